What follows belongs to an exercise in optimizing a design on an open flow for small area, a short achievable clock period and few clock cycles per item; a production flow would make more cautious choices.
Where RTL was checked, it was by simulation tests only, not by an equivalence proof against the original.
The runs stand in the order in which they began. Some may have run side by side, so a run need not build on the results above it, and the first need not be the original design.
Not every run is shown, and edits may drop behaviour that the tests do not exercise.
Function not checked in runs 2, 3 and 5 to 7: the RTL went through the layout flow alone.

File: design/flow/constraint.sdc
create_clock -name core_clock -period 14.0 [get_ports {clk}]
set_input_delay 2.8000 -clock core_clock [delete_from_list [all_inputs] [get_ports {clk}]]
set_output_delay 2.8000 -clock core_clock [all_outputs]
set_load 0.01 [all_outputs]
File: design/flow/run.sh
#!/bin/bash
# synth_recipe.tcl (not shown) runs the flow's synth.tcl, then flattens the netlist and writes it again
# the make line also repeats each setting of config.mk as NAME=value (left out here)
make -C /OpenROAD-flow-scripts/flow DESIGN_CONFIG=/design/flow/config.mk WORK_HOME=/design/flow/orfs CLKGATE_MAP_FILE= SYNTH_SCRIPT=/design/flow/synth_recipe.tcl finish
File: design/flow/config.mk
export PLATFORM = sky130hd
export DESIGN_NAME = gz_core
export DESIGN_NICKNAME = gz_core
export VERILOG_FILES = /design/flow/design.v
export SDC_FILE = /design/flow/constraint.sdc
export NUM_CORES = 4
export LEC_CHECK = 0
export CAP_MARGIN = 20
export CORE_MARGIN = 2
export CORE_UTILIZATION = 40
export PLACE_DENSITY = 0.6
export SLEW_MARGIN = 20
File: design/flow/design.v
module gz_isqrt (
  input  wire        clk,
  input  wire        load,
  input  wire [63:0] rad_in,
  input  wire        step,
  output wire [31:0] root
);
  reg [63:0] rad;
  reg [35:0] rem;
  reg [31:0] r;
  wire [35:0] rem_t = {rem[33:0], rad[63:62]};
  wire [35:0] trial = {2'b00, r, 2'b01};
  wire        ge    = (rem_t >= trial);
  always @(posedge clk) begin
    if (load) begin
      rad <= rad_in;
      rem <= 36'd0;
      r   <= 32'd0;
    end else if (step) begin
      rad <= {rad[61:0], 2'b00};
      rem <= ge ? (rem_t - trial) : rem_t;
      r   <= {r[30:0], ge};
    end
  end
  assign root = r;
endmodule
module gz_cordic (
  input  wire        clk,
  input  wire        load,
  input  wire [31:0] x0,
  input  wire [31:0] y0,
  input  wire        step,
  input  wire [3:0]  idx,
  output wire [15:0] angle
);
  reg signed [35:0] x;
  reg signed [35:0] y;
  reg        [15:0] z;
  wire signed [35:0] xs = {{4{x0[31]}}, x0};
  wire signed [35:0] ys = {{4{y0[31]}}, y0};
  reg [15:0] atan_i;
  always @(*) begin
    case (idx)
      4'd0:  atan_i = 16'd8192;
      4'd1:  atan_i = 16'd4836;
      4'd2:  atan_i = 16'd2555;
      4'd3:  atan_i = 16'd1297;
      4'd4:  atan_i = 16'd651;
      4'd5:  atan_i = 16'd326;
      4'd6:  atan_i = 16'd163;
      4'd7:  atan_i = 16'd81;
      4'd8:  atan_i = 16'd41;
      4'd9:  atan_i = 16'd20;
      4'd10: atan_i = 16'd10;
      4'd11: atan_i = 16'd5;
      4'd12: atan_i = 16'd3;
      4'd13: atan_i = 16'd1;
      4'd14: atan_i = 16'd1;
      default: atan_i = 16'd0;
    endcase
  end
  wire signed [35:0] xsh = x >>> idx;
  wire signed [35:0] ysh = y >>> idx;
  always @(posedge clk) begin
    if (load) begin
      if (xs < 0) begin
        x <= -xs;
        y <= -ys;
        z <= 16'h8000;
      end else begin
        x <= xs;
        y <= ys;
        z <= 16'h0000;
      end
    end else if (step) begin
      if (y >= 0) begin
        x <= x + ysh;
        y <= y - xsh;
        z <= z + atan_i;
      end else begin
        x <= x - ysh;
        y <= y + xsh;
        z <= z - atan_i;
      end
    end
  end
  assign angle = z;
endmodule
module gz_recur (
  input  wire        clk,
  input  wire        rst,
  input  wire [17:0] cfg_coef,
  input  wire [17:0] cfg_sin,
  input  wire [7:0]  cfg_nm1,
  input  wire        in_valid,
  output wire        in_ready,
  input  wire [15:0] in_data,
  output wire        hand_valid,
  input  wire        hand_ready,
  output wire [31:0] hand_d1,
  output wire [31:0] hand_d2,
  output wire [17:0] hand_coef,
  output wire [17:0] hand_sin
);
  reg  [7:0]         cnt;
  reg  [7:0]         nm1_q;
  reg  signed [17:0] coef_q;
  reg  signed [17:0] sin_q;
  reg  signed [31:0] d1;
  reg  signed [31:0] d2;
  wire               first = (cnt == 8'd0);
  wire [7:0]         nm1   = first ? cfg_nm1  : nm1_q;
  wire signed [17:0] coef  = first ? cfg_coef : coef_q;
  wire signed [17:0] sinw  = first ? cfg_sin  : sin_q;
  wire               last  = (cnt == nm1);
  assign in_ready = !last || hand_ready;
  wire fire = in_valid && in_ready;
  wire signed [49:0] prod = coef * d1;
  wire signed [31:0] x    = {{16{in_data[15]}}, in_data};
  wire signed [31:0] y    = x + prod[47:16] - d2;
  assign hand_valid = fire && last;
  assign hand_d1    = y;
  assign hand_d2    = d1;
  assign hand_coef  = coef;
  assign hand_sin   = sinw;
  always @(posedge clk) begin
    if (rst) begin
      cnt <= 8'd0;
      d1  <= 32'sd0;
      d2  <= 32'sd0;
    end else if (fire) begin
      if (first) begin
        nm1_q  <= cfg_nm1;
        coef_q <= cfg_coef;
        sin_q  <= cfg_sin;
      end
      if (last) begin
        cnt <= 8'd0;
        d1  <= 32'sd0;
        d2  <= 32'sd0;
      end else begin
        cnt <= cnt + 8'd1;
        d1  <= y;
        d2  <= d1;
      end
    end
  end
endmodule
module gz_post (
  input  wire        clk,
  input  wire        rst,
  input  wire        hand_valid,
  output wire        hand_ready,
  input  wire [31:0] hand_d1,
  input  wire [31:0] hand_d2,
  input  wire [17:0] hand_coef,
  input  wire [17:0] hand_sin,
  output wire        out_valid,
  input  wire        out_ready,
  output wire [31:0] out_re,
  output wire [31:0] out_im,
  output wire [31:0] out_mag,
  output wire [15:0] out_ph
);
  localparam S_IDLE = 2'd0, S_MUL = 2'd1, S_SQ = 2'd2, S_ITER = 2'd3;
  reg  [1:0]         state;
  reg                done;
  reg  [4:0]         it;
  reg  signed [31:0] d1;
  reg  signed [31:0] d2;
  reg  signed [17:0] coef;
  reg  signed [17:0] sinw;
  reg  signed [31:0] re;
  reg  signed [31:0] im;
  reg                zero;
  wire signed [49:0] p_re   = coef * d1;
  wire signed [49:0] p_im   = sinw * d1;
  wire signed [31:0] re_n   = p_re[48:17] - d2;
  wire signed [31:0] im_n   = p_im[47:16];
  wire signed [63:0] re_sq  = re * re;
  wire signed [63:0] im_sq  = im * im;
  wire        [63:0] rad    = re_sq + im_sq;
  wire        load  = (state == S_SQ);
  wire        step  = (state == S_ITER);
  wire [31:0] root;
  wire [15:0] angle;
  gz_isqrt u_sqrt (
    .clk(clk), .load(load), .rad_in(rad), .step(step), .root(root)
  );
  gz_cordic u_cordic (
    .clk(clk), .load(load), .x0(im), .y0(re),
    .step(step && !it[4]), .idx(it[3:0]), .angle(angle)
  );
  assign hand_ready = (state == S_IDLE) && !done;
  always @(posedge clk) begin
    if (rst) begin
      state <= S_IDLE;
      done  <= 1'b0;
      it    <= 5'd0;
    end else begin
      case (state)
        S_IDLE: begin
          if (done) begin
            if (out_ready) done <= 1'b0;
          end else if (hand_valid) begin
            d1    <= hand_d1;
            d2    <= hand_d2;
            coef  <= hand_coef;
            sinw  <= hand_sin;
            state <= S_MUL;
          end
        end
        S_MUL: begin
          re    <= re_n;
          im    <= im_n;
          state <= S_SQ;
        end
        S_SQ: begin
          zero  <= (re == 32'sd0) && (im == 32'sd0);
          it    <= 5'd0;
          state <= S_ITER;
        end
        S_ITER: begin
          it <= it + 5'd1;
          if (it == 5'd31) begin
            state <= S_IDLE;
            done  <= 1'b1;
          end
        end
      endcase
    end
  end
  assign out_valid = done;
  assign out_re    = re;
  assign out_im    = im;
  assign out_mag   = root;
  assign out_ph    = zero ? 16'h0000 : angle;
endmodule
module gz_core (
  input  wire        clk,
  input  wire        rst,
  input  wire [17:0] cfg_coef,
  input  wire [17:0] cfg_sin,
  input  wire [7:0]  cfg_nm1,
  input  wire        in_valid,
  output wire        in_ready,
  input  wire [15:0] in_data,
  output wire        out_valid,
  input  wire        out_ready,
  output wire [31:0] out_re,
  output wire [31:0] out_im,
  output wire [31:0] out_mag,
  output wire [15:0] out_ph
);
  wire        hand_valid;
  wire        hand_ready;
  wire [31:0] hand_d1;
  wire [31:0] hand_d2;
  wire [17:0] hand_coef;
  wire [17:0] hand_sin;
  gz_recur u_recur (
    .clk(clk), .rst(rst),
    .cfg_coef(cfg_coef), .cfg_sin(cfg_sin), .cfg_nm1(cfg_nm1),
    .in_valid(in_valid), .in_ready(in_ready), .in_data(in_data),
    .hand_valid(hand_valid), .hand_ready(hand_ready),
    .hand_d1(hand_d1), .hand_d2(hand_d2),
    .hand_coef(hand_coef), .hand_sin(hand_sin)
  );
  gz_post u_post (
    .clk(clk), .rst(rst),
    .hand_valid(hand_valid), .hand_ready(hand_ready),
    .hand_d1(hand_d1), .hand_d2(hand_d2),
    .hand_coef(hand_coef), .hand_sin(hand_sin),
    .out_valid(out_valid), .out_ready(out_ready),
    .out_re(out_re), .out_im(out_im), .out_mag(out_mag), .out_ph(out_ph)
  );
endmodule
==> reports/results.txt, run 1 <==
The flow ran to the end and the layout has no timing, DRC or antenna violations. Once the clock tree was built, the resizer swapped 0 gates to a different size. The worst register-to-register path ends at u_recur.d1[31]$_SDFFE_PP0P_. After clock tree synthesis, the flow added hold-fix buffers numbering 0. The critical path class is input port to register. The total I/O pin count is 178. Registers take 0.0141 mm2. The die extent in y works out to 630 um. The share of synthesized cell area in full adder, half adder and majority cells works out to 56.3%.

For this design, the slowest cell found on the critical path is sky130_fd_sc_hd__clkdlybuf4s50_1. Endpoint of the worst hold-timing path: u_post.d2[15]$_DFFE_PP_. The number of flops mapped to enable cells by yosys was 361; the worst path required time was 14.63 ns. The count of buffers added on input and output ports is 177. The clock period could shrink to 12.94 ns. TritonCTS built the clock tree.

The flip-flop cell with the highest count after synthesis was sky130_fd_sc_hd__edfxtp_1. The congestion estimate from routability-driven global placement came to 0.921. The run gives 73 as the largest net degree at the start of global routing.

After filler insertion, the fill cell instance count of the layout stands at 37867. For the insertion delay to the later sink of the worst-skew pair, the log shows 0.75 ns. In this run, synthesis produced a sequential element count of 521. Final non-filler cell area: 0.167 mm2.

The actual slew at the worst max-slew pin came out at 1.23 ns. Once the clock tree was built, the setup fixing pass inserted 0 buffers. Startpoint kind of the worst setup timing path: an input port. The worst hold path begins at u_recur.d1[15]$_SDFFE_PP0P_.

Count of max-cap constraint violations: 0. First-pass iteration count of the detailed router: 5. The main combinational cell family by area after synthesis is adder cells. For the count of different cell masters after synthesis, the log shows 99. For this block, the routed nets add up to 461000 um of wire. The floorplan has 229 rows. The via count of the first global-routing pass is 120196, and the placeable core area is 0.389 mm2. Global routing used 23.9% of the available tracks. The floorplan step defined a die boundary enclosing 0.397 mm2.

The mean cell area of the mapped netlist was 9.63 um2; the max-slew violation count was 0. In this run the tightest slew margin relative to its limit is 17.8%. The longest individual stage delay on the worst path came out at 0.59 ns. Setup repair after global routing left no endpoint under its margin. The maximum clock skew at final layout is 0.0451 ns, and the warning count from the yosys run is 4. Sequential elements use 8.96% of the synthesized area. The summed negative setup slack over all endpoints came out at 0 ns. For the peak clock frequency supported by timing, the log shows 77.3 MHz. TritonCTS created 74 clock buffers. In this run the worst path has a maximum fanout of 16. The H-tree generated during clock tree synthesis spans 3 levels. From left edge to right edge, the die measures 630 um. Together, buffers and inverters on the worst path number 10. The tools report the initial core utilization as 40.2%. Synthesis handed over a netlist of 16262 instances. For the maximum buffer depth of the clock tree, the log shows 3. The clock slew at the register clock pins of the worst setup and hold paths came out at 0.06 ns.

The run gives 0 as the number of DRC violations after detailed routing. After Yosys synthesis, and, or, nand and nor cells account for 12.2% of the synthesized area. The initial antenna violation count was 28; the worst slack after detailed placement was 0.411 ns. The run gives 0 as the total global routing overflow.

The worst hold path was traced through 0 stages. The tools report the worst flop-to-flop path startpoint as u_recur.cnt[0]$_SDFFE_PP0P_. The share of the synthesized area in compound gates (AO/OA/AOI/OAI) was 5.30%. The flop-to-flop setup slack was 1.77 ns; the final worst slack was 1.06 ns. The tools report the cell area after placement as 0.164 mm2. The multi-input combinational cells in the finished layout cover a total of 0.125 mm2. Setup violations remaining at the end of the flow were counted as 0. For the arrival time of data at the critical path endpoint, the log shows 13.57 ns. The xor and xnor area share after synthesis is 2.84%. The number of nets in the synthesized netlist is 21065. The share of cell area taken by muxes after synthesis was 2.75%. Average vias per placed instance: 5.15. Of the cells placed in the final design, the portion with a size suffix greater than 1 is 4.25%. After layout, the worst path uses 92.4% of the clock period.

The tree is rooted in a sky130_fd_sc_hd__clkbuf_16. The residual antenna-violating net count after detailed routing was 0; the post-synthesis instance area was 0.157 mm2. For this block, the via count after detailed routing is 109701. The core utilization of the finished layout was 42.9%; the routed length per placed instance was 21.6 um. The element type at the critical path end is a register.

The category of cells accounting for the largest share of critical-path delay is adder cells. For the final count of hold timing violations, the log shows 0. The number of cells on the worst reg-to-reg path is 42. The fraction of registers with async set/reset came out at 0%.

The first-pass GRT wire length was 723000 um; the post-DP HPWL was 367000 um. The path class of the tightest hold or removal check is register to register. The final layout contains 20846 nets. The clock drives 521 sinks. In this run, the number of DRC markers left after iteration 0 of detailed routing was 7338. Compared with the post-synthesis result, the final layout area differs by 6.54%.
## layout by cell type (no fill, tap or decap), types with 33 or more instances in the layout
cell type and n:
sky130_fd_sc_hd__inv_1 4039, sky130_fd_sc_hd__fa_1 3852, sky130_fd_sc_hd__nand2_1 2129, sky130_fd_sc_hd__ha_1 885, sky130_fd_sc_hd__and2_1 778, sky130_fd_sc_hd__nor2_1 548, sky130_fd_sc_hd__edfxtp_1 361, sky130_fd_sc_hd__xnor2_1 360
sky130_fd_sc_hd__a21oi_1 332, sky130_fd_sc_hd__o21ai_0 280, sky130_fd_sc_hd__buf_4 269, sky130_fd_sc_hd__clkdlybuf4s50_1 176, sky130_fd_sc_hd__a21o_1 156, sky130_fd_sc_hd__dfxtp_1 155, sky130_fd_sc_hd__xor2_1 143, sky130_fd_sc_hd__nand2b_1 123
sky130_fd_sc_hd__mux2_2 102, sky130_fd_sc_hd__nand3_1 95, sky130_fd_sc_hd__nor3_1 89, sky130_fd_sc_hd__nor2b_1 76, sky130_fd_sc_hd__clkbuf_16 75, sky130_fd_sc_hd__mux2i_1 73, sky130_fd_sc_hd__mux4_2 63, sky130_fd_sc_hd__a22oi_1 62
sky130_fd_sc_hd__o21a_1 61, sky130_fd_sc_hd__and3_1 49, sky130_fd_sc_hd__or2_2 48, sky130_fd_sc_hd__o31ai_1 47, sky130_fd_sc_hd__nand4_1 45, sky130_fd_sc_hd__o21bai_1 42, sky130_fd_sc_hd__mux4_1 38, sky130_fd_sc_hd__a31oi_1 35
sky130_fd_sc_hd__a311oi_1 33
## stage by stage
stage / cells / hold slack (ns)
2_1_floorplan: 16262 / 0.406
3_3_place_gp: 21161 / 0.413
3_5_place_dp: 21162 / 0.414
4_1_cts: 21297 / 0.429
5_1_grt: 21300 / 0.449
6_report: 21307 / 0.430
## Yosys cell counts (all sizes together), types with 27 or more instances
cell	n	area, um2
a311oi	33	289
a211oi	27	203
and3	49	307
ha	887	11100
nand2b	123	769
mux4	101	2420
dfxtp	160	3200
buf	94	480
a21o	156	1170
mux2i	74	741
edfxtp	361	10800
a21oi	332	1660
nand4	45	282
xor2	143	1250
nand2	2131	8000
nor2b	78	488
a31oi	35	219
o21ai	286	1440
mux2	102	1150
nor2	549	2060
or3	31	199
xnor2	360	3150
a22oi	62	465
clkbuf	655	2470
or2	48	300
fa	3852	77100
nand3	95	475
and2	779	4870
nor3	93	487
o21bai	42	315
o21a	61	458
o31ai	48	365
inv	4048	15200
## area by class of cell
type | count | area share (%)
diodes | 8 | 0.0120
clock buffers | 86 | 1.18
flip-flops and latches | 521 | 8.42
well taps | 5197 | 3.90
repair buffers | 454 | 2.39
inverters | 4065 | 9.15
clock inverters | 49 | 0.355
multi-input cells | 10927 | 74.6
## cell families (layout without fill, tap and decap cells)
| group | Yosys count | after routing |
|---|---|---|
| AOI/OAI and AO/OA | 1281 | 1281 |
| xor gates and xnor gates | 505 | 505 |
| adders and majority gates | 4739 | 4739 |
| buffers and inverters | 4814 | 4654 |
| DFF | 521 | 521 |
| muxes | 277 | 277 |
| other | 0 | 8 |
| and+or+nand+nor | 4125 | 4125 |
## sequential cells by signal, indices dropped and copies added (netlist names), 16 cells and up
name,flops
u_post.d1,32
u_post.sinw,18
u_post.u_sqrt.r,32
u_post.coef,18
u_post.u_cordic.z,16
u_post.u_cordic.x,36
u_post.u_sqrt.rad,64
u_post.u_cordic.y,36
u_post.im,32
u_recur.d1,32
u_post.d2,32
u_post.re,32
u_post.u_sqrt.rem,34
u_recur.coef_q,18
u_recur.d2,32
u_recur.sin_q,18
## metal layers
| metal | routed length (um) | share of wire, % | vias up | global-route usage (%) |
|---|---|---|---|---|
| met1 | 185000 | 40 | 57391 | 30.7 |
| met5 | 57 | 0.012 | - | 0 |
| met2 | 223000 | 48 | 3473 | 40.5 |
| met4 | 20300 | 4.4 | 10 | 8.76 |
| met3 | 32500 | 7.0 | 814 | 4.07 |
| li1 | - | - | 48013 | - |
## how the worst max path moves through the flow
stage / startpoint / end / slack, ns / cells after the start
global route: cfg_coef[3] / u_recur.d1[31]$_SDFFE_PP0P_ / 0.60 / 40
floorplan: cfg_coef[6] / u_recur.d1[31]$_SDFFE_PP0P_ / 2.14 / 34
finish: cfg_coef[3] / u_recur.d1[31]$_SDFFE_PP0P_ / 1.06 / 39
CTS: cfg_coef[3] / u_recur.d1[31]$_SDFFE_PP0P_ / 1.18 / 39
detailed placement: cfg_coef[3] / u_recur.d1[31]$_SDFFE_PP0P_ / 0.41 / 39
global placement: cfg_coef[3] / u_recur.d1[31]$_SDFFE_PP0P_ / 0.54 / 40
Testbench counts, summed over its fixed seeds: cycles 12,453, items 96.
Power of run 1 is left out: the tool's default activity adds up to more than one toggle a clock period on the data nets, which glitch-free logic cannot reach.
==> run 2: changes to the inputs <==
==> design/flow/design.v (replaced) <==
module gz_isqrt (
  input  wire [32:0] rem,
  input  wire [1:0]  rbits,
  input  wire [31:0] r,
  output wire [32:0] rem_n,
  output wire        bit_n
);
  wire [34:0] rem_t = {rem, rbits};
  wire [35:0] diff;
  gz_add #(36) u_sub (.a({1'b0, rem_t}), .b(~{2'b00, r, 2'b01}), .ci(1'b1), .s(diff));
  assign bit_n = !diff[35];
  assign rem_n = bit_n ? diff[32:0] : rem_t[32:0];
endmodule
module gz_add #(parameter W = 36) (
  input  wire [W-1:0] a,
  input  wire [W-1:0] b,
  input  wire         ci,
  output wire [W-1:0] s
);
  localparam L = $clog2(W);
  wire [W-1:0] p = a ^ b;
  wire [W-1:0] g0 = a & b;
  wire [W:0] gg [0:2*L];
  wire [W:0] pp [0:2*L];
  assign gg[0] = {g0, ci};
  assign pp[0] = {p, 1'b0};
  genvar lv, i;
  generate
    for (lv = 0; lv < L; lv = lv + 1) begin : up
      for (i = 0; i <= W; i = i + 1) begin : n
        if (((i + 1) % (2 << lv)) == 0) begin : c
          assign gg[lv+1][i] = gg[lv][i] | (pp[lv][i] & gg[lv][i - (1 << lv)]);
          assign pp[lv+1][i] = pp[lv][i] & pp[lv][i - (1 << lv)];
        end else begin : k
          assign gg[lv+1][i] = gg[lv][i];
          assign pp[lv+1][i] = pp[lv][i];
        end
      end
    end
    for (lv = L - 2; lv >= 0; lv = lv - 1) begin : dn
      for (i = 0; i <= W; i = i + 1) begin : n
        if (((i + 1) % (2 << lv)) == (1 << lv) && i >= (2 << lv)) begin : c
          assign gg[2*L-1-lv][i] = gg[2*L-2-lv][i] | (pp[2*L-2-lv][i] & gg[2*L-2-lv][i - (1 << lv)]);
          assign pp[2*L-1-lv][i] = pp[2*L-2-lv][i] & pp[2*L-2-lv][i - (1 << lv)];
        end else begin : k
          assign gg[2*L-1-lv][i] = gg[2*L-2-lv][i];
          assign pp[2*L-1-lv][i] = pp[2*L-2-lv][i];
        end
      end
    end
  endgenerate
  wire [W:0] cy = gg[2*L-1];
  assign s = p ^ cy[W-1:0];
endmodule
module gz_cordic (
  input  wire [33:0] x,
  input  wire [33:0] y,
  input  wire [15:0] z,
  input  wire [3:0]  i,
  input  wire        nm,
  output wire [33:0] xn,
  output wire [33:0] yn,
  output wire [15:0] zn
);
  reg [15:0] atan_i;
  always @(*) begin
    case (i)
      4'd0:  atan_i = 16'd8192;
      4'd1:  atan_i = 16'd4836;
      4'd2:  atan_i = 16'd2555;
      4'd3:  atan_i = 16'd1297;
      4'd4:  atan_i = 16'd651;
      4'd5:  atan_i = 16'd326;
      4'd6:  atan_i = 16'd163;
      4'd7:  atan_i = 16'd81;
      4'd8:  atan_i = 16'd41;
      4'd9:  atan_i = 16'd20;
      4'd10: atan_i = 16'd10;
      4'd11: atan_i = 16'd5;
      4'd12: atan_i = 16'd3;
      4'd13: atan_i = 16'd1;
      4'd14: atan_i = 16'd1;
      default: atan_i = 16'd0;
    endcase
  end
  wire signed [33:0] xs  = x;
  wire signed [33:0] ys  = y;
  wire        [33:0] fx  = xs >>> i;
  wire        [33:0] fy  = ys >>> i;
  wire        [14:0] msk = ~(15'h7fff << i);
  wire               sx  = nm & |(x[14:0] & msk);
  wire               sy  = nm & |(y[14:0] & msk);
  wire               yz  = (y == 34'd0);
  wire               d   = nm ? (y[33] | yz) : !y[33];
  gz_add #(34) u_xa (.a(x), .b(fy ^ {34{~d}}), .ci(sy ^ ~d), .s(xn));
  gz_add #(34) u_ya (.a(y), .b(fx ^ {34{d}}),  .ci(sx ^ d),  .s(yn));
  gz_add #(16) u_za (.a(z), .b(atan_i ^ {16{~d}}), .ci(~d), .s(zn));
endmodule
module gz_recur (
  input  wire        clk,
  input  wire        rst,
  input  wire [17:0] cfg_coef,
  input  wire [17:0] cfg_sin,
  input  wire [7:0]  cfg_nm1,
  input  wire        in_valid,
  output wire        in_ready,
  input  wire [15:0] in_data,
  input  wire        post_free,
  output wire        re_v,
  output wire        im_v,
  output wire [31:0] res_re,
  output wire [31:0] res_im
);
  reg  [31:0] d1;
  reg  [32:0] dr;       
  reg  [1:0]  dc;       
  reg         xen;      
  reg  [8:0]  c_one;    
  reg  [8:0]  c_two;    
  reg  [8:0]  c_neg;
  reg  [17:0] sq;
  reg  [7:0]  cnt;
  reg         first;
  reg         fin1;
  reg         fin2;
  assign in_ready = !fin1;
  wire fire  = in_valid && !fin1;
  wire go1   = fin1 && post_free;
  wire last  = first ? (cfg_nm1 == 8'd0) : (cnt == 8'd1);
  wire [8:0]  negs;
  wire [32:0] pr0, pr1, pr2, pr3, pr4, pr5, pr6, pr7, pr8;
  wire [32:0] prs [0:8];
  wire [17:0] cnew = fire ? cfg_coef : sq;
  wire [8:0]  n_one, n_two, n_neg;
  genvar j;
  generate
    for (j = 0; j < 9; j = j + 1) begin : g_booth
      wire b2 = cnew[2*j+1];
      wire b1 = cnew[2*j];
      wire b0 = (j == 0) ? 1'b0 : cnew[2*j-1];
      assign n_one[j] = b1 ^ b0;
      assign n_two[j] = (b2 & ~b1 & ~b0) | (~b2 & b1 & b0);
      assign n_neg[j] = b2;
      wire [32:0] mag = ({33{c_one[j]}} & {d1[31], d1}) | ({33{c_two[j]}} & {d1, 1'b0});
      wire [32:0] pp  = mag ^ {33{c_neg[j]}};
      assign prs[j]  = {~pp[32], pp[31:0]};
      assign negs[j] = c_neg[j];
    end
  endgenerate
  assign pr0 = prs[0]; assign pr1 = prs[1]; assign pr2 = prs[2];
  assign pr3 = prs[3]; assign pr4 = prs[4]; assign pr5 = prs[5];
  assign pr6 = prs[6]; assign pr7 = prs[7]; assign pr8 = prs[8];
  wire [48:0] xrow = {17'd0, ~(xen & in_data[15]), {15{xen}} & in_data[14:0], 16'd0};
  wire [48:0] drow = {dr, 16'd0};
  wire [48:0] crow = {31'd0, dc, 16'd0};
  wire [31:0] dv   = first ? 32'd0 : d1;
  wire [31:0] ndv  = ~dv;
  wire [1:0]  topf = ndv[31:30] + 2'd1;
  wire [32:0] dr_n = last ? {topf, ndv[29:0], 1'b0} : {1'b0, dv[31], ndv[30:0]};
  wire t1 = crow[16] ^ negs[8] ^ drow[16];
  wire t2 = (crow[16] & negs[8]) | (crow[16] & drow[16]) | (negs[8] & drow[16]);
  wire t3 = pr0[16] ^ pr1[14] ^ pr2[12];
  wire t4 = (pr0[16] & pr1[14]) | (pr0[16] & pr2[12]) | (pr1[14] & pr2[12]);
  wire t5 = crow[17] ^ drow[17] ^ pr0[17];
  wire t6 = (crow[17] & drow[17]) | (crow[17] & pr0[17]) | (drow[17] & pr0[17]);
  wire t7 = pr1[15] ^ pr2[13] ^ pr3[11];
  wire t8 = (pr1[15] & pr2[13]) | (pr1[15] & pr3[11]) | (pr2[13] & pr3[11]);
  wire t9 = pr4[9] ^ pr5[7];
  wire t10 = pr4[9] & pr5[7];
  wire t11 = drow[18] ^ pr0[18] ^ pr1[16];
  wire t12 = (drow[18] & pr0[18]) | (drow[18] & pr1[16]) | (pr0[18] & pr1[16]);
  wire t13 = pr2[14] ^ pr3[12] ^ pr4[10];
  wire t14 = (pr2[14] & pr3[12]) | (pr2[14] & pr4[10]) | (pr3[12] & pr4[10]);
  wire t15 = pr5[8] ^ pr6[6];
  wire t16 = pr5[8] & pr6[6];
  wire t17 = drow[19] ^ pr0[19] ^ pr1[17];
  wire t18 = (drow[19] & pr0[19]) | (drow[19] & pr1[17]) | (pr0[19] & pr1[17]);
  wire t19 = pr2[15] ^ pr3[13] ^ pr4[11];
  wire t20 = (pr2[15] & pr3[13]) | (pr2[15] & pr4[11]) | (pr3[13] & pr4[11]);
  wire t21 = pr5[9] ^ pr6[7];
  wire t22 = pr5[9] & pr6[7];
  wire t23 = drow[20] ^ pr0[20] ^ pr1[18];
  wire t24 = (drow[20] & pr0[20]) | (drow[20] & pr1[18]) | (pr0[20] & pr1[18]);
  wire t25 = pr2[16] ^ pr3[14] ^ pr4[12];
  wire t26 = (pr2[16] & pr3[14]) | (pr2[16] & pr4[12]) | (pr3[14] & pr4[12]);
  wire t27 = pr5[10] ^ pr6[8];
  wire t28 = pr5[10] & pr6[8];
  wire t29 = drow[21] ^ pr0[21] ^ pr1[19];
  wire t30 = (drow[21] & pr0[21]) | (drow[21] & pr1[19]) | (pr0[21] & pr1[19]);
  wire t31 = pr2[17] ^ pr3[15] ^ pr4[13];
  wire t32 = (pr2[17] & pr3[15]) | (pr2[17] & pr4[13]) | (pr3[15] & pr4[13]);
  wire t33 = pr5[11] ^ pr6[9];
  wire t34 = pr5[11] & pr6[9];
  wire t35 = drow[22] ^ pr0[22] ^ pr1[20];
  wire t36 = (drow[22] & pr0[22]) | (drow[22] & pr1[20]) | (pr0[22] & pr1[20]);
  wire t37 = pr2[18] ^ pr3[16] ^ pr4[14];
  wire t38 = (pr2[18] & pr3[16]) | (pr2[18] & pr4[14]) | (pr3[16] & pr4[14]);
  wire t39 = pr5[12] ^ pr6[10];
  wire t40 = pr5[12] & pr6[10];
  wire t41 = drow[23] ^ pr0[23] ^ pr1[21];
  wire t42 = (drow[23] & pr0[23]) | (drow[23] & pr1[21]) | (pr0[23] & pr1[21]);
  wire t43 = pr2[19] ^ pr3[17] ^ pr4[15];
  wire t44 = (pr2[19] & pr3[17]) | (pr2[19] & pr4[15]) | (pr3[17] & pr4[15]);
  wire t45 = pr5[13] ^ pr6[11];
  wire t46 = pr5[13] & pr6[11];
  wire t47 = drow[24] ^ pr0[24] ^ pr1[22];
  wire t48 = (drow[24] & pr0[24]) | (drow[24] & pr1[22]) | (pr0[24] & pr1[22]);
  wire t49 = pr2[20] ^ pr3[18] ^ pr4[16];
  wire t50 = (pr2[20] & pr3[18]) | (pr2[20] & pr4[16]) | (pr3[18] & pr4[16]);
  wire t51 = pr5[14] ^ pr6[12];
  wire t52 = pr5[14] & pr6[12];
  wire t53 = drow[25] ^ pr0[25] ^ pr1[23];
  wire t54 = (drow[25] & pr0[25]) | (drow[25] & pr1[23]) | (pr0[25] & pr1[23]);
  wire t55 = pr2[21] ^ pr3[19] ^ pr4[17];
  wire t56 = (pr2[21] & pr3[19]) | (pr2[21] & pr4[17]) | (pr3[19] & pr4[17]);
  wire t57 = pr5[15] ^ pr6[13];
  wire t58 = pr5[15] & pr6[13];
  wire t59 = drow[26] ^ pr0[26] ^ pr1[24];
  wire t60 = (drow[26] & pr0[26]) | (drow[26] & pr1[24]) | (pr0[26] & pr1[24]);
  wire t61 = pr2[22] ^ pr3[20] ^ pr4[18];
  wire t62 = (pr2[22] & pr3[20]) | (pr2[22] & pr4[18]) | (pr3[20] & pr4[18]);
  wire t63 = pr5[16] ^ pr6[14];
  wire t64 = pr5[16] & pr6[14];
  wire t65 = drow[27] ^ pr0[27] ^ pr1[25];
  wire t66 = (drow[27] & pr0[27]) | (drow[27] & pr1[25]) | (pr0[27] & pr1[25]);
  wire t67 = pr2[23] ^ pr3[21] ^ pr4[19];
  wire t68 = (pr2[23] & pr3[21]) | (pr2[23] & pr4[19]) | (pr3[21] & pr4[19]);
  wire t69 = pr5[17] ^ pr6[15];
  wire t70 = pr5[17] & pr6[15];
  wire t71 = drow[28] ^ pr0[28] ^ pr1[26];
  wire t72 = (drow[28] & pr0[28]) | (drow[28] & pr1[26]) | (pr0[28] & pr1[26]);
  wire t73 = pr2[24] ^ pr3[22] ^ pr4[20];
  wire t74 = (pr2[24] & pr3[22]) | (pr2[24] & pr4[20]) | (pr3[22] & pr4[20]);
  wire t75 = pr5[18] ^ pr6[16];
  wire t76 = pr5[18] & pr6[16];
  wire t77 = drow[29] ^ pr0[29] ^ pr1[27];
  wire t78 = (drow[29] & pr0[29]) | (drow[29] & pr1[27]) | (pr0[29] & pr1[27]);
  wire t79 = pr2[25] ^ pr3[23] ^ pr4[21];
  wire t80 = (pr2[25] & pr3[23]) | (pr2[25] & pr4[21]) | (pr3[23] & pr4[21]);
  wire t81 = pr5[19] ^ pr6[17];
  wire t82 = pr5[19] & pr6[17];
  wire t83 = drow[30] ^ pr0[30] ^ pr1[28];
  wire t84 = (drow[30] & pr0[30]) | (drow[30] & pr1[28]) | (pr0[30] & pr1[28]);
  wire t85 = pr2[26] ^ pr3[24] ^ pr4[22];
  wire t86 = (pr2[26] & pr3[24]) | (pr2[26] & pr4[22]) | (pr3[24] & pr4[22]);
  wire t87 = pr5[20] ^ pr6[18];
  wire t88 = pr5[20] & pr6[18];
  wire t89 = 1'b1 ^ drow[31] ^ pr0[31];
  wire t90 = (1'b1 & drow[31]) | (1'b1 & pr0[31]) | (drow[31] & pr0[31]);
  wire t91 = pr1[29] ^ pr2[27] ^ pr3[25];
  wire t92 = (pr1[29] & pr2[27]) | (pr1[29] & pr3[25]) | (pr2[27] & pr3[25]);
  wire t93 = pr4[23] ^ pr5[21] ^ pr6[19];
  wire t94 = (pr4[23] & pr5[21]) | (pr4[23] & pr6[19]) | (pr5[21] & pr6[19]);
  wire t95 = drow[32] ^ pr0[32] ^ pr1[30];
  wire t96 = (drow[32] & pr0[32]) | (drow[32] & pr1[30]) | (pr0[32] & pr1[30]);
  wire t97 = pr2[28] ^ pr3[26] ^ pr4[24];
  wire t98 = (pr2[28] & pr3[26]) | (pr2[28] & pr4[24]) | (pr3[26] & pr4[24]);
  wire t99 = 1'b1 ^ drow[33] ^ pr1[31];
  wire t100 = (1'b1 & drow[33]) | (1'b1 & pr1[31]) | (drow[33] & pr1[31]);
  wire t101 = pr2[29] ^ pr3[27];
  wire t102 = pr2[29] & pr3[27];
  wire t103 = drow[34] ^ pr1[32] ^ pr2[30];
  wire t104 = (drow[34] & pr1[32]) | (drow[34] & pr2[30]) | (pr1[32] & pr2[30]);
  wire t105 = 1'b1 ^ drow[35];
  wire t106 = 1'b1 & drow[35];
  wire t107 = negs[5] ^ pr0[10];
  wire t108 = negs[5] & pr0[10];
  wire t109 = pr0[11] ^ pr1[9];
  wire t110 = pr0[11] & pr1[9];
  wire t111 = negs[6] ^ pr0[12] ^ pr1[10];
  wire t112 = (negs[6] & pr0[12]) | (negs[6] & pr1[10]) | (pr0[12] & pr1[10]);
  wire t113 = pr2[8] ^ pr3[6];
  wire t114 = pr2[8] & pr3[6];
  wire t115 = pr0[13] ^ pr1[11] ^ pr2[9];
  wire t116 = (pr0[13] & pr1[11]) | (pr0[13] & pr2[9]) | (pr1[11] & pr2[9]);
  wire t117 = pr3[7] ^ pr4[5];
  wire t118 = pr3[7] & pr4[5];
  wire t119 = negs[7] ^ pr0[14] ^ pr1[12];
  wire t120 = (negs[7] & pr0[14]) | (negs[7] & pr1[12]) | (pr0[14] & pr1[12]);
  wire t121 = pr2[10] ^ pr3[8] ^ pr4[6];
  wire t122 = (pr2[10] & pr3[8]) | (pr2[10] & pr4[6]) | (pr3[8] & pr4[6]);
  wire t123 = pr5[4] ^ pr6[2];
  wire t124 = pr5[4] & pr6[2];
  wire t125 = pr0[15] ^ pr1[13] ^ pr2[11];
  wire t126 = (pr0[15] & pr1[13]) | (pr0[15] & pr2[11]) | (pr1[13] & pr2[11]);
  wire t127 = pr3[9] ^ pr4[7] ^ pr5[5];
  wire t128 = (pr3[9] & pr4[7]) | (pr3[9] & pr5[5]) | (pr4[7] & pr5[5]);
  wire t129 = pr6[3] ^ pr7[1];
  wire t130 = pr6[3] & pr7[1];
  wire t131 = pr3[10] ^ pr4[8] ^ pr5[6];
  wire t132 = (pr3[10] & pr4[8]) | (pr3[10] & pr5[6]) | (pr4[8] & pr5[6]);
  wire t133 = pr6[4] ^ pr7[2] ^ pr8[0];
  wire t134 = (pr6[4] & pr7[2]) | (pr6[4] & pr8[0]) | (pr7[2] & pr8[0]);
  wire t135 = t1 ^ t3;
  wire t136 = t1 & t3;
  wire t137 = pr6[5] ^ pr7[3] ^ pr8[1];
  wire t138 = (pr6[5] & pr7[3]) | (pr6[5] & pr8[1]) | (pr7[3] & pr8[1]);
  wire t139 = t2 ^ t9 ^ t4;
  wire t140 = (t2 & t9) | (t2 & t4) | (t9 & t4);
  wire t141 = t5 ^ t7;
  wire t142 = t5 & t7;
  wire t143 = pr7[4] ^ pr8[2] ^ t10;
  wire t144 = (pr7[4] & pr8[2]) | (pr7[4] & t10) | (pr8[2] & t10);
  wire t145 = t15 ^ t6 ^ t8;
  wire t146 = (t15 & t6) | (t15 & t8) | (t6 & t8);
  wire t147 = t11 ^ t13;
  wire t148 = t11 & t13;
  wire t149 = pr7[5] ^ pr8[3] ^ t16;
  wire t150 = (pr7[5] & pr8[3]) | (pr7[5] & t16) | (pr8[3] & t16);
  wire t151 = t21 ^ t12 ^ t14;
  wire t152 = (t21 & t12) | (t21 & t14) | (t12 & t14);
  wire t153 = t17 ^ t19;
  wire t154 = t17 & t19;
  wire t155 = pr7[6] ^ pr8[4] ^ t22;
  wire t156 = (pr7[6] & pr8[4]) | (pr7[6] & t22) | (pr8[4] & t22);
  wire t157 = t27 ^ t18 ^ t20;
  wire t158 = (t27 & t18) | (t27 & t20) | (t18 & t20);
  wire t159 = t23 ^ t25;
  wire t160 = t23 & t25;
  wire t161 = pr7[7] ^ pr8[5] ^ t28;
  wire t162 = (pr7[7] & pr8[5]) | (pr7[7] & t28) | (pr8[5] & t28);
  wire t163 = t33 ^ t24 ^ t26;
  wire t164 = (t33 & t24) | (t33 & t26) | (t24 & t26);
  wire t165 = t29 ^ t31;
  wire t166 = t29 & t31;
  wire t167 = pr7[8] ^ pr8[6] ^ t34;
  wire t168 = (pr7[8] & pr8[6]) | (pr7[8] & t34) | (pr8[6] & t34);
  wire t169 = t39 ^ t30 ^ t32;
  wire t170 = (t39 & t30) | (t39 & t32) | (t30 & t32);
  wire t171 = t35 ^ t37;
  wire t172 = t35 & t37;
  wire t173 = pr7[9] ^ pr8[7] ^ t40;
  wire t174 = (pr7[9] & pr8[7]) | (pr7[9] & t40) | (pr8[7] & t40);
  wire t175 = t45 ^ t36 ^ t38;
  wire t176 = (t45 & t36) | (t45 & t38) | (t36 & t38);
  wire t177 = t41 ^ t43;
  wire t178 = t41 & t43;
  wire t179 = pr7[10] ^ pr8[8] ^ t46;
  wire t180 = (pr7[10] & pr8[8]) | (pr7[10] & t46) | (pr8[8] & t46);
  wire t181 = t51 ^ t42 ^ t44;
  wire t182 = (t51 & t42) | (t51 & t44) | (t42 & t44);
  wire t183 = t47 ^ t49;
  wire t184 = t47 & t49;
  wire t185 = pr7[11] ^ pr8[9] ^ t52;
  wire t186 = (pr7[11] & pr8[9]) | (pr7[11] & t52) | (pr8[9] & t52);
  wire t187 = t57 ^ t48 ^ t50;
  wire t188 = (t57 & t48) | (t57 & t50) | (t48 & t50);
  wire t189 = t53 ^ t55;
  wire t190 = t53 & t55;
  wire t191 = pr7[12] ^ pr8[10] ^ t58;
  wire t192 = (pr7[12] & pr8[10]) | (pr7[12] & t58) | (pr8[10] & t58);
  wire t193 = t63 ^ t54 ^ t56;
  wire t194 = (t63 & t54) | (t63 & t56) | (t54 & t56);
  wire t195 = t59 ^ t61;
  wire t196 = t59 & t61;
  wire t197 = pr7[13] ^ pr8[11] ^ t64;
  wire t198 = (pr7[13] & pr8[11]) | (pr7[13] & t64) | (pr8[11] & t64);
  wire t199 = t69 ^ t60 ^ t62;
  wire t200 = (t69 & t60) | (t69 & t62) | (t60 & t62);
  wire t201 = t65 ^ t67;
  wire t202 = t65 & t67;
  wire t203 = pr7[14] ^ pr8[12] ^ t70;
  wire t204 = (pr7[14] & pr8[12]) | (pr7[14] & t70) | (pr8[12] & t70);
  wire t205 = t75 ^ t66 ^ t68;
  wire t206 = (t75 & t66) | (t75 & t68) | (t66 & t68);
  wire t207 = t71 ^ t73;
  wire t208 = t71 & t73;
  wire t209 = pr7[15] ^ pr8[13] ^ t76;
  wire t210 = (pr7[15] & pr8[13]) | (pr7[15] & t76) | (pr8[13] & t76);
  wire t211 = t81 ^ t72 ^ t74;
  wire t212 = (t81 & t72) | (t81 & t74) | (t72 & t74);
  wire t213 = t77 ^ t79;
  wire t214 = t77 & t79;
  wire t215 = pr7[16] ^ pr8[14] ^ t82;
  wire t216 = (pr7[16] & pr8[14]) | (pr7[16] & t82) | (pr8[14] & t82);
  wire t217 = t87 ^ t78 ^ t80;
  wire t218 = (t87 & t78) | (t87 & t80) | (t78 & t80);
  wire t219 = t83 ^ t85;
  wire t220 = t83 & t85;
  wire t221 = pr7[17] ^ pr8[15] ^ t88;
  wire t222 = (pr7[17] & pr8[15]) | (pr7[17] & t88) | (pr8[15] & t88);
  wire t223 = t84 ^ t86 ^ t89;
  wire t224 = (t84 & t86) | (t84 & t89) | (t86 & t89);
  wire t225 = t91 ^ t93;
  wire t226 = t91 & t93;
  wire t227 = pr5[22] ^ pr6[20] ^ pr7[18];
  wire t228 = (pr5[22] & pr6[20]) | (pr5[22] & pr7[18]) | (pr6[20] & pr7[18]);
  wire t229 = pr8[16] ^ t90 ^ t92;
  wire t230 = (pr8[16] & t90) | (pr8[16] & t92) | (t90 & t92);
  wire t231 = t94 ^ t95 ^ t97;
  wire t232 = (t94 & t95) | (t94 & t97) | (t95 & t97);
  wire t233 = pr4[25] ^ pr5[23] ^ pr6[21];
  wire t234 = (pr4[25] & pr5[23]) | (pr4[25] & pr6[21]) | (pr5[23] & pr6[21]);
  wire t235 = pr7[19] ^ pr8[17] ^ t101;
  wire t236 = (pr7[19] & pr8[17]) | (pr7[19] & t101) | (pr8[17] & t101);
  wire t237 = t96 ^ t98 ^ t99;
  wire t238 = (t96 & t98) | (t96 & t99) | (t98 & t99);
  wire t239 = pr3[28] ^ pr4[26] ^ pr5[24];
  wire t240 = (pr3[28] & pr4[26]) | (pr3[28] & pr5[24]) | (pr4[26] & pr5[24]);
  wire t241 = pr6[22] ^ pr7[20] ^ pr8[18];
  wire t242 = (pr6[22] & pr7[20]) | (pr6[22] & pr8[18]) | (pr7[20] & pr8[18]);
  wire t243 = t102 ^ t100 ^ t103;
  wire t244 = (t102 & t100) | (t102 & t103) | (t100 & t103);
  wire t245 = t105 ^ pr2[31] ^ pr3[29];
  wire t246 = (t105 & pr2[31]) | (t105 & pr3[29]) | (pr2[31] & pr3[29]);
  wire t247 = pr4[27] ^ pr5[25] ^ pr6[23];
  wire t248 = (pr4[27] & pr5[25]) | (pr4[27] & pr6[23]) | (pr5[25] & pr6[23]);
  wire t249 = pr7[21] ^ pr8[19] ^ t104;
  wire t250 = (pr7[21] & pr8[19]) | (pr7[21] & t104) | (pr8[19] & t104);
  wire t251 = drow[36] ^ t106 ^ pr2[32];
  wire t252 = (drow[36] & t106) | (drow[36] & pr2[32]) | (t106 & pr2[32]);
  wire t253 = pr3[30] ^ pr4[28] ^ pr5[26];
  wire t254 = (pr3[30] & pr4[28]) | (pr3[30] & pr5[26]) | (pr4[28] & pr5[26]);
  wire t255 = pr6[24] ^ pr7[22] ^ pr8[20];
  wire t256 = (pr6[24] & pr7[22]) | (pr6[24] & pr8[20]) | (pr7[22] & pr8[20]);
  wire t257 = 1'b1 ^ drow[37] ^ pr3[31];
  wire t258 = (1'b1 & drow[37]) | (1'b1 & pr3[31]) | (drow[37] & pr3[31]);
  wire t259 = pr4[29] ^ pr5[27] ^ pr6[25];
  wire t260 = (pr4[29] & pr5[27]) | (pr4[29] & pr6[25]) | (pr5[27] & pr6[25]);
  wire t261 = pr7[23] ^ pr8[21];
  wire t262 = pr7[23] & pr8[21];
  wire t263 = drow[38] ^ pr3[32] ^ pr4[30];
  wire t264 = (drow[38] & pr3[32]) | (drow[38] & pr4[30]) | (pr3[32] & pr4[30]);
  wire t265 = pr5[28] ^ pr6[26] ^ pr7[24];
  wire t266 = (pr5[28] & pr6[26]) | (pr5[28] & pr7[24]) | (pr6[26] & pr7[24]);
  wire t267 = 1'b1 ^ drow[39] ^ pr4[31];
  wire t268 = (1'b1 & drow[39]) | (1'b1 & pr4[31]) | (drow[39] & pr4[31]);
  wire t269 = pr5[29] ^ pr6[27];
  wire t270 = pr5[29] & pr6[27];
  wire t271 = drow[40] ^ pr4[32] ^ pr5[30];
  wire t272 = (drow[40] & pr4[32]) | (drow[40] & pr5[30]) | (pr4[32] & pr5[30]);
  wire t273 = 1'b1 ^ drow[41];
  wire t274 = 1'b1 & drow[41];
  wire t275 = t130 ^ t126;
  wire t276 = t130 & t126;
  wire t277 = t132 ^ t134 ^ t137;
  wire t278 = (t132 & t134) | (t132 & t137) | (t134 & t137);
  wire t279 = t138 ^ t142 ^ t143;
  wire t280 = (t138 & t142) | (t138 & t143) | (t142 & t143);
  wire t281 = t144 ^ t148 ^ t149;
  wire t282 = (t144 & t148) | (t144 & t149) | (t148 & t149);
  wire t283 = t150 ^ t154 ^ t155;
  wire t284 = (t150 & t154) | (t150 & t155) | (t154 & t155);
  wire t285 = t156 ^ t160 ^ t161;
  wire t286 = (t156 & t160) | (t156 & t161) | (t160 & t161);
  wire t287 = t162 ^ t166 ^ t167;
  wire t288 = (t162 & t166) | (t162 & t167) | (t166 & t167);
  wire t289 = t168 ^ t172 ^ t173;
  wire t290 = (t168 & t172) | (t168 & t173) | (t172 & t173);
  wire t291 = t174 ^ t178 ^ t179;
  wire t292 = (t174 & t178) | (t174 & t179) | (t178 & t179);
  wire t293 = t180 ^ t184 ^ t185;
  wire t294 = (t180 & t184) | (t180 & t185) | (t184 & t185);
  wire t295 = t186 ^ t190 ^ t191;
  wire t296 = (t186 & t190) | (t186 & t191) | (t190 & t191);
  wire t297 = t192 ^ t196 ^ t197;
  wire t298 = (t192 & t196) | (t192 & t197) | (t196 & t197);
  wire t299 = t198 ^ t202 ^ t203;
  wire t300 = (t198 & t202) | (t198 & t203) | (t202 & t203);
  wire t301 = t204 ^ t208 ^ t209;
  wire t302 = (t204 & t208) | (t204 & t209) | (t208 & t209);
  wire t303 = t210 ^ t214 ^ t215;
  wire t304 = (t210 & t214) | (t210 & t215) | (t214 & t215);
  wire t305 = t216 ^ t220 ^ t221;
  wire t306 = (t216 & t220) | (t216 & t221) | (t220 & t221);
  wire t307 = t227 ^ t222;
  wire t308 = t227 & t222;
  wire t309 = t228 ^ t233;
  wire t310 = t228 & t233;
  wire t311 = t234 ^ t239;
  wire t312 = t234 & t239;
  wire t313 = t240 ^ t242;
  wire t314 = t240 & t242;
  wire t315 = t246 ^ t248;
  wire t316 = t246 & t248;
  wire t317 = t261 ^ t252;
  wire t318 = t261 & t252;
  wire t319 = pr8[22] ^ t262;
  wire t320 = pr8[22] & t262;
  wire t321 = pr7[25] ^ pr8[23];
  wire t322 = pr7[25] & pr8[23];
  wire t323 = pr6[28] ^ pr7[26];
  wire t324 = pr6[28] & pr7[26];
  wire t325 = t273 ^ pr5[31];
  wire t326 = t273 & pr5[31];
  wire t327 = drow[42] ^ t274;
  wire t328 = drow[42] & t274;
  wire t329 = negs[3] ^ pr0[6];
  wire t330 = negs[3] & pr0[6];
  wire t331 = pr0[7] ^ pr1[5];
  wire t332 = pr0[7] & pr1[5];
  wire t333 = negs[4] ^ pr0[8] ^ pr1[6];
  wire t334 = (negs[4] & pr0[8]) | (negs[4] & pr1[6]) | (pr0[8] & pr1[6]);
  wire t335 = pr2[4] ^ pr3[2];
  wire t336 = pr2[4] & pr3[2];
  wire t337 = pr0[9] ^ pr1[7] ^ pr2[5];
  wire t338 = (pr0[9] & pr1[7]) | (pr0[9] & pr2[5]) | (pr1[7] & pr2[5]);
  wire t339 = pr3[3] ^ pr4[1];
  wire t340 = pr3[3] & pr4[1];
  wire t341 = pr1[8] ^ pr2[6] ^ pr3[4];
  wire t342 = (pr1[8] & pr2[6]) | (pr1[8] & pr3[4]) | (pr2[6] & pr3[4]);
  wire t343 = pr4[2] ^ pr5[0] ^ t107;
  wire t344 = (pr4[2] & pr5[0]) | (pr4[2] & t107) | (pr5[0] & t107);
  wire t345 = pr2[7] ^ pr3[5] ^ pr4[3];
  wire t346 = (pr2[7] & pr3[5]) | (pr2[7] & pr4[3]) | (pr3[5] & pr4[3]);
  wire t347 = pr5[1] ^ t108 ^ t109;
  wire t348 = (pr5[1] & t108) | (pr5[1] & t109) | (t108 & t109);
  wire t349 = pr4[4] ^ pr5[2] ^ pr6[0];
  wire t350 = (pr4[4] & pr5[2]) | (pr4[4] & pr6[0]) | (pr5[2] & pr6[0]);
  wire t351 = t110 ^ t113 ^ t111;
  wire t352 = (t110 & t113) | (t110 & t111) | (t113 & t111);
  wire t353 = pr5[3] ^ pr6[1] ^ t114;
  wire t354 = (pr5[3] & pr6[1]) | (pr5[3] & t114) | (pr6[1] & t114);
  wire t355 = t117 ^ t112 ^ t115;
  wire t356 = (t117 & t112) | (t117 & t115) | (t112 & t115);
  wire t357 = pr7[0] ^ t118 ^ t123;
  wire t358 = (pr7[0] & t118) | (pr7[0] & t123) | (t118 & t123);
  wire t359 = t116 ^ t119 ^ t121;
  wire t360 = (t116 & t119) | (t116 & t121) | (t119 & t121);
  wire t361 = t124 ^ t129 ^ t120;
  wire t362 = (t124 & t129) | (t124 & t120) | (t129 & t120);
  wire t363 = t122 ^ t125 ^ t127;
  wire t364 = (t122 & t125) | (t122 & t127) | (t125 & t127);
  wire t365 = t128 ^ t131 ^ t133;
  wire t366 = (t128 & t131) | (t128 & t133) | (t131 & t133);
  wire t367 = t275 ^ t135;
  wire t368 = t275 & t135;
  wire t369 = t276 ^ t136 ^ t141;
  wire t370 = (t276 & t136) | (t276 & t141) | (t136 & t141);
  wire t371 = t139 ^ t277;
  wire t372 = t139 & t277;
  wire t373 = t147 ^ t140 ^ t145;
  wire t374 = (t147 & t140) | (t147 & t145) | (t140 & t145);
  wire t375 = t278 ^ t279;
  wire t376 = t278 & t279;
  wire t377 = t153 ^ t146 ^ t151;
  wire t378 = (t153 & t146) | (t153 & t151) | (t146 & t151);
  wire t379 = t280 ^ t281;
  wire t380 = t280 & t281;
  wire t381 = t159 ^ t152 ^ t157;
  wire t382 = (t159 & t152) | (t159 & t157) | (t152 & t157);
  wire t383 = t282 ^ t283;
  wire t384 = t282 & t283;
  wire t385 = t165 ^ t158 ^ t163;
  wire t386 = (t165 & t158) | (t165 & t163) | (t158 & t163);
  wire t387 = t284 ^ t285;
  wire t388 = t284 & t285;
  wire t389 = t171 ^ t164 ^ t169;
  wire t390 = (t171 & t164) | (t171 & t169) | (t164 & t169);
  wire t391 = t286 ^ t287;
  wire t392 = t286 & t287;
  wire t393 = t177 ^ t170 ^ t175;
  wire t394 = (t177 & t170) | (t177 & t175) | (t170 & t175);
  wire t395 = t288 ^ t289;
  wire t396 = t288 & t289;
  wire t397 = t183 ^ t176 ^ t181;
  wire t398 = (t183 & t176) | (t183 & t181) | (t176 & t181);
  wire t399 = t290 ^ t291;
  wire t400 = t290 & t291;
  wire t401 = t189 ^ t182 ^ t187;
  wire t402 = (t189 & t182) | (t189 & t187) | (t182 & t187);
  wire t403 = t292 ^ t293;
  wire t404 = t292 & t293;
  wire t405 = t195 ^ t188 ^ t193;
  wire t406 = (t195 & t188) | (t195 & t193) | (t188 & t193);
  wire t407 = t294 ^ t295;
  wire t408 = t294 & t295;
  wire t409 = t201 ^ t194 ^ t199;
  wire t410 = (t201 & t194) | (t201 & t199) | (t194 & t199);
  wire t411 = t296 ^ t297;
  wire t412 = t296 & t297;
  wire t413 = t207 ^ t200 ^ t205;
  wire t414 = (t207 & t200) | (t207 & t205) | (t200 & t205);
  wire t415 = t298 ^ t299;
  wire t416 = t298 & t299;
  wire t417 = t213 ^ t206 ^ t211;
  wire t418 = (t213 & t206) | (t213 & t211) | (t206 & t211);
  wire t419 = t300 ^ t301;
  wire t420 = t300 & t301;
  wire t421 = t219 ^ t212 ^ t217;
  wire t422 = (t219 & t212) | (t219 & t217) | (t212 & t217);
  wire t423 = t302 ^ t303;
  wire t424 = t302 & t303;
  wire t425 = t225 ^ t218 ^ t223;
  wire t426 = (t225 & t218) | (t225 & t223) | (t218 & t223);
  wire t427 = t304 ^ t305;
  wire t428 = t304 & t305;
  wire t429 = t226 ^ t229 ^ t224;
  wire t430 = (t226 & t229) | (t226 & t224) | (t229 & t224);
  wire t431 = t231 ^ t307 ^ t306;
  wire t432 = (t231 & t307) | (t231 & t306) | (t307 & t306);
  wire t433 = t235 ^ t309 ^ t230;
  wire t434 = (t235 & t309) | (t235 & t230) | (t309 & t230);
  wire t435 = t232 ^ t237 ^ t308;
  wire t436 = (t232 & t237) | (t232 & t308) | (t237 & t308);
  wire t437 = t241 ^ t310 ^ t236;
  wire t438 = (t241 & t310) | (t241 & t236) | (t310 & t236);
  wire t439 = t311 ^ t238 ^ t243;
  wire t440 = (t311 & t238) | (t311 & t243) | (t238 & t243);
  wire t441 = t245 ^ t247 ^ t312;
  wire t442 = (t245 & t247) | (t245 & t312) | (t247 & t312);
  wire t443 = t313 ^ t249 ^ t244;
  wire t444 = (t313 & t249) | (t313 & t244) | (t249 & t244);
  wire t445 = t251 ^ t253 ^ t255;
  wire t446 = (t251 & t253) | (t251 & t255) | (t253 & t255);
  wire t447 = t314 ^ t315 ^ t250;
  wire t448 = (t314 & t315) | (t314 & t250) | (t315 & t250);
  wire t449 = t254 ^ t256 ^ t257;
  wire t450 = (t254 & t256) | (t254 & t257) | (t256 & t257);
  wire t451 = t259 ^ t316 ^ t317;
  wire t452 = (t259 & t316) | (t259 & t317) | (t316 & t317);
  wire t453 = t258 ^ t260 ^ t263;
  wire t454 = (t258 & t260) | (t258 & t263) | (t260 & t263);
  wire t455 = t265 ^ t319 ^ t318;
  wire t456 = (t265 & t319) | (t265 & t318) | (t319 & t318);
  wire t457 = t269 ^ t321 ^ t264;
  wire t458 = (t269 & t321) | (t269 & t264) | (t321 & t264);
  wire t459 = t266 ^ t267 ^ t320;
  wire t460 = (t266 & t267) | (t266 & t320) | (t267 & t320);
  wire t461 = pr8[24] ^ t270 ^ t322;
  wire t462 = (pr8[24] & t270) | (pr8[24] & t322) | (t270 & t322);
  wire t463 = t323 ^ t268 ^ t271;
  wire t464 = (t323 & t268) | (t323 & t271) | (t268 & t271);
  wire t465 = pr6[29] ^ pr7[27] ^ pr8[25];
  wire t466 = (pr6[29] & pr7[27]) | (pr6[29] & pr8[25]) | (pr7[27] & pr8[25]);
  wire t467 = t324 ^ t325 ^ t272;
  wire t468 = (t324 & t325) | (t324 & t272) | (t325 & t272);
  wire t469 = pr5[32] ^ pr6[30] ^ pr7[28];
  wire t470 = (pr5[32] & pr6[30]) | (pr5[32] & pr7[28]) | (pr6[30] & pr7[28]);
  wire t471 = pr8[26] ^ t327 ^ t326;
  wire t472 = (pr8[26] & t327) | (pr8[26] & t326) | (t327 & t326);
  wire t473 = 1'b1 ^ drow[43] ^ pr6[31];
  wire t474 = (1'b1 & drow[43]) | (1'b1 & pr6[31]) | (drow[43] & pr6[31]);
  wire t475 = pr7[29] ^ pr8[27] ^ t328;
  wire t476 = (pr7[29] & pr8[27]) | (pr7[29] & t328) | (pr8[27] & t328);
  wire t477 = drow[44] ^ pr6[32] ^ pr7[30];
  wire t478 = (drow[44] & pr6[32]) | (drow[44] & pr7[30]) | (pr6[32] & pr7[30]);
  wire t479 = 1'b1 ^ drow[45];
  wire t480 = 1'b1 & drow[45];
  wire t481 = t362 ^ t364;
  wire t482 = t362 & t364;
  wire t483 = t366 ^ t368 ^ t371;
  wire t484 = (t366 & t368) | (t366 & t371) | (t368 & t371);
  wire t485 = t370 ^ t372 ^ t373;
  wire t486 = (t370 & t372) | (t370 & t373) | (t372 & t373);
  wire t487 = t374 ^ t377 ^ t376;
  wire t488 = (t374 & t377) | (t374 & t376) | (t377 & t376);
  wire t489 = t378 ^ t381 ^ t380;
  wire t490 = (t378 & t381) | (t378 & t380) | (t381 & t380);
  wire t491 = t382 ^ t385 ^ t384;
  wire t492 = (t382 & t385) | (t382 & t384) | (t385 & t384);
  wire t493 = t386 ^ t389 ^ t388;
  wire t494 = (t386 & t389) | (t386 & t388) | (t389 & t388);
  wire t495 = t390 ^ t393 ^ t392;
  wire t496 = (t390 & t393) | (t390 & t392) | (t393 & t392);
  wire t497 = t394 ^ t397 ^ t396;
  wire t498 = (t394 & t397) | (t394 & t396) | (t397 & t396);
  wire t499 = t398 ^ t401 ^ t400;
  wire t500 = (t398 & t401) | (t398 & t400) | (t401 & t400);
  wire t501 = t402 ^ t405 ^ t404;
  wire t502 = (t402 & t405) | (t402 & t404) | (t405 & t404);
  wire t503 = t406 ^ t409 ^ t408;
  wire t504 = (t406 & t409) | (t406 & t408) | (t409 & t408);
  wire t505 = t410 ^ t413 ^ t412;
  wire t506 = (t410 & t413) | (t410 & t412) | (t413 & t412);
  wire t507 = t414 ^ t417 ^ t416;
  wire t508 = (t414 & t417) | (t414 & t416) | (t417 & t416);
  wire t509 = t418 ^ t421 ^ t420;
  wire t510 = (t418 & t421) | (t418 & t420) | (t421 & t420);
  wire t511 = t422 ^ t425 ^ t424;
  wire t512 = (t422 & t425) | (t422 & t424) | (t425 & t424);
  wire t513 = t426 ^ t429;
  wire t514 = t426 & t429;
  wire t515 = t430 ^ t433;
  wire t516 = t430 & t433;
  wire t517 = t437 ^ t434;
  wire t518 = t437 & t434;
  wire t519 = t438 ^ t441;
  wire t520 = t438 & t441;
  wire t521 = t445 ^ t442;
  wire t522 = t445 & t442;
  wire t523 = t446 ^ t449;
  wire t524 = t446 & t449;
  wire t525 = t450 ^ t453;
  wire t526 = t450 & t453;
  wire t527 = t457 ^ t454;
  wire t528 = t457 & t454;
  wire t529 = t461 ^ t458;
  wire t530 = t461 & t458;
  wire t531 = t465 ^ t462;
  wire t532 = t465 & t462;
  wire t533 = t466 ^ t469;
  wire t534 = t466 & t469;
  wire t535 = t470 ^ t473;
  wire t536 = t470 & t473;
  wire t537 = pr8[28] ^ t474;
  wire t538 = pr8[28] & t474;
  wire t539 = t479 ^ pr7[31];
  wire t540 = t479 & pr7[31];
  wire t541 = drow[46] ^ t480;
  wire t542 = drow[46] & t480;
  wire t543 = negs[2] ^ pr0[4];
  wire t544 = negs[2] & pr0[4];
  wire t545 = pr0[5] ^ pr1[3];
  wire t546 = pr0[5] & pr1[3];
  wire t547 = pr1[4] ^ pr2[2] ^ pr3[0];
  wire t548 = (pr1[4] & pr2[2]) | (pr1[4] & pr3[0]) | (pr2[2] & pr3[0]);
  wire t549 = pr2[3] ^ pr3[1] ^ t330;
  wire t550 = (pr2[3] & pr3[1]) | (pr2[3] & t330) | (pr3[1] & t330);
  wire t551 = pr4[0] ^ t332 ^ t335;
  wire t552 = (pr4[0] & t332) | (pr4[0] & t335) | (t332 & t335);
  wire t553 = t336 ^ t339 ^ t334;
  wire t554 = (t336 & t339) | (t336 & t334) | (t339 & t334);
  wire t555 = t340 ^ t338 ^ t341;
  wire t556 = (t340 & t338) | (t340 & t341) | (t338 & t341);
  wire t557 = t342 ^ t345 ^ t344;
  wire t558 = (t342 & t345) | (t342 & t344) | (t345 & t344);
  wire t559 = t346 ^ t349 ^ t348;
  wire t560 = (t346 & t349) | (t346 & t348) | (t349 & t348);
  wire t561 = t350 ^ t353 ^ t352;
  wire t562 = (t350 & t353) | (t350 & t352) | (t353 & t352);
  wire t563 = t354 ^ t357 ^ t356;
  wire t564 = (t354 & t357) | (t354 & t356) | (t357 & t356);
  wire t565 = t358 ^ t361 ^ t360;
  wire t566 = (t358 & t361) | (t358 & t360) | (t361 & t360);
  wire t567 = t365 ^ t367 ^ t481;
  wire t568 = (t365 & t367) | (t365 & t481) | (t367 & t481);
  wire t569 = t482 ^ t369 ^ t483;
  wire t570 = (t482 & t369) | (t482 & t483) | (t369 & t483);
  wire t571 = t375 ^ t484 ^ t485;
  wire t572 = (t375 & t484) | (t375 & t485) | (t484 & t485);
  wire t573 = t379 ^ t486 ^ t487;
  wire t574 = (t379 & t486) | (t379 & t487) | (t486 & t487);
  wire t575 = t383 ^ t488 ^ t489;
  wire t576 = (t383 & t488) | (t383 & t489) | (t488 & t489);
  wire t577 = t387 ^ t490 ^ t491;
  wire t578 = (t387 & t490) | (t387 & t491) | (t490 & t491);
  wire t579 = t391 ^ t492 ^ t493;
  wire t580 = (t391 & t492) | (t391 & t493) | (t492 & t493);
  wire t581 = t395 ^ t494 ^ t495;
  wire t582 = (t395 & t494) | (t395 & t495) | (t494 & t495);
  wire t583 = t399 ^ t496 ^ t497;
  wire t584 = (t399 & t496) | (t399 & t497) | (t496 & t497);
  wire t585 = t403 ^ t498 ^ t499;
  wire t586 = (t403 & t498) | (t403 & t499) | (t498 & t499);
  wire t587 = t407 ^ t500 ^ t501;
  wire t588 = (t407 & t500) | (t407 & t501) | (t500 & t501);
  wire t589 = t411 ^ t502 ^ t503;
  wire t590 = (t411 & t502) | (t411 & t503) | (t502 & t503);
  wire t591 = t415 ^ t504 ^ t505;
  wire t592 = (t415 & t504) | (t415 & t505) | (t504 & t505);
  wire t593 = t419 ^ t506 ^ t507;
  wire t594 = (t419 & t506) | (t419 & t507) | (t506 & t507);
  wire t595 = t423 ^ t508 ^ t509;
  wire t596 = (t423 & t508) | (t423 & t509) | (t508 & t509);
  wire t597 = t427 ^ t510 ^ t511;
  wire t598 = (t427 & t510) | (t427 & t511) | (t510 & t511);
  wire t599 = t428 ^ t431 ^ t513;
  wire t600 = (t428 & t431) | (t428 & t513) | (t431 & t513);
  wire t601 = t435 ^ t432 ^ t515;
  wire t602 = (t435 & t432) | (t435 & t515) | (t432 & t515);
  wire t603 = t436 ^ t439 ^ t517;
  wire t604 = (t436 & t439) | (t436 & t517) | (t439 & t517);
  wire t605 = t440 ^ t443 ^ t518;
  wire t606 = (t440 & t443) | (t440 & t518) | (t443 & t518);
  wire t607 = t444 ^ t447 ^ t520;
  wire t608 = (t444 & t447) | (t444 & t520) | (t447 & t520);
  wire t609 = t451 ^ t448 ^ t523;
  wire t610 = (t451 & t448) | (t451 & t523) | (t448 & t523);
  wire t611 = t452 ^ t455 ^ t524;
  wire t612 = (t452 & t455) | (t452 & t524) | (t455 & t524);
  wire t613 = t459 ^ t456 ^ t526;
  wire t614 = (t459 & t456) | (t459 & t526) | (t456 & t526);
  wire t615 = t460 ^ t463 ^ t529;
  wire t616 = (t460 & t463) | (t460 & t529) | (t463 & t529);
  wire t617 = t467 ^ t464 ^ t531;
  wire t618 = (t467 & t464) | (t467 & t531) | (t464 & t531);
  wire t619 = t471 ^ t533 ^ t468;
  wire t620 = (t471 & t533) | (t471 & t468) | (t533 & t468);
  wire t621 = t475 ^ t472 ^ t534;
  wire t622 = (t475 & t472) | (t475 & t534) | (t472 & t534);
  wire t623 = t477 ^ t476 ^ t536;
  wire t624 = (t477 & t476) | (t477 & t536) | (t476 & t536);
  wire t625 = pr8[29] ^ t539 ^ t478;
  wire t626 = (pr8[29] & t539) | (pr8[29] & t478) | (t539 & t478);
  wire t627 = pr7[32] ^ pr8[30] ^ t541;
  wire t628 = (pr7[32] & pr8[30]) | (pr7[32] & t541) | (pr8[30] & t541);
  wire t629 = drow[47] ^ pr8[31];
  wire t630 = drow[47] & pr8[31];
  wire t631 = negs[1] ^ pr0[2];
  wire t632 = negs[1] & pr0[2];
  wire t633 = pr0[3] ^ pr1[1];
  wire t634 = pr0[3] & pr1[1];
  wire t635 = pr1[2] ^ pr2[0] ^ t543;
  wire t636 = (pr1[2] & pr2[0]) | (pr1[2] & t543) | (pr2[0] & t543);
  wire t637 = pr2[1] ^ t544 ^ t545;
  wire t638 = (pr2[1] & t544) | (pr2[1] & t545) | (t544 & t545);
  wire t639 = t546 ^ t329 ^ t547;
  wire t640 = (t546 & t329) | (t546 & t547) | (t329 & t547);
  wire t641 = t331 ^ t548 ^ t549;
  wire t642 = (t331 & t548) | (t331 & t549) | (t548 & t549);
  wire t643 = t333 ^ t550 ^ t551;
  wire t644 = (t333 & t550) | (t333 & t551) | (t550 & t551);
  wire t645 = t337 ^ t552 ^ t553;
  wire t646 = (t337 & t552) | (t337 & t553) | (t552 & t553);
  wire t647 = t343 ^ t554 ^ t555;
  wire t648 = (t343 & t554) | (t343 & t555) | (t554 & t555);
  wire t649 = t347 ^ t556 ^ t557;
  wire t650 = (t347 & t556) | (t347 & t557) | (t556 & t557);
  wire t651 = t351 ^ t558 ^ t559;
  wire t652 = (t351 & t558) | (t351 & t559) | (t558 & t559);
  wire t653 = t355 ^ t560 ^ t561;
  wire t654 = (t355 & t560) | (t355 & t561) | (t560 & t561);
  wire t655 = t359 ^ t562 ^ t563;
  wire t656 = (t359 & t562) | (t359 & t563) | (t562 & t563);
  wire t657 = t363 ^ t564 ^ t565;
  wire t658 = (t363 & t564) | (t363 & t565) | (t564 & t565);
  wire t659 = t566 ^ t567 ^ xrow[16];
  wire t660 = (t566 & t567) | (t566 & xrow[16]) | (t567 & xrow[16]);
  wire t661 = t568 ^ t569 ^ xrow[17];
  wire t662 = (t568 & t569) | (t568 & xrow[17]) | (t569 & xrow[17]);
  wire t663 = t570 ^ t571 ^ xrow[18];
  wire t664 = (t570 & t571) | (t570 & xrow[18]) | (t571 & xrow[18]);
  wire t665 = t572 ^ xrow[19] ^ t573;
  wire t666 = (t572 & xrow[19]) | (t572 & t573) | (xrow[19] & t573);
  wire t667 = xrow[20] ^ t574 ^ t575;
  wire t668 = (xrow[20] & t574) | (xrow[20] & t575) | (t574 & t575);
  wire t669 = xrow[21] ^ t576 ^ t577;
  wire t670 = (xrow[21] & t576) | (xrow[21] & t577) | (t576 & t577);
  wire t671 = xrow[22] ^ t578 ^ t579;
  wire t672 = (xrow[22] & t578) | (xrow[22] & t579) | (t578 & t579);
  wire t673 = xrow[23] ^ t580 ^ t581;
  wire t674 = (xrow[23] & t580) | (xrow[23] & t581) | (t580 & t581);
  wire t675 = xrow[24] ^ t582 ^ t583;
  wire t676 = (xrow[24] & t582) | (xrow[24] & t583) | (t582 & t583);
  wire t677 = xrow[25] ^ t584 ^ t585;
  wire t678 = (xrow[25] & t584) | (xrow[25] & t585) | (t584 & t585);
  wire t679 = xrow[26] ^ t586 ^ t587;
  wire t680 = (xrow[26] & t586) | (xrow[26] & t587) | (t586 & t587);
  wire t681 = xrow[27] ^ t588 ^ t589;
  wire t682 = (xrow[27] & t588) | (xrow[27] & t589) | (t588 & t589);
  wire t683 = xrow[28] ^ t590 ^ t591;
  wire t684 = (xrow[28] & t590) | (xrow[28] & t591) | (t590 & t591);
  wire t685 = xrow[29] ^ t592 ^ t593;
  wire t686 = (xrow[29] & t592) | (xrow[29] & t593) | (t592 & t593);
  wire t687 = xrow[30] ^ t594 ^ t595;
  wire t688 = (xrow[30] & t594) | (xrow[30] & t595) | (t594 & t595);
  wire t689 = xrow[31] ^ t596 ^ t597;
  wire t690 = (xrow[31] & t596) | (xrow[31] & t597) | (t596 & t597);
  wire t691 = t512 ^ t599 ^ t598;
  wire t692 = (t512 & t599) | (t512 & t598) | (t599 & t598);
  wire t693 = t514 ^ t600 ^ t601;
  wire t694 = (t514 & t600) | (t514 & t601) | (t600 & t601);
  wire t695 = t516 ^ t602 ^ t603;
  wire t696 = (t516 & t602) | (t516 & t603) | (t602 & t603);
  wire t697 = t519 ^ t604 ^ t605;
  wire t698 = (t519 & t604) | (t519 & t605) | (t604 & t605);
  wire t699 = t521 ^ t606 ^ t607;
  wire t700 = (t521 & t606) | (t521 & t607) | (t606 & t607);
  wire t701 = t522 ^ t609 ^ t608;
  wire t702 = (t522 & t609) | (t522 & t608) | (t609 & t608);
  wire t703 = t525 ^ t610 ^ t611;
  wire t704 = (t525 & t610) | (t525 & t611) | (t610 & t611);
  wire t705 = t527 ^ t612 ^ t613;
  wire t706 = (t527 & t612) | (t527 & t613) | (t612 & t613);
  wire t707 = t528 ^ t614 ^ t615;
  wire t708 = (t528 & t614) | (t528 & t615) | (t614 & t615);
  wire t709 = t530 ^ t617 ^ t616;
  wire t710 = (t530 & t617) | (t530 & t616) | (t617 & t616);
  wire t711 = t532 ^ t619 ^ t618;
  wire t712 = (t532 & t619) | (t532 & t618) | (t619 & t618);
  wire t713 = t535 ^ t621 ^ t620;
  wire t714 = (t535 & t621) | (t535 & t620) | (t621 & t620);
  wire t715 = t537 ^ t622 ^ t623;
  wire t716 = (t537 & t622) | (t537 & t623) | (t622 & t623);
  wire t717 = t538 ^ t625 ^ t624;
  wire t718 = (t538 & t625) | (t538 & t624) | (t625 & t624);
  wire t719 = t540 ^ t627 ^ t626;
  wire t720 = (t540 & t627) | (t540 & t626) | (t627 & t626);
  wire t721 = t542 ^ t629 ^ t628;
  wire t722 = (t542 & t629) | (t542 & t628) | (t629 & t628);
  wire t723 = drow[48] ^ pr8[32] ^ t630;
  wire t724 = (drow[48] & pr8[32]) | (drow[48] & t630) | (pr8[32] & t630);
  wire [48:0] za = {t722, t720, t718, t716, t714, t712, t710, t708, t706, t704, t702, t700, t698, t696, t694, t692, t690, t688, t686, t684, t682, t680, t678, t676, t674, t672, t670, t668, t666, t664, t662, t660, t658, t656, t654, t652, t650, t648, t646, t644, t642, t640, t638, t636, t634, t632, t631, pr0[1], negs[0]};
  wire [48:0] zb = {t723, t721, t719, t717, t715, t713, t711, t709, t707, t705, t703, t701, t699, t697, t695, t693, t691, t689, t687, t685, t683, t681, t679, t677, t675, t673, t671, t669, t667, t665, t663, t661, t659, t657, t655, t653, t651, t649, t647, t645, t643, t641, t639, t637, t635, t633, pr1[0], 1'b0, pr0[0]};
  wire [48:0] z = za + zb;
  wire [31:0] y = z[47:16];
  assign res_re = z[48:17];
  assign res_im = z[47:16];
  assign re_v   = go1;
  assign im_v   = fin2;
  always @(posedge clk) begin
    if (rst) begin
      first <= 1'b1;
      fin1  <= 1'b0;
      fin2  <= 1'b0;
    end else begin
      fin2 <= go1;
      if (go1) fin1 <= 1'b0;
      if (fire) begin
        first <= last;
        if (last) fin1 <= 1'b1;
      end
    end
  end
  always @(posedge clk) begin
    if (go1 || (fire && first)) begin
      c_one <= n_one;
      c_two <= n_two;
      c_neg <= n_neg;
    end
    if (fire) begin
      dr  <= dr_n;
      dc  <= last ? 2'b10 : 2'b01;
      xen <= !last;
      if (first) begin
        sq  <= cfg_sin;
        cnt <= cfg_nm1;
        d1  <= {{16{in_data[15]}}, in_data};
      end else begin
        cnt <= cnt - 8'd1;
        d1  <= y;
      end
    end else if (go1) begin
      dr  <= 33'h0_8000_0000;    
      dc  <= 2'b00;
      xen <= 1'b0;
    end
  end
endmodule
module gz_post (
  input  wire        clk,
  input  wire        rst,
  input  wire        re_v,
  input  wire        im_v,
  input  wire [31:0] res_re,
  input  wire [31:0] res_im,
  output wire        post_free,
  output wire        out_valid,
  input  wire        out_ready,
  output wire [31:0] out_re,
  output wire [31:0] out_im,
  output wire [31:0] out_mag,
  output wire [15:0] out_ph
);
  localparam S_IDLE = 2'd0, S_SQ = 2'd1, S_RT = 2'd2, S_DONE = 2'd3;
  reg  [1:0]  st;
  reg  [4:0]  k;
  reg  [31:0] re;
  reg  [31:0] im;
  reg  [64:0] s;       
  reg  [33:0] x;       
  reg  [33:0] y;       
  reg  [15:0] z;
  assign post_free = (st == S_IDLE);
  wire [32:0] re_e = {re, 1'b0};
  wire [32:0] im_e = {im, 1'b0};
  wire [2:0]  dre  = re_e >> {k[3:0], 1'b0};
  wire [2:0]  dim  = im_e >> {k[3:0], 1'b0};
  function [34:0] bpp;
    input [2:0]  dg;
    input [31:0] v;
    reg one, two;
    reg [34:0] m;
    begin
      one = dg[1] ^ dg[0];
      two = (dg[2] & ~dg[1] & ~dg[0]) | (~dg[2] & dg[1] & dg[0]);
      m   = ({35{one}} & {{3{v[31]}}, v}) | ({35{two}} & {{2{v[31]}}, v, 1'b0});
      bpp = m ^ {35{dg[2]}};
    end
  endfunction
  wire [34:0] h    = (k == 5'd0) ? 35'd0 : {{2{s[64]}}, s[64:32]};
  wire [34:0] pa   = bpp(dre, re);
  wire [34:0] pb   = bpp(dim, im);
  wire [34:0] cs_s = h ^ pa ^ pb;
  wire [34:0] cs_c = (h & pa) | (h & pb) | (pa & pb);
  wire [34:0] ssum;
  gz_add #(35) u_sadd (.a(cs_s), .b({cs_c[33:0], dre[2]}), .ci(dim[2]), .s(ssum));
  wire        nm = im[31];
  wire [33:0] cx, cy;
  wire [15:0] cz;
  wire [15:0] z0 = (k == 5'd0) ? {nm, 15'd0} : z;
  gz_cordic u_cordic (
    .x(x), .y(y), .z(z0), .i(k[3:0]), .nm(nm),
    .xn(cx), .yn(cy), .zn(cz)
  );
  wire zero = (re == 32'd0) && (im == 32'd0);
  wire [32:0] rn;
  wire        rb;
  gz_isqrt u_sqrt (
    .rem(y[32:0]), .rbits(s[63:62]), .r(x[31:0]), .rem_n(rn), .bit_n(rb)
  );
  always @(posedge clk) begin
    if (rst) begin
      st <= S_IDLE;
    end else begin
      case (st)
        S_IDLE: if (im_v) begin st <= S_SQ; k <= 5'd0; end
        S_SQ:   begin
          k <= k + 5'd1;
          if (k == 5'd15) begin st <= S_RT; k <= 5'd0; end
        end
        S_RT:   begin k <= k + 5'd1; if (k == 5'd31) st <= S_DONE; end
        S_DONE: if (out_ready) st <= S_IDLE;
      endcase
    end
  end
  always @(posedge clk) begin
    if (re_v) re <= res_re;
    if (im_v) im <= res_im;
    if (st == S_SQ) s <= {ssum, s[31:2]};
    else            s <= {s[62:0], 2'b00};
    if (re_v)                            y <= {{2{res_re[31]}}, res_re};
    else if (st == S_SQ && k != 5'd15)   y <= cy;
    else if (st == S_SQ)                 y <= 34'd0;
    else if (!im_v)                      y <= {1'b0, rn};
    if (im_v)                            x <= {{2{res_im[31]}}, res_im};
    else if (st == S_SQ && k != 5'd15)   x <= cx;
    else if (st == S_SQ)                 x <= 34'd0;
    else if (st == S_RT)                 x <= {x[32:0], rb};
    if (st == S_SQ) begin
      if (k != 5'd15)  z <= cz;
      else if (zero)   z <= 16'd0;
    end
  end
  assign out_valid = (st == S_DONE);
  assign out_re    = re;
  assign out_im    = im;
  assign out_mag   = x[31:0];
  assign out_ph    = z;
endmodule
module gz_core (
  input  wire        clk,
  input  wire        rst,
  input  wire [17:0] cfg_coef,
  input  wire [17:0] cfg_sin,
  input  wire [7:0]  cfg_nm1,
  input  wire        in_valid,
  output wire        in_ready,
  input  wire [15:0] in_data,
  output wire        out_valid,
  input  wire        out_ready,
  output wire [31:0] out_re,
  output wire [31:0] out_im,
  output wire [31:0] out_mag,
  output wire [15:0] out_ph
);
  wire        post_free;
  wire        re_v;
  wire        im_v;
  wire [31:0] res_re;
  wire [31:0] res_im;
  gz_recur u_recur (
    .clk(clk), .rst(rst),
    .cfg_coef(cfg_coef), .cfg_sin(cfg_sin), .cfg_nm1(cfg_nm1),
    .in_valid(in_valid), .in_ready(in_ready), .in_data(in_data),
    .post_free(post_free), .re_v(re_v), .im_v(im_v),
    .res_re(res_re), .res_im(res_im)
  );
  gz_post u_post (
    .clk(clk), .rst(rst),
    .re_v(re_v), .im_v(im_v), .res_re(res_re), .res_im(res_im),
    .post_free(post_free),
    .out_valid(out_valid), .out_ready(out_ready),
    .out_re(out_re), .out_im(out_im), .out_mag(out_mag), .out_ph(out_ph)
  );
endmodule
==> design/flow/flow/run.sh (new file) <==
#!/bin/bash
# The standard layout, with the timing repair asked to reach a setup
# slack of SETUP_SLACK_MARGIN ns at the design's clock (the clock, constraints
# and every other setting stay the standard flow's own).
set -euo pipefail
bash standard.sh SETUP_SLACK_MARGIN=7 finish > flow_make.log 2>&1
==> design/flow/standard.sh (new file) <==
#!/bin/bash
# synth_recipe.tcl (not shown) runs the flow's synth.tcl, then flattens the netlist and writes it again
# the make line also repeats each setting of config.mk as NAME=value (left out here)
make -C /OpenROAD-flow-scripts/flow DESIGN_CONFIG=/design/flow/config.mk WORK_HOME=/design/flow/orfs CLKGATE_MAP_FILE= SYNTH_SCRIPT=/design/flow/synth_recipe.tcl "${@:-finish}"
removed: design/flow/run.sh
==> reports/results.txt, run 2 <==
The flow ran to the end and the layout has no timing, DRC or antenna violations. Counting I/O delays and the setup requirement, the final critical path takes 6.94 ns. For the hold slack, the log shows 0.422 ns.

The arrival time of data at the critical path endpoint is 7.31 ns. The tools report the startpoint kind of the worst setup timing path as a register. The tools report the total global routing overflow as 0. Average vias per placed instance: 5.85. The worst hold path was traced through 2 stages.

The count of different cell masters after synthesis was 81; the die extent in y was 337 um. After detailed routing, the average wire length per cell comes to 23.9 um. In the post-synthesis netlist, the cell with the most instances is sky130_fd_sc_hd__inv_1. For the area of the die, the log shows 0.113 mm2. The number of placement rows is 122. For the summed negative setup slack over all endpoints, the log shows 0 ns.

In this run the most critical hold path is launched from u_post.s[42]$_DFF_P_. Before antenna repair, the detailed router went through 6 iterations. Measured in cells, the most critical reg-to-reg path has a length of 26.

The combined global-route utilization of all metal layers is 26.1%, and the wire length after detailed routing is 152000 um. The fraction of synthesized cell area taken by the top area cell type was 18.5%; the area overhead of the layout relative to synthesis was 13.5%. At the pin with the least slew margin, the transition time is 1.15 ns. The worst setup path is captured at a register. Destination of the critical timing path: u_post.x[22]$_DFFE_PP_. The tools report the number of vias in the routed layout as 37144.

The count of buffers added on input and output ports is 177. Pin placement for this block handled 178 I/O pins. The worst-path maximum fanout works out to 8. In this run the critical register-to-register path is launched from u_recur.c_one[2]$_DFFE_PP_. The library cells used most frequently in the layout, excluding fill and tap cells, are sky130_fd_sc_hd__inv_1 (602), sky130_fd_sc_hd__nand2_1 (392), sky130_fd_sc_hd__fa_1 (367), sky130_fd_sc_hd__ha_1 (300), sky130_fd_sc_hd__xnor2_1 (279). The tools report the warning count from the yosys run as 7.

Counting flops with an async set or reset pin after synthesis yields a share of 0%. Summing every instance area after synthesis gives 0.0443 mm2. For this configuration, the core starts out at a cell density of 40.2%. Endpoint of the worst-slack reg-to-reg timing path: u_post.x[22]$_DFFE_PP_. After the first detailed-routing iteration, the DRC count stood at 3869.

Yosys mapped a number of flops with a built-in enable equal to 273. In this run the standard cell core region covers 0.110 mm2. The setup path with the least slack is of type register to register.

After detailed routing, the wire length on met1 is 61400 um. Setup violations remaining at the end of the flow were counted as 0. The period utilization works out to 49.6%. The via count of the first global-routing pass is 36232. Ranked by total cell area, the synthesized netlist is headed by sky130_fd_sc_hd__edfxtp_1 (19%), sky130_fd_sc_hd__fa_1 (17%), sky130_fd_sc_hd__ha_1 (8.6%), sky130_fd_sc_hd__xnor2_1 (5.7%), sky130_fd_sc_hd__inv_1 (5.1%). The synthesized design spends more area on one cell type than any other, namely sky130_fd_sc_hd__edfxtp_1. The tree is rooted in a sky130_fd_sc_hd__clkbuf_16. The register with the most flip-flops in the layout has 65 of them. The later pin in the worst-skew pair is clocked with a latency of 0.70 ns. The tools report the number of inserted diodes as 0. The clock slew at the register clock pins of the worst setup and hold paths was 0.07 ns; the peak clock frequency supported by timing was 144 MHz. The layout has 10670 filler cells. The run gives 0.106 ns as the maximum clock skew at final layout. For flop-to-flop paths, the worst setup slack is 7.06 ns. The final count of hold timing violations was 0; the first-pass GRT wire length was 226000 um. TritonCTS created 46 clock buffers. In the final layout, the registers with the most flip-flops are u_post.s (65), u_post.x (34), u_post.y (34). Across the run, the number of max-cap violations was 0.

Entering global routing, the biggest net connects 73 pins. More flip-flops sit in one register than any other, and that register is u_post.s. The clock tree synthesis step divided the H-tree into 2 levels. The net count after synthesis was 5520; the routed length on met3 was 14300 um.

The residual antenna-violating net count after detailed routing came out at 0. Data on the critical path is required at its endpoint by 14.37 ns. Signal routing reaches up to met5. The number of DRC violations after detailed routing was 0. TritonCTS built the clock tree.

The worst hold path belongs to the class register to register. Leading cell type in the layout, fill and taps excluded: sky130_fd_sc_hd__inv_1. The run gives 69400 um as the length of routed met2 wiring.

For the net count of the finished layout, the log shows 5563. Flip-flop cell with the highest count after synthesis: sky130_fd_sc_hd__edfxtp_1. CTS saw 357 sinks.

The count of mapped cells out of synthesis was 4782. The maximum buffer depth of the clock tree is 3, and the worst slew slack as a fraction of its limit is 23.3%. The run gives 0 as the max-slew violation count. Setup repair after global routing could not meet its margin everywhere.

Cells with a size suffix above 1 make up 11.1% of the layout. The floorplan step set the die width to 337 um. A synthesized cell averages 9.26 um2.

The post-DP HPWL came out at 107000 um. The critical path starts at u_recur.c_one[2]$_DFFE_PP_. Synthesis inferred 357 register bits. Counting instances in the post-synthesis netlist gives the leading cell types as sky130_fd_sc_hd__inv_1 (605), sky130_fd_sc_hd__nand2_1 (399), sky130_fd_sc_hd__fa_1 (368).

At the end of routability-driven placement, the weighted congestion stood at 0.957. For the initial antenna violation count, the log shows 6. Sequential elements use 22.3% of the synthesized area.
## run 2: changes by cell type after synthesis, moves of 71 or more
| cell | previous run | this run |
|---|---|---|
| sky130_fd_sc_hd__fa_1 | 3852 | 368 |
| sky130_fd_sc_hd__inv_1 | 4043 | 605 |
| sky130_fd_sc_hd__nand2_1 | 2131 | 399 |
| sky130_fd_sc_hd__and2_1 | 779 | 70 |
| sky130_fd_sc_hd__ha_1 | 887 | 306 |
| sky130_fd_sc_hd__clkbuf_1 | 653 | 257 |
| sky130_fd_sc_hd__nor2_1 | 549 | 197 |
| sky130_fd_sc_hd__a22oi_1 | 62 | 284 |
| sky130_fd_sc_hd__nand2b_1 | 123 | 19 |
| sky130_fd_sc_hd__edfxtp_1 | 361 | 273 |
| sky130_fd_sc_hd__dfxtp_1 | 160 | 84 |
| sky130_fd_sc_hd__a21o_1 | 156 | 81 |
| sky130_fd_sc_hd__xor2_1 | 143 | 214 |
## run 2: worst min path at each step
stage,to
after global placement,u_post.s[3]$_DFF_P_
after detailed placement,u_post.s[2]$_DFF_P_
after global routing,u_post.s[43]$_DFF_P_
final,u_post.s[44]$_DFF_P_
after floorplan,u_post.s[37]$_DFF_P_
after CTS,u_post.s[44]$_DFF_P_
## run 2: cells by family (layout without fill, tap and decap cells)
| kind of cell | after synthesis | after routing | share of synthesized area, % |
|---|---|---|---|
| AND/OR/NAND/NOR | 880 | 880 | 8.92 |
| buffers and inverters | 988 | 1066 | 8.91 |
| adder cells (fa/ha/maj) | 674 | 674 | 25.3 |
| multiplexers | 229 | 230 | 7.12 |
| XOR/XNOR | 505 | 505 | 10.0 |
| flip-flops | 357 | 357 | 22.3 |
| AO/OA/AOI/OAI | 1149 | 1149 | 17.4 |
## run 2: critical path, stage by stage (launching register included)
cell and delay, ns:
sky130_fd_sc_hd__edfxtp_1 0.45, sky130_fd_sc_hd__buf_12 0.18, sky130_fd_sc_hd__a22oi_2 0.20, sky130_fd_sc_hd__xor2_1 0.13
sky130_fd_sc_hd__fa_1 0.55, sky130_fd_sc_hd__inv_1 0.04, sky130_fd_sc_hd__ha_1 0.27, sky130_fd_sc_hd__inv_1 0.06
sky130_fd_sc_hd__fa_1 0.54, sky130_fd_sc_hd__inv_1 0.05, sky130_fd_sc_hd__fa_1 0.45, sky130_fd_sc_hd__fa_1 0.54
sky130_fd_sc_hd__inv_2 0.04, sky130_fd_sc_hd__fa_1 0.54, sky130_fd_sc_hd__inv_2 0.05, sky130_fd_sc_hd__ha_4 0.20
sky130_fd_sc_hd__a21o_1 0.15, sky130_fd_sc_hd__a21o_1 0.15, sky130_fd_sc_hd__a221o_1 0.44, sky130_fd_sc_hd__and2_1 0.18
sky130_fd_sc_hd__a221o_2 0.39, sky130_fd_sc_hd__o21ai_1 0.13, sky130_fd_sc_hd__or3b_4 0.39, sky130_fd_sc_hd__a21boi_2 0.18
sky130_fd_sc_hd__xor2_2 0.17, sky130_fd_sc_hd__buf_4 0.14, sky130_fd_sc_hd__a21oi_1 0.06
## run 2: repair_timing
action	4_1_cts	5_1_grt
gates resized for setup	54	90
pin swaps	6	30
setup buffers	49	49
cloned	2	7
hold buffers	0	0
setup endpoints to repair	155	122
## run 2: cell type report
| type | instances | area, um2 | area share, % |
|---|---|---|---|
| clock buffers | 57 | 1240 | 2.47 |
| multi-input cells | 3438 | 30900 | 61.5 |
| well taps | 1488 | 1860 | 3.71 |
| flip-flops and latches | 357 | 9880 | 19.7 |
| inverters | 611 | 2290 | 4.56 |
| repair buffers | 371 | 3680 | 7.33 |
| clock inverters | 27 | 387 | 0.769 |
## run 2: per-stage QoR
stage | area (um2) | util, % | setup slack [ns] | instances
after global placement | 47000 | 42.6 | 6.06 | 6158
after global routing | 50300 | 45.6 | 6.84 | 6349
after floorplan | 44300 | - | 7.13 | 4782
final | 50300 | 45.6 | 7.06 | 6349
after detailed placement | 47000 | 42.6 | 5.96 | 6158
after CTS | 49300 | 44.7 | 6.99 | 6293
## run 2: layer usage
metal,vias up,GRT usage [%]
met3,350,5.35
met2,1864,41.2
met1,18381,35.0
met4,8,10.6
met5,-,0
li1,16541,-
Power of run 2 is left out for the same reason.
==> run 3: changes to the inputs <==
--- a/design/flow/config.mk
+++ b/design/flow/config.mk
@@ -5,6 +5,7 @@
 export SDC_FILE = /design/flow/constraint.sdc
 export NUM_CORES = 4
 export LEC_CHECK = 0
+export ABC_AREA = 1
 export CAP_MARGIN = 20
 export CORE_MARGIN = 2
 export CORE_UTILIZATION = 40
==> reports/results.txt, run 3 <==
From synthesis to final layout, the design area changed by 11.2%. The run gives 61 as the count of different cell masters after synthesis. The floorplan has 123 rows. The filler cells instantiated in the layout total 11182. The maximum buffer depth of the clock tree came out at 3.

The tools report the first-pass iteration count of the detailed router as 6. The sequential element share of the synthesized area is 21.9%. Leaving out fill and tap cells, the most frequent cells in the layout are sky130_fd_sc_hd__nand2_1 (1112), sky130_fd_sc_hd__inv_1 (946), sky130_fd_sc_hd__xor2_1 (421), sky130_fd_sc_hd__fa_1 (368), sky130_fd_sc_hd__o22ai_1 (334). Once the floorplan was initialized, standard cells occupied 40.2% of the core.

By area, the combinational part of the netlist is dominated by adder cells. At the worst endpoint, the arrival time is 7.21 ns. sky130_fd_sc_hd__nand2_1 is the most common cell in the netlist. The max-slew violation count is 0, and the post-synthesis instance area is 0.0451 mm2. The path category of the worst min-delay check was register to register. The number of levels the H-tree was split into was 2; the share of cell area taken by muxes after synthesis was 1.67%. The proportion of layout cells with a drive suffix above 1 works out to 5.81%. Buffers placed on the I/O ports in this run total 177. The run gives 0.0300 mm2 as the area of the multi-input gates. The critical path class is register to register. Setup violations remaining at the end of the flow were counted as 0. The register with the most flip-flops in the layout has 65 of them.

The tool flagged a number of max-cap violations equal to 0. The worst setup path is captured at a register. The worst path uses 49.0% of the clock period. The critical path starts at u_recur.c_neg[6]$_DFFE_PP_.

For this run, the top clock speed supported by timing is 146 MHz. After the last flow step, the layout net total stands at 6478. For the worst-skew pair, the clock arrives at the later sink with an insertion delay of 0.66 ns. After detailed routing, the average wire length per cell comes to 23.3 um.

The tools report the launch instance of the worst min-delay path as u_post.s[0]$_SDFF_PN0_. The xor and xnor area share after synthesis was 9.89%. TritonCTS built the clock tree. The overall die width came out at 340 um.

For the worst setup path, the data required time is 14.36 ns. The mean cell area of the mapped netlist was 7.88 um2. The most flop-heavy register was u_post.s. The number of vias in the routed layout was 40652. The standard cell with the maximum stage delay on the critical path is sky130_fd_sc_hd__fa_1. The worst register-to-register path begins at u_recur.c_neg[6]$_DFFE_PP_. The number of clock sinks is 357, and the actual slew at the worst max-slew pin is 1.18 ns. For the number of DRC violations after detailed routing, the log shows 0.

After floorplanning, the core was sized to cover 0.112 mm2. Die extent in y: 340 um. After clock tree synthesis, the clock-pin slew on the worst setup and hold paths is 0.06 ns. The top cell type by area accounts for 18.2% of the synthesized area. Yosys mapped a number of flops with a built-in enable equal to 273. Net count after synthesis: 6456. In this run, synthesis produced a sequential element count of 357. Average vias per placed instance: 5.58.

Synthesis handed over a netlist of 5718 instances. After synthesis, the share of flip-flops with an asynchronous set or reset is 0%. In the final layout, flip-flops and latches occupy 0.00988 mm2. Ranked by total cell area, the synthesized netlist is headed by sky130_fd_sc_hd__edfxtp_1 (18%), sky130_fd_sc_hd__fa_1 (16%), sky130_fd_sc_hd__nand2_1 (9.3%), sky130_fd_sc_hd__ha_1 (8.5%), sky130_fd_sc_hd__xor2_1 (8.4%).

Entering global routing, the biggest net connects 186 pins. For this block, the initial DRC count from the detailed router was 4636. The tools report the weighted congestion at the end of routability-driven global placement as 0.998.

Traced cell by cell, the critical path runs through clkbuf_8 -> clkinvlp_4 -> buf_4 -> xor2_1 -> fa_1 -> inv_1 -> ha_1 -> inv_1 -> fa_1 -> fa_1 -> inv_1 -> fa_1 -> inv_1 -> fa_1 -> inv_1 -> ha_1 -> a21o_1 -> a21oi_1 -> o21ai_0 -> a21oi_1 -> nand3_2 -> a21oi_1 -> nand2_1 -> and2_1. The smallest clock period supported by the final layout is computed as 6.86 ns. The first-pass GRT wire length is 253000 um. The tree is rooted in a sky130_fd_sc_hd__clkbuf_16.

The post-DP HPWL came out at 127000 um. The area of the die was 0.115 mm2. Leaving out fill and tap cells, the most frequent cell in the layout is sky130_fd_sc_hd__nand2_1.

For the final count of hold timing violations, the log shows 0. Of the total synthesized cell area, the portion taken by AND, OR, NAND and NOR gates is 15.1%. The run gives 40087 as the via count of the first global-routing pass. The logs give 0 ns for the summed negative setup slack over all endpoints and 3 for the initial antenna violation count.

Setup repair after global routing could not meet its margin everywhere. The residual antenna-violating net count after detailed routing was 0. The flip-flop cell with the highest count after synthesis was sky130_fd_sc_hd__edfxtp_1.

The worst-path maximum fanout was 24; the warning count from the yosys run was 7. Buffers inserted to repair hold after CTS numbered 0. The flow ran to the end and the layout has no timing, DRC or antenna violations. Summed over all layers, the routed wires come to 170000 um.

Counting the buffers created by CTS gives 47. Summing the areas of all compound-gate instances in the mapped netlist gives 14.8% of the synthesized area. The total I/O pin count is 178, and the maximum clock skew at final layout is 0.0340 ns. The cell type contributing the most total cell area after synthesis is sky130_fd_sc_hd__edfxtp_1. In the final layout, the registers with the most flip-flops are u_post.s (65), u_post.x (34), u_post.y (34).

The total global routing overflow is 0. STA classifies the critical path startpoint as a register. The combined global-route utilization of all metal layers came out at 28.9%. Share of synthesized cell area in full adder, half adder and majority cells: 24.8%. The worst slew slack as a fraction of its limit came out at 20.8%.

After synthesis, the most frequently instantiated cells are sky130_fd_sc_hd__nand2_1 (1115), sky130_fd_sc_hd__inv_1 (953), sky130_fd_sc_hd__xor2_1 (430). The longest individual stage delay on the worst path works out to 0.51 ns.
-- run 3: changes by cell type in the layout (fill, tap and decap cells not counted), moves of 202 or more --
cell                      delta
sky130_fd_sc_hd__a22oi_1   -267
sky130_fd_sc_hd__inv_1     +344
sky130_fd_sc_hd__nand2_1   +720
sky130_fd_sc_hd__o22ai_1   +315
sky130_fd_sc_hd__xnor2_1   -202
sky130_fd_sc_hd__xor2_1    +212
-- run 3: final cells by class --
class | instances | share of cell area [%]
Sequential cell | 357 | 19.7
Inverter | 1007 | 7.70
Clock buffer | 54 | 2.48
Multi-Input combinational cell | 4044 | 60.0
Antenna cell | 2 | 0.00999
Timing Repair Buffer | 283 | 5.41
Tap cell | 1500 | 3.75
Clock inverter | 34 | 0.966
-- run 3: logic make-up (layout without fill, tap and decap cells) --
kind of cell,count (synthesis),count (layout)
AND/OR/NAND/NOR,1682,1682
flip-flops,357,357
adder cells (fa/ha/maj),674,674
multiplexers,75,75
XOR/XNOR,508,508
buffers and inverters,1317,1378
AO/OA/AOI/OAI,1105,1105
other,0,2
-- run 3: what timing repair did --
action | CTS | global route
resized for setup | 28 | 61
pin swaps | 0 | 1
endpoints found under the setup margin | 79 | 107
setup buffers | 9 | 14
gates cloned | 0 | 0
-- run 3: worst paths after layout --
check	end	slack (ns)	depth (start not counted)
max	u_post.re[25]$_DFFE_PP_	7.14	24
min	u_post.s[2]$_DFF_P_	0.42	2
max reg2reg	u_post.re[25]$_DFFE_PP_	7.14	24
min reg2reg	u_post.s[2]$_DFF_P_	0.42	2
-- run 3: worst max-delay path, delay by kind of cell, from the launching register on --
family                     cells  cell delay [ns]
adders and majority gates      7             3.10
AOI/OAI and AO/OA              5             1.11
buffers and inverters          8             1.08
and+or+nand+nor                3             0.72
DFF                            1             0.33
xor gates and xnor gates       1             0.17
-- run 3: through the flow --
| stage | utilization (%) | instances | setup slack, ns | cell area [um2] | hold slack, ns |
|---|---|---|---|---|---|
| after floorplan | - | 5718 | 7.75 | 45100 | 0.396 |
| after global placement | 42.7 | 7167 | 6.44 | 47900 | 0.402 |
| after detailed placement | 42.7 | 7167 | 6.71 | 47900 | 0.410 |
| after CTS | 44.4 | 7264 | 7.00 | 49800 | 0.430 |
| after global routing | 44.7 | 7279 | 6.98 | 50100 | 0.452 |
| final | 44.7 | 7281 | 7.14 | 50100 | 0.424 |
-- run 3: routing by layer --
metal | routed length, um | share of wire [%] | up-vias | global-route usage, %
met5 | 16 | 0.0094 | - | 0
li1 | - | - | 18561 | -
met3 | 16600 | 9.8 | 405 | 5.89
met2 | 76600 | 45 | 2161 | 46.4
met4 | 7630 | 4.5 | 2 | 11.9
met1 | 68800 | 41 | 19523 | 37.8
Power of run 3 is left out for the same reason.
==> run 4: changes to the inputs <==
--- a/design/flow/design.v
+++ b/design/flow/design.v
@@ -17,7 +17,7 @@
   input  wire         ci,
   output wire [W-1:0] s
 );
-  localparam L = $clog2(W);
+  localparam L = (W > 32) ? 6 : (W > 16) ? 5 : (W > 8) ? 4 : 3;    
   wire [W-1:0] p = a ^ b;
   wire [W-1:0] g0 = a & b;
   wire [W:0] gg [0:2*L];
--- a/design/flow/config.mk
+++ b/design/flow/config.mk
@@ -5,7 +5,6 @@
 export SDC_FILE = /design/flow/constraint.sdc
 export NUM_CORES = 4
 export LEC_CHECK = 0
-export ABC_AREA = 1
 export CAP_MARGIN = 20
 export CORE_MARGIN = 2
 export CORE_UTILIZATION = 40
==> reports/results.txt, run 4 <==
The run finished with no timing, DRC or antenna violations. The number of flops mapped to enable cells by yosys came out at 273. The worst pin sits at a relative slew slack of 23.3%. After Yosys synthesis, and, or, nand and nor cells account for 8.92% of the synthesized area.

Initial antenna violation count: 6. The standard cell with the maximum stage delay on the critical path was sky130_fd_sc_hd__fa_1. The most flop-heavy register was u_post.s. Mean cell area of the mapped netlist: 9.26 um2.

For this design the top-level I/O count stands at 178. The die covers 0.113 mm2. Insertion delay to the later sink of the worst-skew pair: 0.70 ns. After clock tree synthesis, the clock-pin slew on the worst setup and hold paths is 0.07 ns. The cell count after synthesis came out at 4782.

The longest individual stage delay on the worst path is 0.55 ns. Of all flip-flops after synthesis, the portion carrying an async set or reset was 0%. The net count after synthesis was 5520; the actual slew at the worst max-slew pin was 1.15 ns. The logs give 0 for the number of inserted diodes and 0 for the residual antenna-violating net count after detailed routing. Critical path class: register to register.

Summed over all nets, the half-perimeter wirelength after detailed placement is 107000 um. The category of cells accounting for the largest share of critical-path delay is adder cells. Counting stages on the worst path, the most repeated cell is sky130_fd_sc_hd__fa_1.

The sequential element share of the synthesized area was 22.3%; the share of the synthesized area in compound gates (AO/OA/AOI/OAI) was 17.4%. The H-tree was split into 2 levels. Together, buffers and inverters on the worst path number 7. With fillers left out, the area of the finished cells amounts to 0.0503 mm2. The first global-routing pass estimated 226000 um of wire. Combined global-route utilization of all metal layers: 26.1%. Overall die width: 337 um. Data on the critical path is required at its endpoint by 14.37 ns. The tools report the via count of the first global-routing pass as 36232.

The path category of the worst min-delay check is register to register. Among all flip-flop cells after synthesis, the most frequent one is sky130_fd_sc_hd__edfxtp_1. The final critical delay including setup and external delays works out to 6.94 ns. The cell area after placement was 0.0470 mm2. The synthesized flop and latch total works out to 357.

Measured along the y axis, the die boundary spans 337 um. sky130_fd_sc_hd__edfxtp_1 takes more of the synthesized area than any other cell. The placeable core area is 0.110 mm2, and the average vias per placed instance is 5.85. Timing would allow up to 144 MHz.

In the layout the commonest cells are sky130_fd_sc_hd__inv_1 (602), sky130_fd_sc_hd__nand2_1 (392), sky130_fd_sc_hd__fa_1 (367), sky130_fd_sc_hd__ha_1 (300), sky130_fd_sc_hd__xnor2_1 (279). The leading cell type in the layout, fill and taps excluded was sky130_fd_sc_hd__inv_1. The largest net degree at the start of global routing was 73; the setup violation total in the final timing report was 0.

The cell area that synthesis handed to floorplanning was 0.0443 mm2. The flip-flop count of the largest register after layout is 65. Hold is met by 0.422 ns. The share of cell area taken by muxes after synthesis is 7.12%.

The first routing iteration left 3869 violations. The proportion of layout cells with a drive suffix above 1 came out at 11.1%. Global routing finished with a remaining overflow of 0. The area growth from synthesis to layout is 13.5%. The hold buffer count at CTS was 0; the clock buffer count from CTS was 46.

The root buffer cell was sky130_fd_sc_hd__clkbuf_16. After synthesis, the most frequently instantiated cells are sky130_fd_sc_hd__inv_1 (605), sky130_fd_sc_hd__nand2_1 (399), sky130_fd_sc_hd__fa_1 (368). The final layout contains 5563 nets.

For the count of different cell masters after synthesis, the log shows 81. Data on the critical path arrives at its endpoint at 7.31 ns. Among all cell types in the netlist, the one instantiated most often is sky130_fd_sc_hd__inv_1.

Of all nets on the critical path, the largest fanout is 8. The run gives 6 as the first-pass iteration count of the detailed router. The warning count from the yosys run was 7. Across the run, the number of max-cap violations was 0. The longest clock path from root to sink contains 3 buffers. Period utilization: 49.6%. Final count of hold timing violations: 0.

Startpoint kind of the worst setup timing path: a register. The clock drives 357 sinks. The wire length after detailed routing was 152000 um; the core utilization of the finished layout was 45.6%. Summing over every cut layer, the via total after detailed routing is 37144. Number of placement rows: 122.

Of the total synthesized cell area, the portion taken by XOR and XNOR cells is 10.0%. Ranked by total cell area, the synthesized netlist is headed by sky130_fd_sc_hd__edfxtp_1 (19%), sky130_fd_sc_hd__fa_1 (17%), sky130_fd_sc_hd__ha_1 (8.6%), sky130_fd_sc_hd__xnor2_1 (5.7%), sky130_fd_sc_hd__inv_1 (5.1%). For this configuration, the core starts out at a cell density of 40.2%. Setup repair after global routing could not meet its margin everywhere. In the final layout, the registers with the most flip-flops are u_post.s (65), u_post.x (34), u_post.y (34). Dividing the detail-routed wire length by the instance count gives 23.9 um.

Summing the areas of all fa, ha and maj instances in the mapped netlist gives 25.3% of the synthesized area. TritonCTS built the clock tree. The weighted congestion at the end of routability-driven global placement was 0.957. After detailed routing, the number of remaining DRC violations is 0.

After synthesis, the largest area contributor takes up 18.5% of total cell area. The max-slew violation count is 0, and the summed negative setup slack over all endpoints is 0 ns. The worst setup path is captured at a register. The number of buffers inserted by port buffering is 177, and the maximum clock skew at final layout is 0.106 ns. After synthesis, the largest family of logic cells by area is adder cells.
run 4: changes by cell type after synthesis, moves of 94 or more:
cell,previous run,this run
sky130_fd_sc_hd__xor2_1,430,214
sky130_fd_sc_hd__inv_1,953,605
sky130_fd_sc_hd__nand2_1,1115,399
sky130_fd_sc_hd__a22oi_1,5,284
sky130_fd_sc_hd__xnor2_1,77,290
sky130_fd_sc_hd__o22ai_1,334,19
sky130_fd_sc_hd__clkbuf_1,163,257
sky130_fd_sc_hd__nor2_1,294,197
run 4: cell type report:
class                      count  area [um2]
tap                         1488        1860
clock buffer                  57        1240
timing repair buffer         371        3680
inverter                     611        2290
sequential                   357        9880
clock inverter                27         387
fill                       10670       60000
multi-input combinational   3438       30900
run 4: logic make-up after synthesis:
family / after synthesis
adders and majority gates: 674
AOI/OAI and AO/OA: 1149
DFF: 357
buffers and inverters: 988
xor gates and xnor gates: 505
muxes: 229
and+or+nand+nor: 880
run 4: final timing paths:
check,start,to,slack (ns),depth (start not counted)
worst max-delay path,u_recur.c_one[2]$_DFFE_PP_,u_post.x[22]$_DFFE_PP_,7.06,26
worst min-delay path,u_post.s[42]$_DFF_P_,u_post.s[44]$_DFF_P_,0.42,2
worst max register to register,u_recur.c_one[2]$_DFFE_PP_,u_post.x[22]$_DFFE_PP_,7.06,26
worst min register to register,u_post.s[42]$_DFF_P_,u_post.s[44]$_DFF_P_,0.42,2
run 4: tightest hold or removal path: stages (launching register included):
cell	delay (ns)
sky130_fd_sc_hd__dfxtp_1	0.33
sky130_fd_sc_hd__nor2_1	0.10
sky130_fd_sc_hd__a21oi_1	0.04
run 4: per-layer routing:
metal	vias up	track usage [%]	wire length, um	part of all wire (%)
met2	1864	41.2	69400	46
li1	16541	-	-	-
met5	-	0	46	0.030
met3	350	5.35	14300	9.4
met1	18381	35.0	61400	40
met4	8	10.6	6510	4.3
run 4: through the flow:
stage | instances | setup WS (ns)
6_report | 6349 | 7.06
5_1_grt | 6349 | 6.84
4_1_cts | 6293 | 6.99
3_5_place_dp | 6158 | 5.96
3_3_place_gp | 6158 | 6.06
2_1_floorplan | 4782 | 7.13
run 4: timing repair:
item,CTS,global route
setup buffers,49,49
setup endpoints to repair,155,122
gates cloned,2,7
gates resized for setup,54,90
pin swaps,6,30
Testbench counts for the RTL of run 4, summed over its fixed seeds: cycles 12,870, items 96.
Power of run 4 is left out for the same reason.
==> run 5: changes to the inputs <==
--- a/design/flow/design.v
+++ b/design/flow/design.v
@@ -980,8 +980,10 @@
   wire [33:0] cx, cy;
   wire [15:0] cz;
   wire [15:0] z0 = (k == 5'd0) ? {nm, 15'd0} : z;
+  wire [33:0] xi = (k == 5'd0) ? {{2{im[31]}}, im} : x;
+  wire [33:0] yi = (k == 5'd0) ? {{2{re[31]}}, re} : y;
   gz_cordic u_cordic (
-    .x(x), .y(y), .z(z0), .i(k[3:0]), .nm(nm),
+    .x(xi), .y(yi), .z(z0), .i(k[3:0]), .nm(nm),
     .xn(cx), .yn(cy), .zn(cz)
   );
   wire zero = (re == 32'd0) && (im == 32'd0);
@@ -1010,12 +1012,10 @@
     if (im_v) im <= res_im;
     if (st == S_SQ) s <= {ssum, s[31:2]};
     else            s <= {s[62:0], 2'b00};
-    if (re_v)                            y <= {{2{res_re[31]}}, res_re};
-    else if (st == S_SQ && k != 5'd15)   y <= cy;
+    if (st == S_SQ && k != 5'd15)        y <= cy;
     else if (st == S_SQ)                 y <= 34'd0;
-    else if (!im_v)                      y <= {1'b0, rn};
-    if (im_v)                            x <= {{2{res_im[31]}}, res_im};
-    else if (st == S_SQ && k != 5'd15)   x <= cx;
+    else                                 y <= {1'b0, rn};
+    if (st == S_SQ && k != 5'd15)        x <= cx;
     else if (st == S_SQ)                 x <= 34'd0;
     else if (st == S_RT)                 x <= {x[32:0], rb};
     if (st == S_SQ) begin
--- a/design/flow/config.mk
+++ b/design/flow/config.mk
@@ -5,6 +5,7 @@
 export SDC_FILE = /design/flow/constraint.sdc
 export NUM_CORES = 4
 export LEC_CHECK = 0
+export ABC_AREA = 1
 export CAP_MARGIN = 20
 export CORE_MARGIN = 2
 export CORE_UTILIZATION = 40
==> reports/results.txt, run 5 <==
The flip-flop count of the largest register after layout is 65. The clock tree synthesis step divided the H-tree into 2 levels. Hold repair after CTS inserted 0 buffers.

Die extent in y: 334 um. The first global-routing pass estimated 242000 um of wire. Flip-flop cell with the highest count after synthesis: sky130_fd_sc_hd__edfxtp_1. The via count of the first global-routing pass is 38387. The tool flagged a number of max-cap violations equal to 0. The synthesized flop and latch total is 357, and the maximum buffer depth of the clock tree is 3. The final count of hold timing violations was 0; the fraction of registers with async set/reset was 0%. sky130_fd_sc_hd__fa_1 takes more of the synthesized area than any other cell. The number of DRC violations after detailed-routing iteration 0 is 3858, and the mean cell area of the mapped netlist is 7.96 um2. The residual antenna-violating net count after detailed routing was 0. In the synthesized netlist, the cells that appear most often are sky130_fd_sc_hd__nand2_1 (995), sky130_fd_sc_hd__inv_1 (908), sky130_fd_sc_hd__xor2_1 (481).

For this configuration, the core starts out at a cell density of 40.5%. The largest single stage delay on the critical path is 0.76 ns. The period utilization was 49.7%; the share of cell area taken by muxes after synthesis was 0.348%. The wire length after detailed routing is 162000 um. Data arrives at the worst endpoint at 7.44 ns. For the number of placement rows, the log shows 120. The tools report the root buffer cell as sky130_fd_sc_hd__clkbuf_16. The synthesized netlist devotes 25.7% of its cell area to adder and majority cells. The worst slew slack as a fraction of its limit is 30.3%, and the first-pass iteration count of the detailed router is 6. Dividing the detail-routed wire length by the instance count gives 23.5 um. Counting every net in the synthesized netlist gives 6205. After detailed routing, the number of vias per cell comes to 5.65.

The floorplan step defined a core boundary enclosing 0.108 mm2. The proportion of layout cells with a drive suffix above 1 is 5.42%, and the number of flops mapped to enable cells by yosys is 239. The die covers 0.111 mm2. Setup repair after global routing could not meet its margin everywhere. Data on the critical path is required at its endpoint by 14.48 ns. Most flop-heavy register: u_post.s. After the last flow step, the layout net total stands at 6198.

Entering global routing, the biggest net connects 73 pins. At the end of routability-driven placement, the weighted congestion stood at 1.01. The slowest stage of the critical path belongs to the cell sky130_fd_sc_hd__xor2_1. For the pin with the worst max-slew slack, the measured transition is 1.05 ns. The total I/O pin count was 178; the initial antenna violation count was 1.

After filler insertion, the fill cell instance count of the layout stands at 10822. Number of buffers inserted by port buffering: 177. The flow ran to the end and the layout has no timing, DRC or antenna violations.

After detailed routing, the number of remaining DRC violations is 0. The peak clock frequency supported by timing came out at 144 MHz. The largest registers in the layout are u_post.s (65), u_post.x (34), u_post.y (34). The most used cell along the critical path is sky130_fd_sc_hd__inv_1. Path category of the worst min-delay check: register to register. The critical path class was register to register. The routed design could run at a clock period as short as 6.96 ns. By instance count, the leading cell after synthesis is sky130_fd_sc_hd__nand2_1. Sorting the synthesized cells by area gives the leading types as sky130_fd_sc_hd__fa_1 (17%), sky130_fd_sc_hd__edfxtp_1 (16%), sky130_fd_sc_hd__xor2_1 (9.7%), sky130_fd_sc_hd__ha_1 (8.8%), sky130_fd_sc_hd__nand2_1 (8.6%). The mapped netlist covers 0.0435 mm2. The leading cell type in the layout, fill and taps excluded was sky130_fd_sc_hd__nand2_1. The xor and xnor area share after synthesis was 11.4%.

Main combinational cell family by area after synthesis: adder cells. Together, buffers and inverters on the worst path number 7. The tools report the count of mapped cells out of synthesis as 5468. TritonCTS built the clock tree.

The worst setup path is launched from a register. The post-DP HPWL was 121000 um. The share of the synthesized area in compound gates (AO/OA/AOI/OAI) is 16.0%, and the fraction of synthesized cell area taken by the top area cell type is 16.9%.

The simple-gate area share of the yosys netlist was 13.0%; the number of inserted diodes was 0. The later pin in the worst-skew pair is clocked with a latency of 0.65 ns. The cell family contributing the most delay on the critical path is adder cells. The tools report the summed negative setup slack over all endpoints as 0 ns.

For this run, the total global-route usage over all layers was measured as 28.6%. In this run, CTS created clock tree buffers numbering 46. In this run the worst path has a maximum fanout of 19. Max-slew violation count: 0. The number of clock sinks is 357. The tools report the setup violation total in the final timing report as 0. The area overhead of the layout relative to synthesis came out at 11.0%.

The count of different cell masters after synthesis came out at 61. The signal on the critical path passes through clkinv_2 -> o22ai_1 -> xor2_1 -> fa_1 -> inv_1 -> ha_1 -> inv_1 -> fa_1 -> inv_1 -> fa_1 -> inv_1 -> fa_1 -> fa_1 -> inv_1 -> ha_1 -> a21oi_1 -> inv_1 -> a21oi_1 -> o21ai_0 -> a221oi_1 -> nand2_1 -> xor2_1 -> nand2_1 -> nand2_1. The detailed router placed 38998 vias in this run. The overall die width was 334 um. Clock-pin slew was measured on the worst setup and hold paths at 0.06 ns.

Cells fill 44.9% of the core in the end. The tools report the element type at the critical path end as a register. The tools report the warning count from the yosys run as 7. The sequential element share of the synthesized area was 21.9%. The maximum clock skew at final layout is 0.0375 ns. The top cell types in the final layout, fill and taps aside, are sky130_fd_sc_hd__nand2_1 (991), sky130_fd_sc_hd__inv_1 (894), sky130_fd_sc_hd__xor2_1 (471), sky130_fd_sc_hd__o22ai_1 (425), sky130_fd_sc_hd__fa_1 (368).

Total global routing overflow: 0.
[run 5: final timing paths]
path / to / start / slack (ns) / cells past startpoint
worst max-delay path: u_recur.d1[16]$_DFFE_PP_ / u_recur.d1[13]$_DFFE_PP_ / 7.04 / 24
worst min-delay path: u_post.s[2]$_DFF_P_ / u_post.s[0]$_SDFF_PN0_ / 0.42 / 2
worst max register to register: u_recur.d1[16]$_DFFE_PP_ / u_recur.d1[13]$_DFFE_PP_ / 7.04 / 24
worst min register to register: u_post.s[2]$_DFF_P_ / u_post.s[0]$_SDFF_PN0_ / 0.42 / 2
[run 5: routing by layer]
| layer | share of wire, % | vias up | routed length [um] | global-route usage [%] |
|---|---|---|---|---|
| li1 | - | 17847 | - | - |
| met1 | 41 | 18726 | 66500 | 37.5 |
| met2 | 43 | 1998 | 69400 | 43.8 |
| met3 | 10 | 425 | 16400 | 7.13 |
| met4 | 5.9 | 2 | 9530 | 14.5 |
| met5 | 0.0080 | - | 13 | 0 |
[run 5: repair_timing]
action / in CTS / in global routing
gates resized for setup: 46 / 75
gates cloned: 2 / 1
pin swaps: 1 / 2
setup buffers: 11 / 10
endpoints found under the setup margin: 148 / 100
[run 5: layout make-up]
cell class | instances | area (um2) | share of cell area, %
multi-input combinational | 3825 | 29200 | 60.4
tap | 1403 | 1760 | 3.63
clock buffer | 63 | 1380 | 2.86
sequential | 357 | 9540 | 19.8
timing repair buffer | 268 | 2570 | 5.33
inverter | 962 | 3700 | 7.66
clock inverter | 22 | 191 | 0.396
timing repair inverter | 1 | 5.00 | 0.0104
[run 5: worst reg2reg max path, delay by kind of cell, from the launching register on]
kind / cells / cell delay [ns]
adder cells (fa/ha/maj): 7 / 3.13
AO/OA/AOI/OAI: 5 / 1.34
XOR/XNOR: 2 / 0.89
buffers and inverters: 7 / 0.69
AND/OR/NAND/NOR: 3 / 0.40
flip-flops: 1 / 0.36
[run 5: through the flow]
stage          hold WS [ns]  cells  instance area, um2  setup WS, ns
3_5_place_dp          0.413   6792               46100          5.49
4_1_cts               0.426   6890               47900          6.98
2_1_floorplan         0.396   5468               43500          7.75
6_report              0.422   6901               48300          7.04
3_3_place_gp          0.406   6792               46100          5.66
5_1_grt               0.462   6901               48300          6.90
[run 5: logic make-up (layout without fill, tap and decap cells)]
group                      after synthesis  after routing
buffers and inverters                 1288           1316
muxes                                   15             15
and+or+nand+nor                       1407           1409
adders and majority gates              673            673
DFF                                    357            357
AOI/OAI and AO/OA                     1172           1172
xor gates and xnor gates               556            556
Power of run 5 is left out for the same reason.
==> run 6: changes to the inputs <==
--- a/design/flow/config.mk
+++ b/design/flow/config.mk
@@ -8,6 +8,6 @@
 export ABC_AREA = 1
 export CAP_MARGIN = 20
 export CORE_MARGIN = 2
-export CORE_UTILIZATION = 40
-export PLACE_DENSITY = 0.6
+export CORE_UTILIZATION = 55
+export PLACE_DENSITY = 0.7
 export SLEW_MARGIN = 20
==> reports/results.txt, run 6 <==
Most used cell along the critical path: sky130_fd_sc_hd__fa_1. The cell area after placement was 0.0458 mm2; the clock slew at the register clock pins of the worst setup and hold paths was 0.06 ns. The area overhead of the layout relative to synthesis came out at 10.4%.

By area the synthesized netlist is led by sky130_fd_sc_hd__fa_1 (17%), sky130_fd_sc_hd__edfxtp_1 (16%), sky130_fd_sc_hd__xor2_1 (9.7%), sky130_fd_sc_hd__ha_1 (8.8%), sky130_fd_sc_hd__nand2_1 (8.6%). Each instance of the synthesized netlist takes up on average 7.96 um2. The weighted congestion at the end of routability-driven global placement is 1.05.

The cell depth of the worst flop-to-flop path is 22, and the die extent in y is 285 um. The via count of the first global-routing pass was 38979. Once detail routing completed, the nets flagged for antenna violations numbered 0. The final critical delay including setup and external delays works out to 6.89 ns. After detailed routing, the average wire length per cell comes to 23.3 um. In this run, synthesis produced a sequential element count of 357. The tools report the root buffer cell as sky130_fd_sc_hd__clkbuf_16.

CTS built an H-tree with a depth of 2. In the synthesized netlist the async set-or-reset flop fraction comes to 0%. The worst setup path is of the register to register kind.

Clock skew on the completed layout was measured at 0.0435 ns. The largest total area in the synthesized netlist belongs to sky130_fd_sc_hd__fa_1. The hold path depth was 2.

The most used flip-flop cell after synthesis is sky130_fd_sc_hd__edfxtp_1. Setup violations remaining at the end of the flow were counted as 0. The most common cell in the synthesized netlist is sky130_fd_sc_hd__nand2_1. The peak clock frequency supported by timing is 145 MHz. Counting every sink on the clock net gives 357. Once detailed placement completed, the half-perimeter wirelength came to 113000 um.

The flip-flop count of the largest register after layout works out to 65. The floorplan step set the die width to 285 um. The run gives 5468 as the count of mapped cells out of synthesis.

The worst setup path is launched from a register. By count the netlist is led by sky130_fd_sc_hd__nand2_1 (995), sky130_fd_sc_hd__inv_1 (908), sky130_fd_sc_hd__xor2_1 (481). The warning count from the yosys run is 7, and the fraction of synthesized cell area taken by the top area cell type is 16.9%.

The actual slew at the worst max-slew pin is 1.07 ns. The detailed router finished its first iteration with 4636 violations. For this run the aggregate overflow at the end of global routing stands at 0.

The element type at the critical path end was a register. Worst path buffer plus inverter count: 5. The run gives 61.1% as the core utilization of the finished layout. TritonCTS built the clock tree. The floorplan step defined a die boundary enclosing 0.0814 mm2. The kind of cell with the highest combined delay along the critical path is adder cells.

In the final layout, the registers with the most flip-flops are u_post.s (65), u_post.x (34), u_post.y (34). Before antenna repair, the detailed router went through 6 iterations. The initial utilization of the core area, before any placement, comes to 55.3%.

The run gives 0.0435 mm2 as the post-synthesis instance area. The run gives 0.0786 mm2 as the placeable core area. The hold slack was 0.427 ns; the maximum buffer depth of the clock tree was 3.

The path class of the tightest hold or removal check is register to register. Number of buffers inserted by port buffering: 177. The first global-routing pass estimated 233000 um of wire. The initialized floorplan defines 103 standard-cell rows. Entering global routing, the biggest net connects 81 pins. During I/O placement, the number of pins put on the boundary was 178. In the layout the commonest cells are sky130_fd_sc_hd__nand2_1 (992), sky130_fd_sc_hd__inv_1 (903), sky130_fd_sc_hd__xor2_1 (475), sky130_fd_sc_hd__o22ai_1 (425), sky130_fd_sc_hd__fa_1 (368). Global routing consumed, over all layers together, 37.1% of the routing resources. The run finished with no timing, DRC or antenna violations. STA puts the critical path data arrival time at 7.34 ns.

The logs give 61 for the count of different cell masters after synthesis and 6205 for the net count after synthesis. The logs give 0 for the max-slew violation count and 28.7% for the worst slew slack as a fraction of its limit. The setup check on the worst reg-to-reg path leaves a slack of 7.11 ns. For this run, the post-layout net count is 6228. The launch instance of the worst min-delay path is u_post.s[1]$_SDFF_PN0_. The standard cell with the maximum stage delay on the critical path is sky130_fd_sc_hd__xnor2_1. The tools report the worst path required time as 14.45 ns. The depth of the critical timing path with buffers and inverters included was 22. In this run, CTS created clock tree buffers numbering 45. The initial antenna violation count was 2; the number of vias in the routed layout was 39616. The average vias per placed instance is 6.02. After synthesis, flip-flops and latches occupy 21.9% of the total area. The critical path goes through inv_1 -> buf_4 -> o22ai_1 -> xor2_1 -> fa_1 -> fa_1 -> fa_1 -> fa_1 -> inv_1 -> fa_1 -> inv_1 -> fa_1 -> inv_1 -> ha_1 -> nand2_1 -> o21ai_0 -> a21oi_1 -> o21ai_0 -> a21oi_1 -> xnor2_1 -> nand2_1 -> nand2_1.

After detailed routing, the number of remaining DRC violations is 0. The longest individual stage delay on the worst path was 0.73 ns. The final critical path takes up 49.2% of the cycle. The number of flops mapped to enable cells by yosys was 239; the insertion delay to the later sink of the worst-skew pair was 0.64 ns. The most critical setup path has its startpoint at u_recur.c_two[2]$_DFFE_PP_.

Along the worst path, the maximum fanout reaches 31. The final non-filler cell area was 0.0480 mm2. The proportion of layout cells with a drive suffix above 1 was 5.50%; the summed negative setup slack over all endpoints was 0 ns. Most flop-heavy register: u_post.s. Count of max-cap constraint violations: 0. The run gives 0 as the final count of hold timing violations.

The wire length after detailed routing is 153000 um. The worst flop-to-flop path startpoint was u_recur.c_two[2]$_DFFE_PP_. Setup repair after global routing could not meet its margin everywhere. The library cell used most frequently in the layout, excluding fill and tap cells, is sky130_fd_sc_hd__nand2_1.
[run 6: cell counts after synthesis]
Identical to the previous run, type by type.
[run 6: area by class of cell]
class,count,area [um2]
fill,7164,30600
multi-input combinational,3826,29100
sequential,357,9540
inverter,962,3680
timing repair buffer,299,2820
tap,1050,1310
clock buffer,54,1200
clock inverter,30,394
antenna,3,7.51
[run 6: worst min-delay path, cell delays in order, from the launching register on]
cell                      delay (ns)
sky130_fd_sc_hd__dfxtp_1        0.30
sky130_fd_sc_hd__nand2_1        0.05
sky130_fd_sc_hd__nand2_1        0.05
[run 6: kinds of logic (layout without fill, tap and decap cells)]
kind of cell	Yosys count	count (layout)	share of synthesized area [%]
and+or+nand+nor	1407	1410	13.0
buffers and inverters	1288	1345	11.7
AOI/OAI and AO/OA	1172	1172	16.0
adders and majority gates	673	673	25.7
xor gates and xnor gates	556	556	11.4
DFF	357	357	21.9
muxes	15	15	0.348
other	0	3	0
[run 6: through the flow]
stage | setup slack [ns] | std cells
finish | 7.11 | 6581
floorplan | 7.75 | 5468
detailed placement | 6.35 | 6452
CTS | 6.98 | 6538
global route | 6.95 | 6578
global placement | 6.55 | 6452
[run 6: routing by layer]
metal  GRT usage, %  vias up  wire (um)
li1               -    17928          -
met1           48.7    18831      60300
met2           56.6     2377      66500
met3           7.62      480      16100
met4           22.0        0      10500
met5              0        -          0
[run 6: worst paths after layout]
path,endpoint
setup reg to reg,u_recur.d1[15]$_DFFE_PP_
setup / recovery,u_recur.d1[15]$_DFFE_PP_
hold / removal,u_post.s[3]$_DFF_P_
hold reg to reg,u_post.s[3]$_DFF_P_
[run 6: repair_timing]
| action | 4_1_cts | 5_1_grt |
|---|---|---|
| setup endpoints to repair | 54 | 115 |
| resized for setup | 19 | 64 |
| hold buffers | 0 | 0 |
| cloned | 1 | 2 |
| hold endpoints to repair | 0 | 0 |
| setup buffers | 1 | 38 |
| pin swaps | 0 | 3 |
Power of run 6 is left out for the same reason.
==> run 7: changes to the inputs <==
--- a/design/flow/design.v
+++ b/design/flow/design.v
@@ -952,7 +952,7 @@
   reg  [33:0] x;       
   reg  [33:0] y;       
   reg  [15:0] z;
-  assign post_free = (st == S_IDLE);
+  assign post_free = (st == S_IDLE) || (st == S_DONE && out_ready);
   wire [32:0] re_e = {re, 1'b0};
   wire [32:0] im_e = {im, 1'b0};
   wire [2:0]  dre  = re_e >> {k[3:0], 1'b0};
--- a/design/flow/config.mk
+++ b/design/flow/config.mk
@@ -8,6 +8,6 @@
 export ABC_AREA = 1
 export CAP_MARGIN = 20
 export CORE_MARGIN = 2
-export CORE_UTILIZATION = 55
-export PLACE_DENSITY = 0.7
+export CORE_UTILIZATION = 40
+export PLACE_DENSITY = 0.6
 export SLEW_MARGIN = 20
==> reports/results.txt, run 7 <==
The run finished with no timing, DRC or antenna violations. After floorplanning, the core was sized to cover 0.109 mm2. The tools report the sequential element share of the synthesized area as 21.8%. Broken down by cell family, the worst path's largest delay share belongs to adder cells.

The core utilization of the finished layout came out at 44.7%. The via count of the first global-routing pass was 38150; the maximum clock skew at final layout was 0.0448 ns. The clock buffer count from CTS came out at 48. For the pin with the worst max-slew slack, the measured transition is 1.12 ns. The count of mapped cells out of synthesis is 5437. The logs give 0 for the number of DRC violations after detailed routing and 0 for the hold buffer count at CTS. The initial utilization of the core area, before any placement, comes to 40.2%. The tools report the max-slew violation count as 0.

The root buffer cell was sky130_fd_sc_hd__clkbuf_16. The leading cell type in the layout, fill and taps excluded is sky130_fd_sc_hd__nand2_1. The clock passes through at most 3 buffers. For the worst setup path, the data required time is 14.52 ns. The overall die width is 335 um. The tool flagged a number of max-cap violations equal to 0. The number of clock sinks was 357; the post-DP HPWL was 122000 um. The worst hold path belongs to the class register to register. Combined global-route utilization of all metal layers: 28.4%. The first global-routing pass estimated 241000 um of wire.

The cell type contributing the most total cell area after synthesis was sky130_fd_sc_hd__fa_1. The fraction of registers with async set/reset was 0%. For the residual antenna-violating net count after detailed routing, the log shows 0. The peak clock frequency supported by timing was 146 MHz; the initial antenna violation count was 4. After clock tree synthesis, the clock-pin slew on the worst setup and hold paths is 0.06 ns. Sorting the synthesized cells by how often they occur yields sky130_fd_sc_hd__nand2_1 (985), sky130_fd_sc_hd__inv_1 (863), sky130_fd_sc_hd__xor2_1 (499).

The largest registers in the layout are u_post.s (65), u_post.x (34), u_post.y (34). For the setup violation total in the final timing report, the log shows 0. Yosys attributes the largest share of cell area to sky130_fd_sc_hd__fa_1 (17%), sky130_fd_sc_hd__edfxtp_1 (16%), sky130_fd_sc_hd__xor2_1 (10%), sky130_fd_sc_hd__ha_1 (8.7%), sky130_fd_sc_hd__nand2_1 (8.5%). The critical path goes through clkinv_2 -> o22ai_1 -> xor2_1 -> fa_1 -> inv_1 -> fa_1 -> fa_1 -> inv_1 -> fa_1 -> fa_1 -> inv_1 -> fa_1 -> inv_1 -> ha_1 -> a21oi_1 -> o21ai_0 -> a21oi_2 -> nand3_1 -> nand2_1 -> nand2_1 -> xor2_1 -> nand2_1 -> nand2_1. The most flop-heavy register is u_post.s. Standard cell with the maximum stage delay on the critical path: sky130_fd_sc_hd__xor2_1. The average vias per placed instance was 5.63.

The area overhead of the layout relative to synthesis was 11.1%. The most common cell in the synthesized netlist was sky130_fd_sc_hd__nand2_1. The number of vias in the routed layout is 38780, and the fraction of synthesized cell area taken by the top area cell type is 16.8%.

STA puts the critical path data arrival time at 7.38 ns. Filler cell count in the final layout: 10904. The later pin in the worst-skew pair is clocked with a latency of 0.65 ns. The largest net degree at the start of global routing is 83.

During synthesis, Yosys emitted a total of 7 warnings. 178 I/O pins were placed. The worst setup path is launched from a register. The library cells used most frequently in the layout, excluding fill and tap cells, are sky130_fd_sc_hd__nand2_1 (980), sky130_fd_sc_hd__inv_1 (851), sky130_fd_sc_hd__xor2_1 (491), sky130_fd_sc_hd__o22ai_1 (418), sky130_fd_sc_hd__fa_1 (368). The count of different cell masters after synthesis was 68. The run gives 0.992 as the weighted congestion at the end of routability-driven global placement.

The final critical delay including setup and external delays is 6.86 ns, and the period utilization is 49.0%. Element type at the critical path end: a register. The register with the most flip-flops in the layout has 65 of them.

Measured against its own limit, the worst slew margin works out to 25.5%. The synthesized design contains 239 enable-type register cells. The critical path class was register to register. In this run, the number of DRC markers left after iteration 0 of detailed routing was 3759.

The number of buffers and inverters on the critical path is 5. After detailed routing, the average wire length per cell comes to 23.5 um. Setup repair after global routing could not meet its margin everywhere. The H-tree was split into 2 levels. Across the whole layout, storage elements account for 0.00954 mm2. The flip-flop cell with the highest count after synthesis is sky130_fd_sc_hd__edfxtp_1.

Along the worst path, the maximum fanout reaches 19. After the last flow step, the layout net total stands at 6174. The wire length after detailed routing came out at 162000 um. TritonCTS built the clock tree. The net count after synthesis is 6174.

In this run the tool buffered the top-level ports with 177 buffer cells. The longest individual stage delay on the worst path is 0.67 ns, and the flop-to-flop setup slack is 7.14 ns. The mapped netlist covers 0.0437 mm2.

The proportion of layout cells with a drive suffix above 1 is 6.96%. First-pass iteration count of the detailed router: 6. In this run the vertical extent of the chip is 335 um. Row generation in the floorplan step produced 121 rows. The tools report the area of the multi-input gates as 0.0294 mm2. Counting stages on the worst path, the most repeated cell is sky130_fd_sc_hd__fa_1. Summed negative setup slack over all endpoints: 0 ns.

Summed over all layers, the global routing overflow is 0. The mean cell area of the mapped netlist works out to 8.04 um2. The final count of hold timing violations came out at 0. Counting flops and latches in the post-synthesis netlist gives 357. The die covers 0.112 mm2.
[run 7: changes by cell type after synthesis, sizes merged, moves of 9 or more]
cell and delta:
inv -37, o211ai -12, o21ai +10, nor2 +21, xor2 +26, xnor2 -32, nand4 -10, nor3 +9
[run 7: cell type report]
cell class | count | area share [%]
clock buffers | 67 | 2.81
diodes | 3 | 0.0154
flip-flops and latches | 357 | 19.6
repair buffers | 279 | 5.60
inverters | 923 | 7.33
multi-input cells | 3828 | 60.4
clock inverters | 23 | 0.553
well taps | 1414 | 3.64
[run 7: worst paths after layout]
path,endpoint,start,cells past startpoint
min reg2reg,u_post.s[17]$_DFF_P_,u_post.s[15]$_DFF_P_,2
min,u_post.s[17]$_DFF_P_,u_post.s[15]$_DFF_P_,2
max,u_recur.d1[9]$_DFFE_PP_,u_recur.d1[18]$_DFFE_PP_,23
max reg2reg,u_recur.d1[9]$_DFFE_PP_,u_recur.d1[18]$_DFFE_PP_,23
[run 7: stage by stage]
stage               hold slack, ns  area [um2]  instances  setup WS, ns
floorplan                    0.396       43700       5437          7.42
global placement             0.399       46200       6764          5.18
detailed placement           0.403       46200       6764          5.09
CTS                          0.423       48100       6871          6.99
global route                 0.441       48600       6891          6.88
finish                       0.418       48600       6894          7.14
[run 7: worst reg2reg max path, delay by kind of cell (launching register included)]
family / cells / cell delay [ns]
DFF: 1 / 0.37
and+or+nand+nor: 5 / 0.72
buffers and inverters: 5 / 0.61
AOI/OAI and AO/OA: 4 / 1.08
xor gates and xnor gates: 2 / 0.80
adders and majority gates: 7 / 3.18
[run 7: layer usage]
| metal | up-vias | wire length [um] | GRT usage, % |
|---|---|---|---|
| met4 | 2 | 7420 | 11.6 |
| met3 | 340 | 14800 | 5.45 |
| met5 | - | 7 | 0 |
| li1 | 17801 | - | - |
| met2 | 1885 | 72700 | 45.3 |
| met1 | 18752 | 66800 | 37.8 |
[run 7: cells by family after synthesis]
kind of cell,count (synthesis),share of synthesized area (%)
xor gates and xnor gates,550,11.2
adders and majority gates,673,25.6
DFF,357,21.8
muxes,16,0.378
AOI/OAI and AO/OA,1165,16.3
buffers and inverters,1254,11.7
and+or+nand+nor,1422,13.1
[run 7: what timing repair did]
action | in CTS | in global routing
setup buffers | 15 | 17
pin swaps | 0 | 3
endpoints found under the setup margin | 156 | 90
gates resized for setup | 52 | 67
gates cloned | 2 | 2
hold endpoints to repair | 0 | 0
Power of run 7 is left out for the same reason.
==> run 8: changes to the inputs <==
==> design/flow/design.v (replaced) <==
module gz_isqrt (
  input  wire [32:0] rem,
  input  wire [1:0]  rbits,
  input  wire [31:0] r,
  output wire [32:0] rem_n,
  output wire        bit_n
);
  wire [34:0] rem_t = {rem, rbits};
  wire [35:0] diff;
  gz_add #(36) u_sub (.a({1'b0, rem_t}), .b(~{2'b00, r, 2'b01}), .ci(1'b1), .s(diff));
  assign bit_n = !diff[35];
  assign rem_n = bit_n ? diff[32:0] : rem_t[32:0];
endmodule
module gz_add #(parameter W = 36) (
  input  wire [W-1:0] a,
  input  wire [W-1:0] b,
  input  wire         ci,
  output wire [W-1:0] s
);
  localparam L = (W > 32) ? 6 : (W > 16) ? 5 : (W > 8) ? 4 : 3;    
  wire [W-1:0] p = a ^ b;
  wire [W-1:0] g0 = a & b;
  wire [W:0] gg [0:2*L];
  wire [W:0] pp [0:2*L];
  assign gg[0] = {g0, ci};
  assign pp[0] = {p, 1'b0};
  genvar lv, i;
  generate
    for (lv = 0; lv < L; lv = lv + 1) begin : up
      for (i = 0; i <= W; i = i + 1) begin : n
        if (((i + 1) % (2 << lv)) == 0) begin : c
          assign gg[lv+1][i] = gg[lv][i] | (pp[lv][i] & gg[lv][i - (1 << lv)]);
          assign pp[lv+1][i] = pp[lv][i] & pp[lv][i - (1 << lv)];
        end else begin : k
          assign gg[lv+1][i] = gg[lv][i];
          assign pp[lv+1][i] = pp[lv][i];
        end
      end
    end
    for (lv = L - 2; lv >= 0; lv = lv - 1) begin : dn
      for (i = 0; i <= W; i = i + 1) begin : n
        if (((i + 1) % (2 << lv)) == (1 << lv) && i >= (2 << lv)) begin : c
          assign gg[2*L-1-lv][i] = gg[2*L-2-lv][i] | (pp[2*L-2-lv][i] & gg[2*L-2-lv][i - (1 << lv)]);
          assign pp[2*L-1-lv][i] = pp[2*L-2-lv][i] & pp[2*L-2-lv][i - (1 << lv)];
        end else begin : k
          assign gg[2*L-1-lv][i] = gg[2*L-2-lv][i];
          assign pp[2*L-1-lv][i] = pp[2*L-2-lv][i];
        end
      end
    end
  endgenerate
  wire [W:0] cy = gg[2*L-1];
  assign s = p ^ cy[W-1:0];
endmodule
module gz_cordic (
  input  wire [33:0] x,
  input  wire [33:0] y,
  input  wire [15:0] z,
  input  wire [3:0]  i,
  input  wire        nm,
  output wire [33:0] xn,
  output wire [33:0] yn,
  output wire [15:0] zn
);
  reg [15:0] atan_i;
  always @(*) begin
    case (i)
      4'd0:  atan_i = 16'd8192;
      4'd1:  atan_i = 16'd4836;
      4'd2:  atan_i = 16'd2555;
      4'd3:  atan_i = 16'd1297;
      4'd4:  atan_i = 16'd651;
      4'd5:  atan_i = 16'd326;
      4'd6:  atan_i = 16'd163;
      4'd7:  atan_i = 16'd81;
      4'd8:  atan_i = 16'd41;
      4'd9:  atan_i = 16'd20;
      4'd10: atan_i = 16'd10;
      4'd11: atan_i = 16'd5;
      4'd12: atan_i = 16'd3;
      4'd13: atan_i = 16'd1;
      4'd14: atan_i = 16'd1;
      default: atan_i = 16'd0;
    endcase
  end
  wire signed [33:0] xs  = x;
  wire signed [33:0] ys  = y;
  wire        [33:0] fx  = xs >>> i;
  wire        [33:0] fy  = ys >>> i;
  wire        [14:0] msk = ~(15'h7fff << i);
  wire               sx  = nm & |(x[14:0] & msk);
  wire               sy  = nm & |(y[14:0] & msk);
  wire               yz  = (y == 34'd0);
  wire               d   = nm ? (y[33] | yz) : !y[33];
  gz_add #(34) u_xa (.a(x), .b(fy ^ {34{~d}}), .ci(sy ^ ~d), .s(xn));
  gz_add #(34) u_ya (.a(y), .b(fx ^ {34{d}}),  .ci(sx ^ d),  .s(yn));
  gz_add #(16) u_za (.a(z), .b(atan_i ^ {16{~d}}), .ci(~d), .s(zn));
endmodule
module gz_recur (
  input  wire        clk,
  input  wire        rst,
  input  wire [17:0] cfg_coef,
  input  wire [17:0] cfg_sin,
  input  wire [7:0]  cfg_nm1,
  input  wire        in_valid,
  output wire        in_ready,
  input  wire [15:0] in_data,
  input  wire        post_free,
  output wire        re_v,
  output wire        im_v,
  output wire [31:0] res_re,
  output wire [31:0] res_im
);
  reg  [31:0] d1;
  reg  [32:0] dr;       
  reg  [1:0]  dc;       
  reg         xen;      
  reg  [8:0]  c_one;    
  reg  [8:0]  c_two;    
  reg  [8:0]  c_neg;
  reg  [17:0] sq;
  reg  [7:0]  cnt;
  reg         first;
  reg         fin1;
  reg         fin2;
  assign in_ready = !fin1;
  wire fire  = in_valid && !fin1;
  wire go1   = fin1 && post_free;
  wire last  = first ? (cfg_nm1 == 8'd0) : (cnt == 8'd1);
  wire [8:0]  negs;
  wire [32:0] pr0, pr1, pr2, pr3, pr4, pr5, pr6, pr7, pr8;
  wire [32:0] prs [0:8];
  wire [17:0] cnew = fire ? cfg_coef : sq;
  wire [8:0]  n_one, n_two, n_neg;
  genvar j;
  generate
    for (j = 0; j < 9; j = j + 1) begin : g_booth
      wire b2 = cnew[2*j+1];
      wire b1 = cnew[2*j];
      wire b0 = (j == 0) ? 1'b0 : cnew[2*j-1];
      assign n_one[j] = b1 ^ b0;
      assign n_two[j] = (b2 & ~b1 & ~b0) | (~b2 & b1 & b0);
      assign n_neg[j] = b2;
      wire [32:0] mag = ({33{c_one[j]}} & {d1[31], d1}) | ({33{c_two[j]}} & {d1, 1'b0});
      wire [32:0] pp  = mag ^ {33{c_neg[j]}};
      assign prs[j]  = {~pp[32], pp[31:0]};
      assign negs[j] = c_neg[j];
    end
  endgenerate
  assign pr0 = prs[0]; assign pr1 = prs[1]; assign pr2 = prs[2];
  assign pr3 = prs[3]; assign pr4 = prs[4]; assign pr5 = prs[5];
  assign pr6 = prs[6]; assign pr7 = prs[7]; assign pr8 = prs[8];
  wire [48:0] xrow = {17'd0, ~(xen & in_data[15]), {15{xen}} & in_data[14:0], 16'd0};
  wire [48:0] drow = {dr, 16'd0};
  wire [48:0] crow = {31'd0, dc, 16'd0};
  wire [31:0] dv   = first ? 32'd0 : d1;
  wire [31:0] ndv  = ~dv;
  wire [1:0]  topf = ndv[31:30] + 2'd1;
  wire [32:0] dr_n = last ? {topf, ndv[29:0], 1'b0} : {1'b0, dv[31], ndv[30:0]};
  wire t1 = negs[1] ^ pr0[2];
  wire t2 = negs[1] & pr0[2];
  wire t3 = pr0[3] ^ pr1[1];
  wire t4 = pr0[3] & pr1[1];
  wire t5 = negs[2] ^ pr0[4] ^ pr1[2];
  wire t6 = (negs[2] & pr0[4]) | (negs[2] & pr1[2]) | (pr0[4] & pr1[2]);
  wire t7 = pr2[0] ^ t4;
  wire t8 = pr2[0] & t4;
  wire t9 = pr0[5] ^ pr1[3] ^ pr2[1];
  wire t10 = (pr0[5] & pr1[3]) | (pr0[5] & pr2[1]) | (pr1[3] & pr2[1]);
  wire t11 = t6 ^ t9;
  wire t12 = t6 & t9;
  wire t13 = negs[3] ^ pr0[6] ^ pr1[4];
  wire t14 = (negs[3] & pr0[6]) | (negs[3] & pr1[4]) | (pr0[6] & pr1[4]);
  wire t15 = pr2[2] ^ pr3[0] ^ t10;
  wire t16 = (pr2[2] & pr3[0]) | (pr2[2] & t10) | (pr3[0] & t10);
  wire t17 = t13 ^ t12;
  wire t18 = t13 & t12;
  wire t19 = pr0[7] ^ pr1[5] ^ pr2[3];
  wire t20 = (pr0[7] & pr1[5]) | (pr0[7] & pr2[3]) | (pr1[5] & pr2[3]);
  wire t21 = pr3[1] ^ t14 ^ t19;
  wire t22 = (pr3[1] & t14) | (pr3[1] & t19) | (t14 & t19);
  wire t23 = t16 ^ t21;
  wire t24 = t16 & t21;
  wire t25 = negs[4] ^ pr0[8] ^ pr1[6];
  wire t26 = (negs[4] & pr0[8]) | (negs[4] & pr1[6]) | (pr0[8] & pr1[6]);
  wire t27 = pr2[4] ^ pr3[2] ^ pr4[0];
  wire t28 = (pr2[4] & pr3[2]) | (pr2[4] & pr4[0]) | (pr3[2] & pr4[0]);
  wire t29 = t20 ^ t25 ^ t27;
  wire t30 = (t20 & t25) | (t20 & t27) | (t25 & t27);
  wire t31 = t22 ^ t29;
  wire t32 = t22 & t29;
  wire t33 = pr0[9] ^ pr1[7] ^ pr2[5];
  wire t34 = (pr0[9] & pr1[7]) | (pr0[9] & pr2[5]) | (pr1[7] & pr2[5]);
  wire t35 = pr3[3] ^ pr4[1] ^ t26;
  wire t36 = (pr3[3] & pr4[1]) | (pr3[3] & t26) | (pr4[1] & t26);
  wire t37 = t28 ^ t33 ^ t30;
  wire t38 = (t28 & t33) | (t28 & t30) | (t33 & t30);
  wire t39 = t35 ^ t32;
  wire t40 = t35 & t32;
  wire t41 = negs[5] ^ pr0[10] ^ pr1[8];
  wire t42 = (negs[5] & pr0[10]) | (negs[5] & pr1[8]) | (pr0[10] & pr1[8]);
  wire t43 = pr2[6] ^ pr3[4] ^ pr4[2];
  wire t44 = (pr2[6] & pr3[4]) | (pr2[6] & pr4[2]) | (pr3[4] & pr4[2]);
  wire t45 = pr5[0] ^ t34 ^ t41;
  wire t46 = (pr5[0] & t34) | (pr5[0] & t41) | (t34 & t41);
  wire t47 = t43 ^ t36 ^ t45;
  wire t48 = (t43 & t36) | (t43 & t45) | (t36 & t45);
  wire t49 = t38 ^ t47;
  wire t50 = t38 & t47;
  wire t51 = pr0[11] ^ pr1[9] ^ pr2[7];
  wire t52 = (pr0[11] & pr1[9]) | (pr0[11] & pr2[7]) | (pr1[9] & pr2[7]);
  wire t53 = pr3[5] ^ pr4[3] ^ pr5[1];
  wire t54 = (pr3[5] & pr4[3]) | (pr3[5] & pr5[1]) | (pr4[3] & pr5[1]);
  wire t55 = t42 ^ t44 ^ t51;
  wire t56 = (t42 & t44) | (t42 & t51) | (t44 & t51);
  wire t57 = t53 ^ t46 ^ t55;
  wire t58 = (t53 & t46) | (t53 & t55) | (t46 & t55);
  wire t59 = t48 ^ t57;
  wire t60 = t48 & t57;
  wire t61 = negs[6] ^ pr0[12] ^ pr1[10];
  wire t62 = (negs[6] & pr0[12]) | (negs[6] & pr1[10]) | (pr0[12] & pr1[10]);
  wire t63 = pr2[8] ^ pr3[6] ^ pr4[4];
  wire t64 = (pr2[8] & pr3[6]) | (pr2[8] & pr4[4]) | (pr3[6] & pr4[4]);
  wire t65 = pr5[2] ^ pr6[0] ^ t52;
  wire t66 = (pr5[2] & pr6[0]) | (pr5[2] & t52) | (pr6[0] & t52);
  wire t67 = t54 ^ t61 ^ t63;
  wire t68 = (t54 & t61) | (t54 & t63) | (t61 & t63);
  wire t69 = t56 ^ t65 ^ t67;
  wire t70 = (t56 & t65) | (t56 & t67) | (t65 & t67);
  wire t71 = t58 ^ t69;
  wire t72 = t58 & t69;
  wire t73 = pr0[13] ^ pr1[11] ^ pr2[9];
  wire t74 = (pr0[13] & pr1[11]) | (pr0[13] & pr2[9]) | (pr1[11] & pr2[9]);
  wire t75 = pr3[7] ^ pr4[5] ^ pr5[3];
  wire t76 = (pr3[7] & pr4[5]) | (pr3[7] & pr5[3]) | (pr4[5] & pr5[3]);
  wire t77 = pr6[1] ^ t62 ^ t64;
  wire t78 = (pr6[1] & t62) | (pr6[1] & t64) | (t62 & t64);
  wire t79 = t73 ^ t75 ^ t66;
  wire t80 = (t73 & t75) | (t73 & t66) | (t75 & t66);
  wire t81 = t68 ^ t77 ^ t79;
  wire t82 = (t68 & t77) | (t68 & t79) | (t77 & t79);
  wire t83 = t70 ^ t72;
  wire t84 = t70 & t72;
  wire t85 = negs[7] ^ pr0[14] ^ pr1[12];
  wire t86 = (negs[7] & pr0[14]) | (negs[7] & pr1[12]) | (pr0[14] & pr1[12]);
  wire t87 = pr2[10] ^ pr3[8] ^ pr4[6];
  wire t88 = (pr2[10] & pr3[8]) | (pr2[10] & pr4[6]) | (pr3[8] & pr4[6]);
  wire t89 = pr5[4] ^ pr6[2] ^ pr7[0];
  wire t90 = (pr5[4] & pr6[2]) | (pr5[4] & pr7[0]) | (pr6[2] & pr7[0]);
  wire t91 = t74 ^ t76 ^ t85;
  wire t92 = (t74 & t76) | (t74 & t85) | (t76 & t85);
  wire t93 = t87 ^ t89 ^ t78;
  wire t94 = (t87 & t89) | (t87 & t78) | (t89 & t78);
  wire t95 = t91 ^ t80 ^ t93;
  wire t96 = (t91 & t80) | (t91 & t93) | (t80 & t93);
  wire t97 = t82 ^ t95;
  wire t98 = t82 & t95;
  wire t99 = pr0[15] ^ pr1[13] ^ pr2[11];
  wire t100 = (pr0[15] & pr1[13]) | (pr0[15] & pr2[11]) | (pr1[13] & pr2[11]);
  wire t101 = pr3[9] ^ pr4[7] ^ pr5[5];
  wire t102 = (pr3[9] & pr4[7]) | (pr3[9] & pr5[5]) | (pr4[7] & pr5[5]);
  wire t103 = pr6[3] ^ pr7[1] ^ t86;
  wire t104 = (pr6[3] & pr7[1]) | (pr6[3] & t86) | (pr7[1] & t86);
  wire t105 = t88 ^ t90 ^ t101;
  wire t106 = (t88 & t90) | (t88 & t101) | (t90 & t101);
  wire t107 = t99 ^ t103 ^ t92;
  wire t108 = (t99 & t103) | (t99 & t92) | (t103 & t92);
  wire t109 = t105 ^ t94 ^ t107;
  wire t110 = (t105 & t94) | (t105 & t107) | (t94 & t107);
  wire t111 = t96 ^ t109;
  wire t112 = t96 & t109;
  wire t113 = crow[16] ^ negs[8] ^ drow[16];
  wire t114 = (crow[16] & negs[8]) | (crow[16] & drow[16]) | (negs[8] & drow[16]);
  wire t115 = pr0[16] ^ pr1[14] ^ pr2[12];
  wire t116 = (pr0[16] & pr1[14]) | (pr0[16] & pr2[12]) | (pr1[14] & pr2[12]);
  wire t117 = pr3[10] ^ pr4[8] ^ pr5[6];
  wire t118 = (pr3[10] & pr4[8]) | (pr3[10] & pr5[6]) | (pr4[8] & pr5[6]);
  wire t119 = pr6[4] ^ pr7[2] ^ pr8[0];
  wire t120 = (pr6[4] & pr7[2]) | (pr6[4] & pr8[0]) | (pr7[2] & pr8[0]);
  wire t121 = t113 ^ t100 ^ t102;
  wire t122 = (t113 & t100) | (t113 & t102) | (t100 & t102);
  wire t123 = t115 ^ t117 ^ t119;
  wire t124 = (t115 & t117) | (t115 & t119) | (t117 & t119);
  wire t125 = t104 ^ t106 ^ t121;
  wire t126 = (t104 & t106) | (t104 & t121) | (t106 & t121);
  wire t127 = t123 ^ t108 ^ xrow[16];
  wire t128 = (t123 & t108) | (t123 & xrow[16]) | (t108 & xrow[16]);
  wire t129 = t125 ^ t127 ^ t110;
  wire t130 = (t125 & t127) | (t125 & t110) | (t127 & t110);
  wire t131 = crow[17] ^ drow[17] ^ pr0[17];
  wire t132 = (crow[17] & drow[17]) | (crow[17] & pr0[17]) | (drow[17] & pr0[17]);
  wire t133 = pr1[15] ^ pr2[13] ^ pr3[11];
  wire t134 = (pr1[15] & pr2[13]) | (pr1[15] & pr3[11]) | (pr2[13] & pr3[11]);
  wire t135 = pr4[9] ^ pr5[7] ^ pr6[5];
  wire t136 = (pr4[9] & pr5[7]) | (pr4[9] & pr6[5]) | (pr5[7] & pr6[5]);
  wire t137 = pr7[3] ^ pr8[1] ^ t114;
  wire t138 = (pr7[3] & pr8[1]) | (pr7[3] & t114) | (pr8[1] & t114);
  wire t139 = t116 ^ t118 ^ t120;
  wire t140 = (t116 & t118) | (t116 & t120) | (t118 & t120);
  wire t141 = t131 ^ t133 ^ t135;
  wire t142 = (t131 & t133) | (t131 & t135) | (t133 & t135);
  wire t143 = t137 ^ t122 ^ t124;
  wire t144 = (t137 & t122) | (t137 & t124) | (t122 & t124);
  wire t145 = t139 ^ t141 ^ t126;
  wire t146 = (t139 & t141) | (t139 & t126) | (t141 & t126);
  wire t147 = xrow[17] ^ t143 ^ t128;
  wire t148 = (xrow[17] & t143) | (xrow[17] & t128) | (t143 & t128);
  wire t149 = t145 ^ t147;
  wire t150 = t145 & t147;
  wire t151 = drow[18] ^ pr0[18] ^ pr1[16];
  wire t152 = (drow[18] & pr0[18]) | (drow[18] & pr1[16]) | (pr0[18] & pr1[16]);
  wire t153 = pr2[14] ^ pr3[12] ^ pr4[10];
  wire t154 = (pr2[14] & pr3[12]) | (pr2[14] & pr4[10]) | (pr3[12] & pr4[10]);
  wire t155 = pr5[8] ^ pr6[6] ^ pr7[4];
  wire t156 = (pr5[8] & pr6[6]) | (pr5[8] & pr7[4]) | (pr6[6] & pr7[4]);
  wire t157 = pr8[2] ^ t132 ^ t134;
  wire t158 = (pr8[2] & t132) | (pr8[2] & t134) | (t132 & t134);
  wire t159 = t136 ^ t138 ^ t151;
  wire t160 = (t136 & t138) | (t136 & t151) | (t138 & t151);
  wire t161 = t153 ^ t155 ^ t140;
  wire t162 = (t153 & t155) | (t153 & t140) | (t155 & t140);
  wire t163 = t142 ^ t157 ^ t159;
  wire t164 = (t142 & t157) | (t142 & t159) | (t157 & t159);
  wire t165 = t144 ^ t161 ^ xrow[18];
  wire t166 = (t144 & t161) | (t144 & xrow[18]) | (t161 & xrow[18]);
  wire t167 = t163 ^ t146 ^ t165;
  wire t168 = (t163 & t146) | (t163 & t165) | (t146 & t165);
  wire t169 = t148 ^ t167;
  wire t170 = t148 & t167;
  wire t171 = drow[19] ^ pr0[19] ^ pr1[17];
  wire t172 = (drow[19] & pr0[19]) | (drow[19] & pr1[17]) | (pr0[19] & pr1[17]);
  wire t173 = pr2[15] ^ pr3[13] ^ pr4[11];
  wire t174 = (pr2[15] & pr3[13]) | (pr2[15] & pr4[11]) | (pr3[13] & pr4[11]);
  wire t175 = pr5[9] ^ pr6[7] ^ pr7[5];
  wire t176 = (pr5[9] & pr6[7]) | (pr5[9] & pr7[5]) | (pr6[7] & pr7[5]);
  wire t177 = pr8[3] ^ t152 ^ t154;
  wire t178 = (pr8[3] & t152) | (pr8[3] & t154) | (t152 & t154);
  wire t179 = t156 ^ t171 ^ t173;
  wire t180 = (t156 & t171) | (t156 & t173) | (t171 & t173);
  wire t181 = t175 ^ t158 ^ t160;
  wire t182 = (t175 & t158) | (t175 & t160) | (t158 & t160);
  wire t183 = t177 ^ t179 ^ t162;
  wire t184 = (t177 & t179) | (t177 & t162) | (t179 & t162);
  wire t185 = xrow[19] ^ t164 ^ t181;
  wire t186 = (xrow[19] & t164) | (xrow[19] & t181) | (t164 & t181);
  wire t187 = t166 ^ t183 ^ t185;
  wire t188 = (t166 & t183) | (t166 & t185) | (t183 & t185);
  wire t189 = t168 ^ t187;
  wire t190 = t168 & t187;
  wire t191 = drow[20] ^ pr0[20] ^ pr1[18];
  wire t192 = (drow[20] & pr0[20]) | (drow[20] & pr1[18]) | (pr0[20] & pr1[18]);
  wire t193 = pr2[16] ^ pr3[14] ^ pr4[12];
  wire t194 = (pr2[16] & pr3[14]) | (pr2[16] & pr4[12]) | (pr3[14] & pr4[12]);
  wire t195 = pr5[10] ^ pr6[8] ^ pr7[6];
  wire t196 = (pr5[10] & pr6[8]) | (pr5[10] & pr7[6]) | (pr6[8] & pr7[6]);
  wire t197 = pr8[4] ^ t172 ^ t174;
  wire t198 = (pr8[4] & t172) | (pr8[4] & t174) | (t172 & t174);
  wire t199 = t176 ^ t191 ^ t193;
  wire t200 = (t176 & t191) | (t176 & t193) | (t191 & t193);
  wire t201 = t195 ^ t178 ^ t180;
  wire t202 = (t195 & t178) | (t195 & t180) | (t178 & t180);
  wire t203 = t197 ^ t199 ^ t182;
  wire t204 = (t197 & t199) | (t197 & t182) | (t199 & t182);
  wire t205 = xrow[20] ^ t201 ^ t184;
  wire t206 = (xrow[20] & t201) | (xrow[20] & t184) | (t201 & t184);
  wire t207 = t203 ^ t186 ^ t205;
  wire t208 = (t203 & t186) | (t203 & t205) | (t186 & t205);
  wire t209 = t188 ^ t190;
  wire t210 = t188 & t190;
  wire t211 = drow[21] ^ pr0[21] ^ pr1[19];
  wire t212 = (drow[21] & pr0[21]) | (drow[21] & pr1[19]) | (pr0[21] & pr1[19]);
  wire t213 = pr2[17] ^ pr3[15] ^ pr4[13];
  wire t214 = (pr2[17] & pr3[15]) | (pr2[17] & pr4[13]) | (pr3[15] & pr4[13]);
  wire t215 = pr5[11] ^ pr6[9] ^ pr7[7];
  wire t216 = (pr5[11] & pr6[9]) | (pr5[11] & pr7[7]) | (pr6[9] & pr7[7]);
  wire t217 = pr8[5] ^ t192 ^ t194;
  wire t218 = (pr8[5] & t192) | (pr8[5] & t194) | (t192 & t194);
  wire t219 = t196 ^ t211 ^ t213;
  wire t220 = (t196 & t211) | (t196 & t213) | (t211 & t213);
  wire t221 = t215 ^ t198 ^ t200;
  wire t222 = (t215 & t198) | (t215 & t200) | (t198 & t200);
  wire t223 = t217 ^ t219 ^ t202;
  wire t224 = (t217 & t219) | (t217 & t202) | (t219 & t202);
  wire t225 = xrow[21] ^ t221 ^ t204;
  wire t226 = (xrow[21] & t221) | (xrow[21] & t204) | (t221 & t204);
  wire t227 = t223 ^ t206 ^ t225;
  wire t228 = (t223 & t206) | (t223 & t225) | (t206 & t225);
  wire t229 = t208 ^ t227;
  wire t230 = t208 & t227;
  wire t231 = drow[22] ^ pr0[22] ^ pr1[20];
  wire t232 = (drow[22] & pr0[22]) | (drow[22] & pr1[20]) | (pr0[22] & pr1[20]);
  wire t233 = pr2[18] ^ pr3[16] ^ pr4[14];
  wire t234 = (pr2[18] & pr3[16]) | (pr2[18] & pr4[14]) | (pr3[16] & pr4[14]);
  wire t235 = pr5[12] ^ pr6[10] ^ pr7[8];
  wire t236 = (pr5[12] & pr6[10]) | (pr5[12] & pr7[8]) | (pr6[10] & pr7[8]);
  wire t237 = pr8[6] ^ t212 ^ t214;
  wire t238 = (pr8[6] & t212) | (pr8[6] & t214) | (t212 & t214);
  wire t239 = t216 ^ t231 ^ t233;
  wire t240 = (t216 & t231) | (t216 & t233) | (t231 & t233);
  wire t241 = t235 ^ t218 ^ t220;
  wire t242 = (t235 & t218) | (t235 & t220) | (t218 & t220);
  wire t243 = t237 ^ t239 ^ t222;
  wire t244 = (t237 & t239) | (t237 & t222) | (t239 & t222);
  wire t245 = xrow[22] ^ t241 ^ t224;
  wire t246 = (xrow[22] & t241) | (xrow[22] & t224) | (t241 & t224);
  wire t247 = t243 ^ t226 ^ t245;
  wire t248 = (t243 & t226) | (t243 & t245) | (t226 & t245);
  wire t249 = t228 ^ t247;
  wire t250 = t228 & t247;
  wire t251 = drow[23] ^ pr0[23] ^ pr1[21];
  wire t252 = (drow[23] & pr0[23]) | (drow[23] & pr1[21]) | (pr0[23] & pr1[21]);
  wire t253 = pr2[19] ^ pr3[17] ^ pr4[15];
  wire t254 = (pr2[19] & pr3[17]) | (pr2[19] & pr4[15]) | (pr3[17] & pr4[15]);
  wire t255 = pr5[13] ^ pr6[11] ^ pr7[9];
  wire t256 = (pr5[13] & pr6[11]) | (pr5[13] & pr7[9]) | (pr6[11] & pr7[9]);
  wire t257 = pr8[7] ^ t232 ^ t234;
  wire t258 = (pr8[7] & t232) | (pr8[7] & t234) | (t232 & t234);
  wire t259 = t236 ^ t251 ^ t253;
  wire t260 = (t236 & t251) | (t236 & t253) | (t251 & t253);
  wire t261 = t255 ^ t238 ^ t240;
  wire t262 = (t255 & t238) | (t255 & t240) | (t238 & t240);
  wire t263 = t257 ^ t259 ^ t242;
  wire t264 = (t257 & t259) | (t257 & t242) | (t259 & t242);
  wire t265 = xrow[23] ^ t261 ^ t244;
  wire t266 = (xrow[23] & t261) | (xrow[23] & t244) | (t261 & t244);
  wire t267 = t263 ^ t246 ^ t265;
  wire t268 = (t263 & t246) | (t263 & t265) | (t246 & t265);
  wire t269 = t248 ^ t267;
  wire t270 = t248 & t267;
  wire t271 = drow[24] ^ pr0[24] ^ pr1[22];
  wire t272 = (drow[24] & pr0[24]) | (drow[24] & pr1[22]) | (pr0[24] & pr1[22]);
  wire t273 = pr2[20] ^ pr3[18] ^ pr4[16];
  wire t274 = (pr2[20] & pr3[18]) | (pr2[20] & pr4[16]) | (pr3[18] & pr4[16]);
  wire t275 = pr5[14] ^ pr6[12] ^ pr7[10];
  wire t276 = (pr5[14] & pr6[12]) | (pr5[14] & pr7[10]) | (pr6[12] & pr7[10]);
  wire t277 = pr8[8] ^ t252 ^ t254;
  wire t278 = (pr8[8] & t252) | (pr8[8] & t254) | (t252 & t254);
  wire t279 = t256 ^ t271 ^ t273;
  wire t280 = (t256 & t271) | (t256 & t273) | (t271 & t273);
  wire t281 = t275 ^ t258 ^ t260;
  wire t282 = (t275 & t258) | (t275 & t260) | (t258 & t260);
  wire t283 = t277 ^ t279 ^ t262;
  wire t284 = (t277 & t279) | (t277 & t262) | (t279 & t262);
  wire t285 = xrow[24] ^ t281 ^ t264;
  wire t286 = (xrow[24] & t281) | (xrow[24] & t264) | (t281 & t264);
  wire t287 = t283 ^ t266 ^ t285;
  wire t288 = (t283 & t266) | (t283 & t285) | (t266 & t285);
  wire t289 = t268 ^ t287;
  wire t290 = t268 & t287;
  wire t291 = drow[25] ^ pr0[25] ^ pr1[23];
  wire t292 = (drow[25] & pr0[25]) | (drow[25] & pr1[23]) | (pr0[25] & pr1[23]);
  wire t293 = pr2[21] ^ pr3[19] ^ pr4[17];
  wire t294 = (pr2[21] & pr3[19]) | (pr2[21] & pr4[17]) | (pr3[19] & pr4[17]);
  wire t295 = pr5[15] ^ pr6[13] ^ pr7[11];
  wire t296 = (pr5[15] & pr6[13]) | (pr5[15] & pr7[11]) | (pr6[13] & pr7[11]);
  wire t297 = pr8[9] ^ t272 ^ t274;
  wire t298 = (pr8[9] & t272) | (pr8[9] & t274) | (t272 & t274);
  wire t299 = t276 ^ t291 ^ t293;
  wire t300 = (t276 & t291) | (t276 & t293) | (t291 & t293);
  wire t301 = t295 ^ t278 ^ t280;
  wire t302 = (t295 & t278) | (t295 & t280) | (t278 & t280);
  wire t303 = t297 ^ t299 ^ t282;
  wire t304 = (t297 & t299) | (t297 & t282) | (t299 & t282);
  wire t305 = xrow[25] ^ t301 ^ t284;
  wire t306 = (xrow[25] & t301) | (xrow[25] & t284) | (t301 & t284);
  wire t307 = t303 ^ t286 ^ t305;
  wire t308 = (t303 & t286) | (t303 & t305) | (t286 & t305);
  wire t309 = t288 ^ t307;
  wire t310 = t288 & t307;
  wire t311 = drow[26] ^ pr0[26] ^ pr1[24];
  wire t312 = (drow[26] & pr0[26]) | (drow[26] & pr1[24]) | (pr0[26] & pr1[24]);
  wire t313 = pr2[22] ^ pr3[20] ^ pr4[18];
  wire t314 = (pr2[22] & pr3[20]) | (pr2[22] & pr4[18]) | (pr3[20] & pr4[18]);
  wire t315 = pr5[16] ^ pr6[14] ^ pr7[12];
  wire t316 = (pr5[16] & pr6[14]) | (pr5[16] & pr7[12]) | (pr6[14] & pr7[12]);
  wire t317 = pr8[10] ^ t292 ^ t294;
  wire t318 = (pr8[10] & t292) | (pr8[10] & t294) | (t292 & t294);
  wire t319 = t296 ^ t311 ^ t313;
  wire t320 = (t296 & t311) | (t296 & t313) | (t311 & t313);
  wire t321 = t315 ^ t298 ^ t300;
  wire t322 = (t315 & t298) | (t315 & t300) | (t298 & t300);
  wire t323 = t317 ^ t319 ^ t302;
  wire t324 = (t317 & t319) | (t317 & t302) | (t319 & t302);
  wire t325 = xrow[26] ^ t321 ^ t304;
  wire t326 = (xrow[26] & t321) | (xrow[26] & t304) | (t321 & t304);
  wire t327 = t323 ^ t306 ^ t325;
  wire t328 = (t323 & t306) | (t323 & t325) | (t306 & t325);
  wire t329 = t308 ^ t327;
  wire t330 = t308 & t327;
  wire t331 = drow[27] ^ pr0[27] ^ pr1[25];
  wire t332 = (drow[27] & pr0[27]) | (drow[27] & pr1[25]) | (pr0[27] & pr1[25]);
  wire t333 = pr2[23] ^ pr3[21] ^ pr4[19];
  wire t334 = (pr2[23] & pr3[21]) | (pr2[23] & pr4[19]) | (pr3[21] & pr4[19]);
  wire t335 = pr5[17] ^ pr6[15] ^ pr7[13];
  wire t336 = (pr5[17] & pr6[15]) | (pr5[17] & pr7[13]) | (pr6[15] & pr7[13]);
  wire t337 = pr8[11] ^ t312 ^ t314;
  wire t338 = (pr8[11] & t312) | (pr8[11] & t314) | (t312 & t314);
  wire t339 = t316 ^ t331 ^ t333;
  wire t340 = (t316 & t331) | (t316 & t333) | (t331 & t333);
  wire t341 = t335 ^ t318 ^ t320;
  wire t342 = (t335 & t318) | (t335 & t320) | (t318 & t320);
  wire t343 = t337 ^ t339 ^ t322;
  wire t344 = (t337 & t339) | (t337 & t322) | (t339 & t322);
  wire t345 = xrow[27] ^ t341 ^ t324;
  wire t346 = (xrow[27] & t341) | (xrow[27] & t324) | (t341 & t324);
  wire t347 = t343 ^ t326 ^ t345;
  wire t348 = (t343 & t326) | (t343 & t345) | (t326 & t345);
  wire t349 = t328 ^ t347;
  wire t350 = t328 & t347;
  wire t351 = drow[28] ^ pr0[28] ^ pr1[26];
  wire t352 = (drow[28] & pr0[28]) | (drow[28] & pr1[26]) | (pr0[28] & pr1[26]);
  wire t353 = pr2[24] ^ pr3[22] ^ pr4[20];
  wire t354 = (pr2[24] & pr3[22]) | (pr2[24] & pr4[20]) | (pr3[22] & pr4[20]);
  wire t355 = pr5[18] ^ pr6[16] ^ pr7[14];
  wire t356 = (pr5[18] & pr6[16]) | (pr5[18] & pr7[14]) | (pr6[16] & pr7[14]);
  wire t357 = pr8[12] ^ t332 ^ t334;
  wire t358 = (pr8[12] & t332) | (pr8[12] & t334) | (t332 & t334);
  wire t359 = t336 ^ t351 ^ t353;
  wire t360 = (t336 & t351) | (t336 & t353) | (t351 & t353);
  wire t361 = t355 ^ t338 ^ t340;
  wire t362 = (t355 & t338) | (t355 & t340) | (t338 & t340);
  wire t363 = t357 ^ t359 ^ t342;
  wire t364 = (t357 & t359) | (t357 & t342) | (t359 & t342);
  wire t365 = xrow[28] ^ t361 ^ t344;
  wire t366 = (xrow[28] & t361) | (xrow[28] & t344) | (t361 & t344);
  wire t367 = t363 ^ t346 ^ t365;
  wire t368 = (t363 & t346) | (t363 & t365) | (t346 & t365);
  wire t369 = t348 ^ t367;
  wire t370 = t348 & t367;
  wire t371 = drow[29] ^ pr0[29] ^ pr1[27];
  wire t372 = (drow[29] & pr0[29]) | (drow[29] & pr1[27]) | (pr0[29] & pr1[27]);
  wire t373 = pr2[25] ^ pr3[23] ^ pr4[21];
  wire t374 = (pr2[25] & pr3[23]) | (pr2[25] & pr4[21]) | (pr3[23] & pr4[21]);
  wire t375 = pr5[19] ^ pr6[17] ^ pr7[15];
  wire t376 = (pr5[19] & pr6[17]) | (pr5[19] & pr7[15]) | (pr6[17] & pr7[15]);
  wire t377 = pr8[13] ^ t352 ^ t354;
  wire t378 = (pr8[13] & t352) | (pr8[13] & t354) | (t352 & t354);
  wire t379 = t356 ^ t371 ^ t373;
  wire t380 = (t356 & t371) | (t356 & t373) | (t371 & t373);
  wire t381 = t375 ^ t358 ^ t360;
  wire t382 = (t375 & t358) | (t375 & t360) | (t358 & t360);
  wire t383 = t377 ^ t379 ^ t362;
  wire t384 = (t377 & t379) | (t377 & t362) | (t379 & t362);
  wire t385 = xrow[29] ^ t381 ^ t364;
  wire t386 = (xrow[29] & t381) | (xrow[29] & t364) | (t381 & t364);
  wire t387 = t383 ^ t366 ^ t385;
  wire t388 = (t383 & t366) | (t383 & t385) | (t366 & t385);
  wire t389 = t368 ^ t387;
  wire t390 = t368 & t387;
  wire t391 = drow[30] ^ pr0[30] ^ pr1[28];
  wire t392 = (drow[30] & pr0[30]) | (drow[30] & pr1[28]) | (pr0[30] & pr1[28]);
  wire t393 = pr2[26] ^ pr3[24] ^ pr4[22];
  wire t394 = (pr2[26] & pr3[24]) | (pr2[26] & pr4[22]) | (pr3[24] & pr4[22]);
  wire t395 = pr5[20] ^ pr6[18] ^ pr7[16];
  wire t396 = (pr5[20] & pr6[18]) | (pr5[20] & pr7[16]) | (pr6[18] & pr7[16]);
  wire t397 = pr8[14] ^ t372 ^ t374;
  wire t398 = (pr8[14] & t372) | (pr8[14] & t374) | (t372 & t374);
  wire t399 = t376 ^ t391 ^ t393;
  wire t400 = (t376 & t391) | (t376 & t393) | (t391 & t393);
  wire t401 = t395 ^ t378 ^ t380;
  wire t402 = (t395 & t378) | (t395 & t380) | (t378 & t380);
  wire t403 = t397 ^ t399 ^ t382;
  wire t404 = (t397 & t399) | (t397 & t382) | (t399 & t382);
  wire t405 = xrow[30] ^ t401 ^ t384;
  wire t406 = (xrow[30] & t401) | (xrow[30] & t384) | (t401 & t384);
  wire t407 = t403 ^ t386 ^ t405;
  wire t408 = (t403 & t386) | (t403 & t405) | (t386 & t405);
  wire t409 = t388 ^ t407;
  wire t410 = t388 & t407;
  wire t411 = 1'b1 ^ drow[31] ^ pr0[31];
  wire t412 = (1'b1 & drow[31]) | (1'b1 & pr0[31]) | (drow[31] & pr0[31]);
  wire t413 = pr1[29] ^ pr2[27] ^ pr3[25];
  wire t414 = (pr1[29] & pr2[27]) | (pr1[29] & pr3[25]) | (pr2[27] & pr3[25]);
  wire t415 = pr4[23] ^ pr5[21] ^ pr6[19];
  wire t416 = (pr4[23] & pr5[21]) | (pr4[23] & pr6[19]) | (pr5[21] & pr6[19]);
  wire t417 = pr7[17] ^ pr8[15] ^ t392;
  wire t418 = (pr7[17] & pr8[15]) | (pr7[17] & t392) | (pr8[15] & t392);
  wire t419 = t394 ^ t396 ^ t411;
  wire t420 = (t394 & t396) | (t394 & t411) | (t396 & t411);
  wire t421 = t413 ^ t415 ^ t398;
  wire t422 = (t413 & t415) | (t413 & t398) | (t415 & t398);
  wire t423 = t400 ^ t417 ^ t419;
  wire t424 = (t400 & t417) | (t400 & t419) | (t417 & t419);
  wire t425 = t402 ^ t421 ^ xrow[31];
  wire t426 = (t402 & t421) | (t402 & xrow[31]) | (t421 & xrow[31]);
  wire t427 = t423 ^ t404 ^ t425;
  wire t428 = (t423 & t404) | (t423 & t425) | (t404 & t425);
  wire t429 = t406 ^ t427 ^ t408;
  wire t430 = (t406 & t427) | (t406 & t408) | (t427 & t408);
  wire t431 = drow[32] ^ pr0[32] ^ pr1[30];
  wire t432 = (drow[32] & pr0[32]) | (drow[32] & pr1[30]) | (pr0[32] & pr1[30]);
  wire t433 = pr2[28] ^ pr3[26] ^ pr4[24];
  wire t434 = (pr2[28] & pr3[26]) | (pr2[28] & pr4[24]) | (pr3[26] & pr4[24]);
  wire t435 = pr5[22] ^ pr6[20] ^ pr7[18];
  wire t436 = (pr5[22] & pr6[20]) | (pr5[22] & pr7[18]) | (pr6[20] & pr7[18]);
  wire t437 = pr8[16] ^ t412 ^ t414;
  wire t438 = (pr8[16] & t412) | (pr8[16] & t414) | (t412 & t414);
  wire t439 = t416 ^ t431 ^ t433;
  wire t440 = (t416 & t431) | (t416 & t433) | (t431 & t433);
  wire t441 = t435 ^ t418 ^ t420;
  wire t442 = (t435 & t418) | (t435 & t420) | (t418 & t420);
  wire t443 = t437 ^ t439 ^ t422;
  wire t444 = (t437 & t439) | (t437 & t422) | (t439 & t422);
  wire t445 = t424 ^ t441 ^ t426;
  wire t446 = (t424 & t441) | (t424 & t426) | (t441 & t426);
  wire t447 = t443 ^ t428 ^ t445;
  wire t448 = (t443 & t428) | (t443 & t445) | (t428 & t445);
  wire t449 = 1'b1 ^ drow[33] ^ pr1[31];
  wire t450 = (1'b1 & drow[33]) | (1'b1 & pr1[31]) | (drow[33] & pr1[31]);
  wire t451 = pr2[29] ^ pr3[27] ^ pr4[25];
  wire t452 = (pr2[29] & pr3[27]) | (pr2[29] & pr4[25]) | (pr3[27] & pr4[25]);
  wire t453 = pr5[23] ^ pr6[21] ^ pr7[19];
  wire t454 = (pr5[23] & pr6[21]) | (pr5[23] & pr7[19]) | (pr6[21] & pr7[19]);
  wire t455 = pr8[17] ^ t432 ^ t434;
  wire t456 = (pr8[17] & t432) | (pr8[17] & t434) | (t432 & t434);
  wire t457 = t436 ^ t449 ^ t451;
  wire t458 = (t436 & t449) | (t436 & t451) | (t449 & t451);
  wire t459 = t453 ^ t438 ^ t440;
  wire t460 = (t453 & t438) | (t453 & t440) | (t438 & t440);
  wire t461 = t455 ^ t457 ^ t442;
  wire t462 = (t455 & t457) | (t455 & t442) | (t457 & t442);
  wire t463 = t459 ^ t444 ^ t461;
  wire t464 = (t459 & t444) | (t459 & t461) | (t444 & t461);
  wire t465 = t446 ^ t463;
  wire t466 = t446 & t463;
  wire t467 = drow[34] ^ pr1[32] ^ pr2[30];
  wire t468 = (drow[34] & pr1[32]) | (drow[34] & pr2[30]) | (pr1[32] & pr2[30]);
  wire t469 = pr3[28] ^ pr4[26] ^ pr5[24];
  wire t470 = (pr3[28] & pr4[26]) | (pr3[28] & pr5[24]) | (pr4[26] & pr5[24]);
  wire t471 = pr6[22] ^ pr7[20] ^ pr8[18];
  wire t472 = (pr6[22] & pr7[20]) | (pr6[22] & pr8[18]) | (pr7[20] & pr8[18]);
  wire t473 = t450 ^ t452 ^ t454;
  wire t474 = (t450 & t452) | (t450 & t454) | (t452 & t454);
  wire t475 = t467 ^ t469 ^ t471;
  wire t476 = (t467 & t469) | (t467 & t471) | (t469 & t471);
  wire t477 = t456 ^ t458 ^ t473;
  wire t478 = (t456 & t458) | (t456 & t473) | (t458 & t473);
  wire t479 = t475 ^ t460 ^ t477;
  wire t480 = (t475 & t460) | (t475 & t477) | (t460 & t477);
  wire t481 = t462 ^ t479 ^ t464;
  wire t482 = (t462 & t479) | (t462 & t464) | (t479 & t464);
  wire t483 = 1'b1 ^ drow[35] ^ pr2[31];
  wire t484 = (1'b1 & drow[35]) | (1'b1 & pr2[31]) | (drow[35] & pr2[31]);
  wire t485 = pr3[29] ^ pr4[27] ^ pr5[25];
  wire t486 = (pr3[29] & pr4[27]) | (pr3[29] & pr5[25]) | (pr4[27] & pr5[25]);
  wire t487 = pr6[23] ^ pr7[21] ^ pr8[19];
  wire t488 = (pr6[23] & pr7[21]) | (pr6[23] & pr8[19]) | (pr7[21] & pr8[19]);
  wire t489 = t468 ^ t470 ^ t472;
  wire t490 = (t468 & t470) | (t468 & t472) | (t470 & t472);
  wire t491 = t483 ^ t485 ^ t487;
  wire t492 = (t483 & t485) | (t483 & t487) | (t485 & t487);
  wire t493 = t474 ^ t476 ^ t489;
  wire t494 = (t474 & t476) | (t474 & t489) | (t476 & t489);
  wire t495 = t491 ^ t478 ^ t493;
  wire t496 = (t491 & t478) | (t491 & t493) | (t478 & t493);
  wire t497 = t480 ^ t495;
  wire t498 = t480 & t495;
  wire t499 = drow[36] ^ pr2[32] ^ pr3[30];
  wire t500 = (drow[36] & pr2[32]) | (drow[36] & pr3[30]) | (pr2[32] & pr3[30]);
  wire t501 = pr4[28] ^ pr5[26] ^ pr6[24];
  wire t502 = (pr4[28] & pr5[26]) | (pr4[28] & pr6[24]) | (pr5[26] & pr6[24]);
  wire t503 = pr7[22] ^ pr8[20] ^ t484;
  wire t504 = (pr7[22] & pr8[20]) | (pr7[22] & t484) | (pr8[20] & t484);
  wire t505 = t486 ^ t488 ^ t499;
  wire t506 = (t486 & t488) | (t486 & t499) | (t488 & t499);
  wire t507 = t501 ^ t490 ^ t492;
  wire t508 = (t501 & t490) | (t501 & t492) | (t490 & t492);
  wire t509 = t503 ^ t505 ^ t494;
  wire t510 = (t503 & t505) | (t503 & t494) | (t505 & t494);
  wire t511 = t507 ^ t509 ^ t496;
  wire t512 = (t507 & t509) | (t507 & t496) | (t509 & t496);
  wire t513 = 1'b1 ^ drow[37] ^ pr3[31];
  wire t514 = (1'b1 & drow[37]) | (1'b1 & pr3[31]) | (drow[37] & pr3[31]);
  wire t515 = pr4[29] ^ pr5[27] ^ pr6[25];
  wire t516 = (pr4[29] & pr5[27]) | (pr4[29] & pr6[25]) | (pr5[27] & pr6[25]);
  wire t517 = pr7[23] ^ pr8[21] ^ t500;
  wire t518 = (pr7[23] & pr8[21]) | (pr7[23] & t500) | (pr8[21] & t500);
  wire t519 = t502 ^ t513 ^ t515;
  wire t520 = (t502 & t513) | (t502 & t515) | (t513 & t515);
  wire t521 = t504 ^ t506 ^ t517;
  wire t522 = (t504 & t506) | (t504 & t517) | (t506 & t517);
  wire t523 = t519 ^ t508 ^ t521;
  wire t524 = (t519 & t508) | (t519 & t521) | (t508 & t521);
  wire t525 = t510 ^ t523;
  wire t526 = t510 & t523;
  wire t527 = drow[38] ^ pr3[32] ^ pr4[30];
  wire t528 = (drow[38] & pr3[32]) | (drow[38] & pr4[30]) | (pr3[32] & pr4[30]);
  wire t529 = pr5[28] ^ pr6[26] ^ pr7[24];
  wire t530 = (pr5[28] & pr6[26]) | (pr5[28] & pr7[24]) | (pr6[26] & pr7[24]);
  wire t531 = pr8[22] ^ t514 ^ t516;
  wire t532 = (pr8[22] & t514) | (pr8[22] & t516) | (t514 & t516);
  wire t533 = t527 ^ t529 ^ t518;
  wire t534 = (t527 & t529) | (t527 & t518) | (t529 & t518);
  wire t535 = t520 ^ t531 ^ t522;
  wire t536 = (t520 & t531) | (t520 & t522) | (t531 & t522);
  wire t537 = t533 ^ t535 ^ t524;
  wire t538 = (t533 & t535) | (t533 & t524) | (t535 & t524);
  wire t539 = 1'b1 ^ drow[39] ^ pr4[31];
  wire t540 = (1'b1 & drow[39]) | (1'b1 & pr4[31]) | (drow[39] & pr4[31]);
  wire t541 = pr5[29] ^ pr6[27] ^ pr7[25];
  wire t542 = (pr5[29] & pr6[27]) | (pr5[29] & pr7[25]) | (pr6[27] & pr7[25]);
  wire t543 = pr8[23] ^ t528 ^ t530;
  wire t544 = (pr8[23] & t528) | (pr8[23] & t530) | (t528 & t530);
  wire t545 = t539 ^ t541 ^ t532;
  wire t546 = (t539 & t541) | (t539 & t532) | (t541 & t532);
  wire t547 = t543 ^ t534 ^ t545;
  wire t548 = (t543 & t534) | (t543 & t545) | (t534 & t545);
  wire t549 = t536 ^ t547;
  wire t550 = t536 & t547;
  wire t551 = drow[40] ^ pr4[32] ^ pr5[30];
  wire t552 = (drow[40] & pr4[32]) | (drow[40] & pr5[30]) | (pr4[32] & pr5[30]);
  wire t553 = pr6[28] ^ pr7[26] ^ pr8[24];
  wire t554 = (pr6[28] & pr7[26]) | (pr6[28] & pr8[24]) | (pr7[26] & pr8[24]);
  wire t555 = t540 ^ t542 ^ t551;
  wire t556 = (t540 & t542) | (t540 & t551) | (t542 & t551);
  wire t557 = t553 ^ t544 ^ t555;
  wire t558 = (t553 & t544) | (t553 & t555) | (t544 & t555);
  wire t559 = t546 ^ t557 ^ t548;
  wire t560 = (t546 & t557) | (t546 & t548) | (t557 & t548);
  wire t561 = 1'b1 ^ drow[41] ^ pr5[31];
  wire t562 = (1'b1 & drow[41]) | (1'b1 & pr5[31]) | (drow[41] & pr5[31]);
  wire t563 = pr6[29] ^ pr7[27] ^ pr8[25];
  wire t564 = (pr6[29] & pr7[27]) | (pr6[29] & pr8[25]) | (pr7[27] & pr8[25]);
  wire t565 = t552 ^ t554 ^ t561;
  wire t566 = (t552 & t554) | (t552 & t561) | (t554 & t561);
  wire t567 = t563 ^ t556 ^ t565;
  wire t568 = (t563 & t556) | (t563 & t565) | (t556 & t565);
  wire t569 = t558 ^ t567;
  wire t570 = t558 & t567;
  wire t571 = drow[42] ^ pr5[32] ^ pr6[30];
  wire t572 = (drow[42] & pr5[32]) | (drow[42] & pr6[30]) | (pr5[32] & pr6[30]);
  wire t573 = pr7[28] ^ pr8[26] ^ t562;
  wire t574 = (pr7[28] & pr8[26]) | (pr7[28] & t562) | (pr8[26] & t562);
  wire t575 = t564 ^ t571 ^ t566;
  wire t576 = (t564 & t571) | (t564 & t566) | (t571 & t566);
  wire t577 = t573 ^ t568 ^ t575;
  wire t578 = (t573 & t568) | (t573 & t575) | (t568 & t575);
  wire t579 = 1'b1 ^ drow[43] ^ pr6[31];
  wire t580 = (1'b1 & drow[43]) | (1'b1 & pr6[31]) | (drow[43] & pr6[31]);
  wire t581 = pr7[29] ^ pr8[27] ^ t572;
  wire t582 = (pr7[29] & pr8[27]) | (pr7[29] & t572) | (pr8[27] & t572);
  wire t583 = t579 ^ t574 ^ t581;
  wire t584 = (t579 & t574) | (t579 & t581) | (t574 & t581);
  wire t585 = t576 ^ t583;
  wire t586 = t576 & t583;
  wire t587 = drow[44] ^ pr6[32] ^ pr7[30];
  wire t588 = (drow[44] & pr6[32]) | (drow[44] & pr7[30]) | (pr6[32] & pr7[30]);
  wire t589 = pr8[28] ^ t580 ^ t587;
  wire t590 = (pr8[28] & t580) | (pr8[28] & t587) | (t580 & t587);
  wire t591 = t582 ^ t589 ^ t584;
  wire t592 = (t582 & t589) | (t582 & t584) | (t589 & t584);
  wire t593 = 1'b1 ^ drow[45] ^ pr7[31];
  wire t594 = (1'b1 & drow[45]) | (1'b1 & pr7[31]) | (drow[45] & pr7[31]);
  wire t595 = pr8[29] ^ t588 ^ t593;
  wire t596 = (pr8[29] & t588) | (pr8[29] & t593) | (t588 & t593);
  wire t597 = t590 ^ t595;
  wire t598 = t590 & t595;
  wire t599 = drow[46] ^ pr7[32] ^ pr8[30];
  wire t600 = (drow[46] & pr7[32]) | (drow[46] & pr8[30]) | (pr7[32] & pr8[30]);
  wire t601 = t594 ^ t599 ^ t596;
  wire t602 = (t594 & t599) | (t594 & t596) | (t599 & t596);
  wire t603 = drow[47] ^ pr8[31] ^ t600;
  wire t604 = (drow[47] & pr8[31]) | (drow[47] & t600) | (pr8[31] & t600);
  wire t605 = drow[48] ^ pr8[32];
  wire t606 = drow[48] & pr8[32];
  wire [48:0] za = {t604, t602, t598, t592, t586, t578, t570, t560, t550, t538, t526, t512, t498, t482, t466, t448, t430, t410, t390, t370, t350, t330, t310, t290, t270, t250, t230, t210, t207, t170, t150, t130, t112, t98, t84, t81, t60, t50, t40, t37, t24, t18, t15, t8, t5, t2, pr1[0], pr0[1], pr0[0]};
  wire [48:0] zb = {t605, t603, t601, t597, t591, t585, t577, t569, t559, t549, t537, t525, t511, t497, t481, t465, t447, t429, t409, t389, t369, t349, t329, t309, t289, t269, t249, t229, t209, t189, t169, t149, t129, t111, t97, t83, t71, t59, t49, t39, t31, t23, t17, t11, t7, t3, t1, 1'b0, negs[0]};
  wire [48:0] z = za + zb;
  wire [31:0] y = z[47:16];
  assign res_re = z[48:17];
  assign res_im = z[47:16];
  assign re_v   = go1;
  assign im_v   = fin2;
  always @(posedge clk) begin
    if (rst) begin
      first <= 1'b1;
      fin1  <= 1'b0;
      fin2  <= 1'b0;
    end else begin
      fin2 <= go1;
      if (go1) fin1 <= 1'b0;
      if (fire) begin
        first <= last;
        if (last) fin1 <= 1'b1;
      end
    end
  end
  always @(posedge clk) begin
    if (go1 || (fire && first)) begin
      c_one <= n_one;
      c_two <= n_two;
      c_neg <= n_neg;
    end
    if (fire) begin
      dr  <= dr_n;
      dc  <= last ? 2'b10 : 2'b01;
      xen <= !last;
      if (first) begin
        sq  <= cfg_sin;
        cnt <= cfg_nm1;
        d1  <= {{16{in_data[15]}}, in_data};
      end else begin
        cnt <= cnt - 8'd1;
        d1  <= y;
      end
    end else if (go1) begin
      dr  <= 33'h0_8000_0000;    
      dc  <= 2'b00;
      xen <= 1'b0;
    end
  end
endmodule
module gz_post (
  input  wire        clk,
  input  wire        rst,
  input  wire        re_v,
  input  wire        im_v,
  input  wire [31:0] res_re,
  input  wire [31:0] res_im,
  output wire        post_free,
  output wire        out_valid,
  input  wire        out_ready,
  output wire [31:0] out_re,
  output wire [31:0] out_im,
  output wire [31:0] out_mag,
  output wire [15:0] out_ph
);
  localparam S_IDLE = 2'd0, S_SQ = 2'd1, S_RT = 2'd2, S_DONE = 2'd3;
  reg  [1:0]  st;
  reg  [4:0]  k;
  reg  [31:0] re;
  reg  [31:0] im;
  reg  [64:0] s;       
  reg  [33:0] x;       
  reg  [33:0] y;       
  reg  [15:0] z;
  assign post_free = (st == S_IDLE) || (st == S_DONE && out_ready);
  wire [32:0] re_e = {re, 1'b0};
  wire [32:0] im_e = {im, 1'b0};
  wire [2:0]  dre  = re_e >> {k[3:0], 1'b0};
  wire [2:0]  dim  = im_e >> {k[3:0], 1'b0};
  function [34:0] bpp;
    input [2:0]  dg;
    input [31:0] v;
    reg one, two;
    reg [34:0] m;
    begin
      one = dg[1] ^ dg[0];
      two = (dg[2] & ~dg[1] & ~dg[0]) | (~dg[2] & dg[1] & dg[0]);
      m   = ({35{one}} & {{3{v[31]}}, v}) | ({35{two}} & {{2{v[31]}}, v, 1'b0});
      bpp = m ^ {35{dg[2]}};
    end
  endfunction
  wire [34:0] h    = (k == 5'd0) ? 35'd0 : {{2{s[64]}}, s[64:32]};
  wire [34:0] pa   = bpp(dre, re);
  wire [34:0] pb   = bpp(dim, im);
  wire [34:0] cs_s = h ^ pa ^ pb;
  wire [34:0] cs_c = (h & pa) | (h & pb) | (pa & pb);
  wire [34:0] ssum;
  gz_add #(35) u_sadd (.a(cs_s), .b({cs_c[33:0], dre[2]}), .ci(dim[2]), .s(ssum));
  wire        nm = im[31];
  wire [33:0] cx, cy;
  wire [15:0] cz;
  wire [15:0] z0 = (k == 5'd0) ? {nm, 15'd0} : z;
  wire [33:0] xi = (k == 5'd0) ? {{2{im[31]}}, im} : x;
  wire [33:0] yi = (k == 5'd0) ? {{2{re[31]}}, re} : y;
  gz_cordic u_cordic (
    .x(xi), .y(yi), .z(z0), .i(k[3:0]), .nm(nm),
    .xn(cx), .yn(cy), .zn(cz)
  );
  wire zero = (re == 32'd0) && (im == 32'd0);
  wire [32:0] rn;
  wire        rb;
  gz_isqrt u_sqrt (
    .rem(y[32:0]), .rbits(s[63:62]), .r(x[31:0]), .rem_n(rn), .bit_n(rb)
  );
  always @(posedge clk) begin
    if (rst) begin
      st <= S_IDLE;
    end else begin
      case (st)
        S_IDLE: if (im_v) begin st <= S_SQ; k <= 5'd0; end
        S_SQ:   begin
          k <= k + 5'd1;
          if (k == 5'd15) begin st <= S_RT; k <= 5'd0; end
        end
        S_RT:   begin k <= k + 5'd1; if (k == 5'd31) st <= S_DONE; end
        S_DONE: if (out_ready) st <= S_IDLE;
      endcase
    end
  end
  always @(posedge clk) begin
    if (re_v) re <= res_re;
    if (im_v) im <= res_im;
    if (st == S_SQ) s <= {ssum, s[31:2]};
    else            s <= {s[62:0], 2'b00};
    if (st == S_SQ && k != 5'd15)        y <= cy;
    else if (st == S_SQ)                 y <= 34'd0;
    else                                 y <= {1'b0, rn};
    if (st == S_SQ && k != 5'd15)        x <= cx;
    else if (st == S_SQ)                 x <= 34'd0;
    else if (st == S_RT)                 x <= {x[32:0], rb};
    if (st == S_SQ) begin
      if (k != 5'd15)  z <= cz;
      else if (zero)   z <= 16'd0;
    end
  end
  assign out_valid = (st == S_DONE);
  assign out_re    = re;
  assign out_im    = im;
  assign out_mag   = x[31:0];
  assign out_ph    = z;
endmodule
module gz_core (
  input  wire        clk,
  input  wire        rst,
  input  wire [17:0] cfg_coef,
  input  wire [17:0] cfg_sin,
  input  wire [7:0]  cfg_nm1,
  input  wire        in_valid,
  output wire        in_ready,
  input  wire [15:0] in_data,
  output wire        out_valid,
  input  wire        out_ready,
  output wire [31:0] out_re,
  output wire [31:0] out_im,
  output wire [31:0] out_mag,
  output wire [15:0] out_ph
);
  wire        post_free;
  wire        re_v;
  wire        im_v;
  wire [31:0] res_re;
  wire [31:0] res_im;
  gz_recur u_recur (
    .clk(clk), .rst(rst),
    .cfg_coef(cfg_coef), .cfg_sin(cfg_sin), .cfg_nm1(cfg_nm1),
    .in_valid(in_valid), .in_ready(in_ready), .in_data(in_data),
    .post_free(post_free), .re_v(re_v), .im_v(im_v),
    .res_re(res_re), .res_im(res_im)
  );
  gz_post u_post (
    .clk(clk), .rst(rst),
    .re_v(re_v), .im_v(im_v), .res_re(res_re), .res_im(res_im),
    .post_free(post_free),
    .out_valid(out_valid), .out_ready(out_ready),
    .out_re(out_re), .out_im(out_im), .out_mag(out_mag), .out_ph(out_ph)
  );
endmodule
--- a/design/flow/config.mk
+++ b/design/flow/config.mk
@@ -8,6 +8,6 @@
 export ABC_AREA = 1
 export CAP_MARGIN = 20
 export CORE_MARGIN = 2
-export CORE_UTILIZATION = 40
-export PLACE_DENSITY = 0.6
+export CORE_UTILIZATION = 55
+export PLACE_DENSITY = 0.7
 export SLEW_MARGIN = 20
==> reports/results.txt, run 8 <==
The flow ran to the end and the layout has no timing, DRC or antenna violations. The H-tree was split into 2 levels. The placed instances occupy a cell area of 0.0448 mm2.

Across all hold checks on the routed design, the worst slack comes to 0.415 ns. The run gives 22.3% as the sequential element share of the synthesized area. The clock slew at the register clock pins of the worst setup and hold paths is 0.07 ns. The tools report the hold buffer count at CTS as 0. The first global-routing pass estimated 233000 um of wire.

For this run, the post-layout net count is 6090. The tools report the via count of the first global-routing pass as 38382. The largest registers in the layout are u_post.s (65), u_post.x (34), u_post.y (34). The root buffer cell is sky130_fd_sc_hd__clkbuf_16.

By count the netlist is led by sky130_fd_sc_hd__nand2_1 (1038), sky130_fd_sc_hd__inv_1 (785), sky130_fd_sc_hd__xor2_1 (474). The initial antenna violation count is 1, and the final critical delay including setup and external delays is 6.90 ns. Across all layers, the routed design uses 39729 vias. Dividing the detail-routed via count by the number of cells gives 6.12. Yosys mapped a number of flops with a built-in enable equal to 239. For this run, the top clock speed supported by timing is 145 MHz. In the final timing run, aggregate negative setup slack is 0 ns. In this run the tightest slew margin relative to its limit is 19.8%. The residual antenna-violating net count after detailed routing came out at 0. From bottom edge to top edge, the die measures 283 um. Relative to the synthesized area, the layout overhead comes to 10.0%.

The run gives 60.8% as the core utilization of the finished layout. Counting the fill cells in the layout gives 7050. The count of different cell masters after synthesis is 62.

The signal on the critical path passes through clkinv_2 -> o22ai_1 -> xor2_1 -> fa_1 -> inv_1 -> fa_1 -> fa_1 -> fa_1 -> fa_1 -> inv_1 -> fa_1 -> inv_1 -> ha_1 -> ha_1 -> nand2_1 -> nor2_2 -> nand2_1 -> nor2_1 -> a21oi_2 -> xnor2_1 -> nand2_1 -> nand2_1. CTS saw 357 sinks. The slowest stage of the critical path is the sky130_fd_sc_hd__xnor2_1 cell. TritonCTS built the clock tree. Of all flip-flops after synthesis, the portion carrying an async set or reset was 0%.

Most common cell in the synthesized netlist: sky130_fd_sc_hd__nand2_1. The number of nets handed over by synthesis was 6093. Most used cell along the critical path: sky130_fd_sc_hd__fa_1. Leaving out fill and tap cells, the most frequent cell in the layout is sky130_fd_sc_hd__nand2_1. Across the run, the number of max-cap violations was 0. Overall die width: 283 um. The largest net degree at the start of global routing is 99. After global routing the overflow that remains totals 0.

By area the synthesized netlist is led by sky130_fd_sc_hd__fa_1 (17%), sky130_fd_sc_hd__edfxtp_1 (17%), sky130_fd_sc_hd__xor2_1 (9.7%), sky130_fd_sc_hd__nand2_1 (9.1%), sky130_fd_sc_hd__ha_1 (7.4%). In this run, the number of DRC markers left after iteration 0 of detailed routing was 5131. The worst setup path is captured at a register.

Leaving out fill and tap cells, the most frequent cells in the layout are sky130_fd_sc_hd__nand2_1 (1034), sky130_fd_sc_hd__inv_1 (774), sky130_fd_sc_hd__xor2_1 (464), sky130_fd_sc_hd__o22ai_1 (408), sky130_fd_sc_hd__fa_1 (366). The synthesized design devotes to its leading area cell type 17.2% of total area. In this run the deepest clock path goes through 3 buffers.

The worst path required time was 14.51 ns; the period utilization was 49.3%. The wire length after detailed routing is 155000 um, and the proportion of layout cells with a drive suffix above 1 is 5.77%. The critical path is of the register to register type. Setup violations remaining at the end of the flow were counted as 0. The tools report the final count of hold timing violations as 0.

Of all nets on the critical path, the largest fanout is 19. Routability-driven placement finished with a final weighted congestion of 1.05. The first detailed-routing pass ran for 7 iterations. The run gives 0.0465 ns as the maximum clock skew at final layout. The worst setup path is launched from a register. The mean cell area of the mapped netlist is 7.89 um2. Setup repair after global routing could not meet its margin everywhere. The actual slew at the worst max-slew pin came out at 1.19 ns. Detailed placement ended at an HPWL of 116000 um. During I/O placement, the number of pins put on the boundary was 178. Synthesis handed over a netlist of 5412 instances. After detailed routing, the number of remaining DRC violations is 0.

The max-slew violation count came out at 0. For the combined global-route utilization of all metal layers, the log shows 38.5%. Number of buffers inserted by port buffering: 177. Data arrives at the worst endpoint at 7.41 ns. During synthesis, Yosys emitted a total of 7 warnings. Synthesized flop and latch total: 357.

Buffers inserted during clock tree synthesis total 45. The register with the most flip-flops in the layout has 65 of them. Summing all non-filler instances in the final layout gives an area of 0.0470 mm2.

For this run, the slowest stage of the critical path takes 0.79 ns. Routed length per placed instance: 23.9 um. Flip-flop cell with the highest count after synthesis: sky130_fd_sc_hd__edfxtp_1. The die covers 0.0799 mm2.

Number of placement rows: 102. The tools report the initial core utilization as 55.3%. The insertion delay to the later sink of the worst-skew pair was 0.64 ns; the post-synthesis instance area was 0.0427 mm2. u_post.s holds more flip-flops than any other register. The min-delay analysis places its worst path in the category register to register. Of all cell types, the one taking the most synthesized area is sky130_fd_sc_hd__fa_1. After floorplanning, the core was sized to cover 0.0772 mm2.
## run 8: cell count changes after synthesis, sizes merged, moves of 15 or more
cell	change
inv	-85
nand3	+57
ha	-54
nand2	+50
o21ai	+42
xor2	-26
o221ai	-22
o22ai	-21
xnor2	+19
a21oi	+15
## run 8: per-layer routing
metal	vias up	track usage [%]	share of wire (%)
met3	584	9.58	12
met5	-	0	0.0064
met4	2	21.5	6.7
met2	2540	59.7	44
li1	17741	-	-
met1	18862	49.4	38
## run 8: logic make-up (layout without fill, tap and decap cells)
group	Yosys count	after routing	synth area share, %
compound gates	1175	1175	15.9
xor+xnor	543	543	11.4
fa+ha+maj	617	617	24.5
buf+inv	1168	1200	11.0
flops	357	357	22.3
mux	13	13	0.305
other cells	0	3	0
simple gates	1539	1540	14.6
## run 8: cell type report
class / count / area, um2 / share of cell area (%)
multi-input cells: 3888 / 28700 / 61.1
flip-flops and latches: 357 / 9540 / 20.3
inverters: 842 / 3260 / 6.95
repair buffers: 275 / 2630 / 5.60
well taps: 1040 / 1300 / 2.77
clock buffers: 52 / 1180 / 2.52
clock inverters: 31 / 369 / 0.786
diodes: 3 / 7.51 / 0.0160
## run 8: metrics by stage
stage               worst slack [ns]  std cells
CTS                             6.99       6464
finish                          7.10       6488
floorplan                       7.63       5412
global route                    6.89       6485
detailed placement              5.70       6376
global placement                5.89       6376
## run 8: repair_timing
action                                  4_1_cts  5_1_grt
setup buffers                                 4       20
resized for setup                            46       68
pin swaps                                     0        2
cloned                                        1        1
endpoints found under the setup margin      126      110
## run 8: worst max-delay path: cells and delay by family (launching register included)
| family | cells | cell delay [ns] |
|---|---|---|
| fa+ha+maj | 8 | 3.54 |
| buf+inv | 4 | 0.51 |
| xor+xnor | 2 | 0.94 |
| compound gates | 2 | 0.49 |
| flops | 1 | 0.36 |
| simple gates | 6 | 0.92 |
## run 8: final timing paths
path,startpoint,to,slack [ns],cells after the start
worst min register to register,u_post.s[25]$_DFF_P_,u_post.s[27]$_DFF_P_,0.41,2
worst min-delay path,u_post.s[25]$_DFF_P_,u_post.s[27]$_DFF_P_,0.41,2
worst max-delay path,u_recur.d1[20]$_DFFE_PP_,u_recur.d1[10]$_DFFE_PP_,7.10,22
worst max register to register,u_recur.d1[20]$_DFFE_PP_,u_recur.d1[10]$_DFFE_PP_,7.10,22
Testbench counts for the RTL of run 8, summed over its fixed seeds: cycles 12,854, items 96.
Power of run 8 is left out for the same reason.
==> run 9: changes to the inputs <==
==> design/flow/flow/run.sh (replaced) <==
#!/bin/bash
# The standard layout, with the timing repair asked to reach a setup
# slack of SETUP_SLACK_MARGIN ns at the design's clock, and the port
# buffers made of the smallest buffer cell (the clock, constraints and every
# other setting stay the standard flow's own).
set -euo pipefail
bash standard.sh SETUP_SLACK_MARGIN=7 "BUFFER_PORTS_ARGS=-buffer_cell sky130_fd_sc_hd__buf_1" finish > flow_make.log 2>&1
--- a/design/flow/config.mk
+++ b/design/flow/config.mk
@@ -9,5 +9,6 @@
 export CAP_MARGIN = 20
 export CORE_MARGIN = 2
 export CORE_UTILIZATION = 55
+export CTS_BUF_LIST = sky130_fd_sc_hd__clkbuf_8
 export PLACE_DENSITY = 0.7
 export SLEW_MARGIN = 20
==> reports/results.txt, run 9 <==
Counting instances, the worst hold path has a depth of 2. The commonest cells after synthesis are sky130_fd_sc_hd__nand2_1 (1038), sky130_fd_sc_hd__inv_1 (785), sky130_fd_sc_hd__xor2_1 (474). For the post-synthesis instance area, the log shows 0.0427 mm2. The run gives 6110 as the net count of the finished layout. Setup repair after global routing could not meet its margin everywhere.

Yosys attributes the largest share of cell area to sky130_fd_sc_hd__fa_1 (17%), sky130_fd_sc_hd__edfxtp_1 (17%), sky130_fd_sc_hd__xor2_1 (9.7%), sky130_fd_sc_hd__nand2_1 (9.1%), sky130_fd_sc_hd__ha_1 (7.4%). The tools report the initial antenna violation count as 3. Count of different cell masters after synthesis: 62. The period utilization is 49.2%. Data on the critical path arrives at its endpoint at 7.45 ns. For this run, asynchronously set or reset flops after synthesis account for 0%. The worst setup path is captured at a register. For the peak clock frequency supported by timing, the log shows 145 MHz. For the number of placement rows, the log shows 102.

Clock latency on the worst-skew pair, taken at its later pin, is 0.72 ns. The share of synthesized area in the top cell type comes to 17.2%. The register with the most flip-flops in the layout has 65 of them. The count of max-cap constraint violations is 0.

The number of DRC violations after detailed-routing iteration 0 came out at 5082. Port buffering added 177 buffers. Synthesis produced a netlist with a net count of 6093. The run gives 0 ns as the summed negative setup slack over all endpoints. The first-pass GRT wire length is 235000 um, and the number of flops mapped to enable cells by yosys is 239. Counting the fill cells in the layout gives 7233. The worst setup path is launched from a register.

The critical path class was register to register. The tree built by TritonCTS fans out to 357 sinks. No sink is reached through more buffers than the 3 on the longest clock path. The cell type contributing the most total cell area after synthesis was sky130_fd_sc_hd__fa_1.

The Yosys step of the flow raised 7 warnings. The tools report the setup violation total in the final timing report as 0. The most flop-heavy register was u_post.s. The worst register-to-register path has a setup slack of 7.11 ns. In the routed design, unresolved DRC markers number 0. The core region is 0.0772 mm2. Leaving out fill and tap cells, the most frequent cells in the layout are sky130_fd_sc_hd__nand2_1 (1033), sky130_fd_sc_hd__inv_1 (803), sky130_fd_sc_hd__xor2_1 (462), sky130_fd_sc_hd__o22ai_1 (407), sky130_fd_sc_hd__fa_1 (366). In this run the remaining antenna-violating nets after routing total 0. The via count of the first global-routing pass was 38403; the die extent in y was 283 um. Routed length per placed instance: 24.2 um. TritonCTS built the clock tree.

The mean cell area of the mapped netlist is 7.89 um2. In the routed layout, each cell is associated on average with a via count of 6.11. The library cell used most frequently in the layout, excluding fill and tap cells, is sky130_fd_sc_hd__nand2_1. In this run the count of I/O pins placed on the die edge is 178. For hold timing, the worst endpoint is u_post.s[19]$_DFF_P_.

The tools report the wire length after detailed routing as 158000 um. The actual slew at the worst max-slew pin came out at 1.12 ns. In this run the clock root is driven by a sky130_fd_sc_hd__clkbuf_8.

The tools report the worst flop-to-flop path startpoint as u_recur.c_neg[2]$_DFFE_PP_. For the total global routing overflow, the log shows 0. For this run, the detailed router's first-pass iteration total came to 8. Endpoint of the worst-slack reg-to-reg timing path: u_recur.d1[20]$_DFFE_PP_. The max-slew violation count was 0. The maximum clock skew at final layout is 0.0645 ns, and the count of mapped cells out of synthesis is 5412.

Once detailed placement completed, the half-perimeter wirelength came to 116000 um. Among all flip-flop cells after synthesis, the most frequent one is sky130_fd_sc_hd__edfxtp_1. After clock tree synthesis, the clock-pin slew on the worst setup and hold paths is 0.07 ns.

The initial core utilization came out at 55.3%. The flow ran to the end and the layout has no timing, DRC or antenna violations. The run gives 0 as the final count of hold timing violations. The H-tree was split into 3 levels. In this run the most critical hold path is launched from u_post.s[17]$_DFF_P_. In this run the worst path has a maximum fanout of 30.

For the area of the die, the log shows 0.0799 mm2. For this run, the register share of the synthesized area comes to 22.3%. The worst slew slack as a fraction of its limit is 24.7%, and the number of vias in the routed layout is 39885. Largest net degree at the start of global routing: 98.

In the final layout, the share of cells above drive strength 1 is 5.98%. Compared with the post-synthesis result, the final layout area differs by 7.34%. The worst hold path belongs to the class register to register. Across every metal layer, demand over resource in global routing totals 39.1%. The worst path required time is 14.55 ns, and the weighted congestion at the end of routability-driven global placement is 1.02. The most common cell in the synthesized netlist was sky130_fd_sc_hd__nand2_1. In this run, CTS created clock tree buffers numbering 69.

The overall die width is 283 um, and the cell depth of the worst flop-to-flop path is 23. Final critical delay including setup and external delays: 6.89 ns. The synthesized flop and latch total was 357. In the final layout, the registers with the most flip-flops are u_post.s (65), u_post.x (34), u_post.y (34).
run 9: cell counts after synthesis:
Identical to the previous run, type by type.
run 9: critical path, cell delays in order, from the launching register on:
cell	delay (ns)
sky130_fd_sc_hd__edfxtp_1	0.59
sky130_fd_sc_hd__clkinv_1	0.18
sky130_fd_sc_hd__buf_8	0.24
sky130_fd_sc_hd__xor2_1	0.22
sky130_fd_sc_hd__fa_1	0.56
sky130_fd_sc_hd__inv_1	0.06
sky130_fd_sc_hd__fa_1	0.38
sky130_fd_sc_hd__fa_1	0.43
sky130_fd_sc_hd__fa_1	0.43
sky130_fd_sc_hd__fa_1	0.49
sky130_fd_sc_hd__inv_1	0.05
sky130_fd_sc_hd__fa_1	0.48
sky130_fd_sc_hd__inv_1	0.04
sky130_fd_sc_hd__ha_1	0.29
sky130_fd_sc_hd__ha_1	0.38
sky130_fd_sc_hd__a21oi_1	0.18
sky130_fd_sc_hd__inv_1	0.06
sky130_fd_sc_hd__a31oi_1	0.23
sky130_fd_sc_hd__o21ai_0	0.16
sky130_fd_sc_hd__a31oi_1	0.16
sky130_fd_sc_hd__nand3_1	0.17
sky130_fd_sc_hd__xor2_1	0.73
sky130_fd_sc_hd__nand2_1	0.10
sky130_fd_sc_hd__nand2_1	0.09
run 9: what timing repair did:
action,4_1_cts,5_1_grt
pin swaps,3,4
setup buffers,10,16
cloned,5,2
gates resized for setup,57,80
hold buffers,0,0
setup endpoints to repair,146,110
run 9: layout make-up:
cell class	instances	area (um2)	share of cell area [%]
clock inverter	53	397	0.866
sequential	357	9540	20.8
timing repair inverter	3	22.5	0.0491
timing repair buffer	266	1540	3.36
multi-input combinational	3890	28700	62.7
antenna	4	10.0	0.0218
inverter	842	3270	7.14
clock buffer	73	1000	2.19
tap	1040	1300	2.84
run 9: per-layer routing:
layer | vias to the layer above | global-route usage (%) | share of wire (%)
li1 | 17817 | - | -
met1 | 18888 | 49.9 | 38
met2 | 2593 | 59.9 | 43
met3 | 587 | 10.2 | 12
met4 | 0 | 22.8 | 7.1
met5 | - | 0 | 0
run 9: how the worst max path moves through the flow:
stage / depth (start not counted) / slack (ns) / start / end
4_1_cts: 22 / 6.95 / u_recur.c_neg[6]$_DFFE_PP_ / u_recur.d1[7]$_DFFE_PP_
6_report: 23 / 7.11 / u_recur.c_neg[2]$_DFFE_PP_ / u_recur.d1[20]$_DFFE_PP_
2_1_floorplan: 28 / 7.63 / u_recur.c_neg[8]$_DFFE_PP_ / u_recur.d1[18]$_DFFE_PP_
5_1_grt: 37 / 6.99 / u_post.k[1]$_DFFE_PP_ / u_post.y[29]$_DFF_P_
3_3_place_gp: 32 / 5.00 / u_post.k[1]$_DFFE_PP_ / u_post.x[30]$_DFFE_PP_
3_5_place_dp: 32 / 4.77 / u_post.k[1]$_DFFE_PP_ / u_post.x[30]$_DFFE_PP_
run 9: through the flow:
step                setup slack (ns)  hold slack [ns]  instances  utilization [%]  cell area (um2)
floorplan                       7.63            0.396       5412                -            42700
global placement                5.00            0.405       6363             56.5            43600
detailed placement              4.77            0.425       6364             56.6            43700
CTS                             6.95            0.424       6505             58.7            45400
global route                    6.99            0.450       6526             59.3            45800
finish                          7.11            0.418       6528             59.4            45800
run 9: cell families after synthesis:
kind of cell / share of synthesized area [%]
compound gates: 15.9
xor+xnor: 11.4
buf+inv: 11.0
mux: 0.305
simple gates: 14.6
fa+ha+maj: 24.5
flops: 22.3
Power of run 9 is left out for the same reason.
==> run 10: changes to the inputs <==
--- a/design/flow/config.mk
+++ b/design/flow/config.mk
@@ -9,6 +9,5 @@
 export CAP_MARGIN = 20
 export CORE_MARGIN = 2
 export CORE_UTILIZATION = 55
-export CTS_BUF_LIST = sky130_fd_sc_hd__clkbuf_8
 export PLACE_DENSITY = 0.7
 export SLEW_MARGIN = 20
==> reports/results.txt, run 10 <==
In this run the tool buffered the top-level ports with 177 buffer cells. The worst-path maximum fanout is 30, and the total I/O pin count is 178. The hold path depth was 2; the insertion delay to the later sink of the worst-skew pair was 0.63 ns. For the arrival time of data at the critical path endpoint, the log shows 7.31 ns. The startpoint kind of the worst setup timing path was a register. The area overhead of the layout relative to synthesis was 7.95%.

The logs give 0 for the max-slew violation count and 0.0437 mm2 for the cell area after placement. Dividing the detail-routed via count by the number of cells gives 6.12. Dividing the detail-routed wire length by the instance count gives 24.3 um. The warning count from the yosys run was 7; the flip-flop count of the largest register after layout was 65. Setup repair after global routing could not meet its margin everywhere.

For the count of max-cap constraint violations, the log shows 0. The path category of the worst min-delay check was register to register. The die extent in y was 283 um. Hold slack: 0.430 ns.

Yosys instantiated no cell more often than sky130_fd_sc_hd__nand2_1. Cells with a size suffix above 1 make up 5.78% of the layout. After clock tree synthesis, the clock-pin slew on the worst setup and hold paths is 0.06 ns. The period utilization is 49.0%. Synthesis produced a netlist whose cell count is 5412.

The most critical setup path has its startpoint at u_recur.c_neg[2]$_DFFE_PP_. The die covers 0.0799 mm2. The number of levels the H-tree was split into came out at 2. In the synthesized netlist the dominant register cell turns out to be sky130_fd_sc_hd__edfxtp_1. The library cells used most frequently in the layout, excluding fill and tap cells, are sky130_fd_sc_hd__nand2_1 (1033), sky130_fd_sc_hd__inv_1 (778), sky130_fd_sc_hd__xor2_1 (459), sky130_fd_sc_hd__o22ai_1 (408), sky130_fd_sc_hd__fa_1 (366). Global routing used 38.9% of the available tracks across all layers.

Largest net degree at the start of global routing: 98. The synthesized design contains 239 enable-type register cells. The actual slew at the worst max-slew pin was 1.12 ns.

Setup slack on the worst reg-to-reg path comes out at 7.14 ns. The run gives 357 as the number of clock sinks. The element type at the critical path end is a register. TritonCTS built the clock tree. The mean cell area of the mapped netlist is 7.89 um2. Once detail routing completed, the nets flagged for antenna violations numbered 0. The critical path class was register to register. The run gives 6093 as the net count after synthesis.

Setup violations remaining at the end of the flow were counted as 0. For this run, the post-layout net count is 6089. In this run, distinct cell masters in the synthesized netlist total 62. The final critical delay including setup and external delays is 6.86 ns.

The worst register-to-register path begins at u_recur.c_neg[2]$_DFFE_PP_. In this run, the number of DRC markers left after iteration 0 of detailed routing was 4737. The worst register-to-register path has a depth of 23.

The initial core utilization is 55.3%. Summing every instance area after synthesis gives 0.0427 mm2. Maximum buffer depth of the clock tree: 3. The hold buffer count at CTS was 0; the summed negative setup slack over all endpoints was 0 ns.

The via count of the first global-routing pass is 38124. Leading cell type in the layout, fill and taps excluded: sky130_fd_sc_hd__nand2_1. The final non-filler cell area came out at 0.0461 mm2. The run finished with no timing, DRC or antenna violations. The first-pass GRT wire length was 234000 um.

The congestion estimate from routability-driven global placement came to 1.02. The die is 283 um wide. After detailed routing, the total wire length is 157000 um. Summed over its instances, the top area cell type makes up 17.2% of the synthesized netlist area. The run gives 0.0772 mm2 as the placeable core area. The launch instance of the worst min-delay path is u_post.s[2]$_DFF_P_. For this run, the top clock speed supported by timing is 146 MHz. sky130_fd_sc_hd__fa_1 takes more of the synthesized area than any other cell.

The run gives 0 as the final count of hold timing violations. The root buffer cell is sky130_fd_sc_hd__clkbuf_16. Most flop-heavy register: u_post.s. In this run, CTS created clock tree buffers numbering 46.

The tools report the post-DP HPWL as 116000 um. The path with the worst hold slack has its endpoint at u_post.s[0]$_SDFF_PN0_. For this run, the detailed router's first-pass iteration total came to 8.

STA puts the critical path data required time at 14.45 ns. Yosys attributes the largest share of cell area to sky130_fd_sc_hd__fa_1 (17%), sky130_fd_sc_hd__edfxtp_1 (17%), sky130_fd_sc_hd__xor2_1 (9.7%), sky130_fd_sc_hd__nand2_1 (9.1%), sky130_fd_sc_hd__ha_1 (7.4%). The worst slew slack as a fraction of its limit is 24.9%, and the fraction of registers with async set/reset is 0%. In this run the critical register-to-register path is captured at u_recur.d1[20]$_DFFE_PP_. In this run, synthesis produced a sequential element count of 357. Ranked by instance count, the synthesized netlist is headed by sky130_fd_sc_hd__nand2_1 (1038), sky130_fd_sc_hd__inv_1 (785), sky130_fd_sc_hd__xor2_1 (474).

For this run the aggregate overflow at the end of global routing stands at 0. The number of vias in the routed layout came out at 39717. Row generation in the floorplan step produced 102 rows. For the initial antenna violation count, the log shows 2. In the final layout, the registers with the most flip-flops are u_post.s (65), u_post.x (34), u_post.y (34).

For this run, the register share of the synthesized area comes to 22.3%. In the routed design, unresolved DRC markers number 0. The tools report the maximum clock skew at final layout as 0.0404 ns. The core utilization of the finished layout was 59.7%.
run 10: cell counts after synthesis:
No cell type changed its count.
run 10: area by class of cell:
cell class	count	area, um2
timing repair buffer	268	1560
tap	1040	1300
clock inverter	33	422
inverter	842	3270
timing repair inverter	3	22.5
multi-input combinational	3890	28800
clock buffer	53	1200
fill	7145	31100
antenna	2	5.00
sequential	357	9540
run 10: per-stage QoR:
stage / worst slack [ns] / std cells
CTS: 6.98 / 6464
global placement: 5.00 / 6363
finish: 7.14 / 6488
global route: 6.96 / 6486
floorplan: 7.63 / 5412
detailed placement: 4.77 / 6364
run 10: worst max path at each step:
| stage | to | slack [ns] | depth (start not counted) |
|---|---|---|---|
| floorplan | u_recur.d1[18]$_DFFE_PP_ | 7.63 | 28 |
| global placement | u_post.x[30]$_DFFE_PP_ | 5.00 | 32 |
| detailed placement | u_post.x[30]$_DFFE_PP_ | 4.77 | 32 |
| CTS | u_recur.d1[30]$_DFFE_PP_ | 6.98 | 25 |
| global route | u_post.y[29]$_DFF_P_ | 6.96 | 37 |
| finish | u_recur.d1[20]$_DFFE_PP_ | 7.14 | 23 |
run 10: layer usage:
layer  global-route usage (%)  vias up  part of all wire, %
li1                         -    17763                    -
met1                     49.6    18859                   38
met2                     60.1     2552                   44
met3                     10.2      539                   12
met4                     21.6        4                  6.7
met5                        0        -                0.015
run 10: cells by family after synthesis:
logic type                 after synthesis  share of synthesized area (%)
xor gates and xnor gates               543                           11.4
muxes                                   13                          0.305
and+or+nand+nor                       1539                           14.6
buffers and inverters                 1168                           11.0
DFF                                    357                           22.3
AOI/OAI and AO/OA                     1175                           15.9
adders and majority gates              617                           24.5
run 10: what timing repair did:
item,4_1_cts,5_1_grt
endpoints found under the setup margin,138,109
hold endpoints to repair,0,0
pin swaps,2,6
setup buffers,9,19
resized for setup,58,80
cloned,5,2
run 10: worst max-delay path: stages, from the launching register on:
cell	delay [ns]
sky130_fd_sc_hd__edfxtp_1	0.59
sky130_fd_sc_hd__clkinv_1	0.18
sky130_fd_sc_hd__buf_8	0.24
sky130_fd_sc_hd__xor2_1	0.24
sky130_fd_sc_hd__fa_1	0.56
sky130_fd_sc_hd__inv_1	0.06
sky130_fd_sc_hd__fa_1	0.38
sky130_fd_sc_hd__fa_1	0.42
sky130_fd_sc_hd__fa_1	0.43
sky130_fd_sc_hd__fa_1	0.50
sky130_fd_sc_hd__inv_1	0.05
sky130_fd_sc_hd__fa_1	0.48
sky130_fd_sc_hd__inv_1	0.04
sky130_fd_sc_hd__ha_1	0.28
sky130_fd_sc_hd__ha_1	0.38
sky130_fd_sc_hd__a21oi_1	0.18
sky130_fd_sc_hd__inv_1	0.06
sky130_fd_sc_hd__a31oi_1	0.23
sky130_fd_sc_hd__o21ai_0	0.16
sky130_fd_sc_hd__a31oi_1	0.16
sky130_fd_sc_hd__nand3_1	0.17
sky130_fd_sc_hd__xor2_1	0.70
sky130_fd_sc_hd__nand2_1	0.10
sky130_fd_sc_hd__nand2_1	0.09
Power of run 10 is left out for the same reason.
==> run 11: changes to the inputs <==
--- a/design/flow/design.v
+++ b/design/flow/design.v
@@ -765,7 +765,8 @@
   wire t606 = drow[48] & pr8[32];
   wire [48:0] za = {t604, t602, t598, t592, t586, t578, t570, t560, t550, t538, t526, t512, t498, t482, t466, t448, t430, t410, t390, t370, t350, t330, t310, t290, t270, t250, t230, t210, t207, t170, t150, t130, t112, t98, t84, t81, t60, t50, t40, t37, t24, t18, t15, t8, t5, t2, pr1[0], pr0[1], pr0[0]};
   wire [48:0] zb = {t605, t603, t601, t597, t591, t585, t577, t569, t559, t549, t537, t525, t511, t497, t481, t465, t447, t429, t409, t389, t369, t349, t329, t309, t289, t269, t249, t229, t209, t189, t169, t149, t129, t111, t97, t83, t71, t59, t49, t39, t31, t23, t17, t11, t7, t3, t1, 1'b0, negs[0]};
-  wire [48:0] z = za + zb;
+  wire [48:0] z;
+  gz_sk #(49) u_cpa (.a(za), .b(zb), .s(z));
   wire [31:0] y = z[47:16];
   assign res_re = z[48:17];
   assign res_im = z[47:16];
@@ -810,6 +811,34 @@
     end
   end
 endmodule
+module gz_sk #(parameter W = 49) (
+  input  wire [W-1:0] a,
+  input  wire [W-1:0] b,
+  output wire [W-1:0] s
+);
+  localparam L = 6;    
+  wire [W-1:0] p = a ^ b;
+  wire [W-1:0] gg [0:L];
+  wire [W-1:0] pp [0:L];
+  assign gg[0] = a & b;
+  assign pp[0] = p;
+  genvar lv, i;
+  generate
+    for (lv = 0; lv < L; lv = lv + 1) begin : lvl
+      for (i = 0; i < W; i = i + 1) begin : n
+        if (((i >> lv) & 1) == 1) begin : c
+          localparam integer J = ((i >> lv) << lv) - 1;
+          assign gg[lv+1][i] = gg[lv][i] | (pp[lv][i] & gg[lv][J]);
+          assign pp[lv+1][i] = pp[lv][i] & pp[lv][J];
+        end else begin : k
+          assign gg[lv+1][i] = gg[lv][i];
+          assign pp[lv+1][i] = pp[lv][i];
+        end
+      end
+    end
+  endgenerate
+  assign s = p ^ {gg[L][W-2:0], 1'b0};
+endmodule
 module gz_post (
   input  wire        clk,
   input  wire        rst,
==> reports/results.txt, run 11 <==
The via count of the first global-routing pass is 35819. Of the synthesized area, sequential elements account for 22.8%. Summed over all layers, the routed wires come to 145000 um.

The tools report the first-pass iteration count of the detailed router as 8. Synthesis instantiated 62 different standard cells from the library. Counting buffers and inverters, the worst setup path is 25 cells deep.

The final critical path takes up 49.0% of the cycle. In the routed design, unresolved DRC markers number 0. The commonest cells after synthesis are sky130_fd_sc_hd__nand2_1 (946), sky130_fd_sc_hd__inv_1 (774), sky130_fd_sc_hd__xor2_1 (463). During placement, the flow inserted port buffers numbering 177.

The tools report the maximum buffer depth of the clock tree as 3. The cell that appears most often on the critical path is sky130_fd_sc_hd__fa_1. Setup repair after global routing left no endpoint under its margin.

The hold path depth was 2; the total global routing overflow was 0. Counting flops with an async set or reset pin after synthesis yields a share of 0%. Summed over its instances, the top area cell type makes up 17.6% of the synthesized netlist area. The synthesized flop and latch total is 357. Adding up every negative setup slack in the final design gives 0 ns. Counting flops per register, the top entry is u_post.s. The library cells used most frequently in the layout, excluding fill and tap cells, are sky130_fd_sc_hd__nand2_1 (942), sky130_fd_sc_hd__inv_1 (766), sky130_fd_sc_hd__xor2_1 (461), sky130_fd_sc_hd__o22ai_1 (411), sky130_fd_sc_hd__fa_1 (368).

The max-slew violation count came out at 0. Longest individual stage delay on the worst path: 0.64 ns. The final critical delay including setup and external delays was 6.87 ns; the mean cell area of the mapped netlist was 8.06 um2. The actual slew at the worst max-slew pin came out at 1.13 ns. The tightest min-delay check is of the register to register type. After floorplanning, the core was sized to cover 0.0757 mm2. STA classifies the critical path endpoint as a register. Of the total synthesized cell area, the portion taken by AND, OR, NAND and NOR gates is 14.2%.

The worst slack after detailed placement is 5.44 ns. At the end of routability-driven placement, the weighted congestion stood at 1.12. Measured against the total synthesized area, the mux share comes to 0.335%. The detailed router finished its first iteration with 3984 violations. The synthesized netlist devotes 15.2% of its cell area to compound gates. Main combinational cell family by area after synthesis: adder cells. In the final layout, the registers with the most flip-flops are u_post.s (65), u_post.x (34), u_post.y (34). Yosys printed 8 warnings. For this design, the sink count on the clock tree is 357.

The run gives 5197 as the count of mapped cells out of synthesis. Standard cell with the maximum stage delay on the critical path: sky130_fd_sc_hd__xor2_1. Along the worst path, the maximum fanout reaches 21. Flip-flop cell with the highest count after synthesis: sky130_fd_sc_hd__edfxtp_1. The tools report the final count of hold timing violations as 0.

CTS placed an instance of sky130_fd_sc_hd__clkbuf_16 at the clock tree root. The initial antenna violation count came out at 1. The library cell used most frequently in the layout, excluding fill and tap cells, is sky130_fd_sc_hd__nand2_1. The die covers 0.0783 mm2. The first global-routing pass estimated 217000 um of wire. The post-synthesis instance area was 0.0419 mm2; the net count of the finished layout was 5887.

The die is 280 um tall. Yosys attributes the largest share of cell area to sky130_fd_sc_hd__fa_1 (18%), sky130_fd_sc_hd__edfxtp_1 (17%), sky130_fd_sc_hd__xor2_1 (9.7%), sky130_fd_sc_hd__nand2_1 (8.5%), sky130_fd_sc_hd__ha_1 (7.5%). For the worst-skew pair, the clock arrives at the later sink with an insertion delay of 0.61 ns. Synthesis produced a netlist with a net count of 5880. The worst path meets setup with 7.13 ns of slack. Across all hold checks on the routed design, the worst slack comes to 0.428 ns. The largest net degree at the start of global routing is 92. The residual antenna-violating net count after detailed routing was 0; the flip-flop count of the largest register after layout was 65.

After filler insertion, the fill cell instance count of the layout stands at 6916. The worst path buffer plus inverter count is 7, and the routed length per placed instance is 23.3 um. The tools report the post-DP HPWL as 109000 um. The most common cell in the synthesized netlist was sky130_fd_sc_hd__nand2_1. The overall die width is 280 um.

The repair_antennas step left the layout with diodes totalling 0. The worst setup path is of the register to register kind. The setup violation total in the final timing report is 0, and the number of flops mapped to enable cells by yosys is 239.

The run gives 14.46 ns as the worst path required time. On the final layout, the worst clock skew is 0.0257 ns. The run gives 36.4% as the combined global-route utilization of all metal layers. Average vias per placed instance: 5.96. TritonCTS built the clock tree. The number of placement rows was 101; the proportion of layout cells with a drive suffix above 1 was 6.26%. The logs give 7.33 ns for the arrival time of data at the critical path endpoint and 146 MHz for the peak clock frequency supported by timing. The worst slew slack as a fraction of its limit is 24.0%, and the total I/O pin count is 178.

Hold repair after CTS inserted 0 buffers. The run finished with no timing, DRC or antenna violations. The cell type contributing the most total cell area after synthesis is sky130_fd_sc_hd__fa_1. The cell depth of the worst flop-to-flop path works out to 25. The H-tree was split into 2 levels.

Detailed routing inserted a total of 37079 vias. The xor and xnor area share after synthesis came out at 11.3%. The share of synthesized cell area in full adder, half adder and majority cells came out at 25.1%. Among cell families on the critical path, the largest total delay comes from adder cells. In this run, CTS created clock tree buffers numbering 43.

For the initial core utilization, the log shows 55.3%. STA classifies the critical path startpoint as a register. After clock tree synthesis, the clock-pin slew on the worst setup and hold paths is 0.06 ns. The count of max-cap constraint violations was 0; the area overhead of the layout relative to synthesis was 7.65%.
run 11: worst paths after layout:
path	from	to	slack, ns
worst max-delay path	u_recur.c_neg[8]$_DFFE_PP_	u_recur.d1[12]$_DFFE_PP_	7.13
worst min-delay path	u_post.s[1]$_SDFF_PN0_	u_post.s[3]$_DFF_P_	0.43
worst max register to register	u_recur.c_neg[8]$_DFFE_PP_	u_recur.d1[12]$_DFFE_PP_	7.13
worst min register to register	u_post.s[1]$_SDFF_PN0_	u_post.s[3]$_DFF_P_	0.43
run 11: stage by stage:
stage | instances | instance area [um2] | util [%]
floorplan | 5197 | 41900 | -
global placement | 6096 | 42800 | 56.6
detailed placement | 6096 | 42800 | 56.6
CTS | 6184 | 44600 | 58.9
global route | 6217 | 45100 | 59.5
finish | 6217 | 45100 | 59.5
run 11: routing by layer:
layer	up-vias	wire, um	global-route usage [%]
li1	17018	-	-
met1	17602	56600	47.1
met2	2053	63700	57.3
met3	406	14900	7.20
met4	0	9460	20.0
met5	-	0	0
run 11: layout make-up:
cell class              count  area, um2  share of cell area (%)
multi-input cells        3678      27800                    61.8
flip-flops and latches    357       9540                    21.2
inverters                 834       3220                    7.14
repair buffers            289       1660                    3.69
well taps                 978       1220                    2.72
clock buffers              54       1160                    2.57
clock inverters            26        425                   0.944
repair inverters            1       5.00                  0.0111
run 11: kinds of logic after synthesis:
| family | Yosys count |
|---|---|
| AO/OA/AOI/OAI | 1070 |
| multiplexers | 14 |
| XOR/XNOR | 538 |
| buffers and inverters | 1164 |
| adder cells (fa/ha/maj) | 619 |
| flip-flops | 357 |
| AND/OR/NAND/NOR | 1435 |
run 11: tightest hold or removal path, cell delays in order, from the launching register on:
cell and delay (ns):
sky130_fd_sc_hd__dfxtp_1 0.30, sky130_fd_sc_hd__nand2_1 0.04, sky130_fd_sc_hd__nand2_1 0.05
run 11: timing repair:
action / 4_1_cts / 5_1_grt
hold endpoints to repair: 0 / 0
resized for setup: 29 / 41
pin swaps: 3 / 4
endpoints found under the setup margin: 155 / 98
cloned: 2 / 3
setup buffers: 6 / 29
Testbench counts for the RTL of run 11, summed over its fixed seeds: cycles 12,854, items 96.
Power of run 11 is left out for the same reason.
==> run 12: changes to the inputs <==
==> design/flow/flow/run.sh (replaced) <==
#!/bin/bash
# The standard layout, with the timing repair asked to reach a setup
# slack of SETUP_SLACK_MARGIN ns at the design's clock, and the port
# buffers made of the smallest buffer cell (the clock, constraints and every
# other setting stay the standard flow's own).
set -euo pipefail
bash standard.sh SETUP_SLACK_MARGIN=7.5 "BUFFER_PORTS_ARGS=-buffer_cell sky130_fd_sc_hd__buf_1" finish > flow_make.log 2>&1
==> reports/results.txt, run 12 <==
The post-synthesis instance area was 0.0419 mm2; the die extent in y was 280 um. The clock arrives with 0.0518 ns of skew. Fill cells in the final layout number 6744. Ranked by instance count, the synthesized netlist is headed by sky130_fd_sc_hd__nand2_1 (946), sky130_fd_sc_hd__inv_1 (774), sky130_fd_sc_hd__xor2_1 (463). The number of nets handed over by synthesis was 5880. The area of the multi-input gates is 0.0282 mm2. The most flop-heavy register is u_post.s. For this run, design rule violations remaining after detail routing come to 0.

The largest registers in the layout are u_post.s (65), u_post.x (34), u_post.y (34). The run gives 37429 as the number of vias in the routed layout. The run finished with no timing, DRC or antenna violations. Setup violations remaining at the end of the flow were counted as 0. In the global route stage, overall resource usage came out at 36.0%. Of all flip-flops after synthesis, the portion carrying an async set or reset was 0%. The logs give 6.65 ns for the arrival time of data at the critical path endpoint and 22.8% for the sequential element share of the synthesized area.

The routed length on met3 was 15600 um. STA classifies the critical path startpoint as a register. After detailed routing, the number of vias per cell comes to 6.01.

The initial antenna violation count came out at 1. The period utilization works out to 45.0%. Leaving out fill and tap cells, the most frequent cell in the layout is sky130_fd_sc_hd__nand2_1.

No sink is reached through more buffers than the 3 on the longest clock path. The worst slew slack as a fraction of its limit is 33.1%, and the weighted congestion at the end of routability-driven global placement is 1.05. The most used cell along the critical path was sky130_fd_sc_hd__inv_1. The standard cell with the maximum stage delay on the critical path was sky130_fd_sc_hd__fa_1. The logs give 105000 um for the post-DP HPWL and 0 ns for the summed negative setup slack over all endpoints. Derived from the worst setup path, the maximum achievable clock frequency is 159 MHz. The flip-flop count of the largest register after layout was 65; the worst-path maximum fanout was 14. The logs give 8 for the warning count from the yosys run and 178 for the total I/O pin count.

The tools report the element type at the critical path end as a register. The count of max-cap constraint violations is 0, and the number of clock sinks is 357. Once the floorplan was initialized, standard cells occupied 55.3% of the core.

For the worst setup path, the data required time is 14.35 ns. Mean cell area of the mapped netlist: 8.06 um2. In the layout the commonest cells are sky130_fd_sc_hd__nand2_1 (938), sky130_fd_sc_hd__inv_1 (764), sky130_fd_sc_hd__xor2_1 (456), sky130_fd_sc_hd__o22ai_1 (403), sky130_fd_sc_hd__fa_1 (350).

Across the whole layout, storage elements account for 0.00954 mm2. The logs give 0 for the max-slew violation count and 0.63 ns for the insertion delay to the later sink of the worst-skew pair. The number of buffers inserted by port buffering came out at 177.

The detailed router finished its first iteration with 4344 violations. In this run the biggest area consumer among cell types represents 17.6% of the synthesized area. The overall die width was 280 um; the final critical delay including setup and external delays was 6.30 ns. The clock tree synthesis step divided the H-tree into 2 levels. Most common cell in the synthesized netlist: sky130_fd_sc_hd__nand2_1. The setup path with the least slack is of type register to register.

sky130_fd_sc_hd__fa_1 takes more of the synthesized area than any other cell. Buffers inserted during clock tree synthesis total 44. After synthesis the netlist holds a flip-flop and latch count of 357. The floorplan has 101 rows. The run gives 0.0757 mm2 as the placeable core area. The tools report the wire length after detailed routing as 143000 um. In this run the top signal layer used is met4. Setup repair after global routing could not meet its margin everywhere. The tools report the first-pass GRT wire length as 216000 um. In this design, the stage delay of the slowest critical-path cell is 0.57 ns.

Entering global routing, the biggest net connects 108 pins. Root buffer cell: sky130_fd_sc_hd__clkbuf_16. The area overhead of the layout relative to synthesis was 8.71%. The routed length per placed instance is 23.0 um, and the clock slew at the register clock pins of the worst setup and hold paths is 0.07 ns.

The final non-filler cell area is 0.0455 mm2. Synthesis instantiated 62 different standard cells from the library. The length of routed met2 wiring is 62700 um. The first TritonRoute pass finished after 6 iterations.

The placed instances occupy a cell area of 0.0428 mm2. The final count of hold timing violations is 0. The die covers 0.0783 mm2.

The proportion of layout cells with a drive suffix above 1 is 7.51%, and the residual antenna-violating net count after detailed routing is 0. In this run, post-CTS hold repair placed 0 buffers. Ranked by total cell area, the synthesized netlist is headed by sky130_fd_sc_hd__fa_1 (18%), sky130_fd_sc_hd__edfxtp_1 (17%), sky130_fd_sc_hd__xor2_1 (9.7%), sky130_fd_sc_hd__nand2_1 (8.5%), sky130_fd_sc_hd__ha_1 (7.5%). The final layout contains 5894 nets. The worst hold path belongs to the class register to register.

The routed metal-1 wirelength was 55600 um. Among all flip-flop cells after synthesis, the most frequent one is sky130_fd_sc_hd__edfxtp_1. Yosys mapped a number of flops with a built-in enable equal to 239.

Summed over all layers, the global routing overflow is 0. The via count of the first global-routing pass came out at 36102. After technology mapping, the gate count stands at 5197. TritonCTS built the clock tree.

For the pin with the worst max-slew slack, the measured transition is 1.00 ns.
==> run 12: cell types whose count changed in the layout (fill, tap and decap cells not counted), sizes merged <==
cell,change
nand3,+1
diode,+1
clkinv,+2
nand2,+1
bufinv,-5
buf,+2
inv,+11
clkinvlp,-6
nor2,+1
clkbuf,-1
==> run 12: layer usage <==
metal	track usage, %	up-vias
met3	7.73	433
met5	0	-
li1	-	17016
met2	55.4	2188
met4	19.8	0
met1	47.3	17792
==> run 12: what timing repair did <==
item | CTS | global route
endpoints found under the hold margin | 0 | 0
resized for setup | 66 | 150
setup buffers | 19 | 20
endpoints found under the setup margin | 156 | 108
pin swaps | 5 | 11
gates cloned | 5 | 4
==> run 12: cells by family (layout without fill, tap and decap cells) <==
family | Yosys count | after routing | synth area share (%)
simple gates | 1435 | 1440 | 14.2
buf+inv | 1164 | 1207 | 11.1
compound gates | 1070 | 1070 | 15.2
fa+ha+maj | 619 | 619 | 25.1
xor+xnor | 538 | 538 | 11.3
flops | 357 | 357 | 22.8
mux | 14 | 14 | 0.335
other cells | 0 | 1 | 0
==> run 12: stage by stage <==
| step | utilization, % | setup WS, ns | hold slack, ns | std cells |
|---|---|---|---|---|
| finish | 60.1 | 7.70 | 0.408 | 6224 |
| global route | 60.1 | 7.45 | 0.425 | 6224 |
| CTS | 59.0 | 7.46 | 0.400 | 6198 |
| detailed placement | 56.6 | 6.18 | 0.430 | 6094 |
| global placement | 56.6 | 6.24 | 0.413 | 6094 |
| floorplan | - | 7.55 | 0.396 | 5197 |
==> run 12: final timing paths <==
| path | slack (ns) | cells after the start | startpoint | endpoint |
|---|---|---|---|---|
| max | 7.70 | 30 | u_recur.c_one[0]$_DFFE_PP_ | u_post.im[27]$_DFFE_PP_ |
| min | 0.41 | 2 | u_post.s[19]$_DFF_P_ | u_post.s[21]$_DFF_P_ |
| max reg2reg | 7.70 | 30 | u_recur.c_one[0]$_DFFE_PP_ | u_post.im[27]$_DFFE_PP_ |
| min reg2reg | 0.41 | 2 | u_post.s[19]$_DFF_P_ | u_post.s[21]$_DFF_P_ |
==> run 12: worst max-delay path, delay by kind of cell (launching register included) <==
kind | cells | cell delay [ns]
flip-flops | 1 | 0.43
adder cells (fa/ha/maj) | 8 | 3.22
AND/OR/NAND/NOR | 5 | 0.66
XOR/XNOR | 1 | 0.17
buffers and inverters | 10 | 1.05
AO/OA/AOI/OAI | 6 | 0.55
==> run 12: area by class of cell <==
cell class / instances / share of cell area [%]
timing repair inverter: 2 / 0.0220
antenna: 1 / 0.00550
sequential: 357 / 21.0
timing repair buffer: 291 / 4.12
clock buffer: 53 / 2.58
tap: 978 / 2.69
inverter: 834 / 7.13
clock inverter: 27 / 0.624
multi-input combinational: 3681 / 61.9
Power of run 12 is left out for the same reason.

## afterwards: timing with drivers on the ports
The flow's constraints put no driver on any port. The routed layouts listed below were extracted and timed again, unchanged, in two steps. Step 1, drivers: a clkbuf_16 drives clk and a buf_2 each remaining input, both assumed. Step 2 also shifts input and output timing later by t, the mid clock arrival at the registers, as if the neighbouring blocks saw the same clock. a / b / c = ideal / step 1 / step 2; a / b = the first two.
run	t, ns	slack for setup (ns)	worst register clock-pin slew, ns
run 1	0.850	1.058 / 1.151 / 0.301	0.08 / 0.08
run 2	0.717	7.057 / 7.057 / 6.699	0.08 / 0.08
run 3	0.721	7.142 / 7.142 / 7.142	0.07 / 0.07
run 4	0.717	7.057 / 7.057 / 6.699	0.08 / 0.08
run 5	0.700	7.043 / 7.043 / 7.043	0.07 / 0.07
run 6	0.683	7.109 / 7.109 / 7.109	0.07 / 0.07
run 7	0.698	7.145 / 7.145 / 7.145	0.06 / 0.06
run 8	0.686	7.095 / 7.095 / 6.498	0.07 / 0.07
run 9	0.760	7.106 / 7.106 / 6.819	0.07 / 0.07
run 10	0.677	7.138 / 7.138 / 6.821	0.07 / 0.07
run 11	0.671	7.134 / 7.134 / 7.057	0.06 / 0.06
run 12	0.666	7.701 / 7.701 / 7.345	0.07 / 0.07
After both steps every run listed still meets setup and hold. For run 1, which loses most, drivers alone change the setup slack by +0.093 ns; drivers and shift together by -0.757 ns.
